Source: an optimization exercise on an open RTL-to-GDS flow (aim: small area, a short achievable clock period and few clock cycles per item). Production flows keep margins and buffers that such runs may drop. RTL that was checked went through simulation tests only; none was proved equivalent to the original. Order is by start time. A run may have started before the one above it ended, and the first run may already hold edits. Some runs may be left out. An edit can pass the tests and still lose a function that they never use. For runs 3, 5 to 8, 10 and 11, only the layout was checked, not whether the RTL still works. Power figures rest on the tool's default switching activity, not on a simulated workload.

File: config.mk
export PLATFORM = sky130hd
export DESIGN_NAME = babe_dectree
export DESIGN_NICKNAME = babe_dectree
export VERILOG_FILES = /design/flow/design.v
export SDC_FILE = /design/flow/constraint.sdc
export NUM_CORES = 4
export LEC_CHECK = 0
export CAP_MARGIN = 20
export CORE_MARGIN = 2
export CORE_UTILIZATION = 40
export PLACE_DENSITY = 0.6
export SLEW_MARGIN = 20
File: constraint.sdc
create_clock -name core_clock -period 6.0 [get_ports {clk}]
set_input_delay 1.2000 -clock core_clock [delete_from_list [all_inputs] [get_ports {clk}]]
set_output_delay 1.2000 -clock core_clock [all_outputs]
set_load 0.01 [all_outputs]
File: design.v
module babe_dectree (
    input  wire        clk,
    input  wire        rst,
    input  wire        start,
    input  wire        first,
    input  wire [15:0] img_w,
    input  wire [15:0] stripe_y,
    input  wire [15:0] stripe_h,
    output wire        busy,
    output wire        fault,
    input  wire        in_valid,
    input  wire [7:0]  in_data,
    output wire        in_ready,
    output wire        job_valid,
    input  wire        job_ready,
    output wire [15:0] job_x,
    output wire [15:0] job_y,
    output wire [15:0] job_w,
    output wire [15:0] job_h,
    output wire [23:0] job_pal,
    output wire [7:0]  job_idx
);
    localparam S_IDLE = 2'd0;
    localparam S_NODE = 2'd1;    
    localparam S_IDX  = 2'd2;    
    localparam S_EMIT = 2'd3;    
    localparam DEPTH = 32;       
    reg [1:0]  state;
    reg [15:0] cx, cy, cw, ch;
    reg [63:0] stack [0:DEPTH-1];
    reg [5:0]  sp;
    reg [7:0]  bbuf;
    reg [3:0]  bcnt;             
    reg [2:0]  icnt;
    reg [7:0]  idx;
    reg [31:0] ord;              
    reg        fault_r;
    wire have_bit = (bcnt != 4'd0);
    wire bit_in   = bbuf[7];
    wire need_bit = (state == S_NODE) || (state == S_IDX);
    assign in_ready = need_bit && !have_bit;
    wire   load     = in_valid && in_ready;
    wire   take     = need_bit && have_bit;
    wire split_w = (cw >= ch) && (cw >= 16'd2);
    wire split_h = !split_w && (ch >= 16'd2);
    wire [15:0] w1 = cw >> 1;
    wire [15:0] h1 = ch >> 1;
    wire [4:0]  sp_top = sp[4:0] - 5'd1;
    always @(posedge clk) begin
        if (rst) begin
            state   <= S_IDLE;
            sp      <= 6'd0;
            bcnt    <= 4'd0;
            bbuf    <= 8'd0;
            ord     <= 32'd0;
            fault_r <= 1'b0;
            icnt    <= 3'd0;
            idx     <= 8'd0;
            cx      <= 16'd0;
            cy      <= 16'd0;
            cw      <= 16'd0;
            ch      <= 16'd0;
        end else begin
            if (load) begin
                bbuf <= in_data;
                bcnt <= 4'd8;
            end else if (take) begin
                bbuf <= {bbuf[6:0], 1'b0};
                bcnt <= bcnt - 4'd1;
            end
            case (state)
            S_IDLE: begin
                if (start) begin
                    cx      <= 16'd0;
                    cy      <= stripe_y;
                    cw      <= img_w;
                    ch      <= stripe_h;
                    sp      <= 6'd0;
                    fault_r <= 1'b0;
                    if (first) begin
                        bcnt <= 4'd0;
                        ord  <= 32'd0;
                    end
                    state <= S_NODE;
                end
            end
            S_NODE: begin
                if (take) begin
                    if (bit_in) begin
                        icnt  <= 3'd0;
                        state <= S_IDX;
                    end else if (split_w) begin
                        stack[sp[4:0]] <= {cx + w1, cy, cw - w1, ch};
                        sp <= sp + 6'd1;
                        cw <= w1;
                    end else if (split_h) begin
                        stack[sp[4:0]] <= {cx, cy + h1, cw, ch - h1};
                        sp <= sp + 6'd1;
                        ch <= h1;
                    end else begin
                        fault_r <= 1'b1;
                        state   <= S_IDLE;
                    end
                end
            end
            S_IDX: begin
                if (take) begin
                    idx  <= {idx[6:0], bit_in};
                    icnt <= icnt + 3'd1;
                    if (icnt == 3'd7)
                        state <= S_EMIT;
                end
            end
            S_EMIT: begin
                if (job_ready) begin
                    ord <= ord + 32'd1;
                    if (sp == 6'd0) begin
                        state <= S_IDLE;
                    end else begin
                        {cx, cy, cw, ch} <= stack[sp_top];
                        sp    <= sp - 6'd1;
                        state <= S_NODE;
                    end
                end
            end
            endcase
        end
    end
    assign busy      = (state != S_IDLE);
    assign fault     = fault_r;
    assign job_valid = (state == S_EMIT);
    assign job_x     = cx;
    assign job_y     = cy;
    assign job_w     = cw;
    assign job_h     = ch;
    assign job_pal   = ord[31:8];
    assign job_idx   = idx;
endmodule
File: run.sh
#!/bin/bash
# synth_recipe.tcl (not shown) runs the flow's synth.tcl, then flattens the netlist and writes it again
# the make line also repeats each setting of config.mk as NAME=value (left out here)
make -C /OpenROAD-flow-scripts/flow DESIGN_CONFIG=/design/flow/config.mk WORK_HOME=/design/flow/orfs CLKGATE_MAP_FILE= SYNTH_SCRIPT=/design/flow/synth_recipe.tcl finish
==> flow_metrics.py, run 1 <==
metrics = {
    "status": {
        "status": "finished clean",
    },
    "clock_network": {
        "cts.htree.levels": 4,
        "cts_hold_buf": 0,
        "cts_setup_buffers": 0,
        "cts_resized": 0,
        "cts-root-buf": "clkbuf_16",
        "clk_pin_slew_ns": 0.06,
        "cts.sinks": 2176,
        "worstSkewPairLatency_ns": 0.87,
        "cts_tree": "built",
        "cts_buffer_depth": 3,
        "cts_made_buffers": 220,
    },
    "synth": {
        "syn_inst": 4347,
        "ys_ff_latch": 2176,
        "synth_top_cell_by_area": "edfxtp_1",
        "syn_nets": 4533,
        "synthTopCellsByArea": "edfxtp_1 (70%), mux4_2 (16%), dfxtp_1 (2.9%)",
        "syn_area_per_cell_um2": 20.2,
        "async_reset_ff_frac": 0,
        "synth_top_area_share": 0.701,
        "yosysUniqueCellTypes": 72,
        "yosysSeqAreaShare": 0.731,
        "synth_ff_type": "edfxtp_1",
        "synth_edf_count": 2048,
        "synth_warnings": 1,
        "syn_area_mm2": 0.0877,
    },
    "finish": {
        "layout_commonest_cell": "edfxtp_1",
        "syn2layout_area_growth_pct": 15.8,
        "final_cell_mix": "edfxtp_1 (2048), mux4_2 (640), nand2_1 (249), clkbuf_16 (221)",
        "layout-drive-gt1-share": 0.254,
        "fin_nets": 4850,
    },
    "pwr": {
        "finalPower_w": 0.0480,
        "p_leak_nw": 31.5,
        "vdd_ir_drop_max_mv": 0.565,
        "power.density_mw_per_mm2": 472,
    },
    "floorplan": {
        "die_h_um": 472,
        "die_w_um": 472,
        "dieArea_mm2": 0.223,
        "ios": 162,
        "rows": 171,
        "coreArea_mm2": 0.218,
        "start_util": 0.403,
    },
    "place": {
        "port_buffers": 161,
        "gp_congestion": 0.876,
        "hpwl_um": 143000,
    },
    "route": {
        "drtIter0Drc": 5503,
        "wl_per_cell_um": 32.0,
        "remaining_drc_errors": 0,
        "totalWireLength_um": 247000,
        "post_drt_via_cell_ratio": 5.93,
        "drtAntennaViolNets": 0,
        "firstDrtPassIters": 7,
        "via_count": 45695,
    },
    "critical_path": {
        "path_cells": "inv_1 -> ha_1 -> o211ai_1 -> nor3_1 -> a21oi_1 -> o21bai_1 -> a211oi_2 -> nor2_1 -> nand3_1 -> nor2_4 -> buf_4",
        "crit_arrival_ns": 5.37,
        "crit_type": "flop to flop",
        "critPathRequiredTime_ns": 6.49,
        "worstRegToRegCells": 11,
        "r2r_slack_ns": 1.12,
        "end_kind": "flop",
        "r2r_end": "stack[19][10]",
        "endpoint": "stack[19][10]",
        "path_max_fanout": 22,
        "path_buf_inv": 2,
        "cp.depth": 11,
        "r2r_start": "ch[5]",
        "cpMaxStageDelayCell": "nor2_4",
        "cp-start-kind": "flop",
        "crit_start": "ch[5]",
        "critPathMaxStageDelay_ns": 0.98,
        "cpLargestDelayFamily": "simple AND/OR/NAND/NOR gates",
    },
    "sta": {
        "slew_headroom": 0.231,
        "fmax_mhz": 205,
        "setup-violations-final": 0,
        "hold_viol_final": 0,
        "rsz0062_at_grt": "false",
        "tns_ns": 0,
        "timing.final.crit_share": 0.813,
        "drv_slew": 0,
        "tightest_slew_ns": 1.15,
        "fin_skew_ns": 0.0378,
        "fin_crit_ns": 4.88,
    },
    "run": {
        "maxCapViolations": 0,
    },
    "global_route": {
        "grt_pass1_wl_um": 348000,
        "antenna_found_initial": 3,
        "grt_overflow": 0,
        "grt_start_max_net_pins": 97,
        "grt_usage": 0.220,
        "grt_pass1_vias": 45522,
    },
    "min_path": {
        "hold_class": "flop to flop",
    },
}
[worst min path at each step]
| stage | from | end | slack [ns] | cells after the start |
|---|---|---|---|---|
| floorplan | bbuf[1] | bbuf[1] | 0.44 | 2 |
| global placement | bbuf[6] | bbuf[6] | 0.44 | 2 |
| detailed placement | bbuf[6] | bbuf[6] | 0.45 | 2 |
| CTS | bbuf[6] | bbuf[6] | 0.46 | 2 |
| global route | bbuf[6] | bbuf[6] | 0.47 | 2 |
| finish | bbuf[6] | bbuf[6] | 0.45 | 2 |
[where the power goes]
part / internal, W / leakage, nW / total (W) / switching (W)
logic: 0.00460 / 8.15 / 0.0131 / 0.00852
registers: 0.0205 / 19.7 / 0.0208 / 0.000273
clock network: 0.00808 / 3.57 / 0.0140 / 0.00594
total: 0.0332 / 31.5 / 0.0480 / 0.0147
[kinds of logic (layout without fill, tap and decap cells)]
kind of cell,count (synthesis),after routing,synth area share
buf+inv,307,811,0.0164
flops,2176,2176,0.731
simple gates,567,567,0.0289
other cells,0,2,0
mux,658,658,0.166
xor+xnor,85,85,0.00870
compound gates,430,430,0.0309
fa+ha+maj,124,124,0.0181
[cells in the mapped netlist, types with 10 or more instances]
cell type	number
edfxtp_1	2048
mux4_2	640
nand2_1	250
a21oi_1	174
nor2_1	144
dfxtp_1	128
ha_1	119
clkbuf_1	106
o21ai_0	92
buf_2	72
inv_1	66
xnor2_1	43
a221oi_1	41
buf_4	41
xor2_1	41
nand3_1	40
nor3_1	26
mux2i_1	18
o211ai_1	18
nand2b_1	17
nand4_1	16
buf_1	15
nor2b_1	15
a31oi_1	14
or3_1	13
a211oi_1	10
o21a_1	10
o21bai_1	10
[stage by stage]
stage               utilization  hold WS, ns  setup slack [ns]  area, µm²  std cells
floorplan                     -        0.437             0.740      87700       4347
global placement          0.431        0.445              1.15      93900       7292
detailed placement        0.432        0.447              1.19      94000       7294
CTS                       0.466        0.456              1.18     101000       7703
global route              0.467        0.469             0.911     102000       7705
finish                    0.467        0.455              1.12     102000       7707
[layout make-up]
cell class | count | area [µm²]
diodes | 2 | 5.00
multi-input cells | 1864 | 22900
flip-flops and latches | 2176 | 64100
repair buffers | 335 | 3350
inverters | 67 | 251
clock inverters | 135 | 1590
fillers | 17881 | 116000
well taps | 2854 | 3570
clock buffers | 274 | 5800
[worst min-delay path, cell delays in order (launching register included)]
cell,delay [ns]
dfxtp_1,0.31
nand2_1,0.05
a21oi_1,0.05
[state kept, by name, summed over array words and instances, names as in the netlist, 6 cells and up, named ones only]
name,flops
ch,16
cx,16
ord,32
cy,16
cw,16
sp,6
idx,8
bbuf,8
stack,2048
[layer usage]
metal | GRT usage | wire [µm] | vias up
met5 | 0 | 0 | -
met4 | 0.0719 | 8260 | 0
met3 | 0.0358 | 18000 | 352
met2 | 0.354 | 119000 | 1968
met1 | 0.306 | 101000 | 24791
li1 | - | - | 18584
Testbench counts, summed over its fixed seeds: cycles 85,826, jobs 6,997.
==> run 2, diff against run 1 <==
==> design.v (replaced) <==
module babe_dectree (
    input  wire        clk,
    input  wire        rst,
    input  wire        start,
    input  wire        first,
    input  wire [15:0] img_w,
    input  wire [15:0] stripe_y,
    input  wire [15:0] stripe_h,
    output wire        busy,
    output wire        fault,
    input  wire        in_valid,
    input  wire [7:0]  in_data,
    output wire        in_ready,
    output wire        job_valid,
    input  wire        job_ready,
    output wire [15:0] job_x,
    output wire [15:0] job_y,
    output wire [15:0] job_w,
    output wire [15:0] job_h,
    output wire [23:0] job_pal,
    output wire [7:0]  job_idx
);
    reg        walking;          
    reg        busy_r;
    reg        fault_r;
    reg [16:0] bb;
    reg [4:0]  c;
    reg [15:0] x, y, w, h;
    reg [4:0]  nd;               
    reg [4:0]  na;               
    reg [15:0] gw, gh;
    reg        tv;
    reg        tdir;             
    reg [4:0]  td;               
    reg [4:0]  ta;
    reg [15:0] tw, th;
    reg        p2v;
    reg [4:0]  p2;
    reg [31:0] pend;
    reg        s_dir [0:31];
    reg [4:0]  s_a   [0:31];
    reg        s_pw  [0:31];
    reg        s_ph  [0:31];
    reg        jv;
    reg [15:0] jx, jy, jw, jh;
    reg [7:0]  ji;
    reg [31:0] ord;
    wire tb0 = bb[16];
    wire tb1 = bb[15];
    wire w_ge_h  = (w >= h);
    wire w_one   = (w == 16'd1);
    wire h_one   = (h == 16'd1);
    wire unsplit = w_one && h_one;
    wire dir_w   = w_ge_h && !w_one;         
    wire [15:0] w_lo = w >> 1;
    wire [15:0] h_lo = h >> 1;
    wire [15:0] w_hi = w - w_lo;
    wire [15:0] h_hi = h - h_lo;
    reg need;
    always @(*) begin
        need = 1'b0;
        if (c == 5'd0)
            need = 1'b1;
        else if (tb0) begin
            if (c < 5'd9) need = 1'b1;
            else if (c == 5'd9) need = tv;
        end else if (!unsplit) begin
            if (c == 5'd1) need = 1'b1;
            else if (tb1 && c < 5'd10) need = 1'b1;
        end
    end
    assign in_ready = walking && need && (c <= 5'd9);
    wire load = in_ready && in_valid;
    reg [24:0] av;
    always @(*) begin
        av = {bb, 8'd0};
        if (load) av = av | ({in_data, 17'd0} >> c);
    end
    wire [4:0] n_av = c + (load ? 5'd8 : 5'd0);
    wire job_free = !jv || job_ready;
    wire st_fault = walking && (c != 5'd0) && !tb0 && unsplit;
    wire st_merge = walking && (c >= 5'd2) && !tb0 && !unsplit && tb1 &&
                    (n_av >= 5'd10) && job_free;
    wire st_desc  = walking && (c != 5'd0) && !tb0 && !unsplit && !st_merge;
    wire st_leaf  = walking && (c != 5'd0) && tb0 && (n_av >= 5'd9) && job_free;
    wire [4:0] used = st_merge ? 5'd10 : st_leaf ? 5'd9 :
                      (st_desc || st_fault) ? 5'd1 : 5'd0;
    wire [4:0]  r_a  = s_a[p2];
    wire [4:0]  r_b  = p2 + 5'd1 - r_a;
    wire [15:0] r_fw = (r_a[4] ? 16'd0 : (gw >> r_a[3:0]));
    wire [15:0] r_fh = (r_b[4] ? 16'd0 : (gh >> r_b[3:0]));
    wire [15:0] r_w  = r_fw + {15'd0, s_pw[p2] ^ r_fw[0]};
    wire [15:0] r_h  = r_fh + {15'd0, s_ph[p2] ^ r_fh[0]};
    reg        q_v;
    reg [4:0]  q_d;
    integer i;
    always @(*) begin
        q_v = 1'b0;
        q_d = 5'd0;
        for (i = 0; i < 32; i = i + 1)
            if (pend[i] && (i < p2)) begin
                q_v = 1'b1;
                q_d = i;
            end
    end
    wire [15:0] px_a = st_merge ? (dir_w ? w_lo : 16'd0) : w;
    wire [15:0] px_b = (st_leaf && !tdir) ? tw : 16'd0;
    wire [15:0] py_a = st_merge ? (dir_w ? 16'd0 : h_lo) : h;
    wire [15:0] py_b = (st_leaf && tdir) ? th : 16'd0;
    wire [15:0] nx   = x + px_a - px_b;
    wire [15:0] ny   = y + py_a - py_b;
    wire walk_next = st_fault ? 1'b0 : (st_leaf && !tv) ? 1'b0 : walking;
    wire jv_next   = (st_leaf || st_merge) ? 1'b1 : (jv && !job_ready) ? 1'b1 : 1'b0;
    always @(posedge clk) begin
        if (rst) begin
            walking <= 1'b0;
            busy_r  <= 1'b0;
            fault_r <= 1'b0;
            jv      <= 1'b0;
        end else begin
            if (load || used != 5'd0) begin
                bb <= av[24:8] << used;
                c  <= n_av - used;
            end
            if (jv && job_ready) ord <= ord + 32'd1;
            if (jv && job_ready) jv <= 1'b0;
            if (!busy_r) begin
                if (start) begin
                    walking <= 1'b1;
                    fault_r <= 1'b0;
                    x   <= 16'd0;
                    y   <= stripe_y;
                    w   <= img_w;
                    h   <= stripe_h;
                    gw  <= img_w;
                    gh  <= stripe_h;
                    nd  <= 5'd0;
                    na  <= 5'd0;
                    tv  <= 1'b0;
                    p2v <= 1'b0;
                    pend <= 32'd0;
                    if (first) begin
                        c   <= 5'd0;
                        bb  <= 17'd0;
                        ord <= 32'd0;
                    end
                end
            end
            if (st_fault) begin
                walking <= 1'b0;
                fault_r <= 1'b1;
            end
            if (st_desc) begin
                pend[nd]  <= 1'b1;
                s_dir[nd] <= dir_w;
                s_a[nd]   <= na + {4'd0, dir_w};
                s_pw[nd]  <= dir_w ? w_hi[0] : w[0];
                s_ph[nd]  <= dir_w ? h[0] : h_hi[0];
                tv   <= 1'b1;
                tdir <= dir_w;
                td   <= nd;
                ta   <= na + {4'd0, dir_w};
                tw   <= dir_w ? w_hi : w;
                th   <= dir_w ? h : h_hi;
                p2v  <= tv;
                p2   <= td;
                if (dir_w) w <= w_lo;
                else       h <= h_lo;
                nd <= nd + 5'd1;
                na <= na + {4'd0, dir_w};
            end
            if (st_merge) begin
                jv <= 1'b1;
                jx <= x;
                jy <= y;
                jw <= dir_w ? w_lo : w;
                jh <= dir_w ? h : h_lo;
                ji <= av[22:15];
                x  <= nx;
                y  <= ny;
                if (dir_w) w <= w_hi;
                else       h <= h_hi;
                nd <= nd + 5'd1;
                na <= na + {4'd0, dir_w};
            end
            if (st_leaf) begin
                jv <= 1'b1;
                jx <= x;
                jy <= y;
                jw <= w;
                jh <= h;
                ji <= av[23:16];
                if (tv) begin
                    x  <= nx;
                    y  <= ny;
                    w  <= tw;
                    h  <= th;
                    nd <= td + 5'd1;
                    na <= ta;
                    pend[td] <= 1'b0;
                    tv  <= p2v;
                    tdir <= s_dir[p2];
                    td  <= p2;
                    ta  <= r_a;
                    tw  <= r_w;
                    th  <= r_h;
                    p2v <= q_v;
                    p2  <= q_d;
                end else begin
                    walking <= 1'b0;
                end
            end
            if (!busy_r) busy_r <= start;
            else         busy_r <= walk_next || jv_next;
        end
    end
    assign busy      = busy_r;
    assign fault     = fault_r;
    assign job_valid = jv;
    assign job_x     = jx;
    assign job_y     = jy;
    assign job_w     = jw;
    assign job_h     = jh;
    assign job_pal   = ord[31:8];
    assign job_idx   = ji;
endmodule
==> run 2 against run 1 <==
  * Now fails the layout checks on negative setup slack
  * Sequential power decreased by 75%
  * Synthesized cell count decreased by 27%
  * Clock power decreased by about 70%
  * Hold slack got worse by 0.0057 ns
  * Setup slack got worse by 1.2 ns
  * Non-clock buffer count increased by 84
  * Synthesized area decreased by 61%
  * Global-route usage increased by 0.42 points
  * Flip-flop and latch count decreased by 1598
  * Combinational power decreased by 49%
==> flow_metrics.py, run 2 <==
metrics = {
    "status": {
        "status": "failed layout checks",
        "checkFailReasons": "negative setup slack",
    },
    "global_route": {
        "antenna_found_initial": 0,
        "grt_pass1_vias": 25346,
        "grt_usage": 0.224,
        "grt_overflow": 0,
        "grt_start_max_net_pins": 107,
        "grt_pass1_wl_um": 154000,
    },
    "pwr": {
        "p_leak_nw": 15.3,
        "power.density_mw_per_mm2": 391,
        "vdd_ir_drop_max_mv": 0.297,
        "finalPower_w": 0.0162,
    },
    "sta": {
        "tightest_slew_ns": 1.16,
        "rsz0062_at_grt": "true",
        "fin_skew_ns": 0.0368,
        "fin_crit_ns": 6.06,
        "layout_setup_ws_ns": -0.0648,
        "slew_headroom": 0.221,
        "timing.final.crit_share": 1.01,
        "tns_ns": -0.136,
        "fmax_mhz": 165,
        "hold_viol_final": 0,
        "drv_slew": 0,
        "hold_ws_ns": 0.449,
        "setup-violations-final": 3,
    },
    "finish": {
        "layout-drive-gt1-share": 0.168,
        "final_cell_mix": "edfxtp_1 (569), nand2_1 (320), nor2_1 (295), buf_4 (239), a21oi_1 (182)",
        "antenna_cells": 0,
        "register_area_mm2": 0.0173,
        "largest_reg_flops": 160,
        "syn2layout_area_growth_pct": 20.5,
        "multi_input_area_mm2": 0.0162,
        "layout_commonest_cell": "edfxtp_1",
        "fillers": 7709,
        "fin_nets": 3692,
    },
    "synth": {
        "syn_area_mm2": 0.0345,
        "synth_commonest_cells": "edfxtp_1 (569), nand2_1 (323), nor2_1 (305)",
        "synth_warnings": 1,
        "async_reset_ff_frac": 0,
        "yosysUniqueCellTypes": 99,
        "synthTopCellsByArea": "edfxtp_1 (50%), ha_1 (4.4%), nand2_1 (3.5%)",
        "synth.most_common_cell": "edfxtp_1",
        "synth_top_area_share": 0.495,
        "syn_area_per_cell_um2": 10.8,
        "yosysSeqAreaShare": 0.501,
        "syn_inst": 3186,
        "ys_ff_latch": 578,
        "synth_top_cell_by_area": "edfxtp_1",
        "synth_ff_type": "edfxtp_1",
        "synth_edf_count": 569,
        "syn_nets": 3404,
    },
    "critical_path": {
        "cp-start-kind": "flop",
        "path_buf_inv": 7,
        "crit_arrival_ns": 6.54,
        "cpLargestDelayFamily": "simple AND/OR/NAND/NOR gates",
        "end_kind": "flop",
        "crit_type": "flop to flop",
        "cpMaxStageDelayCell": "or4_1",
        "critPathRequiredTime_ns": 6.48,
        "path_max_fanout": 5,
        "critPathMaxStageDelay_ns": 0.53,
    },
    "floorplan": {
        "ios": 162,
        "coreArea_mm2": 0.0853,
        "die_h_um": 298,
        "rows": 107,
        "start_util": 0.404,
        "die_w_um": 298,
        "dieArea_mm2": 0.0886,
    },
    "clock_network": {
        "cts_tree": "built",
        "worstSkewPairLatency_ns": 0.63,
        "cts.htree.levels": 3,
        "cts_buffer_depth": 3,
        "cts.sinks": 578,
        "cts_made_buffers": 69,
        "cts_hold_buf": 0,
        "cts-root-buf": "clkbuf_16",
        "clk_pin_slew_ns": 0.06,
    },
    "route": {
        "via_count": 26403,
        "wl_per_cell_um": 21.7,
        "firstDrtPassIters": 5,
        "drtIter0Drc": 2024,
        "remaining_drc_errors": 0,
        "drtAntennaViolNets": 0,
        "post_drt_via_cell_ratio": 5.65,
        "totalWireLength_um": 101000,
    },
    "run": {
        "maxCapViolations": 0,
    },
    "place": {
        "detailedPlace.worstSlack_ns": -0.425,
        "port_buffers": 161,
        "hpwl_um": 71300,
        "gp_congestion": 0.916,
    },
    "min_path": {
        "hold_class": "flop to flop",
    },
}
-- run 2: report_power, final --
part	internal, W	total [W]	switching, W
combinational	0.00283	0.00674	0.00391
sequential	0.00499	0.00528	0.000295
clock	0.00243	0.00421	0.00178
-- run 2: area by class of cell --
class,count,share of cell area
Clock inverter,45,0.0113
Tap cell,1144,0.0345
Clock buffer,79,0.0430
Inverter,176,0.0166
Multi-Input combinational cell,2230,0.389
Sequential cell,578,0.416
Timing Repair Buffer,419,0.0893
-- run 2: what timing repair did --
action | 4_1_cts | 5_1_grt
endpoints found under the setup margin | 13 | 15
gates cloned | 0 | 0
endpoints found under the hold margin | 0 | 0
resized for setup | 31 | 51
pin swaps | 44 | 64
setup buffers | 17 | 18
-- run 2: path summary, 6_finish.rpt --
path | cells past startpoint | to | slack [ns] | start
worst max register to register | 32 | x[14] | -0.06 | w[10]
worst min register to register | 0 | jy[13] | 0.45 | y[13]
worst min-delay path | 0 | jy[13] | 0.45 | y[13]
worst max-delay path | 32 | x[14] | -0.06 | w[10]
-- run 2: logic make-up after synthesis --
logic type / count (synthesis) / synth area share
buffers and inverters: 378 / 0.0472
adders and majority gates: 156 / 0.0640
xor gates and xnor gates: 112 / 0.0287
muxes: 181 / 0.0767
AOI/OAI and AO/OA: 748 / 0.143
and+or+nand+nor: 1033 / 0.140
DFF: 578 / 0.501
-- run 2: per-stage QoR --
step / std cells / cell area [µm²] / util
2_1_floorplan: 3186 / 34800 / -
3_3_place_gp: 4514 / 38600 / 0.453
3_5_place_dp: 4514 / 38600 / 0.453
4_1_cts: 4653 / 41200 / 0.483
5_1_grt: 4671 / 41500 / 0.487
6_report: 4671 / 41500 / 0.487
-- run 2: routing by layer --
layer | part of all wire | global-route usage | wire (µm) | up-vias
li1 | - | - | - | 12458
met1 | 0.44 | 0.310 | 44300 | 12819
met2 | 0.46 | 0.357 | 46800 | 951
met3 | 0.065 | 0.0332 | 6540 | 175
met4 | 0.036 | 0.0826 | 3670 | 0
met5 | 0 | 0 | 0 | -
Testbench counts for the RTL of run 2, summed over its fixed seeds: cycles 12,210, jobs 6,997.
==> run 3, diff against run 2 <==
==> design.v (replaced) <==
module babe_dectree (
    input  wire        clk,
    input  wire        rst,
    input  wire        start,
    input  wire        first,
    input  wire [15:0] img_w,
    input  wire [15:0] stripe_y,
    input  wire [15:0] stripe_h,
    output wire        busy,
    output wire        fault,
    input  wire        in_valid,
    input  wire [7:0]  in_data,
    output wire        in_ready,
    output wire        job_valid,
    input  wire        job_ready,
    output wire [15:0] job_x,
    output wire [15:0] job_y,
    output wire [15:0] job_w,
    output wire [15:0] job_h,
    output wire [23:0] job_pal,
    output wire [7:0]  job_idx
);
    localparam BW  = 18;         
    localparam LIM = BW - 8;     
    reg        walking;          
    reg        busy_r;
    reg        fault_r;
    reg [BW-1:0] bb;
    reg [4:0]    c;
    reg [15:0] x, y, w, h;
    reg        nge;              
    reg [4:0]  nd;               
    reg [4:0]  na;               
    reg [15:0] gw, gh;
    reg        tv;
    reg        tdir;             
    reg        tge;
    reg [4:0]  td;               
    reg [4:0]  ta;
    reg [15:0] tvw, tvh;
    reg        tiw, tih;
    reg        p2v;
    reg [4:0]  p2;
    reg [4:0]  p2a;
    reg [31:0] pend;             
    reg [31:0] s_dir;            
    reg [31:0] s_pw, s_ph;       
    reg [31:0] s_ge;             
    reg [4:0]  s_a [1:7];        
    reg        jv;
    reg [15:0] jx, jy, jw, jh;
    reg [7:0]  ji;
    reg [31:0] ord;
    wire w_one   = (w == 16'd1);
    wire h_one   = (h == 16'd1);
    wire unsplit = w_one && h_one;
    wire f_unsplit = (w == 16'd2 && h_one) || (w_one && h == 16'd2);
    wire [15:0] w_lo = w >> 1;
    wire [15:0] h_lo = h >> 1;
    wire [15:0] w_hi = w - w_lo;
    wire [15:0] h_hi = h - h_lo;
    wire f_ge = nge ? ({1'b0, w} >= {h, 1'b0}) : ({w, 1'b1} >= {1'b0, h});
    wire s_ge_n = nge ? (w_hi >= h) : ({w, 1'b0} >= {1'b0, h});
    wire b0  = bb[BW-1];
    wire b1  = bb[BW-2];
    wire b2  = bb[BW-3];
    wire b9  = bb[BW-10];
    wire b10 = bb[BW-11];
    reg need;
    always @(*) begin
        need = 1'b0;
        if (c == 5'd0)
            need = 1'b1;
        else if (b0) begin                           
            if (c < 5'd9)        need = 1'b1;
            else if (!tv)        need = 1'b0;
            else if (c == 5'd9)  need = 1'b1;
            else                 need = b9 && (c < 5'd18);
        end else if (!unsplit) begin                 
            if (c == 5'd1)       need = 1'b1;
            else if (b1) begin                       
                if (c < 5'd11)   need = 1'b1;
                else             need = b10 && (c < 5'd19);
            end else if (!f_unsplit) begin           
                if (c == 5'd2)   need = 1'b1;
                else             need = b2 && (c < 5'd11);
            end
        end
    end
    assign in_ready = walking && need && (c <= LIM);
    wire load = in_ready && in_valid;
    wire [BW+7:0] av = {bb, 8'd0} | (load ? ({in_data, {BW{1'b0}}} >> c) : {(BW+8){1'b0}});
    wire job_free = !jv || job_ready;
    wire c0 = (c == 5'd0);
    wire t_int   = c0 ? (load && !in_data[7]) : !b0;
    wire st_fault = walking && t_int && unsplit;
    wire st_merge = walking && !c0 && !b0 && b1 && !unsplit && (c >= 5'd2) &&
                    ((c >= 5'd10) || load) && job_free;
    wire st_desc  = walking && t_int && !unsplit && !st_merge;
    wire st_leaf  = walking && !c0 && b0 && ((c >= 5'd9) || load) && job_free;
    wire [BW+7:0] av1  = av << 1;
    wire [BW+7:0] av9  = av << 9;
    wire [BW+7:0] av10 = av << 10;
    wire [4:0]    cl   = load ? c + 5'd8 : c;
    wire [15:0] t_w = tvw + {15'd0, tiw};
    wire [15:0] t_h = tvh + {15'd0, tih};
    wire [4:0]  r_b  = p2 + 5'd1 - p2a;
    wire [15:0] r_vw = p2a[4] ? 16'd0 : (gw >> p2a[3:0]);
    wire [15:0] r_vh = r_b[4] ? 16'd0 : (gh >> r_b[3:0]);
    wire        r_iw = s_pw[p2] ^ r_vw[0];
    wire        r_ih = s_ph[p2] ^ r_vh[0];
    reg        q_v;
    reg [4:0]  q_d;
    integer i;
    always @(*) begin
        q_v = 1'b0;
        q_d = 5'd0;
        for (i = 0; i < 32; i = i + 1)
            if (pend[i] && (i < p2)) begin
                q_v = 1'b1;
                q_d = i;
            end
    end
    wire [4:0] q_base = (q_d[4:2] == 3'd0) ? 5'd0 : s_a[q_d[4:2]];
    wire [3:0] q_dirs = s_dir[{q_d[4:2], 2'b00} +: 4];
    wire [2:0] q_loc  = {2'd0, q_dirs[0]} +
                        {2'd0, q_dirs[1] & (q_d[1:0] >= 2'd1)} +
                        {2'd0, q_dirs[2] & (q_d[1:0] >= 2'd2)} +
                        {2'd0, q_dirs[3] & (q_d[1:0] == 2'd3)};
    wire [4:0] q_a = q_base + {2'd0, q_loc};
    wire        pop_x = b0 && !tdir;
    wire        pop_y = b0 && tdir;
    wire [15:0] x_sum = x + (b0 ? w : (nge ? w_lo : 16'd0)) + (pop_x ? ~tvw : 16'd0) + {15'd0, pop_x & ~tiw};
    wire [15:0] y_sum = y + (b0 ? h : (nge ? 16'd0 : h_lo)) + (pop_y ? ~tvh : 16'd0) + {15'd0, pop_y & ~tih};
    wire walk_next = (st_fault || (st_leaf && !tv)) ? 1'b0 : walking;
    wire jv_next   = st_leaf || st_merge || (jv && !job_ready);
    always @(posedge clk) begin
        if (rst) begin
            walking <= 1'b0;
            busy_r  <= 1'b0;
            fault_r <= 1'b0;
            jv      <= 1'b0;
        end else begin
            if (st_merge) begin
                bb <= av10[BW+7:8];
                c  <= cl - 5'd10;
            end else if (st_leaf) begin
                bb <= av9[BW+7:8];
                c  <= cl - 5'd9;
            end else if (st_desc || st_fault) begin
                bb <= av1[BW+7:8];
                c  <= cl - 5'd1;
            end else if (load) begin
                bb <= av[BW+7:8];
                c  <= cl;
            end
            if (jv && job_ready) ord <= ord + 32'd1;
            if (!busy_r) busy_r <= start;
            else         busy_r <= walk_next || jv_next;
            jv <= jv_next;
            if (!busy_r && start) begin
                walking <= 1'b1;
                fault_r <= 1'b0;
                x   <= 16'd0;
                y   <= stripe_y;
                w   <= img_w;
                h   <= stripe_h;
                nge <= (img_w >= stripe_h);
                gw  <= img_w;
                gh  <= stripe_h;
                nd  <= 5'd0;
                na  <= 5'd0;
                tv  <= 1'b0;
                p2v <= 1'b0;
                pend <= 32'd0;
                if (first) begin
                    c   <= 5'd0;
                    bb  <= {BW{1'b0}};
                    ord <= 32'd0;
                end
            end
            if (st_fault) begin
                walking <= 1'b0;
                fault_r <= 1'b1;
            end
            if (st_desc || st_merge) begin
                s_dir[nd] <= nge;
                if (nd[1:0] == 2'd0 && nd[4:2] != 3'd0)
                    s_a[nd[4:2]] <= na;
                nd <= nd + 5'd1;
                na <= na + {4'd0, nge};
            end
            if (st_desc) begin
                pend[nd] <= 1'b1;
                s_pw[nd] <= nge ? w_hi[0] : w[0];
                s_ph[nd] <= nge ? h[0] : h_hi[0];
                s_ge[nd] <= s_ge_n;
                tv   <= 1'b1;
                tdir <= nge;
                tge  <= s_ge_n;
                td   <= nd;
                ta   <= na + {4'd0, nge};
                tvw  <= nge ? w_hi : w;
                tvh  <= nge ? h : h_hi;
                tiw  <= 1'b0;
                tih  <= 1'b0;
                p2v  <= tv;
                p2   <= td;
                p2a  <= ta;
                if (nge) w <= w_lo;
                else     h <= h_lo;
                nge <= f_ge;
            end
            if (st_merge) begin
                jx <= x;
                jy <= y;
                jw <= nge ? w_lo : w;
                jh <= nge ? h : h_lo;
                ji <= av[BW+5:BW-2];
                x  <= x_sum;
                y  <= y_sum;
                if (nge) w <= w_hi;
                else     h <= h_hi;
                nge <= s_ge_n;
            end
            if (st_leaf) begin
                jx <= x;
                jy <= y;
                jw <= w;
                jh <= h;
                ji <= av[BW+6:BW-1];
                if (tv) begin
                    x   <= x_sum;
                    y   <= y_sum;
                    w   <= t_w;
                    h   <= t_h;
                    nge <= tge;
                    nd  <= td + 5'd1;
                    na  <= ta;
                    pend[td] <= 1'b0;
                    tv   <= p2v;
                    tdir <= s_dir[p2];
                    tge  <= s_ge[p2];
                    td   <= p2;
                    ta   <= p2a;
                    tvw  <= r_vw;
                    tvh  <= r_vh;
                    tiw  <= r_iw;
                    tih  <= r_ih;
                    p2v  <= q_v;
                    p2   <= q_d;
                    p2a  <= q_a;
                end else begin
                    walking <= 1'b0;
                end
            end
        end
    end
    assign busy      = busy_r;
    assign fault     = fault_r;
    assign job_valid = jv;
    assign job_x     = jx;
    assign job_y     = jy;
    assign job_w     = jw;
    assign job_h     = jh;
    assign job_pal   = ord[31:8];
    assign job_idx   = ji;
endmodule
==> run 3 against run 2 <==
  * Largest cell class is now multi-input gates
  * The run now finishes clean
  * Register-to-register slack improved by 0.72 ns
  * Highest routed layer is now met5
  * Flip-flop and latch count shrank 88
  * Sequential power down 13%
  * Final area is 6.7% lower
  * Maximum frequency rose by 10%
  * Clock power shrank about 20%
  * Final cell count rose by 3.4%
  * Setup slack improved by 0.57 ns
  * Total power fell by 18%
==> flow_metrics.py, run 3 <==
metrics = {
    "finish": {
        "largest_reg_flops": 35,
        "layout_commonest_cell": "nand2_1",
        "antenna_cells": 0,
        "fillers": 8158,
        "final_cell_mix": "nand2_1 (489), edfxtp_1 (486), o21ai_0 (318), nor2_1 (267), a21oi_1 (237)",
        "syn2layout_area_growth_pct": 13.4,
        "layout-drive-gt1-share": 0.0705,
        "fin_nets": 3915,
    },
    "synth": {
        "yosysUniqueCellTypes": 98,
        "synthSimpleGateAreaFrac": 0.148,
        "synth_commonest_cells": "nand2_1 (490), edfxtp_1 (486), o21ai_0 (318)",
        "synth_warnings": 1,
        "synth.most_common_cell": "nand2_1",
        "synth_mux_area_frac": 0.0598,
        "syn_area_per_cell_um2": 9.58,
        "ys_ff_latch": 490,
        "synthTopCellsByArea": "edfxtp_1 (43%), ha_1 (6.4%), nand2_1 (5.4%)",
        "async_reset_ff_frac": 0,
        "synth_top_area_share": 0.427,
        "syn_nets": 3844,
        "yosys.area_share.adder": 0.0863,
        "yosysSeqAreaShare": 0.429,
        "synth_comb_area_leader": "compound AO/OA/AOI/OAI gates",
        "syn_inst": 3569,
        "synth_ff_type": "edfxtp_1",
        "synth_edf_count": 486,
        "synth-compound-area-share": 0.192,
        "yosys.area_share.xor_xnor": 0.0338,
        "synth_top_cell_by_area": "edfxtp_1",
        "syn_area_mm2": 0.0342,
    },
    "pwr": {
        "power_frac_seq": 0.348,
        "power.internal_w": 0.00809,
        "p_clk_frac": 0.255,
        "power.density_mw_per_mm2": 341,
        "vdd_ir_drop_max_mv": 0.234,
        "combPwrFrac": 0.397,
        "p_leak_nw": 14.7,
        "switching_share": 0.388,
        "p_switching_w": 0.00513,
    },
    "clock_network": {
        "cts_setup_buffers": 0,
        "worstSkewPairLatency_ns": 0.66,
        "cts_made_buffers": 57,
        "cts-root-buf": "clkbuf_16",
        "cts.htree.levels": 2,
        "cts_resized": 0,
        "cts_hold_buf": 0,
        "cts_tree": "built",
        "cts.sinks": 490,
        "cts_buffer_depth": 3,
        "clk_pin_slew_ns": 0.06,
    },
    "global_route": {
        "grt_usage": 0.254,
        "grt_start_max_net_pins": 141,
        "antenna_found_initial": 4,
        "grt_overflow": 0,
        "grt_pass1_wl_um": 170000,
        "grt_pass1_vias": 26717,
    },
    "place": {
        "detailedPlace.worstSlack_ns": 0.731,
        "gp_congestion": 0.953,
        "port_buffers": 161,
        "hpwl_um": 83000,
    },
    "sta": {
        "drv_slew": 0,
        "slew_headroom": 0.248,
        "setup-violations-final": 0,
        "fmax_mhz": 182,
        "timing.final.crit_share": 0.916,
        "tns_ns": 0,
        "layout_setup_ws_ns": 0.506,
        "rsz0062_at_grt": "false",
        "hold_viol_final": 0,
        "fin_skew_ns": 0.0319,
        "tightest_slew_ns": 1.12,
        "fin_crit_ns": 5.49,
    },
    "route": {
        "drtIter0Drc": 3206,
        "wl_per_cell_um": 23.5,
        "via_count": 28528,
        "drtAntennaViolNets": 0,
        "firstDrtPassIters": 5,
        "remaining_drc_errors": 0,
        "post_drt_via_cell_ratio": 5.91,
        "totalWireLength_um": 114000,
    },
    "run": {
        "maxCapViolations": 0,
    },
    "critical_path": {
        "path_max_fanout": 8,
        "cp-start-kind": "flop",
        "critPathMaxStageDelay_ns": 0.75,
        "cpMaxStageDelayCell": "nor4_2",
        "critPathRequiredTime_ns": 4.80,
        "end_kind": "primary output",
        "path_buf_inv": 2,
        "crit_arrival_ns": 4.29,
        "path_cells": "inv_1 -> ha_1 -> nand4_1 -> nor4_2 -> a32oi_1 -> a211oi_2 -> a21o_1 -> a21oi_1 -> clkdlybuf4s50_1",
        "crit_type": "flop to primary output",
        "cpLargestDelayFamily": "compound AO/OA/AOI/OAI gates",
    },
    "status": {
        "status": "finished clean",
    },
    "floorplan": {
        "dieArea_mm2": 0.0878,
        "die_w_um": 296,
        "rows": 107,
        "ios": 162,
        "die_h_um": 296,
        "coreArea_mm2": 0.0849,
        "start_util": 0.403,
    },
    "min_path": {
        "hold_class": "flop to flop",
    },
}
run 3: changes by cell type in the layout (fill, tap and decap cells not counted), moves of 20 or more:
cell / before / now
nor2_1: 295 / 267
o21ai_0: 131 / 318
edfxtp_1: 569 / 486
nand2b_1: 18 / 40
inv_1: 148 / 191
a211oi_1: 26 / 46
nand2_1: 320 / 489
buf_4: 239 / 65
ha_1: 108 / 175
a21oi_1: 182 / 237
run 3: worst register-to-register path: stages, from the launching register on:
cell and delay, ns:
edfxtp_1 0.49, inv_1 0.20, ha_1 0.20, inv_1 0.06
fa_1 0.39, nor2b_1 0.14, o21ai_0 0.23, a21oi_1 0.13
o41a_1 0.37, a311oi_1 0.34, xor2_1 0.37, ha_1 0.32
a21oi_1 0.15, nor2b_1 0.06, o21ai_0 0.19, nand4_1 0.11
nor2_1 0.11, o31a_1 0.14, a211o_1 0.68, nand3b_1 0.28
o21ai_0 0.11
run 3: final timing paths:
| check | start | endpoint | slack, ns | depth (start not counted) |
|---|---|---|---|---|
| max reg2reg | w[0] | s_ge[31] | 0.66 | 20 |
| min | y[12] | jy[12] | 0.46 | 0 |
| min reg2reg | y[12] | jy[12] | 0.46 | 0 |
| max | h[3] | in_ready | 0.51 | 9 |
run 3: power groups by stage:
stage / Sequential [W] / Clock, W / Combinational [W]
2_1_floorplan: 0.00448 / 0 / 0.00374
3_5_place_dp: 0.00467 / 0 / 0.00516
6_report: 0.00461 / 0.00337 / 0.00525
5_1_grt: 0.00464 / 0.00356 / 0.00577
4_1_cts: 0.00460 / 0.00343 / 0.00518
3_3_place_gp: 0.00466 / 0 / 0.00514
run 3: cells by family (layout without fill, tap and decap cells):
logic type	count (synthesis)	count (layout)
AOI/OAI and AO/OA	1038	1038
xor gates and xnor gates	132	132
adders and majority gates	213	213
buffers and inverters	421	538
DFF	490	490
muxes	151	151
and+or+nand+nor	1124	1124
run 3: final cells by class:
cell class / count / area [µm²] / share of cell area
timing repair buffer: 234 / 2260 / 0.0583
multi-input combinational: 2658 / 17900 / 0.461
tap: 1144 / 1430 / 0.0369
sequential: 490 / 14700 / 0.379
clock buffer: 71 / 1480 / 0.0382
clock inverter: 34 / 280 / 0.00723
inverter: 199 / 751 / 0.0194
run 3: metrics by stage:
step | std cells | power [W] | hold WS, ns | cell area (µm²) | utilization
2_1_floorplan | 3569 | 0.00822 | 0.426 | 34200 | -
3_3_place_gp | 4725 | 0.00980 | 0.440 | 37000 | 0.436
3_5_place_dp | 4725 | 0.00982 | 0.444 | 37000 | 0.436
4_1_cts | 4830 | 0.0132 | 0.454 | 38700 | 0.456
5_1_grt | 4830 | 0.0140 | 0.463 | 38700 | 0.456
6_report | 4830 | 0.0132 | 0.456 | 38700 | 0.456
run 3: routing by layer:
metal  vias up  GRT usage  share of wire
li1      13283          -              -
met1     13767      0.356           0.43
met2      1270      0.406           0.46
met3       206     0.0324          0.076
met4         2     0.0875          0.035
met5         -          0        0.00011
==> run 4, diff against run 3 <==
==> design.v (replaced) <==
module babe_dectree (
    input  wire        clk,
    input  wire        rst,
    input  wire        start,
    input  wire        first,
    input  wire [15:0] img_w,
    input  wire [15:0] stripe_y,
    input  wire [15:0] stripe_h,
    output wire        busy,
    output wire        fault,
    input  wire        in_valid,
    input  wire [7:0]  in_data,
    output wire        in_ready,
    output wire        job_valid,
    input  wire        job_ready,
    output wire [15:0] job_x,
    output wire [15:0] job_y,
    output wire [15:0] job_w,
    output wire [15:0] job_h,
    output wire [23:0] job_pal,
    output wire [7:0]  job_idx
);
    localparam BW  = 18;         
    localparam LIM = BW - 8;     
    reg        walking;          
    reg        busy_r;
    reg        fault_r;
    reg        ir;               
    reg [BW-1:0] bb;
    reg [4:0]    c;
    reg [15:0] xe, ye, w, h;
    reg        nge, nun, nfun;
    reg [4:0]  nd;               
    reg [4:0]  na;               
    reg [15:0] gw, gh;
    reg        tv;
    reg        tdir;             
    reg        tge, tun, tfun;
    reg [4:0]  td;               
    reg [4:0]  ta;
    reg [15:0] tvw, tvh;
    reg        tiw, tih;
    reg        p2v;
    reg [4:0]  p2;
    reg [4:0]  p2a;
    reg [31:0] pend;             
    reg [31:0] s_dir;            
    reg [31:0] s_pw, s_ph;       
    reg [31:0] s_ge;             
    reg [4:0]  s_a [1:7];        
    reg        jv;
    reg [15:0] jx, jy, jw, jh;
    reg [7:0]  ji;
    reg [31:0] ord;
    function need_fn;            
        input [4:0] cc;
        input [10:0] bt;         
        input       tvalid, un, fun;
        begin
            need_fn = 1'b0;
            if (cc == 5'd0)
                need_fn = 1'b1;
            else if (bt[10]) begin                       
                if (cc < 5'd9)        need_fn = 1'b1;
                else if (!tvalid)     need_fn = 1'b0;
                else if (cc == 5'd9)  need_fn = 1'b1;
                else                  need_fn = bt[1] && (cc < 5'd18);
            end else if (!un) begin                      
                if (cc == 5'd1)       need_fn = 1'b1;
                else if (bt[9]) begin                    
                    if (cc < 5'd11)   need_fn = 1'b1;
                    else              need_fn = bt[0] && (cc < 5'd19);
                end else if (!fun) begin                 
                    if (cc == 5'd2)   need_fn = 1'b1;
                    else              need_fn = bt[8] && (cc < 5'd11);
                end
            end
        end
    endfunction
    function is1;                
        input [15:0] v;
        input        i;
        is1 = i ? (v == 16'd0) : (v == 16'd1);
    endfunction
    function is23;               
        input [15:0] v;
        input        i;
        is23 = i ? (v == 16'd1 || v == 16'd2) : (v == 16'd2 || v == 16'd3);
    endfunction
    wire [15:0] w_lo = w >> 1;
    wire [15:0] h_lo = h >> 1;
    wire [15:0] w_hi = w_lo + {15'd0, w[0]};
    wire [15:0] h_hi = h_lo + {15'd0, h[0]};
    wire [15:0] fw = nge ? w_lo : w;
    wire [15:0] fh = nge ? h : h_lo;
    wire [15:0] sw = nge ? w_hi : w;
    wire [15:0] sh = nge ? h : h_hi;
    wire f_ge = nge ? ({1'b0, w} >= {h, 1'b0}) : ({w, 1'b1} >= {1'b0, h});
    wire s_ge_n = nge ? (w_hi >= h) : ({w, 1'b0} >= {1'b0, h});
    wire f_fun = (is23(fw, 1'b0) && is1(fh, 1'b0)) || (is1(fw, 1'b0) && is23(fh, 1'b0));
    wire s_fun = (is23(sw, 1'b0) && is1(sh, 1'b0)) || (is1(sw, 1'b0) && is23(sh, 1'b0));
    wire s_un  = (w == 16'd2 && h == 16'd1) || (w == 16'd1 && h == 16'd2);
    wire b0  = bb[BW-1];
    wire b1  = bb[BW-2];
    assign in_ready = ir;
    wire load = ir && in_valid;
    wire [BW+7:0] av = {bb, 8'd0} | (load ? ({in_data, {BW{1'b0}}} >> c) : {(BW+8){1'b0}});
    wire job_free = !jv || job_ready;
    wire c0 = (c == 5'd0);
    wire t_int   = c0 ? (load && !in_data[7]) : !b0;
    wire st_fault = walking && t_int && nun;
    wire st_merge = walking && !c0 && !b0 && b1 && !nun && (c >= 5'd2) &&
                    ((c >= 5'd10) || load) && job_free;
    wire st_desc  = walking && t_int && !nun && !st_merge;
    wire st_leaf  = walking && !c0 && b0 && ((c >= 5'd9) || load) && job_free;
    wire st_pop   = st_leaf && tv;
    wire [4:0] cl = load ? c + 5'd8 : c;
    reg [BW+7:0] avs;
    reg [4:0]    c_nx;
    always @(*) begin
        if (st_merge)                  begin avs = av << 10; c_nx = cl - 5'd10; end
        else if (st_leaf)              begin avs = av << 9;  c_nx = cl - 5'd9;  end
        else if (st_desc || st_fault)  begin avs = av << 1;  c_nx = cl - 5'd1;  end
        else                           begin avs = av;       c_nx = cl;         end
    end
    wire [15:0] t_w = tvw + {15'd0, tiw};
    wire [15:0] t_h = tvh + {15'd0, tih};
    wire [4:0]  r_b  = p2 + 5'd1 - p2a;
    wire [15:0] r_vw = p2a[4] ? 16'd0 : (gw >> p2a[3:0]);
    wire [15:0] r_vh = r_b[4] ? 16'd0 : (gh >> r_b[3:0]);
    wire        r_iw = s_pw[p2] ^ r_vw[0];
    wire        r_ih = s_ph[p2] ^ r_vh[0];
    wire        r_un  = is1(r_vw, r_iw) && is1(r_vh, r_ih);
    wire        r_fun = (is23(r_vw, r_iw) && is1(r_vh, r_ih)) || (is1(r_vw, r_iw) && is23(r_vh, r_ih));
    reg [31:0] q_m, q_h;
    reg [4:0]  q_d;
    reg [4:0]  q_base;
    reg [2:0]  q_loc;
    integer i, k;
    always @(*) begin
        for (i = 0; i < 32; i = i + 1)
            q_m[i] = pend[i] && (i < p2);
        for (i = 0; i < 32; i = i + 1)
            q_h[i] = q_m[i] && !(|(q_m >> (i + 1)));
        q_d = 5'd0;
        for (i = 0; i < 32; i = i + 1)
            if (q_h[i]) q_d = q_d | i;
        q_base = 5'd0;
        for (k = 1; k < 8; k = k + 1)
            if (|q_h[4*k +: 4]) q_base = q_base | s_a[k];
        q_loc = 3'd0;
        for (i = 0; i < 32; i = i + 1)
            if (q_h[i]) q_loc = q_loc | (
                {2'd0, s_dir[i & ~3]} +
                {2'd0, s_dir[(i & ~3) + 1] & ((i & 3) >= 1)} +
                {2'd0, s_dir[(i & ~3) + 2] & ((i & 3) >= 2)} +
                {2'd0, s_dir[(i & ~3) + 3] & ((i & 3) == 3)});
    end
    wire       q_v = |q_m;
    wire [4:0] q_a = q_base + {2'd0, q_loc};
    wire        use_t = b0 && !c0;
    wire [15:0] xe_n = xe + (use_t ? tvw : ~w_lo) + {15'd0, use_t ? tiw : !w[0]};
    wire [15:0] ye_n = ye + (use_t ? tvh : ~h_lo) + {15'd0, use_t ? tih : !h[0]};
    wire [15:0] x_n  = xe - w;
    wire [15:0] y_n  = ye - h;
    wire walk_next = (st_fault || (st_leaf && !tv)) ? 1'b0 :
                     (!busy_r && start) ? 1'b1 : walking;
    wire jv_next   = st_leaf || st_merge || (jv && !job_ready);
    reg        tv_nx, un_nx, fun_nx;
    reg [4:0]  cs_nx;
    reg [BW-1:0] bs_nx;
    always @(*) begin
        tv_nx  = tv;
        un_nx  = nun;
        fun_nx = nfun;
        cs_nx  = c_nx;
        bs_nx  = avs[BW+7:8];
        if (!busy_r && start) begin
            tv_nx  = 1'b0;
            un_nx  = (img_w == 16'd1) && (stripe_h == 16'd1);
            fun_nx = (is23(img_w, 1'b0) && is1(stripe_h, 1'b0)) ||
                     (is1(img_w, 1'b0) && is23(stripe_h, 1'b0));
            if (first) begin
                cs_nx = 5'd0;
                bs_nx = {BW{1'b0}};
            end
        end
        if (st_desc) begin
            tv_nx  = 1'b1;
            un_nx  = nfun;
            fun_nx = f_fun;
        end
        if (st_merge) begin
            un_nx  = s_un;
            fun_nx = s_fun;
        end
        if (st_pop) begin
            tv_nx  = p2v;
            un_nx  = tun;
            fun_nx = tfun;
        end
    end
    always @(posedge clk) begin
        if (rst) begin
            walking <= 1'b0;
            busy_r  <= 1'b0;
            fault_r <= 1'b0;
            jv      <= 1'b0;
            ir      <= 1'b0;
        end else begin
            walking <= walk_next;
            jv      <= jv_next;
            if (!busy_r) busy_r <= start;
            else         busy_r <= walk_next || jv_next;
            ir <= walk_next && (cs_nx <= LIM) &&
                  need_fn(cs_nx, bs_nx[BW-1:BW-11], tv_nx, un_nx, fun_nx);
            bb  <= bs_nx;
            c   <= cs_nx;
            tv  <= tv_nx;
            nun <= un_nx;
            nfun <= fun_nx;
            if (jv && job_ready) ord <= ord + 32'd1;
            if (!busy_r && start) begin
                fault_r <= 1'b0;
                xe  <= img_w;
                ye  <= stripe_y + stripe_h;
                w   <= img_w;
                h   <= stripe_h;
                nge <= (img_w >= stripe_h);
                gw  <= img_w;
                gh  <= stripe_h;
                nd  <= 5'd0;
                na  <= 5'd0;
                p2v <= 1'b0;
                pend <= 32'd0;
                if (first) ord <= 32'd0;
            end
            if (st_fault) fault_r <= 1'b1;
            if (st_desc || st_merge) begin
                s_dir[nd] <= nge;
                if (nd[1:0] == 2'd0 && nd[4:2] != 3'd0)
                    s_a[nd[4:2]] <= na;
                nd <= nd + 5'd1;
                na <= na + {4'd0, nge};
            end
            if (st_desc) begin
                pend[nd] <= 1'b1;
                s_pw[nd] <= sw[0];
                s_ph[nd] <= sh[0];
                s_ge[nd] <= s_ge_n;
                tdir <= nge;
                tge  <= s_ge_n;
                tun  <= s_un;
                tfun <= s_fun;
                td   <= nd;
                ta   <= na + {4'd0, nge};
                tvw  <= sw;
                tvh  <= sh;
                tiw  <= 1'b0;
                tih  <= 1'b0;
                p2v  <= tv;
                p2   <= td;
                p2a  <= ta;
                if (nge) begin w <= w_lo; xe <= xe_n; end
                else     begin h <= h_lo; ye <= ye_n; end
                nge <= f_ge;
            end
            if (st_merge) begin
                jx <= x_n;
                jy <= y_n;
                jw <= fw;
                jh <= fh;
                ji <= av[BW+5:BW-2];
                if (nge) w <= w_hi;
                else     h <= h_hi;
                nge <= s_ge_n;
            end
            if (st_leaf) begin
                jx <= x_n;
                jy <= y_n;
                jw <= w;
                jh <= h;
                ji <= av[BW+6:BW-1];
            end
            if (st_pop) begin
                if (tdir) xe <= xe_n;
                else      ye <= ye_n;
                w   <= t_w;
                h   <= t_h;
                nge <= tge;
                nd  <= td + 5'd1;
                na  <= ta;
                pend[td] <= 1'b0;
                tdir <= s_dir[p2];
                tge  <= s_ge[p2];
                tun  <= r_un;
                tfun <= r_fun;
                td   <= p2;
                ta   <= p2a;
                tvw  <= r_vw;
                tvh  <= r_vh;
                tiw  <= r_iw;
                tih  <= r_ih;
                p2v  <= q_v;
                p2   <= q_d;
                p2a  <= q_a;
            end
        end
    end
    assign busy      = busy_r;
    assign fault     = fault_r;
    assign job_valid = jv;
    assign job_x     = jx;
    assign job_y     = jy;
    assign job_w     = jw;
    assign job_h     = jh;
    assign job_pal   = ord[31:8];
    assign job_idx   = ji;
endmodule
==> run 4 against run 3 <==
  * Final area is 2.7% higher
  * Clock power grew 5%
  * Highest routed layer is now met4
  * Sequential share of layout area is 0.63 points lower
  * Final cell count up 3.8%
  * Combinational power fell by 39%
  * Still clean on timing, DRC and antenna
  * Clock skew is 0.014 ns higher
  * Non-clock buffer count up 5
  * Core utilization is 0.13 points higher
  * Critical path type is now flop to flop
  * Flip-flop and latch count grew 5
==> flow_metrics.py, run 4 <==
metrics = {
    "critical_path": {
        "cpLargestDelayFamily": "compound AO/OA/AOI/OAI gates",
        "critPathMaxStageDelay_ns": 0.51,
        "r2r_start": "c[1]",
        "cp-start-kind": "flop",
        "r2r_end": "ye[14]",
        "end_kind": "flop",
        "path_cells": "inv_1 -> ha_1 -> or4b_4 -> nand2_2 -> buf_4 -> nand2_1 -> o21ai_0 -> fa_1 -> fa_1 -> nor2b_1 -> o21ai_0 -> nand2b_1 -> a21o_1 -> a21o_1 -> a21o_1 -> a41o_1 -> o41a_1 -> a221oi_1 -> xor2_1 -> a21oi_1",
        "path_buf_inv": 2,
        "cpMaxStageDelayCell": "or4b_4",
        "cp_common_cell": "a21o_1",
        "path_max_fanout": 24,
        "r2r_slack_ns": 0.78,
        "critPathRequiredTime_ns": 6.36,
        "worstRegToRegCells": 20,
        "crit_type": "flop to flop",
        "crit_arrival_ns": 5.58,
    },
    "finish": {
        "fin_nets": 4109,
        "fillers": 8254,
        "layout_commonest_cell": "nand2_1",
        "layout-drive-gt1-share": 0.0718,
        "multi_input_area_mm2": 0.0189,
        "syn2layout_area_growth_pct": 13.3,
        "final_cell_mix": "nand2_1 (519), edfxtp_1 (490), nor2_1 (330), o21ai_0 (311), a21oi_1 (294)",
        "antenna_cells": 0,
        "largest_reg_flops": 35,
        "final_cells": 5012,
        "register_area_mm2": 0.0148,
    },
    "clock_network": {
        "cts_buffer_depth": 3,
        "cts_tree": "built",
        "worstSkewPairLatency_ns": 0.66,
        "cts.sinks": 495,
        "cts_resized": 0,
        "cts.htree.levels": 2,
        "cts_made_buffers": 58,
        "cts-root-buf": "clkbuf_16",
        "clk_pin_slew_ns": 0.06,
        "cts_setup_buffers": 0,
        "cts_hold_buf": 0,
    },
    "route": {
        "wl_met3_um": 9190,
        "totalWireLength_um": 120000,
        "remaining_drc_errors": 0,
        "drtAntennaViolNets": 0,
        "wl_met1_um": 52700,
        "drtIter0Drc": 3418,
        "wl_met2_um": 54600,
        "via_count": 30236,
        "wl_per_cell_um": 24.0,
        "dr.max_layer_used": "met4",
        "post_drt_via_cell_ratio": 6.03,
        "firstDrtPassIters": 6,
    },
    "global_route": {
        "grt_overflow": 0,
        "grt_pass1_wl_um": 182000,
        "antenna_found_initial": 4,
        "grt_pass1_vias": 29012,
        "grt_usage": 0.262,
        "grt_start_max_net_pins": 97,
    },
    "floorplan": {
        "ios": 162,
        "start_util": 0.404,
        "dieArea_mm2": 0.0902,
        "die_w_um": 300,
        "die_h_um": 300,
        "rows": 108,
        "coreArea_mm2": 0.0869,
    },
    "sta": {
        "tns_ns": 0,
        "fmax_mhz": 192,
        "layout_setup_ws_ns": 0.779,
        "rsz0062_at_grt": "false",
        "hold_viol_final": 0,
        "setup-violations-final": 0,
        "timing.final.crit_share": 0.870,
        "fin_skew_ns": 0.0460,
        "fin_crit_ns": 5.22,
        "slew_headroom": 0.296,
        "drv_slew": 0,
        "tightest_slew_ns": 1.05,
    },
    "synth": {
        "synth_commonest_cells": "nand2_1 (522), edfxtp_1 (490), nor2_1 (336)",
        "yosysSeqAreaShare": 0.422,
        "synth_top_area_share": 0.419,
        "syn_area_per_cell_um2": 9.41,
        "yosysUniqueCellTypes": 102,
        "synthTopCellsByArea": "edfxtp_1 (42%), ha_1 (7.5%), nand2_1 (5.6%)",
        "syn_area_mm2": 0.0351,
        "synth_ff_type": "edfxtp_1",
        "synth_top_cell_by_area": "edfxtp_1",
        "synth_warnings": 1,
        "synth_edf_count": 490,
        "syn_nets": 4030,
        "async_reset_ff_frac": 0,
        "synth.most_common_cell": "nand2_1",
        "syn_inst": 3734,
        "ys_ff_latch": 495,
    },
    "place": {
        "port_buffers": 161,
        "gp_congestion": 0.962,
        "placed_cells": 4908,
        "hpwl_um": 89200,
        "detailedPlace.worstSlack_ns": 0.896,
    },
    "min_path": {
        "hold_end": "fault_r",
        "hold_class": "flop to flop",
        "hold_start": "fault_r",
        "hold_depth": 2,
    },
    "pwr": {
        "finalPower_w": 0.0111,
        "power.density_mw_per_mm2": 280,
        "vdd_ir_drop_max_mv": 0.262,
        "p_leak_nw": 14.9,
    },
    "run": {
        "maxCapViolations": 0,
    },
    "status": {
        "status": "finished clean",
    },
}
[run 4: cell count changes in the layout (fill, tap and decap cells not counted), moves of 22 or more]
cell / previous run / this run
a21oi_1: 237 / 294
a22oi_1: 64 / 31
ha_1: 175 / 210
inv_1: 191 / 142
nand2_1: 489 / 519
nand2b_1: 40 / 17
nand3_1: 88 / 117
nor2_1: 267 / 330
o211ai_1: 45 / 21
xnor2_1: 66 / 88
[run 4: per-stage QoR]
step / instance area, µm² / utilization / hold WS, ns
after CTS: 39800 / 0.458 / 0.471
final: 39800 / 0.458 / 0.464
after global placement: 38000 / 0.437 / 0.456
after detailed placement: 38000 / 0.437 / 0.458
after floorplan: 35100 / - / 0.481
after global routing: 39800 / 0.458 / 0.503
[run 4: metal layers]
| layer | global-route usage | up-vias |
|---|---|---|
| li1 | - | 13994 |
| met1 | 0.374 | 14687 |
| met2 | 0.411 | 1332 |
| met3 | 0.0337 | 223 |
| met4 | 0.0876 | 0 |
| met5 | 0 | - |
[run 4: layout make-up]
type	count	share of cell area
multi-input combinational	2868	0.474
tap	1155	0.0363
timing repair buffer	239	0.0565
sequential	495	0.372
clock buffer	74	0.0385
clock inverter	30	0.00736
inverter	151	0.0144
[run 4: worst max path at each step]
stage	start	to	slack (ns)	cells after the start
final	c[1]	ye[14]	0.78	20
after global routing	p2[4]	p2a[4]	0.41	17
after CTS	c[1]	ye[14]	0.82	20
after detailed placement	c[1]	ye[14]	0.90	20
after global placement	c[1]	ye[14]	0.94	20
after floorplan	in_valid	s_ge[0]	0.14	10
[run 4: kinds of logic after synthesis]
| group | synth area share |
|---|---|
| AO/OA/AOI/OAI | 0.185 |
| XOR/XNOR | 0.0416 |
| adder cells (fa/ha/maj) | 0.0885 |
| buffers and inverters | 0.0434 |
| flip-flops | 0.422 |
| multiplexers | 0.0546 |
| AND/OR/NAND/NOR | 0.165 |
[run 4: where the power goes]
part,switching (W),internal (W)
clock,0.00152,0.00201
combinational,0.00199,0.00122
sequential,0.000262,0.00415
[run 4: worst min-delay path: stages (launching register included)]
cell	delay (ns)
dfxtp_1	0.31
nand2_1	0.05
a21oi_1	0.05
Testbench counts for the RTL of run 4, summed over its fixed seeds: cycles 11,546, jobs 6,997.
==> run 5, diff against run 4 <==
--- a/design.v
+++ b/design.v
@@ -33,6 +33,7 @@
     reg [4:0]  nd;               
     reg [4:0]  na;               
     reg [15:0] gw, gh;
+    reg [3:0]  mw, mh;
     reg        tv;
     reg        tdir;             
     reg        tge, tun, tfun;
@@ -42,8 +43,8 @@
     reg        tiw, tih;
     reg        p2v;
     reg [4:0]  p2;
-    reg [4:0]  p2a;
-    reg [31:0] pend;             
+    reg [4:0]  p2a, p2b;
+    reg [31:0] prest;            
     reg [31:0] s_dir;            
     reg [31:0] s_pw, s_ph;       
     reg [31:0] s_ge;             
@@ -77,6 +78,24 @@
             end
         end
     endfunction
+    function [15:0] inc16;       
+        input [15:0] v;
+        input        i;
+        integer j;
+        begin
+            for (j = 0; j < 16; j = j + 1)
+                inc16[j] = v[j] ^ (i & (&(v | ~((16'd1 << j) - 16'd1))));
+        end
+    endfunction
+    function [3:0] msb16;        
+        input [15:0] v;
+        integer j;
+        begin
+            msb16 = 4'd0;
+            for (j = 0; j < 16; j = j + 1)
+                if (v[j]) msb16 = j;
+        end
+    endfunction
     function is1;                
         input [15:0] v;
         input        i;
@@ -89,8 +108,8 @@
     endfunction
     wire [15:0] w_lo = w >> 1;
     wire [15:0] h_lo = h >> 1;
-    wire [15:0] w_hi = w_lo + {15'd0, w[0]};
-    wire [15:0] h_hi = h_lo + {15'd0, h[0]};
+    wire [15:0] w_hi = inc16(w_lo, w[0]);
+    wire [15:0] h_hi = inc16(h_lo, h[0]);
     wire [15:0] fw = nge ? w_lo : w;
     wire [15:0] fh = nge ? h : h_lo;
     wire [15:0] sw = nge ? w_hi : w;
@@ -125,42 +144,59 @@
     end
     wire [15:0] t_w = tvw + {15'd0, tiw};
     wire [15:0] t_h = tvh + {15'd0, tih};
-    wire [4:0]  r_b  = p2 + 5'd1 - p2a;
     wire [15:0] r_vw = p2a[4] ? 16'd0 : (gw >> p2a[3:0]);
-    wire [15:0] r_vh = r_b[4] ? 16'd0 : (gh >> r_b[3:0]);
+    wire [15:0] r_vh = p2b[4] ? 16'd0 : (gh >> p2b[3:0]);
     wire        r_iw = s_pw[p2] ^ r_vw[0];
     wire        r_ih = s_ph[p2] ^ r_vh[0];
-    wire        r_un  = is1(r_vw, r_iw) && is1(r_vh, r_ih);
-    wire        r_fun = (is23(r_vw, r_iw) && is1(r_vh, r_ih)) || (is1(r_vw, r_iw) && is23(r_vh, r_ih));
-    reg [31:0] q_m, q_h;
+    wire        w_0  = p2a > {1'b0, mw};
+    wire        w_1  = p2a == {1'b0, mw};
+    wire        w_23 = p2a + 5'd1 == {1'b0, mw};
+    wire        h_0  = p2b > {1'b0, mh};
+    wire        h_1  = p2b == {1'b0, mh};
+    wire        h_23 = p2b + 5'd1 == {1'b0, mh};
+    wire        r_w1  = r_iw ? w_0 : w_1;
+    wire        r_h1  = r_ih ? h_0 : h_1;
+    wire        r_w23 = r_iw ? (w_1 || (w_23 && !r_vw[0])) : w_23;
+    wire        r_h23 = r_ih ? (h_1 || (h_23 && !r_vh[0])) : h_23;
+    wire        r_un  = r_w1 && r_h1;
+    wire        r_fun = (r_w23 && r_h1) || (r_w1 && r_h23);
+    reg [31:0] q_h;
     reg [4:0]  q_d;
-    reg [4:0]  q_base;
-    reg [2:0]  q_loc;
+    reg [4:0]  q_base, q_bb;
+    reg [2:0]  q_loc, q_lb;
+    reg [3:0]  q_g, q_n;
     integer i, k;
     always @(*) begin
         for (i = 0; i < 32; i = i + 1)
-            q_m[i] = pend[i] && (i < p2);
-        for (i = 0; i < 32; i = i + 1)
-            q_h[i] = q_m[i] && !(|(q_m >> (i + 1)));
+            q_h[i] = prest[i] && !(|(prest >> (i + 1)));
         q_d = 5'd0;
         for (i = 0; i < 32; i = i + 1)
             if (q_h[i]) q_d = q_d | i;
         q_base = 5'd0;
+        q_bb = 5'd0;
         for (k = 1; k < 8; k = k + 1)
-            if (|q_h[4*k +: 4]) q_base = q_base | s_a[k];
-        q_loc = 3'd0;
+            if (|q_h[4*k +: 4]) begin
+                q_base = q_base | s_a[k];
+                q_bb   = q_bb | (4 * k - s_a[k]);
+            end
+        q_g = 4'd0;
+        for (k = 0; k < 8; k = k + 1)
+            if (|q_h[4*k +: 4]) q_g = s_dir[4*k +: 4];
+        q_n = 4'd0;
         for (i = 0; i < 32; i = i + 1)
-            if (q_h[i]) q_loc = q_loc | (
-                {2'd0, s_dir[i & ~3]} +
-                {2'd0, s_dir[(i & ~3) + 1] & ((i & 3) >= 1)} +
-                {2'd0, s_dir[(i & ~3) + 2] & ((i & 3) >= 2)} +
-                {2'd0, s_dir[(i & ~3) + 3] & ((i & 3) == 3)});
+            if (q_h[i]) q_n = q_n | ~(4'b1110 << (i & 3));
+        q_loc = {2'd0, q_g[0] & q_n[0]} + {2'd0, q_g[1] & q_n[1]} +
+                {2'd0, q_g[2] & q_n[2]} + {2'd0, q_g[3] & q_n[3]};
+        q_lb  = {2'd0, !q_g[0] & q_n[0]} + {2'd0, !q_g[1] & q_n[1]} +
+                {2'd0, !q_g[2] & q_n[2]} + {2'd0, !q_g[3] & q_n[3]};
     end
-    wire       q_v = |q_m;
+    wire       q_v = |prest;
     wire [4:0] q_a = q_base + {2'd0, q_loc};
-    wire        use_t = b0 && !c0;
-    wire [15:0] xe_n = xe + (use_t ? tvw : ~w_lo) + {15'd0, use_t ? tiw : !w[0]};
-    wire [15:0] ye_n = ye + (use_t ? tvh : ~h_lo) + {15'd0, use_t ? tih : !h[0]};
+    wire [4:0] q_b = q_bb + {2'd0, q_lb};
+    wire [15:0] xe_t = xe + tvw + {15'd0, tiw};
+    wire [15:0] ye_t = ye + tvh + {15'd0, tih};
+    wire [15:0] xe_f = xe + ~w_lo + {15'd0, !w[0]};
+    wire [15:0] ye_f = ye + ~h_lo + {15'd0, !h[0]};
     wire [15:0] x_n  = xe - w;
     wire [15:0] y_n  = ye - h;
     wire walk_next = (st_fault || (st_leaf && !tv)) ? 1'b0 :
@@ -200,6 +236,33 @@
             fun_nx = tfun;
         end
     end
+    wire [BW+7:0] av0 = {bb, 8'd0};
+    wire [4:0] c8 = c + 5'd8;
+    wire n_n0 = (c <= LIM) && need_fn(c, av0[BW+7 -: 11], tv, nun, nfun);
+    wire n_n1 = (c8 <= LIM) && need_fn(c8, av[BW+7 -: 11], tv, nun, nfun);
+    wire n_d0 = (c - 5'd1 <= LIM) && need_fn(c - 5'd1, av0[BW+6 -: 11], 1'b1, nfun, f_fun);
+    wire n_d1 = (c8 - 5'd1 <= LIM) && need_fn(c8 - 5'd1, av[BW+6 -: 11], 1'b1, nfun, f_fun);
+    wire n_m0 = (c - 5'd10 <= LIM) && need_fn(c - 5'd10, av0[BW-3 -: 11], tv, s_un, s_fun);
+    wire n_m1 = (c8 - 5'd10 <= LIM) && need_fn(c8 - 5'd10, av[BW-3 -: 11], tv, s_un, s_fun);
+    wire n_p0 = (c - 5'd9 <= LIM) && need_fn(c - 5'd9, av0[BW-2 -: 11], p2v, tun, tfun);
+    wire n_p1 = (c8 - 5'd9 <= LIM) && need_fn(c8 - 5'd9, av[BW-2 -: 11], p2v, tun, tfun);
+    wire [4:0] c_st = first ? 5'd0 : c;
+    wire n_st = (c_st <= LIM) && need_fn(c_st, first ? 11'd0 : av0[BW+7 -: 11], 1'b0, un_nx, fun_nx);
+    reg ir_nx;
+    always @(*) begin
+        if (!busy_r)
+            ir_nx = start && n_st;
+        else if (!walking || st_fault || (st_leaf && !tv))
+            ir_nx = 1'b0;
+        else if (st_pop)
+            ir_nx = load ? n_p1 : n_p0;
+        else if (st_merge)
+            ir_nx = load ? n_m1 : n_m0;
+        else if (st_desc)
+            ir_nx = load ? n_d1 : n_d0;
+        else
+            ir_nx = load ? n_n1 : n_n0;
+    end
     always @(posedge clk) begin
         if (rst) begin
             walking <= 1'b0;
@@ -212,8 +275,7 @@
             jv      <= jv_next;
             if (!busy_r) busy_r <= start;
             else         busy_r <= walk_next || jv_next;
-            ir <= walk_next && (cs_nx <= LIM) &&
-                  need_fn(cs_nx, bs_nx[BW-1:BW-11], tv_nx, un_nx, fun_nx);
+            ir <= ir_nx;
             bb  <= bs_nx;
             c   <= cs_nx;
             tv  <= tv_nx;
@@ -229,10 +291,12 @@
                 nge <= (img_w >= stripe_h);
                 gw  <= img_w;
                 gh  <= stripe_h;
+                mw  <= msb16(img_w);
+                mh  <= msb16(stripe_h);
                 nd  <= 5'd0;
                 na  <= 5'd0;
                 p2v <= 1'b0;
-                pend <= 32'd0;
+                prest <= 32'd0;
                 if (first) ord <= 32'd0;
             end
             if (st_fault) fault_r <= 1'b1;
@@ -244,7 +308,7 @@
                 na <= na + {4'd0, nge};
             end
             if (st_desc) begin
-                pend[nd] <= 1'b1;
+                if (p2v) prest[p2] <= 1'b1;
                 s_pw[nd] <= sw[0];
                 s_ph[nd] <= sh[0];
                 s_ge[nd] <= s_ge_n;
@@ -261,8 +325,9 @@
                 p2v  <= tv;
                 p2   <= td;
                 p2a  <= ta;
-                if (nge) begin w <= w_lo; xe <= xe_n; end
-                else     begin h <= h_lo; ye <= ye_n; end
+                p2b  <= td + 5'd1 - ta;
+                if (nge) begin w <= w_lo; xe <= xe_f; end
+                else     begin h <= h_lo; ye <= ye_f; end
                 nge <= f_ge;
             end
             if (st_merge) begin
@@ -283,14 +348,14 @@
                 ji <= av[BW+6:BW-1];
             end
             if (st_pop) begin
-                if (tdir) xe <= xe_n;
-                else      ye <= ye_n;
+                if (tdir) xe <= xe_t;
+                else      ye <= ye_t;
                 w   <= t_w;
                 h   <= t_h;
                 nge <= tge;
                 nd  <= td + 5'd1;
                 na  <= ta;
-                pend[td] <= 1'b0;
+                prest <= prest & ~q_h;
                 tdir <= s_dir[p2];
                 tge  <= s_ge[p2];
                 tun  <= r_un;
@@ -304,6 +369,7 @@
                 p2v  <= q_v;
                 p2   <= q_d;
                 p2a  <= q_a;
+                p2b  <= q_b;
             end
         end
     end
--- a/config.mk
+++ b/config.mk
@@ -9,4 +9,5 @@
 export CORE_MARGIN = 2
 export CORE_UTILIZATION = 40
 export PLACE_DENSITY = 0.6
+export SETUP_SLACK_MARGIN = 3.5
 export SLEW_MARGIN = 20
==> run 5 against run 4 <==
  * Core utilization up 13 points
  * Wire length rose by 33%
  * Sequential power up 2%
  * Die area increased by 7.9%
  * Highest routed layer is now met5
  * Synthesized cell count increased by 6.9%
  * Synthesized area rose by 8.1%
  * Largest power group is now combinational logic
  * Critical path type unchanged
  * Still clean
  * Final cell count increased by 20%
  * Combinational power is 74% higher
  * Clock-buffer cell count up 3
  * Final area is 38% higher
==> flow_metrics.py, run 5 <==
metrics = {
    "status": {
        "status": "finished clean",
    },
    "clock_network": {
        "cts_buffer_depth": 3,
        "cts_made_buffers": 66,
        "cts.htree.levels": 3,
        "clk_pin_slew_ns": 0.06,
        "cts-root-buf": "clkbuf_16",
        "cts_tree": "built",
        "cts.sinks": 509,
        "worstSkewPairLatency_ns": 0.67,
    },
    "route": {
        "via_count": 38434,
        "firstDrtPassIters": 6,
        "wl_per_cell_um": 26.6,
        "post_drt_via_cell_ratio": 6.40,
        "drtIter0Drc": 5488,
        "drtAntennaViolNets": 0,
        "remaining_drc_errors": 0,
        "totalWireLength_um": 160000,
    },
    "global_route": {
        "grt_pass1_wl_um": 227000,
        "grt_usage": 0.303,
        "antenna_found_initial": 7,
        "grt_overflow": 0,
        "grt_pass1_vias": 36019,
        "grt_start_max_net_pins": 89,
    },
    "synth": {
        "synth.most_common_cell": "edfxtp_1",
        "syn_area_per_cell_um2": 9.51,
        "syn_inst": 3992,
        "synth_commonest_cells": "edfxtp_1 (504), nand2_1 (413), o21ai_0 (334)",
        "synth_edf_count": 504,
        "synth_ff_type": "edfxtp_1",
        "synth_warnings": 1,
        "syn_area_mm2": 0.0379,
        "yosysUniqueCellTypes": 103,
        "ys_ff_latch": 509,
        "synthTopCellsByArea": "edfxtp_1 (40%), ha_1 (7.5%), o21ai_0 (4.4%)",
        "yosysSeqAreaShare": 0.401,
        "synth_top_area_share": 0.399,
        "synth_top_cell_by_area": "edfxtp_1",
        "async_reset_ff_frac": 0,
        "syn_nets": 4299,
    },
    "place": {
        "detailedPlace.worstSlack_ns": 1.26,
        "hpwl_um": 91200,
        "gp_congestion": 0.928,
        "placed_cells": 5219,
        "port_buffers": 161,
    },
    "critical_path": {
        "critPathRequiredTime_ns": 6.42,
        "path_buf_inv": 2,
        "r2r_end": "p2a[4]",
        "crit_type": "flop to flop",
        "r2r_slack_ns": 1.87,
        "path_cells": "nor4_1 -> and2b_2 -> a221oi_2 -> nor2_2 -> fa_1 -> inv_2 -> fa_2 -> inv_2 -> fa_2 -> nor3b_4 -> xor2_1 -> o21ai_1",
        "crit_arrival_ns": 4.55,
        "path_max_fanout": 8,
        "worstRegToRegCells": 12,
        "cpMaxStageDelayCell": "nor4_1",
        "cp.depth": 12,
        "r2r_start": "prest[3]",
        "cpLargestDelayFamily": "simple AND/OR/NAND/NOR gates",
        "critPathMaxStageDelay_ns": 0.91,
        "cp-start-kind": "flop",
        "end_kind": "flop",
    },
    "finish": {
        "layout_commonest_cell": "edfxtp_1",
        "largest_reg_flops": 35,
        "final_cell_mix": "edfxtp_1 (504), buf_4 (376), nand2_1 (327), nor2_1 (242), a21oi_1 (209)",
        "final_cells": 6006,
        "fin_nets": 5005,
        "layout-drive-gt1-share": 0.342,
        "syn2layout_area_growth_pct": 45.0,
        "postLayoutCoreUtil": 0.588,
    },
    "sta": {
        "slew_headroom": 0.198,
        "rsz0062_at_grt": "true",
        "setup-violations-final": 0,
        "tns_ns": 0,
        "drv_slew": 0,
        "fin_crit_ns": 4.13,
        "fmax_mhz": 242,
        "tightest_slew_ns": 1.19,
        "fin_skew_ns": 0.0367,
        "layout_setup_ws_ns": 1.87,
        "timing.final.crit_share": 0.688,
        "hold_viol_final": 0,
    },
    "pwr": {
        "p_clk_frac": 0.287,
        "switching_share": 0.361,
        "finalPower_w": 0.0142,
        "power_frac_seq": 0.319,
        "p_leak_nw": 20.8,
        "vdd_ir_drop_max_mv": 0.215,
        "power.internal_w": 0.00905,
        "combPwrFrac": 0.394,
        "power.density_mw_per_mm2": 258,
        "p_switching_w": 0.00512,
    },
    "floorplan": {
        "coreArea_mm2": 0.0936,
        "start_util": 0.405,
        "ios": 162,
        "die_w_um": 312,
        "die_h_um": 312,
        "dieArea_mm2": 0.0973,
        "rows": 112,
    },
    "min_path": {
        "hold_depth": 2,
        "hold_start": "fault_r",
        "hold_class": "flop to flop",
        "hold_end": "fault_r",
    },
    "run": {
        "maxCapViolations": 0,
    },
}
-- run 5: cell count changes in the layout (fill, tap and decap cells not counted), moves of 69 or more --
cell / delta
a21oi_1: -85
buf_12: +81
buf_4: +302
buf_6: +147
clkdlybuf4s15_1: +69
clkdlybuf4s50_1: -143
nand2_1: -192
nor2_1: -88
o21ai_0: -124
o21ai_1: +71
-- run 5: cell families (layout without fill, tap and decap cells) --
| logic type | after synthesis | count (layout) | synth area share |
|---|---|---|---|
| AND/OR/NAND/NOR | 1250 | 1270 | 0.156 |
| AO/OA/AOI/OAI | 1193 | 1193 | 0.206 |
| flip-flops | 509 | 509 | 0.401 |
| buffers and inverters | 420 | 1157 | 0.0460 |
| adder cells (fa/ha/maj) | 245 | 245 | 0.0843 |
| XOR/XNOR | 234 | 234 | 0.0540 |
| multiplexers | 141 | 141 | 0.0513 |
| other | 0 | 3 | 0 |
-- run 5: how the worst max path moves through the flow --
stage,from,end,slack (ns)
after CTS,prest[26],p2b[4],1.94
after global routing,prest[28],p2b[4],1.77
after floorplan,in_data[7],s_ge[0],1.97
after detailed placement,in_data[7],ye[15],1.26
final,prest[3],p2a[4],1.87
after global placement,in_data[7],ye[15],1.20
-- run 5: power groups by stage --
stage | clock, W | combinational [W] | sequential (W)
after CTS | 0.00406 | 0.00488 | 0.00450
after global placement | 0 | 0.00338 | 0.00467
final | 0.00406 | 0.00558 | 0.00452
after floorplan | 0 | 0.00253 | 0.00449
after global routing | 0.00421 | 0.00589 | 0.00454
after detailed placement | 0 | 0.00341 | 0.00467
-- run 5: per-stage QoR --
step	area (µm²)	hold WS [ns]
6_report	55000	0.476
3_5_place_dp	40800	0.483
3_3_place_gp	40800	0.450
2_1_floorplan	38200	0.479
5_1_grt	55000	0.512
4_1_cts	51800	0.489
-- run 5: area by class of cell --
type                       count  area (µm²)
timing repair inverter         1        5.00
timing repair buffer         871        9950
clock inverter                42         385
fill                        7602       38600
sequential                   509       15200
inverter                     166         739
tap                         1254        1570
antenna                        3        7.51
multi-input combinational   3083       25400
clock buffer                  77        1740
-- run 5: repair_timing --
action | in CTS | in global routing
endpoints found under the setup margin | 1009 | 715
setup buffers | 442 | 132
resized for setup | 1211 | 486
pin swaps | 253 | 234
gates cloned | 72 | 19
hold buffers | 0 | 0
-- run 5: routing by layer --
layer  wire, µm  GRT usage  vias up  part of all wire
met2      70200      0.471     2602              0.44
li1           -          -    16631                 -
met3      18300     0.0763      710              0.11
met5         83          0        -           0.00052
met4      10800      0.156        9             0.068
met1      60400      0.392    18482              0.38
-- run 5: worst min-delay path: cells and delay by family, from the launching register on --
family             cells  cell delay, ns
AOI/OAI and AO/OA      1            0.06
DFF                    1            0.31
and+or+nand+nor        1            0.05
==> run 6, diff against run 5 <==
--- a/config.mk
+++ b/config.mk
@@ -9,5 +9,5 @@
 export CORE_MARGIN = 2
 export CORE_UTILIZATION = 40
 export PLACE_DENSITY = 0.6
-export SETUP_SLACK_MARGIN = 3.5
+export SETUP_SLACK_MARGIN = 2.5
 export SLEW_MARGIN = 20
==> run 6 against run 5 <==
  * Hold slack improved by 0.00085 ns
  * Sequential share of layout area increased by 6.2 points
  * Global-route usage decreased by 4.5 points
  * Final area decreased by 18%
  * Via count decreased by 12%
  * Critical path type unchanged
  * Critical endpoint is now p2b[4]
  * Largest power group is now registers
==> flow_metrics.py, run 6 <==
metrics = {
    "status": {
        "status": "finished clean",
    },
    "synth": {
        "synth_comb_area_leader": "compound AO/OA/AOI/OAI gates",
        "syn_inst": 3992,
        "synth_warnings": 1,
        "yosysSeqAreaShare": 0.401,
        "syn_area_per_cell_um2": 9.51,
        "async_reset_ff_frac": 0,
        "synth_mux_area_frac": 0.0513,
        "synth.most_common_cell": "edfxtp_1",
        "synthTopCellsByArea": "edfxtp_1 (40%), ha_1 (7.5%), o21ai_0 (4.4%)",
        "yosys.area_share.adder": 0.0843,
        "yosysUniqueCellTypes": 103,
        "synth_ff_type": "edfxtp_1",
        "synthSimpleGateAreaFrac": 0.156,
        "syn_nets": 4299,
        "synth_commonest_cells": "edfxtp_1 (504), nand2_1 (413), o21ai_0 (334)",
        "ys_ff_latch": 509,
        "syn_area_mm2": 0.0379,
        "synth_top_area_share": 0.399,
        "yosys.area_share.xor_xnor": 0.0540,
        "synth-compound-area-share": 0.206,
        "synth_edf_count": 504,
        "synth_top_cell_by_area": "edfxtp_1",
    },
    "pwr": {
        "switching_share": 0.347,
        "p_leak_nw": 16.5,
        "vdd_ir_drop_max_mv": 0.213,
        "p_switching_w": 0.00429,
        "power.density_mw_per_mm2": 275,
        "combPwrFrac": 0.311,
        "power_frac_seq": 0.367,
        "finalPower_w": 0.0124,
        "p_clk_frac": 0.323,
        "power.internal_w": 0.00809,
    },
    "clock_network": {
        "worstSkewPairLatency_ns": 0.65,
        "cts_made_buffers": 66,
        "cts-root-buf": "clkbuf_16",
        "clk_pin_slew_ns": 0.06,
        "cts.htree.levels": 3,
        "cts_tree": "built",
        "cts_buffer_depth": 3,
        "cts_hold_buf": 0,
        "cts.sinks": 509,
    },
    "critical_path": {
        "path_buf_inv": 2,
        "path_max_fanout": 5,
        "r2r_slack_ns": 1.94,
        "crit_type": "flop to flop",
        "worstRegToRegCells": 13,
        "crit_arrival_ns": 4.45,
        "cp.depth": 13,
        "end_kind": "flop",
        "path_cells": "or4_4 -> buf_12 -> a22oi_2 -> o21ai_1 -> a221o_1 -> a221o_1 -> fa_1 -> inv_1 -> fa_2 -> fa_2 -> nor3_2 -> xnor2_1 -> a21oi_1",
        "endpoint": "p2b[4]",
        "crit_start": "prest[26]",
        "cpLargestDelayFamily": "adder cells",
        "critPathRequiredTime_ns": 6.39,
        "cp-start-kind": "flop",
        "critPathMaxStageDelay_ns": 0.63,
        "cpMaxStageDelayCell": "or4_4",
        "r2r_end": "p2b[4]",
        "r2r_start": "prest[26]",
    },
    "min_path": {
        "hold_class": "flop to flop",
        "hold_depth": 2,
    },
    "finish": {
        "syn2layout_area_growth_pct": 18.6,
        "layout-drive-gt1-share": 0.138,
        "layout_commonest_cell": "edfxtp_1",
        "fin_nets": 4508,
        "largest_reg_flops": 35,
        "final_cells": 5507,
        "final_cell_mix": "edfxtp_1 (504), nand2_1 (406), o21ai_0 (318), nor2_1 (284), a21oi_1 (247)",
        "postLayoutCoreUtil": 0.481,
        "fillers": 8830,
    },
    "sta": {
        "slew_headroom": 0.258,
        "drv_slew": 0,
        "tightest_slew_ns": 1.11,
        "tns_ns": 0,
        "rsz0062_at_grt": "true",
        "hold_ws_ns": 0.477,
        "setup-violations-final": 0,
        "timing.final.crit_share": 0.676,
        "fin_crit_ns": 4.06,
        "hold_viol_final": 0,
        "fin_skew_ns": 0.0284,
        "fmax_mhz": 246,
    },
    "global_route": {
        "grt_start_max_net_pins": 97,
        "grt_pass1_vias": 31548,
        "grt_overflow": 0,
        "grt_usage": 0.259,
        "top_usage_layer": "met2",
        "antenna_found_initial": 4,
        "grt_util_met1": 0.355,
        "use_met2": 0.407,
        "use_met3": 0.0468,
        "grt_pass1_wl_um": 196000,
    },
    "run": {
        "maxCapViolations": 0,
    },
    "route": {
        "remaining_drc_errors": 0,
        "drtAntennaViolNets": 0,
        "post_drt_via_cell_ratio": 6.15,
        "firstDrtPassIters": 6,
        "drtIter0Drc": 4064,
        "via_count": 33857,
        "totalWireLength_um": 131000,
        "wl_per_cell_um": 23.9,
    },
    "place": {
        "port_buffers": 161,
        "placed_cells": 5219,
        "hpwl_um": 91200,
        "gp_congestion": 0.928,
    },
    "floorplan": {
        "dieArea_mm2": 0.0973,
        "die_h_um": 312,
        "ios": 162,
        "start_util": 0.405,
        "die_w_um": 312,
        "coreArea_mm2": 0.0936,
        "rows": 112,
    },
}
run 6: cell types whose count changed in the layout (fill, tap and decap cells not counted), moves of 57 or more:
| cell | before | now |
|---|---|---|
| buf_16 | 57 | 0 |
| o21ai_2 | 63 | 1 |
| clkdlybuf4s50_1 | 18 | 152 |
| buf_4 | 376 | 204 |
| clkdlybuf4s15_1 | 69 | 0 |
| buf_6 | 147 | 11 |
| o21ai_0 | 187 | 318 |
| nand2_1 | 327 | 406 |
| o21ai_1 | 77 | 18 |
| buf_12 | 85 | 13 |
run 6: how the worst min path moves through the flow:
stage / start / endpoint / slack (ns)
detailed placement: fault_r / fault_r / 0.48
global route: fault_r / fault_r / 0.51
finish: fault_r / fault_r / 0.48
CTS: fault_r / fault_r / 0.49
floorplan: fault_r / fault_r / 0.48
global placement: fault_r / fault_r / 0.45
run 6: cell families (layout without fill, tap and decap cells):
family          count (synthesis)  in the layout
mux                           141            141
flops                         509            509
simple gates                 1250           1253
xor+xnor                      234            234
buf+inv                       420            677
other cells                     0              1
fa+ha+maj                     245            245
compound gates               1193           1193
run 6: area by class of cell:
type	instances	area (µm²)	share of cell area
well taps	1254	1570	0.0349
clock inverters	42	385	0.00857
repair buffers	392	3590	0.0798
clock buffers	77	1740	0.0386
flip-flops and latches	509	15200	0.339
multi-input cells	3066	21800	0.485
diodes	1	2.50	0.0000556
inverters	166	669	0.0149
run 6: power by group through the flow:
stage               logic, W  registers (W)  clock network [W]
global placement     0.00338        0.00467                  0
floorplan            0.00253        0.00449                  0
detailed placement   0.00341        0.00467                  0
finish               0.00385        0.00454            0.00400
CTS                  0.00364        0.00454            0.00406
global route         0.00419        0.00456            0.00419
run 6: repair_timing:
| action | CTS | global route |
|---|---|---|
| setup endpoints to repair | 491 | 186 |
| setup buffers | 91 | 74 |
| pin swaps | 23 | 36 |
| resized for setup | 97 | 90 |
| cloned | 1 | 2 |
| endpoints found under the hold margin | 0 | 0 |
run 6: per-layer routing:
layer | vias to the layer above | wire [µm]
met2 | 1615 | 59100
met5 | - | 23
li1 | 15575 | -
met3 | 294 | 10900
met1 | 16369 | 56100
met4 | 4 | 5270
run 6: tightest hold or removal path: stages (launching register included):
cell and delay [ns]:
dfxtp_1 0.31, nand2_1 0.05, a21oi_1 0.06
run 6: metrics by stage:
step                instance area [µm²]  setup WS (ns)
detailed placement                40800           1.26
global route                      45000           1.78
floorplan                         38200           1.97
global placement                  40800           1.20
CTS                               44000           1.93
finish                            45000           1.94
==> run 7, diff against run 6 <==
--- a/config.mk
+++ b/config.mk
@@ -9,5 +9,5 @@
 export CORE_MARGIN = 2
 export CORE_UTILIZATION = 40
 export PLACE_DENSITY = 0.6
-export SETUP_SLACK_MARGIN = 2.5
+export SETUP_SLACK_MARGIN = 2.0
 export SLEW_MARGIN = 20
==> run 7 against run 6 <==
  * Die area did not move
  * Wire length is 0.78% lower
  * Clock-buffer cell count rose by 7
  * Non-clock buffer count shrank 57
  * Sequential power about the same
  * Global-route usage down 0.071 points
  * Hold slack got worse by 0.0067 ns
==> flow_metrics.py, run 7 <==
metrics = {
    "finish": {
        "final_cells": 5446,
        "syn2layout_area_growth_pct": 16.1,
        "postLayoutCoreUtil": 0.471,
        "largest_reg_flops": 35,
        "layout-drive-gt1-share": 0.110,
        "final_cell_mix": "edfxtp_1 (504), nand2_1 (408), o21ai_0 (327), nor2_1 (286), a21oi_1 (251)",
        "fin_nets": 4450,
        "layout_commonest_cell": "edfxtp_1",
        "antenna_cells": 0,
    },
    "floorplan": {
        "rows": 112,
        "die_w_um": 312,
        "die_h_um": 312,
        "start_util": 0.405,
        "ios": 162,
        "coreArea_mm2": 0.0936,
        "dieArea_mm2": 0.0973,
    },
    "critical_path": {
        "r2r_slack_ns": 1.85,
        "r2r_start": "prest[20]",
        "endpoint": "p2b[4]",
        "crit_arrival_ns": 4.53,
        "critPathRequiredTime_ns": 6.38,
        "worstRegToRegCells": 16,
        "crit_start": "prest[20]",
        "crit_type": "flop to flop",
        "path_max_fanout": 4,
        "r2r_end": "p2b[4]",
        "end_kind": "flop",
        "cp-start-kind": "flop",
    },
    "place": {
        "placed_cells": 5223,
        "hpwl_um": 91800,
        "gp_congestion": 0.936,
        "port_buffers": 161,
    },
    "pwr": {
        "power.density_mw_per_mm2": 277,
        "p_leak_nw": 16.1,
        "vdd_ir_drop_max_mv": 0.217,
        "finalPower_w": 0.0122,
    },
    "synth": {
        "yosysUniqueCellTypes": 103,
        "synth_commonest_cells": "edfxtp_1 (504), nand2_1 (413), o21ai_0 (334)",
        "synth_ff_type": "edfxtp_1",
        "syn_area_mm2": 0.0379,
        "synth_top_cell_by_area": "edfxtp_1",
        "syn_area_per_cell_um2": 9.51,
        "yosysSeqAreaShare": 0.401,
        "synth_edf_count": 504,
        "synthTopCellsByArea": "edfxtp_1 (40%), ha_1 (7.5%), o21ai_0 (4.4%)",
        "synth_top_area_share": 0.399,
        "ys_ff_latch": 509,
        "syn_inst": 3992,
        "async_reset_ff_frac": 0,
        "synth.most_common_cell": "edfxtp_1",
        "synth_warnings": 1,
        "syn_nets": 4299,
    },
    "clock_network": {
        "cts_made_buffers": 67,
        "cts-root-buf": "clkbuf_16",
        "cts.htree.levels": 3,
        "cts_hold_buf": 0,
        "clk_pin_slew_ns": 0.06,
        "worstSkewPairLatency_ns": 0.66,
        "cts_buffer_depth": 3,
        "cts.sinks": 509,
        "cts_tree": "built",
    },
    "sta": {
        "fmax_mhz": 241,
        "tightest_slew_ns": 1.18,
        "slew_headroom": 0.213,
        "hold_viol_final": 0,
        "drv_slew": 0,
        "rsz0062_at_grt": "true",
        "fin_skew_ns": 0.0306,
        "fin_crit_ns": 4.15,
        "hold_ws_ns": 0.470,
        "setup-violations-final": 0,
        "tns_ns": 0,
        "timing.final.crit_share": 0.691,
    },
    "global_route": {
        "antenna_found_initial": 4,
        "grt_pass1_wl_um": 196000,
        "grt_start_max_net_pins": 95,
        "grt_pass1_vias": 31691,
        "grt_overflow": 0,
        "grt_usage": 0.258,
    },
    "route": {
        "totalWireLength_um": 130000,
        "remaining_drc_errors": 0,
        "wl_per_cell_um": 23.9,
        "drtIter0Drc": 3957,
        "firstDrtPassIters": 7,
        "post_drt_via_cell_ratio": 6.17,
        "drtAntennaViolNets": 0,
        "via_count": 33587,
    },
    "run": {
        "maxCapViolations": 0,
    },
    "min_path": {
        "hold_start": "fault_r",
        "hold_class": "flop to flop",
    },
    "status": {
        "status": "finished clean",
    },
}
-- run 7: cell counts after synthesis --
Identical to the previous run, type by type.
-- run 7: what timing repair did --
| action | in CTS | in global routing |
|---|---|---|
| gates resized for setup | 37 | 34 |
| pin swaps | 15 | 15 |
| setup buffers | 64 | 40 |
| endpoints found under the hold margin | 0 | 0 |
| gates cloned | 0 | 1 |
| endpoints found under the setup margin | 110 | 203 |
-- run 7: through the flow --
stage,setup slack [ns],cell area [µm²]
2_1_floorplan,1.94,38200
3_3_place_gp,1.37,40800
3_5_place_dp,1.26,40800
4_1_cts,1.88,43600
5_1_grt,1.76,44100
6_report,1.85,44100
-- run 7: critical path, cell delays in order, from the launching register on --
cell and delay, ns:
edfxtp_1 0.44, nor4_4 0.34, buf_4 0.16, nand4_1 0.16
nor2b_2 0.20, and2_4 0.16, and3_4 0.22, and2b_2 0.18
a221o_1 0.24, a21oi_2 0.06, fa_1 0.57, inv_1 0.06
fa_2 0.36, fa_2 0.39, nor3_2 0.14, xnor2_1 0.13
a21oi_1 0.08
-- run 7: worst min-delay path by stage --
stage	endpoint	slack, ns	depth (start not counted)
after global routing	fault_r	0.49	2
after global placement	fault_r	0.46	2
after CTS	fault_r	0.47	2
after detailed placement	fault_r	0.46	2
after floorplan	fault_r	0.48	2
final	fault_r	0.47	2
-- run 7: report_power, final --
| group | total [W] | internal, W | switching (W) |
|---|---|---|---|
| Sequential | 0.00456 | 0.00426 | 0.000295 |
| Combinational | 0.00365 | 0.00143 | 0.00222 |
| Clock | 0.00399 | 0.00228 | 0.00171 |
-- run 7: layer usage --
metal	track usage	vias to the layer above	wire, µm
li1	-	15437	-
met1	0.355	16109	55600
met2	0.401	1696	58100
met3	0.0508	339	11400
met4	0.0993	6	5310
met5	0	-	32
-- run 7: layout make-up --
class | count | area [µm²]
Fill cell | 8853 | 49500
Multi-Input combinational cell | 3064 | 21400
Sequential cell | 509 | 15200
Timing Repair Buffer | 335 | 3100
Clock buffer | 84 | 1770
Tap cell | 1254 | 1570
Inverter | 166 | 643
Clock inverter | 34 | 340
-- run 7: kinds of logic (layout without fill, tap and decap cells) --
group / after synthesis / in the layout / synth area share
compound gates: 1193 / 1193 / 0.206
mux: 141 / 141 / 0.0513
simple gates: 1250 / 1251 / 0.156
xor+xnor: 234 / 234 / 0.0540
fa+ha+maj: 245 / 245 / 0.0843
buf+inv: 420 / 619 / 0.0460
flops: 509 / 509 / 0.401
==> run 8, diff against run 7 <==
--- a/design.v
+++ b/design.v
@@ -114,8 +114,12 @@
     wire [15:0] fh = nge ? h : h_lo;
     wire [15:0] sw = nge ? w_hi : w;
     wire [15:0] sh = nge ? h : h_hi;
-    wire f_ge = nge ? ({1'b0, w} >= {h, 1'b0}) : ({w, 1'b1} >= {1'b0, h});
-    wire s_ge_n = nge ? (w_hi >= h) : ({w, 1'b0} >= {1'b0, h});
+    wire [16:0] fa_op = nge ? {1'b0, w} : {w, 1'b1};
+    wire [16:0] fb_op = nge ? {h, 1'b0} : {1'b0, h};
+    wire [16:0] sa_op = nge ? {1'b0, w_hi} : {w, 1'b0};
+    wire [16:0] sb_op = {1'b0, h};
+    wire f_ge = fa_op >= fb_op;
+    wire s_ge_n = sa_op >= sb_op;
     wire f_fun = (is23(fw, 1'b0) && is1(fh, 1'b0)) || (is1(fw, 1'b0) && is23(fh, 1'b0));
     wire s_fun = (is23(sw, 1'b0) && is1(sh, 1'b0)) || (is1(sw, 1'b0) && is23(sh, 1'b0));
     wire s_un  = (w == 16'd2 && h == 16'd1) || (w == 16'd1 && h == 16'd2);
@@ -236,33 +240,6 @@
             fun_nx = tfun;
         end
     end
-    wire [BW+7:0] av0 = {bb, 8'd0};
-    wire [4:0] c8 = c + 5'd8;
-    wire n_n0 = (c <= LIM) && need_fn(c, av0[BW+7 -: 11], tv, nun, nfun);
-    wire n_n1 = (c8 <= LIM) && need_fn(c8, av[BW+7 -: 11], tv, nun, nfun);
-    wire n_d0 = (c - 5'd1 <= LIM) && need_fn(c - 5'd1, av0[BW+6 -: 11], 1'b1, nfun, f_fun);
-    wire n_d1 = (c8 - 5'd1 <= LIM) && need_fn(c8 - 5'd1, av[BW+6 -: 11], 1'b1, nfun, f_fun);
-    wire n_m0 = (c - 5'd10 <= LIM) && need_fn(c - 5'd10, av0[BW-3 -: 11], tv, s_un, s_fun);
-    wire n_m1 = (c8 - 5'd10 <= LIM) && need_fn(c8 - 5'd10, av[BW-3 -: 11], tv, s_un, s_fun);
-    wire n_p0 = (c - 5'd9 <= LIM) && need_fn(c - 5'd9, av0[BW-2 -: 11], p2v, tun, tfun);
-    wire n_p1 = (c8 - 5'd9 <= LIM) && need_fn(c8 - 5'd9, av[BW-2 -: 11], p2v, tun, tfun);
-    wire [4:0] c_st = first ? 5'd0 : c;
-    wire n_st = (c_st <= LIM) && need_fn(c_st, first ? 11'd0 : av0[BW+7 -: 11], 1'b0, un_nx, fun_nx);
-    reg ir_nx;
-    always @(*) begin
-        if (!busy_r)
-            ir_nx = start && n_st;
-        else if (!walking || st_fault || (st_leaf && !tv))
-            ir_nx = 1'b0;
-        else if (st_pop)
-            ir_nx = load ? n_p1 : n_p0;
-        else if (st_merge)
-            ir_nx = load ? n_m1 : n_m0;
-        else if (st_desc)
-            ir_nx = load ? n_d1 : n_d0;
-        else
-            ir_nx = load ? n_n1 : n_n0;
-    end
     always @(posedge clk) begin
         if (rst) begin
             walking <= 1'b0;
@@ -275,7 +252,8 @@
             jv      <= jv_next;
             if (!busy_r) busy_r <= start;
             else         busy_r <= walk_next || jv_next;
-            ir <= ir_nx;
+            ir <= walk_next && (cs_nx <= LIM) &&
+                  need_fn(cs_nx, bs_nx[BW-1:BW-11], tv_nx, un_nx, fun_nx);
             bb  <= bs_nx;
             c   <= cs_nx;
             tv  <= tv_nx;
==> run 8 against run 7 <==
  * Still clean
  * First-iteration DRC count rose by 0.48%
  * Hold slack improved by 0.039 ns
  * Via count fell by 3.0%
  * Synthesized cell count fell by 1.7%
  * Clock skew fell by 0.0073 ns
  * Clock-buffer cell count fell by 3
  * Combinational power barely moved
  * Synthesized area fell by 3.0%
  * Core utilization rose by 0.085 points
  * Clock power fell by 6.8%
  * Critical path depth did not move
  * Critical endpoint unchanged
  * Largest cell class unchanged
  * Highest routed layer unchanged
==> flow_metrics.py, run 8 <==
metrics = {
    "route": {
        "firstDrtPassIters": 6,
        "via_count": 32569,
        "totalWireLength_um": 127000,
        "wl_per_cell_um": 23.9,
        "remaining_drc_errors": 0,
        "drtIter0Drc": 3976,
        "post_drt_via_cell_ratio": 6.11,
        "drtAntennaViolNets": 0,
    },
    "sta": {
        "rsz0062_at_grt": "true",
        "fin_skew_ns": 0.0234,
        "fmax_mhz": 238,
        "fin_crit_ns": 4.19,
        "hold_viol_final": 0,
        "tns_ns": 0,
        "slew_headroom": 0.290,
        "setup-violations-final": 0,
        "timing.final.crit_share": 0.699,
        "tightest_slew_ns": 1.06,
        "drv_slew": 0,
    },
    "finish": {
        "syn2layout_area_growth_pct": 17.0,
        "layout-drive-gt1-share": 0.119,
        "final_cell_mix": "edfxtp_1 (504), nand2_1 (454), nor2_1 (322), o21ai_0 (301), a21oi_1 (260)",
        "largest_reg_flops": 35,
        "fin_area_mm2": 0.0431,
        "fin_nets": 4377,
        "layout_commonest_cell": "edfxtp_1",
        "antenna_cells": 0,
    },
    "global_route": {
        "grt_usage": 0.260,
        "grt_pass1_vias": 30376,
        "grt_start_max_net_pins": 143,
        "antenna_found_initial": 4,
        "grt_pass1_wl_um": 189000,
        "grt_overflow": 0,
    },
    "pwr": {
        "p_leak_nw": 16.1,
        "vdd_ir_drop_max_mv": 0.225,
        "finalPower_w": 0.0119,
        "power.density_mw_per_mm2": 276,
    },
    "synth": {
        "syn_area_per_cell_um2": 9.38,
        "synth_mux_area_frac": 0.0574,
        "synth_commonest_cells": "edfxtp_1 (504), nand2_1 (461), nor2_1 (341)",
        "synth_ff_type": "edfxtp_1",
        "yosys.area_share.xor_xnor": 0.0490,
        "async_reset_ff_frac": 0,
        "syn_inst": 3926,
        "synth_top_area_share": 0.411,
        "syn_nets": 4209,
        "syn_area_mm2": 0.0368,
        "yosysSeqAreaShare": 0.414,
        "synth-compound-area-share": 0.188,
        "synth_top_cell_by_area": "edfxtp_1",
        "synth.most_common_cell": "edfxtp_1",
        "synthSimpleGateAreaFrac": 0.169,
        "synth_warnings": 1,
        "synth_comb_area_leader": "compound AO/OA/AOI/OAI gates",
        "yosysUniqueCellTypes": 90,
        "yosys.area_share.adder": 0.0788,
        "synthTopCellsByArea": "edfxtp_1 (41%), ha_1 (6.9%), nand2_1 (4.7%)",
        "ys_ff_latch": 509,
        "synth_edf_count": 504,
    },
    "floorplan": {
        "die_h_um": 307,
        "start_util": 0.403,
        "dieArea_mm2": 0.0945,
        "die_w_um": 307,
        "ios": 162,
        "coreArea_mm2": 0.0914,
        "rows": 111,
    },
    "clock_network": {
        "worstSkewPairLatency_ns": 0.67,
        "clk_pin_slew_ns": 0.06,
        "cts_made_buffers": 60,
        "cts.htree.levels": 2,
        "cts_hold_buf": 0,
        "cts_buffer_depth": 3,
        "cts_tree": "built",
        "cts-root-buf": "clkbuf_16",
        "cts.sinks": 509,
    },
    "status": {
        "status": "finished clean",
    },
    "critical_path": {
        "path_cells": "or4_4 -> nor2_4 -> nand2_4 -> nor3_4 -> a221o_1 -> a21oi_1 -> o31a_1 -> nor3_4 -> nor2_2 -> fa_1 -> inv_2 -> fa_2 -> fa_2 -> nor3_2 -> xor2_1 -> a21oi_1",
        "cpMaxStageDelayCell": "or4_4",
        "path_max_fanout": 5,
        "crit_type": "flop to flop",
        "critPathMaxStageDelay_ns": 0.60,
        "critPathRequiredTime_ns": 6.41,
        "crit_arrival_ns": 4.60,
        "cp-start-kind": "flop",
        "end_kind": "flop",
    },
    "place": {
        "port_buffers": 161,
        "placed_cell_area_mm2": 0.0398,
        "gp_congestion": 0.983,
        "hpwl_um": 90700,
    },
    "min_path": {
        "hold_class": "flop to flop",
    },
    "run": {
        "maxCapViolations": 0,
    },
}
==> run 8: cell type report <==
| class | count | area (µm²) |
|---|---|---|
| fill | 8675 | 48300 |
| inverter | 167 | 647 |
| multi-input combinational | 3016 | 20700 |
| clock inverter | 29 | 314 |
| tap | 1186 | 1480 |
| clock buffer | 81 | 1620 |
| sequential | 509 | 15200 |
| timing repair buffer | 340 | 3130 |
==> run 8: metrics by stage <==
step / instances / hold slack, ns / util / setup slack (ns)
6_report: 5328 / 0.510 / 0.472 / 1.81
5_1_grt: 5328 / 0.544 / 0.472 / 1.59
4_1_cts: 5281 / 0.525 / 0.464 / 1.86
3_5_place_dp: 5114 / 0.516 / 0.436 / 0.740
3_3_place_gp: 5113 / 0.515 / 0.436 / 0.790
2_1_floorplan: 3926 / 0.481 / - / 1.36
==> run 8: worst paths after layout <==
| kind | startpoint | end | slack (ns) | cells after the start |
|---|---|---|---|---|
| worst min register to register | fault_r | fault_r | 0.51 | 2 |
| worst max register to register | prest[17] | p2b[4] | 1.81 | 16 |
| worst min-delay path | fault_r | fault_r | 0.51 | 2 |
| worst max-delay path | prest[17] | p2b[4] | 1.81 | 16 |
==> run 8: power by group <==
part           leakage (nW)  total, W  internal [W]  switching [W]
Clock                 0.946   0.00372       0.00215        0.00158
Sequential             4.76   0.00455       0.00427       0.000278
Combinational          10.3   0.00362       0.00142        0.00220
==> run 8: repair_timing <==
item                       4_1_cts  5_1_grt
pin swaps                       27       34
cloned                           1        4
gates resized for setup         55       73
setup endpoints to repair      206       55
setup buffers                   56       43
==> run 8: critical path, delay by kind of cell, from the launching register on <==
family | cells | cell delay [ns]
compound gates | 4 | 0.61
xor+xnor | 1 | 0.16
fa+ha+maj | 3 | 1.29
buf+inv | 1 | 0.05
flops | 1 | 0.47
simple gates | 7 | 1.37
==> run 8: logic make-up after synthesis <==
kind of cell,count (synthesis)
simple gates,1341
fa+ha+maj,221
mux,160
xor+xnor,206
buf+inv,402
compound gates,1087
flops,509
==> run 8: metal layers <==
metal / wire [µm] / share of wire / GRT usage / up-vias
li1: - / - / - / 15031
met1: 53600 / 0.42 / 0.359 / 15661
met2: 57100 / 0.45 / 0.406 / 1628
met3: 12500 / 0.098 / 0.0566 / 247
met4: 4210 / 0.033 / 0.0836 / 2
met5: 10 / 0.000078 / 0 / -
==> run 9, diff against run 8 <==
--- a/design.v
+++ b/design.v
@@ -96,6 +96,29 @@
                 if (v[j]) msb16 = j;
         end
     endfunction
+    function [2:0] cnt4;         
+        input [3:0] m;
+        begin
+            cnt4[0] = ^m;
+            cnt4[2] = &m;
+            cnt4[1] = ((m[0] & m[1]) | (m[2] & m[3]) | ((m[0] ^ m[1]) & (m[2] ^ m[3]))) & ~(&m);
+        end
+    endfunction
+    function [4:0] add53;        
+        input [4:0] g;
+        input [2:0] l;
+        reg [2:0] p, k;
+        reg c1, c2, c3, c4;
+        begin
+            p = g[2:0] ^ l;
+            k = g[2:0] & l;
+            c1 = k[0];
+            c2 = k[1] | (p[1] & k[0]);
+            c3 = k[2] | (p[2] & k[1]) | (p[2] & p[1] & k[0]);
+            c4 = g[3] & c3;
+            add53 = {g[4] ^ c4, g[3] ^ c3, p[2] ^ c2, p[1] ^ c1, p[0]};
+        end
+    endfunction
     function is1;                
         input [15:0] v;
         input        i;
@@ -189,14 +212,12 @@
         q_n = 4'd0;
         for (i = 0; i < 32; i = i + 1)
             if (q_h[i]) q_n = q_n | ~(4'b1110 << (i & 3));
-        q_loc = {2'd0, q_g[0] & q_n[0]} + {2'd0, q_g[1] & q_n[1]} +
-                {2'd0, q_g[2] & q_n[2]} + {2'd0, q_g[3] & q_n[3]};
-        q_lb  = {2'd0, !q_g[0] & q_n[0]} + {2'd0, !q_g[1] & q_n[1]} +
-                {2'd0, !q_g[2] & q_n[2]} + {2'd0, !q_g[3] & q_n[3]};
+        q_loc = cnt4(q_g & q_n);
+        q_lb  = cnt4(~q_g & q_n);
     end
     wire       q_v = |prest;
-    wire [4:0] q_a = q_base + {2'd0, q_loc};
-    wire [4:0] q_b = q_bb + {2'd0, q_lb};
+    wire [4:0] q_a = add53(q_base, q_loc);
+    wire [4:0] q_b = add53(q_bb, q_lb);
     wire [15:0] xe_t = xe + tvw + {15'd0, tiw};
     wire [15:0] ye_t = ye + tvh + {15'd0, tih};
     wire [15:0] xe_f = xe + ~w_lo + {15'd0, !w[0]};
--- a/config.mk
+++ b/config.mk
@@ -7,7 +7,7 @@
 export LEC_CHECK = 0
 export CAP_MARGIN = 20
 export CORE_MARGIN = 2
-export CORE_UTILIZATION = 40
-export PLACE_DENSITY = 0.6
+export CORE_UTILIZATION = 55
+export PLACE_DENSITY = 0.75
 export SETUP_SLACK_MARGIN = 2.0
 export SLEW_MARGIN = 20
==> run 9 against run 8 <==
  * Largest power group unchanged
  * Sequential share of layout area is 0.84 points higher
  * Combinational power is 6.9% lower
  * Register-to-register slack hardly changed
  * Core utilization is 17 points higher
  * Sequential power hardly changed
  * Clock power is 3% lower
  * Final area is 2.3% lower
  * Hold slack worse by 0.026 ns
  * First-iteration DRC count is 10% higher
  * Via count is 0.81% higher
  * Clock skew is 0.0019 ns higher
==> flow_metrics.py, run 9 <==
metrics = {
    "status": {
        "status": "finished clean",
    },
    "sta": {
        "drv_slew": 0,
        "timing.final.crit_share": 0.698,
        "slew_headroom": 0.247,
        "fmax_mhz": 239,
        "fin_skew_ns": 0.0253,
        "hold_viol_final": 0,
        "fin_crit_ns": 4.19,
        "rsz0062_at_grt": "true",
        "tightest_slew_ns": 1.13,
        "tns_ns": 0,
        "setup-violations-final": 0,
    },
    "synth": {
        "yosysSeqAreaShare": 0.413,
        "ys_ff_latch": 509,
        "syn_area_per_cell_um2": 9.40,
        "syn_inst": 3922,
        "synth_commonest_cells": "edfxtp_1 (504), nand2_1 (500), nor2_1 (334)",
        "synthTopCellsByArea": "edfxtp_1 (41%), ha_1 (7.3%), nand2_1 (5.1%)",
        "async_reset_ff_frac": 0,
        "syn_nets": 4213,
        "syn_area_mm2": 0.0369,
        "synth_edf_count": 504,
        "yosysUniqueCellTypes": 105,
        "synth_top_cell_by_area": "edfxtp_1",
        "synth.most_common_cell": "edfxtp_1",
        "synth_warnings": 1,
        "synth_top_area_share": 0.410,
        "synth_ff_type": "edfxtp_1",
    },
    "clock_network": {
        "cts_buffer_depth": 3,
        "cts.htree.levels": 2,
        "cts-root-buf": "clkbuf_16",
        "worstSkewPairLatency_ns": 0.65,
        "cts.sinks": 509,
        "cts_made_buffers": 57,
        "cts_tree": "built",
        "clk_pin_slew_ns": 0.06,
        "cts_hold_buf": 0,
    },
    "critical_path": {
        "r2r_end": "p2b[4]",
        "worstRegToRegCells": 20,
        "end_kind": "flop",
        "crit_arrival_ns": 4.57,
        "r2r_start": "prest[26]",
        "r2r_slack_ns": 1.81,
        "critPathRequiredTime_ns": 6.38,
        "crit_type": "flop to flop",
        "cp-start-kind": "flop",
        "path_max_fanout": 5,
    },
    "finish": {
        "layout_commonest_cell": "edfxtp_1",
        "layout-drive-gt1-share": 0.107,
        "register_area_mm2": 0.0152,
        "multi_input_area_mm2": 0.0206,
        "largest_reg_flops": 35,
        "fin_nets": 4323,
        "final_cell_mix": "edfxtp_1 (504), nand2_1 (492), nor2_1 (323), o21ai_0 (314), a21oi_1 (290)",
        "syn2layout_area_growth_pct": 14.1,
        "fillers": 5446,
    },
    "global_route": {
        "grt_pass1_wl_um": 180000,
        "grt_usage": 0.330,
        "antenna_found_initial": 5,
        "grt_start_max_net_pins": 130,
        "grt_overflow": 0,
        "grt_pass1_vias": 30729,
    },
    "pwr": {
        "p_clk_frac": 0.313,
        "power.density_mw_per_mm2": 273,
        "switching_share": 0.334,
        "vdd_ir_drop_max_mv": 0.262,
        "p_leak_nw": 15.8,
        "power_frac_seq": 0.393,
        "power.internal_w": 0.00766,
        "combPwrFrac": 0.293,
        "p_switching_w": 0.00385,
        "finalPower_w": 0.0115,
    },
    "floorplan": {
        "coreArea_mm2": 0.0661,
        "rows": 94,
        "die_w_um": 263,
        "die_h_um": 263,
        "ios": 162,
        "start_util": 0.558,
        "dieArea_mm2": 0.0691,
    },
    "route": {
        "drtIter0Drc": 4379,
        "remaining_drc_errors": 0,
        "wl_per_cell_um": 24.1,
        "firstDrtPassIters": 6,
        "post_drt_via_cell_ratio": 6.64,
        "drtAntennaViolNets": 0,
        "totalWireLength_um": 119000,
        "via_count": 32832,
    },
    "place": {
        "port_buffers": 161,
        "hpwl_um": 84000,
        "gp_congestion": 1.01,
    },
    "min_path": {
        "hold_class": "flop to flop",
        "hold_end": "fault_r",
        "hold_start": "fault_r",
        "hold_depth": 2,
    },
    "run": {
        "maxCapViolations": 0,
    },
}
==> run 9: timing repair <==
action | CTS | global route
cloned | 1 | 3
resized for setup | 37 | 63
setup buffers | 47 | 26
setup endpoints to repair | 209 | 84
pin swaps | 14 | 28
==> run 9: metal layers <==
layer	global-route usage	share of wire	vias to the layer above
met5	0	0	-
met4	0.154	0.052	0
met1	0.449	0.39	15505
li1	-	-	14840
met3	0.0648	0.11	401
met2	0.510	0.45	2086
==> run 9: worst max path at each step <==
stage                           start     end  slack [ns]
after floorplan             prest[30]  p2b[4]        1.87
after global placement    stripe_h[1]  ye[13]        1.20
after detailed placement  stripe_h[1]  ye[13]        1.16
after CTS                   prest[26]  p2b[4]        1.82
after global routing        prest[24]  p2b[4]        1.66
final                       prest[26]  p2b[4]        1.81
==> run 9: logic make-up (layout without fill, tap and decap cells) <==
family          Yosys count  count (layout)  share of synthesized area
compound gates         1099            1100                      0.189
flops                   509             509                      0.413
buf+inv                 405             560                     0.0458
xor+xnor                209             209                     0.0496
mux                     157             157                     0.0584
simple gates           1314            1315                      0.164
other cells               0               2                          0
fa+ha+maj               229             229                     0.0805
==> run 9: final cells by class <==
type,instances,share of cell area
well taps,864,0.0257
inverters,167,0.0152
flip-flops and latches,509,0.362
clock inverters,36,0.00907
multi-input cells,3010,0.489
repair buffers,287,0.0638
diodes,2,0.000119
clock buffers,70,0.0355
==> run 9: through the flow <==
step / utilization / std cells / area [µm²] / setup slack, ns / hold slack, ns
4_1_cts: 0.628 / 4913 / 41500 / 1.82 / 0.500
3_3_place_gp: 0.592 / 4759 / 39200 / 1.20 / 0.495
6_report: 0.637 / 4945 / 42100 / 1.81 / 0.483
5_1_grt: 0.637 / 4944 / 42100 / 1.66 / 0.540
3_5_place_dp: 0.592 / 4759 / 39200 / 1.16 / 0.491
2_1_floorplan: - / 3922 / 37100 / 1.87 / 0.481
==> run 9: power by group through the flow <==
stage / Sequential [W] / Combinational [W] / Clock (W)
5_1_grt: 0.00454 / 0.00366 / 0.00376
3_3_place_gp: 0.00464 / 0.00300 / 0
6_report: 0.00453 / 0.00337 / 0.00360
4_1_cts: 0.00453 / 0.00318 / 0.00363
2_1_floorplan: 0.00446 / 0.00229 / 0
3_5_place_dp: 0.00464 / 0.00304 / 0
==> run 9: worst max-delay path, cell delays in order, from the launching register on <==
cell,delay (ns)
edfxtp_1,0.45
or4_4,0.61
nor2_4,0.12
and2_4,0.16
and3_4,0.22
and2_4,0.17
o211a_4,0.18
a221oi_2,0.06
a31oi_2,0.21
nor2_1,0.06
ha_1,0.28
ha_2,0.16
nor3_2,0.03
or2_4,0.25
inv_2,0.07
ha_4,0.19
a21o_1,0.15
a21o_1,0.17
ha_4,0.16
xor2_1,0.14
a21oi_1,0.09
Testbench counts for the RTL of run 9, summed over its fixed seeds: cycles 11,546, jobs 6,997.
==> run 10, diff against run 9 <==
--- a/design.v
+++ b/design.v
@@ -139,10 +139,17 @@
     wire [15:0] sh = nge ? h : h_hi;
     wire [16:0] fa_op = nge ? {1'b0, w} : {w, 1'b1};
     wire [16:0] fb_op = nge ? {h, 1'b0} : {1'b0, h};
-    wire [16:0] sa_op = nge ? {1'b0, w_hi} : {w, 1'b0};
-    wire [16:0] sb_op = {1'b0, h};
     wire f_ge = fa_op >= fb_op;
-    wire s_ge_n = sa_op >= sb_op;
+    wire [15:0] hlow;            
+    genvar gi;
+    generate
+        for (gi = 0; gi < 16; gi = gi + 1) begin : hl
+            if (gi == 0) assign hlow[gi] = 1'b1;
+            else         assign hlow[gi] = ~(|h[gi-1:0]);
+        end
+    endgenerate
+    wire w_lo_p1_h = &(~((w_lo ^ h) ^ hlow));      
+    wire s_ge_n = nge ? (f_ge || (w[0] && w_lo_p1_h)) : ({w, 1'b0} >= {1'b0, h});
     wire f_fun = (is23(fw, 1'b0) && is1(fh, 1'b0)) || (is1(fw, 1'b0) && is23(fh, 1'b0));
     wire s_fun = (is23(sw, 1'b0) && is1(sh, 1'b0)) || (is1(sw, 1'b0) && is23(sh, 1'b0));
     wire s_un  = (w == 16'd2 && h == 16'd1) || (w == 16'd1 && h == 16'd2);
--- a/config.mk
+++ b/config.mk
@@ -7,7 +7,7 @@
 export LEC_CHECK = 0
 export CAP_MARGIN = 20
 export CORE_MARGIN = 2
-export CORE_UTILIZATION = 55
-export PLACE_DENSITY = 0.75
+export CORE_UTILIZATION = 40
+export PLACE_DENSITY = 0.6
 export SETUP_SLACK_MARGIN = 2.0
 export SLEW_MARGIN = 20
==> run 10 against run 9 <==
  * Core utilization down 17 points
  * Sequential share of layout area down 0.82 points
  * Non-clock buffer count up 19
  * Critical path type unchanged
  * Still clean
  * Largest power group unchanged
  * Maximum frequency down 2.1%
  * Flip-flop and latch count unchanged
==> flow_metrics.py, run 10 <==
metrics = {
    "critical_path": {
        "cp-start-kind": "flop",
        "endpoint": "p2b[4]",
        "critPathMaxStageDelay_ns": 0.41,
        "path_cells": "or3_4 -> or2_4 -> nor2_4 -> and3_4 -> nand2_8 -> nor3_4 -> nand2_2 -> nor2_4 -> a221o_1 -> a31oi_1 -> ha_1 -> ha_2 -> nor3_2 -> or2_4 -> inv_2 -> ha_4 -> a21o_1 -> a21o_1 -> ha_4 -> xor2_1 -> a21oi_1",
        "cp.depth": 21,
        "crit_type": "flop to flop",
        "cpLargestDelayFamily": "simple AND/OR/NAND/NOR gates",
        "r2r_end": "p2b[4]",
        "cpMaxStageDelayCell": "edfxtp_1",
        "path_buf_inv": 1,
        "critPathRequiredTime_ns": 6.39,
        "r2r_slack_ns": 1.72,
        "crit_start": "prest[31]",
        "worstRegToRegCells": 21,
        "r2r_start": "prest[31]",
        "end_kind": "flop",
        "path_max_fanout": 5,
        "crit_arrival_ns": 4.67,
    },
    "synth": {
        "synth_commonest_cells": "edfxtp_1 (504), nand2_1 (423), nor2_1 (313)",
        "synth_top_area_share": 0.406,
        "synth.most_common_cell": "edfxtp_1",
        "yosysUniqueCellTypes": 104,
        "synth_edf_count": 504,
        "syn_nets": 4206,
        "ys_ff_latch": 509,
        "synthTopCellsByArea": "edfxtp_1 (41%), ha_1 (7.2%), nand2_1 (4.3%)",
        "synth_top_cell_by_area": "edfxtp_1",
        "yosysSeqAreaShare": 0.409,
        "synth_warnings": 1,
        "syn_area_per_cell_um2": 9.52,
        "syn_area_mm2": 0.0373,
        "async_reset_ff_frac": 0,
        "syn_inst": 3915,
        "synth_ff_type": "edfxtp_1",
    },
    "clock_network": {
        "cts.sinks": 509,
        "cts_made_buffers": 58,
        "cts_buffer_depth": 3,
        "worstSkewPairLatency_ns": 0.66,
        "cts_tree": "built",
        "clk_pin_slew_ns": 0.06,
        "cts.htree.levels": 2,
        "cts-root-buf": "clkbuf_16",
    },
    "global_route": {
        "grt_start_max_net_pins": 74,
        "grt_overflow": 0,
        "grt_pass1_vias": 30253,
        "grt_usage": 0.255,
        "grt_pass1_wl_um": 188000,
        "use_met2": 0.403,
        "top_usage_layer": "met2",
        "antenna_found_initial": 10,
        "grt_util_met1": 0.361,
        "use_met3": 0.0407,
    },
    "pwr": {
        "p_leak_nw": 15.8,
        "finalPower_w": 0.0116,
        "vdd_ir_drop_max_mv": 0.221,
        "power.density_mw_per_mm2": 268,
    },
    "sta": {
        "tns_ns": 0,
        "tightest_slew_ns": 1.11,
        "fin_skew_ns": 0.0345,
        "fmax_mhz": 234,
        "rsz0062_at_grt": "true",
        "timing.final.crit_share": 0.713,
        "hold_viol_final": 0,
        "setup-violations-final": 0,
        "slew_headroom": 0.258,
        "fin_crit_ns": 4.28,
        "drv_slew": 0,
    },
    "route": {
        "remaining_drc_errors": 0,
        "drtIter0Drc": 3685,
        "wl_per_cell_um": 23.4,
        "drtAntennaViolNets": 0,
        "firstDrtPassIters": 6,
        "via_count": 32438,
        "post_drt_via_cell_ratio": 6.09,
        "totalWireLength_um": 125000,
    },
    "floorplan": {
        "coreArea_mm2": 0.0921,
        "die_w_um": 309,
        "dieArea_mm2": 0.0957,
        "start_util": 0.405,
        "rows": 111,
        "die_h_um": 309,
        "ios": 162,
    },
    "status": {
        "status": "finished clean",
    },
    "place": {
        "hpwl_um": 89600,
        "gp_congestion": 0.938,
        "placed_cells": 5143,
        "port_buffers": 161,
    },
    "finish": {
        "fillers": 8647,
        "layout-drive-gt1-share": 0.104,
        "fin_nets": 4327,
        "postLayoutCoreUtil": 0.468,
        "final_cells": 5330,
        "layout_commonest_cell": "edfxtp_1",
        "syn2layout_area_growth_pct": 15.5,
        "largest_reg_flops": 35,
        "final_cell_mix": "edfxtp_1 (504), nand2_1 (418), nor2_1 (304), o21ai_0 (301), a21oi_1 (267)",
    },
    "run": {
        "maxCapViolations": 0,
    },
    "min_path": {
        "hold_class": "flop to flop",
    },
}
-- run 10: cell count changes after synthesis, moves of 12 or more --
cell	before	now
a21oi_1	295	268
a22o_1	9	31
a32o_1	3	38
and3_1	27	40
mux2_2	44	32
nand2_1	500	423
nand3_1	123	136
nor2_1	334	313
o21ai_0	323	306
-- run 10: per-stage QoR --
stage | area [µm²] | worst slack (ns) | hold slack (ns)
global route | 43100 | 1.57 | 0.504
floorplan | 37500 | 1.83 | 0.481
CTS | 42700 | 1.78 | 0.473
global placement | 40200 | 1.36 | 0.454
finish | 43100 | 1.72 | 0.467
detailed placement | 40200 | 1.26 | 0.458
-- run 10: layout make-up --
type                            instances  area [µm²]  area share
Antenna cell                            2        5.00    0.000116
Tap cell                             1243        1560      0.0361
Clock inverter                         45         518      0.0120
Clock buffer                           64        1470      0.0342
Sequential cell                       509       15200       0.354
Timing Repair Buffer                  306        2860      0.0665
Inverter                              172         661      0.0153
Multi-Input combinational cell       2989       20800       0.482
-- run 10: timing repair --
item                                    in CTS  in global routing
setup buffers                               42                 30
endpoints found under the setup margin     233                165
resized for setup                           23                 26
pin swaps                                   30                  7
cloned                                       2                  1
hold buffers                                 0                  0
-- run 10: logic make-up after synthesis --
logic type      synth area share
fa+ha+maj                 0.0802
buf+inv                   0.0465
xor+xnor                  0.0484
flops                      0.409
compound gates             0.199
simple gates               0.161
mux                       0.0563
-- run 10: report_power, final --
group	switching (W)	leakage [nW]	internal, W
registers	0.000289	4.76	0.00424
logic	0.00195	10.0	0.00128
clock network	0.00160	0.975	0.00221
total	0.00384	15.8	0.00772
-- run 10: layer usage --
metal,vias to the layer above,wire length [µm]
li1,15046,-
met1,15642,53900
met2,1512,56500
met3,222,10900
met4,16,3520
met5,-,100
-- run 10: worst min path at each step --
stage                 start      end  slack [ns]  cells past startpoint
finish              fault_r  fault_r        0.47                      2
global route        fault_r  fault_r        0.50                      2
CTS                 fault_r  fault_r        0.47                      2
detailed placement  fault_r  fault_r        0.46                      2
global placement    fault_r  fault_r        0.45                      2
floorplan           fault_r  fault_r        0.48                      2
-- run 10: worst min-delay path: cells and delay by family (launching register included) --
family          cells  cell delay, ns
simple gates        1            0.05
flops               1            0.31
compound gates      1            0.05
==> run 11, diff against run 10 <==
--- a/design.v
+++ b/design.v
@@ -194,33 +194,45 @@
     wire        r_h23 = r_ih ? (h_1 || (h_23 && !r_vh[0])) : h_23;
     wire        r_un  = r_w1 && r_h1;
     wire        r_fun = (r_w23 && r_h1) || (r_w1 && r_h23);
+    wire [7:0]  g_any;
+    wire [1:0]  g_j  [0:7];
+    wire [2:0]  g_la [0:7];
+    wire [2:0]  g_lb [0:7];
+    genvar gk;
+    generate
+        for (gk = 0; gk < 8; gk = gk + 1) begin : grp
+            wire [3:0] pr = prest[4*gk +: 4];
+            wire [3:0] dr = s_dir[4*gk +: 4];
+            wire [3:0] m  = {pr[3], |pr[3:2], |pr[3:1], 1'b1};
+            assign g_any[gk] = |pr;
+            assign g_j[gk]   = pr[3] ? 2'd3 : pr[2] ? 2'd2 : pr[1] ? 2'd1 : 2'd0;
+            assign g_la[gk]  = cnt4(dr & m);
+            assign g_lb[gk]  = cnt4(~dr & m);
+        end
+    endgenerate
     reg [31:0] q_h;
     reg [4:0]  q_d;
     reg [4:0]  q_base, q_bb;
     reg [2:0]  q_loc, q_lb;
-    reg [3:0]  q_g, q_n;
     integer i, k;
     always @(*) begin
-        for (i = 0; i < 32; i = i + 1)
-            q_h[i] = prest[i] && !(|(prest >> (i + 1)));
+        q_h = 32'd0;
         q_d = 5'd0;
-        for (i = 0; i < 32; i = i + 1)
-            if (q_h[i]) q_d = q_d | i;
         q_base = 5'd0;
         q_bb = 5'd0;
-        for (k = 1; k < 8; k = k + 1)
-            if (|q_h[4*k +: 4]) begin
-                q_base = q_base | s_a[k];
-                q_bb   = q_bb | (4 * k - s_a[k]);
-            end
-        q_g = 4'd0;
+        q_loc = 3'd0;
+        q_lb = 3'd0;
         for (k = 0; k < 8; k = k + 1)
-            if (|q_h[4*k +: 4]) q_g = s_dir[4*k +: 4];
-        q_n = 4'd0;
-        for (i = 0; i < 32; i = i + 1)
-            if (q_h[i]) q_n = q_n | ~(4'b1110 << (i & 3));
-        q_loc = cnt4(q_g & q_n);
-        q_lb  = cnt4(~q_g & q_n);
+            if (g_any[k] && !(|(g_any >> (k + 1)))) begin
+                q_h[4*k + g_j[k]] = 1'b1;
+                q_d = q_d | (4 * k + g_j[k]);
+                if (k != 0) begin
+                    q_base = q_base | s_a[k == 0 ? 1 : k];
+                    q_bb   = q_bb | (4 * k - s_a[k == 0 ? 1 : k]);
+                end
+                q_loc = q_loc | g_la[k];
+                q_lb  = q_lb | g_lb[k];
+            end
     end
     wire       q_v = |prest;
     wire [4:0] q_a = add53(q_base, q_loc);
==> run 11 against run 10 <==
  * Still clean on timing, DRC and antenna
  * Wire length increased by 9.3%
  * Via count increased by 5.7%
  * Total power increased by 2.9%
  * Synthesized area increased by 2.4%
  * Synthesized cell count increased by 5.1%
  * Global-route usage increased by 0.98 points
  * Combinational power increased by 9.3%
  * Clock-buffer cell count increased by 5
  * Largest power group unchanged
  * Highest routed layer unchanged
==> flow_metrics.py, run 11 <==
metrics = {
    "finish": {
        "postLayoutCoreUtil": 0.465,
        "fin_nets": 4582,
        "antenna_cells": 0,
        "final_cell_mix": "edfxtp_1 (504), nand2_1 (495), o21ai_0 (363), nor2_1 (314), a21oi_1 (296)",
        "layout_commonest_cell": "edfxtp_1",
        "syn2layout_area_growth_pct": 15.3,
        "fillers": 9080,
        "largest_reg_flops": 35,
        "fin_area_mm2": 0.0440,
        "layout-drive-gt1-share": 0.0990,
    },
    "sta": {
        "fin_skew_ns": 0.0336,
        "fin_crit_ns": 3.98,
        "drv_slew": 0,
        "hold_viol_final": 0,
        "rsz0062_at_grt": "true",
        "slew_headroom": 0.300,
        "timing.final.crit_share": 0.664,
        "tightest_slew_ns": 1.05,
        "fmax_mhz": 251,
        "tns_ns": 0,
        "setup-violations-final": 0,
        "layout_setup_ws_ns": 2.02,
    },
    "clock_network": {
        "worstSkewPairLatency_ns": 0.69,
        "cts_made_buffers": 60,
        "cts-root-buf": "clkbuf_16",
        "cts.htree.levels": 2,
        "clk_pin_slew_ns": 0.06,
        "cts_tree": "built",
        "cts_buffer_depth": 3,
        "cts_hold_buf": 0,
        "cts.sinks": 509,
    },
    "pwr": {
        "p_leak_nw": 16.4,
        "power_frac_seq": 0.382,
        "finalPower_w": 0.0119,
        "power.density_mw_per_mm2": 270,
        "switching_share": 0.343,
        "p_clk_frac": 0.322,
        "vdd_ir_drop_max_mv": 0.229,
        "combPwrFrac": 0.296,
        "power.internal_w": 0.00782,
        "p_switching_w": 0.00408,
    },
    "min_path": {
        "hold_class": "flop to flop",
    },
    "synth": {
        "synth_mux_area_frac": 0.0533,
        "yosys.area_share.adder": 0.0925,
        "syn_area_per_cell_um2": 9.28,
        "yosysUniqueCellTypes": 94,
        "synth.most_common_cell": "edfxtp_1",
        "syn_area_mm2": 0.0382,
        "synth_commonest_cells": "edfxtp_1 (504), nand2_1 (502), o21ai_0 (368)",
        "synth_edf_count": 504,
        "synthSimpleGateAreaFrac": 0.169,
        "synth_top_cell_by_area": "edfxtp_1",
        "syn_nets": 4449,
        "yosysSeqAreaShare": 0.399,
        "synth_comb_area_leader": "compound AO/OA/AOI/OAI gates",
        "async_reset_ff_frac": 0,
        "yosys.area_share.xor_xnor": 0.0512,
        "synth_ff_type": "edfxtp_1",
        "synth_top_area_share": 0.396,
        "syn_inst": 4113,
        "synthTopCellsByArea": "edfxtp_1 (40%), ha_1 (8.5%), nand2_1 (4.9%)",
        "ys_ff_latch": 509,
        "synth_warnings": 1,
        "synth-compound-area-share": 0.190,
    },
    "floorplan": {
        "start_util": 0.403,
        "coreArea_mm2": 0.0947,
        "die_w_um": 313,
        "dieArea_mm2": 0.0979,
        "rows": 113,
        "die_h_um": 313,
        "ios": 162,
    },
    "place": {
        "hpwl_um": 99700,
        "detailedPlace.worstSlack_ns": 1.18,
        "gp_congestion": 1.02,
        "placed_cell_area_mm2": 0.0411,
        "port_buffers": 161,
    },
    "route": {
        "drtAntennaViolNets": 0,
        "drtIter0Drc": 4073,
        "totalWireLength_um": 137000,
        "post_drt_via_cell_ratio": 6.17,
        "via_count": 34277,
        "remaining_drc_errors": 0,
        "wl_per_cell_um": 24.6,
        "firstDrtPassIters": 9,
    },
    "global_route": {
        "use_met2": 0.431,
        "grt_overflow": 0,
        "use_met3": 0.0412,
        "grt_start_max_net_pins": 83,
        "grt_util_met1": 0.347,
        "grt_usage": 0.265,
        "grt_pass1_wl_um": 199000,
        "top_usage_layer": "met2",
        "antenna_found_initial": 2,
        "grt_pass1_vias": 31745,
    },
    "critical_path": {
        "crit_type": "flop to flop",
        "end_kind": "flop",
        "critPathRequiredTime_ns": 6.49,
        "path_max_fanout": 20,
        "cp-start-kind": "flop",
        "crit_arrival_ns": 4.47,
    },
    "status": {
        "status": "finished clean",
    },
    "run": {
        "maxCapViolations": 0,
    },
}
run 11: cell count changes in the layout (fill, tap and decap cells not counted), moves of 16 or more:
cell     delta
nor2b_1    +16
nand4_1    +18
or3_1      -17
and3_1     -22
a21oi_1    +29
o21ai_0    +62
ha_1       +50
a32o_1     -36
a22o_1     -18
nand2_1    +77
nor3_1     +22
xnor2_1    +16
run 11: repair_timing:
item | CTS | global route
pin swaps | 3 | 12
setup endpoints to repair | 310 | 69
gates resized for setup | 29 | 47
setup buffers | 24 | 48
cloned | 1 | 5
run 11: final timing paths:
kind / from / to / slack [ns] / cells after the start
worst min-delay path: s_ge[27] / s_ge[27] / 0.55 / 2
worst max-delay path: nge / s_ge[19] / 2.02 / 14
worst max register to register: nge / s_ge[19] / 2.02 / 14
worst min register to register: s_ge[27] / s_ge[27] / 0.55 / 2
run 11: stage by stage:
stage | hold WS (ns) | instances
after global placement | 0.533 | 5370
final | 0.554 | 5558
after detailed placement | 0.541 | 5370
after CTS | 0.554 | 5504
after floorplan | 0.481 | 4113
after global routing | 0.576 | 5558
run 11: power groups by stage:
stage | clock network [W] | registers, W | logic (W)
5_1_grt | 0.00401 | 0.00456 | 0.00382
6_report | 0.00383 | 0.00454 | 0.00352
3_5_place_dp | 0 | 0.00467 | 0.00319
4_1_cts | 0.00389 | 0.00456 | 0.00331
3_3_place_gp | 0 | 0.00467 | 0.00316
2_1_floorplan | 0 | 0.00447 | 0.00231
run 11: cell families (layout without fill, tap and decap cells):
group | after synthesis | after routing
compound gates | 1167 | 1169
fa+ha+maj | 274 | 274
buf+inv | 419 | 596
mux | 139 | 139
simple gates | 1382 | 1383
flops | 509 | 509
xor+xnor | 223 | 223
run 11: cell type report:
type,instances,area [µm²],area share
tap,1265,1580,0.0360
inverter,176,679,0.0154
multi-input combinational,3188,21700,0.492
timing repair buffer,311,2870,0.0653
clock inverter,40,443,0.0101
sequential,509,15200,0.346
clock buffer,69,1560,0.0354
run 11: per-layer routing:
metal,part of all wire,vias up
li1,-,15616
met1,0.40,16555
met2,0.46,1749
met3,0.089,355
met4,0.053,2
met5,0.000095,-
run 11: critical path, stage by stage, from the launching register on:
cell and delay [ns]:
edfxtp_1 0.54, clkinvlp_4 0.23, buf_6 0.25, nand2_1 0.14
o21ai_0 0.22, ha_1 0.36, o21ai_0 0.07, nand2b_1 0.08
a211oi_1 0.07, or3_1 0.39, a31o_2 0.31, a21oi_4 0.36
o32a_4 0.37, nand2_1 0.16, o21ai_0 0.22
==> run 12, diff against run 11 <==
==> design.v: back to that of run 9 <==
==> run 12 against run 11 <==
  * Sequential share of layout area up 1.2 points
  * Die area shrank 3.4%
  * Wire length fell by 8.6%
  * Highest routed layer unchanged
  * Critical path type unchanged
  * Combinational power down 4%
  * Synthesized area is 3.4% lower
==> flow_metrics.py, run 12 <==
metrics = {
    "status": {
        "status": "finished clean",
    },
    "pwr": {
        "power_frac_seq": 0.398,
        "combPwrFrac": 0.297,
        "p_leak_nw": 15.9,
        "vdd_ir_drop_max_mv": 0.205,
        "power.density_mw_per_mm2": 267,
        "switching_share": 0.344,
        "p_clk_frac": 0.306,
        "finalPower_w": 0.0114,
        "p_switching_w": 0.00392,
        "power.internal_w": 0.00748,
    },
    "place": {
        "port_buffers": 161,
        "placed_cells": 5094,
        "gp_congestion": 0.980,
        "hpwl_um": 88700,
    },
    "floorplan": {
        "start_util": 0.403,
        "die_w_um": 308,
        "coreArea_mm2": 0.0915,
        "ios": 162,
        "rows": 111,
        "dieArea_mm2": 0.0946,
        "die_h_um": 308,
    },
    "global_route": {
        "grt_usage": 0.254,
        "grt_pass1_vias": 29808,
        "grt_overflow": 0,
        "antenna_found_initial": 3,
        "grt_start_max_net_pins": 97,
        "grt_pass1_wl_um": 186000,
    },
    "sta": {
        "hold_viol_final": 0,
        "rsz0062_at_grt": "true",
        "drv_slew": 0,
        "fin_crit_ns": 4.11,
        "fmax_mhz": 243,
        "tightest_slew_ns": 1.14,
        "timing.final.crit_share": 0.685,
        "tns_ns": 0,
        "hold_ws_ns": 0.470,
        "setup-violations-final": 0,
        "fin_skew_ns": 0.0295,
        "slew_headroom": 0.241,
    },
    "critical_path": {
        "cp-start-kind": "flop",
        "r2r_slack_ns": 1.89,
        "crit_type": "flop to flop",
        "critPathRequiredTime_ns": 6.42,
        "worstRegToRegCells": 17,
        "r2r_start": "prest[24]",
        "crit_start": "prest[24]",
        "end_kind": "flop",
        "path_max_fanout": 5,
        "r2r_end": "p2a[4]",
        "crit_arrival_ns": 4.53,
    },
    "finish": {
        "final_cells": 5292,
        "layout-drive-gt1-share": 0.114,
        "layout_commonest_cell": "edfxtp_1",
        "largest_reg_flops": 35,
        "fin_nets": 4351,
        "postLayoutCoreUtil": 0.466,
        "final_cell_mix": "edfxtp_1 (504), nand2_1 (491), nor2_1 (322), o21ai_0 (316), a21oi_1 (287)",
        "syn2layout_area_growth_pct": 15.5,
    },
    "synth": {
        "yosysUniqueCellTypes": 105,
        "synth_edf_count": 504,
        "synth_top_area_share": 0.410,
        "synth_top_cell_by_area": "edfxtp_1",
        "syn_area_per_cell_um2": 9.40,
        "synth_commonest_cells": "edfxtp_1 (504), nand2_1 (500), nor2_1 (334)",
        "syn_nets": 4213,
        "synth_ff_type": "edfxtp_1",
        "synthTopCellsByArea": "edfxtp_1 (41%), ha_1 (7.3%), nand2_1 (5.1%)",
        "syn_inst": 3922,
        "synth_warnings": 1,
        "ys_ff_latch": 509,
        "async_reset_ff_frac": 0,
        "yosysSeqAreaShare": 0.413,
        "synth.most_common_cell": "edfxtp_1",
        "syn_area_mm2": 0.0369,
    },
    "min_path": {
        "hold_depth": 2,
        "hold_end": "fault_r",
        "hold_class": "flop to flop",
        "hold_start": "fault_r",
    },
    "clock_network": {
        "cts-root-buf": "clkbuf_16",
        "cts_hold_buf": 0,
        "clk_pin_slew_ns": 0.07,
        "cts_tree": "built",
        "worstSkewPairLatency_ns": 0.67,
        "cts_made_buffers": 58,
        "cts.sinks": 509,
        "cts_buffer_depth": 3,
        "cts.htree.levels": 2,
    },
    "route": {
        "totalWireLength_um": 125000,
        "post_drt_via_cell_ratio": 6.07,
        "via_count": 32109,
        "drtIter0Drc": 4111,
        "drtAntennaViolNets": 0,
        "wl_per_cell_um": 23.6,
        "firstDrtPassIters": 9,
        "remaining_drc_errors": 0,
    },
    "run": {
        "maxCapViolations": 0,
    },
}
==> run 12: cell types whose count changed in the layout (fill, tap and decap cells not counted), sizes merged, moves of 17 or more <==
cell	previous run	this run
a31oi	42	25
o31ai	15	32
nor3	114	80
ha	260	215
nand4	56	36
xnor2	130	107
o21ai	369	327
==> run 12: cell type report <==
cell class	instances	area, µm²
Fill cell	8593	48900
Multi-Input combinational cell	3010	20600
Sequential cell	509	15200
Timing Repair Buffer	314	2880
Tap cell	1186	1480
Clock buffer	66	1480
Inverter	167	644
Clock inverter	39	305
Antenna cell	1	2.50
==> run 12: per-layer routing <==
layer  track usage  wire, µm  vias up
met3        0.0508     11200      293
met1         0.347     52500    15473
li1              -         -    14899
met4        0.0897      4470        6
met5             0        37        -
met2         0.401     56500     1438
==> run 12: per-stage QoR <==
| stage | area [µm²] | setup slack, ns |
|---|---|---|
| floorplan | 37100 | 1.87 |
| global placement | 39700 | 1.16 |
| detailed placement | 39700 | 1.04 |
| CTS | 42100 | 1.90 |
| global route | 42600 | 1.72 |
| finish | 42600 | 1.89 |
==> run 12: cell families after synthesis <==
group / share of synthesized area
XOR/XNOR: 0.0496
buffers and inverters: 0.0458
adder cells (fa/ha/maj): 0.0805
AO/OA/AOI/OAI: 0.189
multiplexers: 0.0584
flip-flops: 0.413
AND/OR/NAND/NOR: 0.164
==> run 12: worst max-delay path, cell delays in order (launching register included) <==
cell and delay (ns):
edfxtp_1 0.40, or4_4 0.62, buf_6 0.17, a221oi_4 0.26, nor2_1 0.08, a221o_1 0.28, a221oi_2 0.27, a21oi_2 0.09
ha_1 0.31, ha_2 0.18, nor3_2 0.13, nor2_2 0.07, ha_1 0.27, a21o_1 0.16, a21o_1 0.17, ha_1 0.18
xor2_1 0.15, o21ai_1 0.07
==> run 12: power by group through the flow <==
stage	Sequential (W)	Clock, W	Combinational [W]
2_1_floorplan	0.00446	0	0.00229
3_5_place_dp	0.00464	0	0.00309
6_report	0.00453	0.00348	0.00338
4_1_cts	0.00453	0.00354	0.00323
5_1_grt	0.00455	0.00366	0.00368
3_3_place_gp	0.00464	0	0.00307
==> run 12: how the worst max path moves through the flow <==
stage / slack, ns / to
floorplan: 1.87 / p2b[4]
global placement: 1.16 / nge
detailed placement: 1.04 / p2a[4]
CTS: 1.90 / p2a[4]
global route: 1.72 / p2b[4]
finish: 1.89 / p2a[4]
==> run 12: what timing repair did <==
| item | CTS | global route |
|---|---|---|
| setup buffers | 56 | 32 |
| cloned | 1 | 3 |
| resized for setup | 40 | 58 |
| setup endpoints to repair | 231 | 79 |
| pin swaps | 19 | 25 |
Testbench counts for the RTL of run 12, summed over its fixed seeds: cycles 11,546, jobs 6,997.
==> run 13, diff against run 12 <==
--- a/design.v
+++ b/design.v
@@ -119,6 +119,21 @@
             add53 = {g[4] ^ c4, g[3] ^ c3, p[2] ^ c2, p[1] ^ c1, p[0]};
         end
     endfunction
+    function ge17;               
+        input [16:0] a, b;
+        reg [31:0] gt, eq;
+        integer l, j;
+        begin
+            gt = {15'd0, a & ~b};
+            eq = {15'h7fff, ~(a ^ b)};
+            for (l = 1; l < 32; l = l * 2)
+                for (j = 0; j < 32; j = j + 2 * l) begin
+                    gt[j] = gt[j + l] | (eq[j + l] & gt[j]);
+                    eq[j] = eq[j + l] & eq[j];
+                end
+            ge17 = gt[0] | eq[0];
+        end
+    endfunction
     function is1;                
         input [15:0] v;
         input        i;
@@ -139,10 +154,17 @@
     wire [15:0] sh = nge ? h : h_hi;
     wire [16:0] fa_op = nge ? {1'b0, w} : {w, 1'b1};
     wire [16:0] fb_op = nge ? {h, 1'b0} : {1'b0, h};
-    wire [16:0] sa_op = nge ? {1'b0, w_hi} : {w, 1'b0};
-    wire [16:0] sb_op = {1'b0, h};
-    wire f_ge = fa_op >= fb_op;
-    wire s_ge_n = sa_op >= sb_op;
+    wire f_ge = ge17(fa_op, fb_op);
+    wire [15:0] hlow;            
+    genvar gi;
+    generate
+        for (gi = 0; gi < 16; gi = gi + 1) begin : hl
+            if (gi == 0) assign hlow[gi] = 1'b1;
+            else         assign hlow[gi] = ~(|h[gi-1:0]);
+        end
+    endgenerate
+    wire w_lo_p1_h = &(~((w_lo ^ h) ^ hlow));      
+    wire s_ge_n = nge ? (f_ge || (w[0] && w_lo_p1_h)) : ge17({w, 1'b0}, {1'b0, h});
     wire f_fun = (is23(fw, 1'b0) && is1(fh, 1'b0)) || (is1(fw, 1'b0) && is23(fh, 1'b0));
     wire s_fun = (is23(sw, 1'b0) && is1(sh, 1'b0)) || (is1(sw, 1'b0) && is23(sh, 1'b0));
     wire s_un  = (w == 16'd2 && h == 16'd1) || (w == 16'd1 && h == 16'd2);
@@ -187,33 +209,45 @@
     wire        r_h23 = r_ih ? (h_1 || (h_23 && !r_vh[0])) : h_23;
     wire        r_un  = r_w1 && r_h1;
     wire        r_fun = (r_w23 && r_h1) || (r_w1 && r_h23);
+    wire [7:0]  g_any;
+    wire [1:0]  g_j  [0:7];
+    wire [2:0]  g_la [0:7];
+    wire [2:0]  g_lb [0:7];
+    genvar gk;
+    generate
+        for (gk = 0; gk < 8; gk = gk + 1) begin : grp
+            wire [3:0] pr = prest[4*gk +: 4];
+            wire [3:0] dr = s_dir[4*gk +: 4];
+            wire [3:0] m  = {pr[3], |pr[3:2], |pr[3:1], 1'b1};
+            assign g_any[gk] = |pr;
+            assign g_j[gk]   = pr[3] ? 2'd3 : pr[2] ? 2'd2 : pr[1] ? 2'd1 : 2'd0;
+            assign g_la[gk]  = cnt4(dr & m);
+            assign g_lb[gk]  = cnt4(~dr & m);
+        end
+    endgenerate
     reg [31:0] q_h;
     reg [4:0]  q_d;
     reg [4:0]  q_base, q_bb;
     reg [2:0]  q_loc, q_lb;
-    reg [3:0]  q_g, q_n;
     integer i, k;
     always @(*) begin
-        for (i = 0; i < 32; i = i + 1)
-            q_h[i] = prest[i] && !(|(prest >> (i + 1)));
+        q_h = 32'd0;
         q_d = 5'd0;
-        for (i = 0; i < 32; i = i + 1)
-            if (q_h[i]) q_d = q_d | i;
         q_base = 5'd0;
         q_bb = 5'd0;
-        for (k = 1; k < 8; k = k + 1)
-            if (|q_h[4*k +: 4]) begin
-                q_base = q_base | s_a[k];
-                q_bb   = q_bb | (4 * k - s_a[k]);
-            end
-        q_g = 4'd0;
+        q_loc = 3'd0;
+        q_lb = 3'd0;
         for (k = 0; k < 8; k = k + 1)
-            if (|q_h[4*k +: 4]) q_g = s_dir[4*k +: 4];
-        q_n = 4'd0;
-        for (i = 0; i < 32; i = i + 1)
-            if (q_h[i]) q_n = q_n | ~(4'b1110 << (i & 3));
-        q_loc = cnt4(q_g & q_n);
-        q_lb  = cnt4(~q_g & q_n);
+            if (g_any[k] && !(|(g_any >> (k + 1)))) begin
+                q_h[4*k + g_j[k]] = 1'b1;
+                q_d = q_d | (4 * k + g_j[k]);
+                if (k != 0) begin
+                    q_base = q_base | s_a[k == 0 ? 1 : k];
+                    q_bb   = q_bb | (4 * k - s_a[k == 0 ? 1 : k]);
+                end
+                q_loc = q_loc | g_la[k];
+                q_lb  = q_lb | g_lb[k];
+            end
     end
     wire       q_v = |prest;
     wire [4:0] q_a = add53(q_base, q_loc);
@@ -273,8 +307,11 @@
             jv      <= jv_next;
             if (!busy_r) busy_r <= start;
             else         busy_r <= walk_next || jv_next;
-            ir <= walk_next && (cs_nx <= LIM) &&
-                  need_fn(cs_nx, bs_nx[BW-1:BW-11], tv_nx, un_nx, fun_nx);
+            if (!busy_r)
+                ir <= start && (first || c0);
+            else
+                ir <= walk_next && (cs_nx <= LIM) &&
+                      need_fn(cs_nx, bs_nx[BW-1:BW-11], tv_nx, un_nx, fun_nx);
             bb  <= bs_nx;
             c   <= cs_nx;
             tv  <= tv_nx;
@@ -287,7 +324,7 @@
                 ye  <= stripe_y + stripe_h;
                 w   <= img_w;
                 h   <= stripe_h;
-                nge <= (img_w >= stripe_h);
+                nge <= ge17({1'b0, img_w}, {1'b0, stripe_h});
                 gw  <= img_w;
                 gh  <= stripe_h;
                 mw  <= msb16(img_w);
--- a/config.mk
+++ b/config.mk
@@ -5,9 +5,9 @@
 export SDC_FILE = /design/flow/constraint.sdc
 export NUM_CORES = 4
 export LEC_CHECK = 0
-export CAP_MARGIN = 20
+export CAP_MARGIN = 10
 export CORE_MARGIN = 2
 export CORE_UTILIZATION = 40
 export PLACE_DENSITY = 0.6
 export SETUP_SLACK_MARGIN = 2.0
-export SLEW_MARGIN = 20
+export SLEW_MARGIN = 10
==> run 13 against run 12 <==
  * Non-clock buffer count down 24
  * Die area grew 3.1%
  * Total power rose by 6.1%
  * Maximum frequency grew 4.6%
  * Highest routed layer unchanged
  * Clock-buffer cell count increased by 4
  * Largest cell class unchanged
  * Still clean on timing, DRC and antenna
  * Global-route usage is 0.48 points higher
  * Clock skew increased by 0.0065 ns
  * Combinational power is 7.7% higher
  * Core utilization decreased by 0.43 points
  * Clock power increased by 11%
  * Largest power group unchanged
==> flow_metrics.py, run 13 <==
metrics = {
    "synth": {
        "synth_commonest_cells": "edfxtp_1 (504), nand2_1 (498), o21ai_0 (346)",
        "synth_top_area_share": 0.398,
        "synth_mux_area_frac": 0.0533,
        "synthTopCellsByArea": "edfxtp_1 (40%), ha_1 (8.6%), nand2_1 (4.9%)",
        "syn_area_mm2": 0.0380,
        "yosysSeqAreaShare": 0.401,
        "synth.most_common_cell": "edfxtp_1",
        "synth_top_cell_by_area": "edfxtp_1",
        "yosys.area_share.adder": 0.0932,
        "syn_nets": 4417,
        "synth_warnings": 1,
        "yosysUniqueCellTypes": 94,
        "yosys.area_share.xor_xnor": 0.0467,
        "synth-compound-area-share": 0.187,
        "syn_inst": 4080,
        "synth_comb_area_leader": "compound AO/OA/AOI/OAI gates",
        "ys_ff_latch": 509,
        "synth_ff_type": "edfxtp_1",
        "syn_area_per_cell_um2": 9.32,
        "synth_edf_count": 504,
        "async_reset_ff_frac": 0,
        "synthSimpleGateAreaFrac": 0.176,
    },
    "critical_path": {
        "critPathRequiredTime_ns": 6.54,
        "cp-start-kind": "flop",
        "path_max_fanout": 16,
        "end_kind": "flop",
        "crit_type": "flop to flop",
        "crit_arrival_ns": 4.47,
    },
    "pwr": {
        "switching_share": 0.343,
        "power_frac_seq": 0.379,
        "p_clk_frac": 0.320,
        "p_switching_w": 0.00415,
        "combPwrFrac": 0.301,
        "p_leak_nw": 16.2,
        "power.density_mw_per_mm2": 277,
        "power.internal_w": 0.00795,
        "finalPower_w": 0.0121,
        "vdd_ir_drop_max_mv": 0.238,
    },
    "clock_network": {
        "cts.htree.levels": 2,
        "clk_pin_slew_ns": 0.06,
        "worstSkewPairLatency_ns": 0.67,
        "cts_made_buffers": 60,
        "cts-root-buf": "clkbuf_16",
        "cts_buffer_depth": 3,
        "cts.sinks": 509,
        "cts_tree": "built",
    },
    "sta": {
        "hold_ws_ns": 0.552,
        "fin_crit_ns": 3.93,
        "setup-violations-final": 0,
        "hold_viol_final": 0,
        "tightest_slew_ns": 1.03,
        "fmax_mhz": 255,
        "slew_headroom": 0.305,
        "drv_slew": 0,
        "timing.final.crit_share": 0.655,
        "rsz0062_at_grt": "true",
        "tns_ns": 0,
        "fin_skew_ns": 0.0360,
    },
    "floorplan": {
        "dieArea_mm2": 0.0976,
        "ios": 162,
        "die_w_um": 312,
        "start_util": 0.402,
        "rows": 113,
        "coreArea_mm2": 0.0946,
        "die_h_um": 312,
    },
    "global_route": {
        "grt_pass1_wl_um": 196000,
        "grt_start_max_net_pins": 83,
        "grt_usage": 0.259,
        "antenna_found_initial": 4,
        "grt_pass1_vias": 31163,
        "grt_overflow": 0,
    },
    "finish": {
        "syn2layout_area_growth_pct": 14.7,
        "final_cells": 5505,
        "largest_reg_flops": 35,
        "layout-drive-gt1-share": 0.0892,
        "postLayoutCoreUtil": 0.461,
        "fin_nets": 4529,
        "layout_commonest_cell": "edfxtp_1",
        "antenna_cells": 0,
        "final_cell_mix": "edfxtp_1 (504), nand2_1 (496), o21ai_0 (342), nor2_1 (325), a21oi_1 (299)",
    },
    "status": {
        "status": "finished clean",
    },
    "route": {
        "drtAntennaViolNets": 0,
        "remaining_drc_errors": 0,
        "post_drt_via_cell_ratio": 6.08,
        "wl_per_cell_um": 23.8,
        "drtIter0Drc": 4158,
        "firstDrtPassIters": 9,
        "via_count": 33492,
        "totalWireLength_um": 131000,
    },
    "place": {
        "placed_cells": 5342,
        "hpwl_um": 96000,
        "gp_congestion": 0.978,
        "port_buffers": 161,
    },
    "run": {
        "maxCapViolations": 0,
    },
    "min_path": {
        "hold_class": "flop to flop",
    },
}
run 13: worst paths after layout:
| check | depth (start not counted) | end | from | slack, ns |
|---|---|---|---|---|
| setup / recovery | 10 | ir | h[1] | 2.07 |
| hold / removal | 2 | s_ge[23] | s_ge[23] | 0.55 |
| setup reg to reg | 10 | ir | h[1] | 2.07 |
| hold reg to reg | 2 | s_ge[23] | s_ge[23] | 0.55 |
run 13: repair_timing:
item,CTS,global route
setup buffers,24,27
resized for setup,26,33
hold buffers,0,0
pin swaps,0,3
setup endpoints to repair,326,312
cloned,1,1
run 13: cell families (layout without fill, tap and decap cells):
family,after synthesis,after routing
xor+xnor,203,203
compound gates,1131,1131
flops,509,509
fa+ha+maj,275,275
mux,131,131
simple gates,1421,1421
buf+inv,410,570
run 13: critical path, stage by stage (launching register included):
cell and delay (ns):
edfxtp_1 0.34, buf_4 0.26, and4_1 0.46, nand3_2 0.28, a2111oi_1 0.78, nand4_1 0.23, nor4_2 0.58, nor2_1 0.09
o31ai_1 0.46, nor2b_1 0.21, o211ai_1 0.10
run 13: power by group through the flow:
stage               logic (W)  clock network [W]  registers, W
floorplan             0.00243                  0       0.00451
global placement      0.00338                  0       0.00469
detailed placement    0.00340                  0       0.00469
CTS                   0.00351            0.00391       0.00459
global route          0.00396            0.00405       0.00461
finish                0.00364            0.00387       0.00459
run 13: routing by layer:
| metal | vias up | GRT usage | wire length, µm |
|---|---|---|---|
| met2 | 1625 | 0.407 | 59100 |
| li1 | 15499 | - | - |
| met3 | 270 | 0.0373 | 11000 |
| met5 | - | 0 | 27 |
| met1 | 16094 | 0.359 | 55300 |
| met4 | 4 | 0.106 | 5470 |
run 13: per-stage QoR:
stage | cell area, µm² | worst slack (ns)
finish | 43600 | 2.07
global route | 43600 | 1.97
CTS | 43300 | 2.01
detailed placement | 40900 | 1.30
global placement | 40900 | 1.33
floorplan | 38100 | 1.85
run 13: final cells by class:
class,count,area [µm²]
inverter,170,644
timing repair buffer,290,2700
multi-input combinational,3161,21400
clock inverter,40,485
clock buffer,70,1540
tap,1265,1580
sequential,509,15200
fill,9024,51000
Testbench counts for the RTL of run 13, summed over its fixed seeds: cycles 11,584, jobs 6,997.
==> run 14, diff against run 13 <==
--- a/config.mk
+++ b/config.mk
@@ -5,9 +5,9 @@
 export SDC_FILE = /design/flow/constraint.sdc
 export NUM_CORES = 4
 export LEC_CHECK = 0
-export CAP_MARGIN = 10
+export CAP_MARGIN = 20
 export CORE_MARGIN = 2
 export CORE_UTILIZATION = 40
 export PLACE_DENSITY = 0.6
 export SETUP_SLACK_MARGIN = 2.0
-export SLEW_MARGIN = 10
+export SLEW_MARGIN = 20
==> run 14 against run 13 <==
  * Wire length unchanged
  * Critical endpoint unchanged
  * Final cell count unchanged
  * Sequential share of layout area unchanged
==> flow_metrics.py, run 14 <==
metrics = {
    "route": {
        "wl_per_cell_um": 23.8,
        "firstDrtPassIters": 9,
        "remaining_drc_errors": 0,
        "via_count": 33492,
        "totalWireLength_um": 131000,
        "drtAntennaViolNets": 0,
        "drtIter0Drc": 4158,
        "post_drt_via_cell_ratio": 6.08,
    },
    "clock_network": {
        "cts.htree.levels": 2,
        "worstSkewPairLatency_ns": 0.67,
        "cts.sinks": 509,
        "cts_tree": "built",
        "cts_made_buffers": 60,
        "cts_buffer_depth": 3,
        "cts-root-buf": "clkbuf_16",
        "clk_pin_slew_ns": 0.06,
    },
    "sta": {
        "hold_viol_final": 0,
        "fmax_mhz": 255,
        "layout_setup_ws_ns": 2.07,
        "fin_skew_ns": 0.0360,
        "timing.final.crit_share": 0.655,
        "rsz0062_at_grt": "true",
        "slew_headroom": 0.305,
        "tns_ns": 0,
        "fin_crit_ns": 3.93,
        "tightest_slew_ns": 1.03,
        "setup-violations-final": 0,
        "drv_slew": 0,
    },
    "critical_path": {
        "r2r_slack_ns": 2.07,
        "path_max_fanout": 16,
        "cp-start-kind": "flop",
        "critPathRequiredTime_ns": 6.54,
        "crit_arrival_ns": 4.47,
        "end_kind": "flop",
        "crit_type": "flop to flop",
    },
    "pwr": {
        "p_leak_nw": 16.2,
        "power.density_mw_per_mm2": 277,
        "vdd_ir_drop_max_mv": 0.238,
    },
    "global_route": {
        "grt_pass1_vias": 31163,
        "grt_pass1_wl_um": 196000,
        "antenna_found_initial": 4,
        "grt_start_max_net_pins": 83,
        "grt_usage": 0.259,
        "grt_overflow": 0,
    },
    "floorplan": {
        "dieArea_mm2": 0.0976,
        "die_w_um": 312,
        "coreArea_mm2": 0.0946,
        "rows": 113,
        "start_util": 0.402,
        "die_h_um": 312,
        "ios": 162,
    },
    "synth": {
        "syn_nets": 4417,
        "yosysUniqueCellTypes": 94,
        "syn_area_per_cell_um2": 9.32,
        "synth_commonest_cells": "edfxtp_1 (504), nand2_1 (498), o21ai_0 (346)",
        "syn_inst": 4080,
        "synth_top_area_share": 0.398,
        "synthTopCellsByArea": "edfxtp_1 (40%), ha_1 (8.6%), nand2_1 (4.9%)",
        "synth.most_common_cell": "edfxtp_1",
        "synth_ff_type": "edfxtp_1",
        "yosysSeqAreaShare": 0.401,
        "synth_top_cell_by_area": "edfxtp_1",
        "synth_edf_count": 504,
        "ys_ff_latch": 509,
        "async_reset_ff_frac": 0,
        "syn_area_mm2": 0.0380,
        "synth_warnings": 1,
    },
    "place": {
        "detailedPlace.worstSlack_ns": 1.30,
        "port_buffers": 161,
        "gp_congestion": 0.978,
        "hpwl_um": 96000,
    },
    "run": {
        "maxCapViolations": 0,
    },
    "finish": {
        "layout_commonest_cell": "edfxtp_1",
        "syn2layout_area_growth_pct": 14.7,
        "postLayoutCoreUtil": 0.461,
        "fin_nets": 4529,
        "final_cell_mix": "edfxtp_1 (504), nand2_1 (496), o21ai_0 (342), nor2_1 (325), a21oi_1 (299)",
        "antenna_cells": 0,
        "layout-drive-gt1-share": 0.0892,
        "largest_reg_flops": 35,
    },
    "min_path": {
        "hold_class": "flop to flop",
    },
    "status": {
        "status": "finished clean",
    },
}
run 14: routing by layer:
metal	up-vias	wire length [µm]	global-route usage
li1	15499	-	-
met1	16094	55300	0.359
met2	1625	59100	0.407
met3	270	11000	0.0373
met4	4	5470	0.106
met5	-	27	0
run 14: worst max-delay path, cell delays in order (launching register included):
cell       delay, ns
edfxtp_1        0.34
buf_4           0.26
and4_1          0.46
nand3_2         0.28
a2111oi_1       0.78
nand4_1         0.23
nor4_2          0.58
nor2_1          0.09
o31ai_1         0.46
nor2b_1         0.21
o211ai_1        0.10
run 14: final cells by class:
type	instances	area, µm²
fill	9024	51000
multi-input combinational	3161	21400
sequential	509	15200
timing repair buffer	290	2700
tap	1265	1580
clock buffer	70	1540
inverter	170	644
clock inverter	40	485
run 14: path summary, 6_finish.rpt:
| kind | endpoint | startpoint | cells after the start |
|---|---|---|---|
| min reg2reg | s_ge[23] | s_ge[23] | 2 |
| max | ir | h[1] | 10 |
| min | s_ge[23] | s_ge[23] | 2 |
| max reg2reg | ir | h[1] | 10 |
run 14: cell families after synthesis:
logic type      count (synthesis)  synth area share
compound gates               1131             0.187
xor+xnor                      203            0.0467
fa+ha+maj                     275            0.0932
buf+inv                       410            0.0440
flops                         509             0.401
mux                           131            0.0533
simple gates                 1421             0.176
run 14: report_power, final:
group          switching [W]  internal, W  total, W
Combinational        0.00224      0.00140   0.00364
Clock                0.00161      0.00226   0.00387
Sequential          0.000302      0.00428   0.00459
run 14: repair_timing:
action	in CTS	in global routing
cloned	1	1
gates resized for setup	26	33
endpoints found under the setup margin	326	312
pin swaps	0	3
hold buffers	0	0
setup buffers	24	27
run 14: through the flow:
stage | total power (W) | hold WS [ns] | area (µm²) | instances
after floorplan | 0.00694 | 0.481 | 38100 | 4080
after global placement | 0.00807 | 0.531 | 40900 | 5342
after detailed placement | 0.00809 | 0.542 | 40900 | 5342
after CTS | 0.0120 | 0.555 | 43300 | 5477
after global routing | 0.0126 | 0.584 | 43600 | 5505
final | 0.0121 | 0.552 | 43600 | 5505
==> run 15, diff against run 14 <==
--- a/config.mk
+++ b/config.mk
@@ -9,5 +9,5 @@
 export CORE_MARGIN = 2
 export CORE_UTILIZATION = 40
 export PLACE_DENSITY = 0.6
-export SETUP_SLACK_MARGIN = 2.0
+export SETUP_SLACK_MARGIN = 1.7
 export SLEW_MARGIN = 20
==> run 15 against run 14 <==
  * Final cell count down 0.74%
  * Critical path depth increased by 1
  * Wire length is 1.9% lower
  * Synthesized area did not move
  * Synthesized cell count did not move
  * Setup slack lost 0.28 ns
  * Hold slack gained 0.0028 ns
  * Final area down 1.4%
  * Maximum frequency decreased by 6.7%
  * Register-to-register slack worse by 0.28 ns
  * Flip-flop and latch count unchanged
  * Via count decreased by 0.73%
  * Highest routed layer unchanged
==> flow_metrics.py, run 15 <==
metrics = {
    "route": {
        "remaining_drc_errors": 0,
        "drtIter0Drc": 3892,
        "via_count": 33246,
        "post_drt_via_cell_ratio": 6.08,
        "totalWireLength_um": 128000,
        "firstDrtPassIters": 6,
        "drtAntennaViolNets": 0,
        "wl_per_cell_um": 23.5,
    },
    "global_route": {
        "grt_pass1_wl_um": 194000,
        "grt_start_max_net_pins": 88,
        "use_met2": 0.397,
        "grt_overflow": 0,
        "top_usage_layer": "met2",
        "antenna_found_initial": 3,
        "grt_usage": 0.257,
        "grt_util_met1": 0.356,
        "use_met3": 0.0400,
        "grt_pass1_vias": 31131,
    },
    "critical_path": {
        "path_buf_inv": 1,
        "r2r_slack_ns": 1.79,
        "crit_start": "nge",
        "r2r_end": "ir",
        "crit_arrival_ns": 4.76,
        "cp-start-kind": "flop",
        "cpLargestDelayFamily": "simple AND/OR/NAND/NOR gates",
        "critPathRequiredTime_ns": 6.55,
        "end_kind": "flop",
        "crit_type": "flop to flop",
        "cpMaxStageDelayCell": "nor4_2",
        "r2r_start": "nge",
        "critPathMaxStageDelay_ns": 0.66,
        "path_max_fanout": 65,
        "worstRegToRegCells": 11,
        "path_cells": "buf_4 -> nor2b_1 -> a21oi_1 -> nand4_1 -> nor3_1 -> o21ai_0 -> nor4_2 -> o21ai_0 -> o31ai_1 -> nor2b_1 -> o211ai_1",
    },
    "run": {
        "maxCapViolations": 0,
    },
    "synth": {
        "synth.most_common_cell": "edfxtp_1",
        "yosysSeqAreaShare": 0.401,
        "syn_nets": 4417,
        "synth_warnings": 1,
        "synth_top_cell_by_area": "edfxtp_1",
        "ys_ff_latch": 509,
        "synth_top_area_share": 0.398,
        "synth_ff_type": "edfxtp_1",
        "synth_edf_count": 504,
        "syn_area_per_cell_um2": 9.32,
        "synth_commonest_cells": "edfxtp_1 (504), nand2_1 (498), o21ai_0 (346)",
        "syn_inst": 4080,
        "yosysUniqueCellTypes": 94,
        "async_reset_ff_frac": 0,
        "syn_area_mm2": 0.0380,
        "synthTopCellsByArea": "edfxtp_1 (40%), ha_1 (8.6%), nand2_1 (4.9%)",
    },
    "sta": {
        "setup-violations-final": 0,
        "drv_slew": 0,
        "fmax_mhz": 237,
        "layout_setup_ws_ns": 1.79,
        "rsz0062_at_grt": "true",
        "tns_ns": 0,
        "hold_viol_final": 0,
        "fin_crit_ns": 4.21,
        "timing.final.crit_share": 0.702,
        "tightest_slew_ns": 1.03,
        "fin_skew_ns": 0.0237,
        "slew_headroom": 0.309,
    },
    "clock_network": {
        "cts-root-buf": "clkbuf_16",
        "cts.htree.levels": 2,
        "clk_pin_slew_ns": 0.07,
        "cts_hold_buf": 0,
        "worstSkewPairLatency_ns": 0.69,
        "cts_made_buffers": 59,
        "cts_buffer_depth": 3,
        "cts_tree": "built",
        "cts.sinks": 509,
    },
    "place": {
        "detailedPlace.worstSlack_ns": 1.16,
        "port_buffers": 161,
        "hpwl_um": 95700,
        "gp_congestion": 0.959,
    },
    "floorplan": {
        "coreArea_mm2": 0.0946,
        "die_h_um": 312,
        "ios": 162,
        "dieArea_mm2": 0.0976,
        "die_w_um": 312,
        "rows": 113,
        "start_util": 0.402,
    },
    "pwr": {
        "power_frac_seq": 0.395,
        "power.density_mw_per_mm2": 274,
        "combPwrFrac": 0.295,
        "p_switching_w": 0.00410,
        "vdd_ir_drop_max_mv": 0.237,
        "p_clk_frac": 0.310,
        "power.internal_w": 0.00767,
        "p_leak_nw": 15.9,
        "finalPower_w": 0.0118,
        "switching_share": 0.348,
    },
    "finish": {
        "layout_commonest_cell": "edfxtp_1",
        "syn2layout_area_growth_pct": 13.1,
        "largest_reg_flops": 35,
        "fin_nets": 4486,
        "final_cell_mix": "edfxtp_1 (504), nand2_1 (495), o21ai_0 (344), nor2_1 (326), a21oi_1 (299)",
        "layout-drive-gt1-share": 0.0767,
        "fillers": 8990,
    },
    "min_path": {
        "hold_end": "s_ph[19]",
        "hold_start": "s_ph[19]",
        "hold_depth": 2,
        "hold_class": "flop to flop",
    },
    "status": {
        "status": "finished clean",
    },
}
[run 15: how the worst max path moves through the flow]
| stage | slack [ns] | end | depth (start not counted) |
|---|---|---|---|
| after floorplan | 1.79 | s_ge[0] | 11 |
| after global placement | 1.27 | ye[4] | 9 |
| after detailed placement | 1.16 | h[14] | 11 |
| after CTS | 1.72 | ir | 11 |
| after global routing | 1.65 | prest[13] | 12 |
| final | 1.79 | ir | 11 |
[run 15: power groups by stage]
stage	Combinational, W	Sequential, W	Clock (W)
detailed placement	0.00336	0.00472	0
finish	0.00347	0.00465	0.00365
floorplan	0.00243	0.00451	0
global placement	0.00334	0.00471	0
CTS	0.00339	0.00464	0.00372
global route	0.00381	0.00467	0.00382
[run 15: cell families (layout without fill, tap and decap cells)]
logic type	Yosys count	in the layout	synth area share
buffers and inverters	410	528	0.0440
AOI/OAI and AO/OA	1131	1131	0.187
xor gates and xnor gates	203	203	0.0467
other	0	1	0
and+or+nand+nor	1421	1421	0.176
adders and majority gates	275	275	0.0932
muxes	131	131	0.0533
DFF	509	509	0.401
[run 15: per-stage QoR]
stage | instances | utilization | hold WS, ns | area [µm²]
finish | 5464 | 0.455 | 0.555 | 43000
global route | 5464 | 0.455 | 0.563 | 43000
CTS | 5454 | 0.453 | 0.556 | 42800
detailed placement | 5342 | 0.432 | 0.542 | 40900
global placement | 5342 | 0.432 | 0.531 | 40900
floorplan | 4080 | - | 0.481 | 38100
[run 15: worst reg2reg max path: stages (launching register included)]
cell and delay [ns]:
edfxtp_1 0.36, buf_4 0.61, nor2b_1 0.23, a21oi_1 0.58
nand4_1 0.21, nor3_1 0.38, o21ai_0 0.26, nor4_2 0.66
o21ai_0 0.17, o31ai_1 0.35, nor2b_1 0.19, o211ai_1 0.10
[run 15: layout make-up]
cell class	instances	area (µm²)	share of cell area
tap	1265	1580	0.0368
timing repair buffer	248	2300	0.0535
clock buffer	72	1550	0.0360
multi-input combinational	3161	21300	0.496
antenna	1	2.50	0.0000582
inverter	170	642	0.0149
clock inverter	38	355	0.00826
sequential	509	15200	0.354
[run 15: layer usage]
layer,up-vias,wire length (µm)
met3,289,10400
li1,15410,-
met2,1579,57300
met1,15966,54600
met4,2,6130
met5,-,9
[run 15: what timing repair did]
item / CTS / global route
setup buffers: 2 / 9
hold endpoints to repair: 0 / 0
setup endpoints to repair: 86 / 127
pin swaps: 0 / 1
gates resized for setup: 8 / 21
==> run 16, diff against run 15 <==
--- a/config.mk
+++ b/config.mk
@@ -9,5 +9,5 @@
 export CORE_MARGIN = 2
 export CORE_UTILIZATION = 40
 export PLACE_DENSITY = 0.6
-export SETUP_SLACK_MARGIN = 1.7
+export SETUP_SLACK_MARGIN = 2.6
 export SLEW_MARGIN = 20
==> run 16 against run 15 <==
  * Setup slack better by 0.47 ns
  * Critical path depth is 3 higher
  * Die area stayed put
  * Critical path type unchanged
==> flow_metrics.py, run 16 <==
metrics = {
    "status": {
        "status": "finished clean",
    },
    "synth": {
        "synth_edf_count": 504,
        "syn_nets": 4417,
        "yosysUniqueCellTypes": 94,
        "yosysSeqAreaShare": 0.401,
        "synth_ff_type": "edfxtp_1",
        "syn_area_mm2": 0.0380,
        "syn_area_per_cell_um2": 9.32,
        "synth_top_cell_by_area": "edfxtp_1",
        "synthTopCellsByArea": "edfxtp_1 (40%), ha_1 (8.6%), nand2_1 (4.9%)",
        "synth.most_common_cell": "edfxtp_1",
        "syn_inst": 4080,
        "async_reset_ff_frac": 0,
        "synth_commonest_cells": "edfxtp_1 (504), nand2_1 (498), o21ai_0 (346)",
        "ys_ff_latch": 509,
        "synth_warnings": 1,
        "synth_top_area_share": 0.398,
    },
    "floorplan": {
        "dieArea_mm2": 0.0976,
        "die_h_um": 312,
        "rows": 113,
        "coreArea_mm2": 0.0946,
        "ios": 162,
        "die_w_um": 312,
        "start_util": 0.402,
    },
    "clock_network": {
        "clk_pin_slew_ns": 0.06,
        "cts_buffer_depth": 3,
        "cts_hold_buf": 0,
        "cts_made_buffers": 61,
        "cts_tree": "built",
        "cts.sinks": 509,
        "worstSkewPairLatency_ns": 0.67,
        "cts-root-buf": "clkbuf_16",
        "cts.htree.levels": 2,
    },
    "finish": {
        "postLayoutCoreUtil": 0.480,
        "largest_reg_flops": 35,
        "final_cells": 5596,
        "syn2layout_area_growth_pct": 19.4,
        "antenna_cells": 0,
        "final_cell_mix": "edfxtp_1 (504), nand2_1 (487), nor2_1 (317), o21ai_0 (303), a21oi_1 (284)",
        "fin_nets": 4623,
        "layout_commonest_cell": "edfxtp_1",
        "fin_area_mm2": 0.0454,
        "layout-drive-gt1-share": 0.143,
    },
    "global_route": {
        "grt_start_max_net_pins": 73,
        "grt_overflow": 0,
        "grt_pass1_vias": 31808,
        "antenna_found_initial": 1,
        "grt_pass1_wl_um": 199000,
        "grt_usage": 0.264,
    },
    "run": {
        "maxCapViolations": 0,
    },
    "place": {
        "port_buffers": 161,
        "placed_cell_area_mm2": 0.0409,
        "gp_congestion": 0.963,
        "detailedPlace.worstSlack_ns": 1.09,
        "placed_cells": 5331,
        "hpwl_um": 95000,
    },
    "route": {
        "wl_per_cell_um": 24.0,
        "remaining_drc_errors": 0,
        "via_count": 34173,
        "firstDrtPassIters": 6,
        "totalWireLength_um": 134000,
        "drtIter0Drc": 3765,
        "post_drt_via_cell_ratio": 6.11,
        "drtAntennaViolNets": 0,
    },
    "pwr": {
        "power.density_mw_per_mm2": 274,
        "vdd_ir_drop_max_mv": 0.227,
        "power.internal_w": 0.00812,
        "switching_share": 0.347,
        "power_frac_seq": 0.367,
        "p_switching_w": 0.00431,
        "p_leak_nw": 16.9,
        "p_clk_frac": 0.309,
        "combPwrFrac": 0.324,
    },
    "critical_path": {
        "critPathRequiredTime_ns": 6.41,
        "end_kind": "flop",
        "cp-start-kind": "flop",
        "crit_arrival_ns": 4.16,
        "path_max_fanout": 15,
        "crit_type": "flop to flop",
    },
    "sta": {
        "hold_viol_final": 0,
        "timing.final.crit_share": 0.624,
        "drv_slew": 0,
        "rsz0062_at_grt": "true",
        "fin_crit_ns": 3.74,
        "setup-violations-final": 0,
        "tns_ns": 0,
        "fin_skew_ns": 0.0205,
        "slew_headroom": 0.328,
        "tightest_slew_ns": 1.01,
        "layout_setup_ws_ns": 2.26,
        "fmax_mhz": 267,
    },
    "min_path": {
        "hold_class": "flop to flop",
    },
}
[run 16: cell count changes in the layout (fill, tap and decap cells not counted), moves of 14 or more]
cell,delta
buf_6,+14
o21ai_1,+19
a21oi_1,-15
ha_1,-15
o21ai_0,-41
buf_4,+105
o21ai_2,+22
a21oi_2,+14
[run 16: stage by stage]
stage | total power [W] | hold slack (ns)
finish | 0.0124 | 0.475
global route | 0.0130 | 0.492
CTS | 0.0122 | 0.480
detailed placement | 0.00809 | 0.472
global placement | 0.00806 | 0.476
floorplan | 0.00696 | 0.481
[run 16: path summary, 6_finish.rpt]
check | start | end | slack [ns] | depth (start not counted)
worst min register to register | fault_r | fault_r | 0.47 | 2
worst max-delay path | prest[26] | p2b[3] | 2.26 | 14
worst min-delay path | fault_r | fault_r | 0.47 | 2
worst max register to register | prest[26] | p2b[3] | 2.26 | 14
[run 16: per-layer routing]
layer  global-route usage  part of all wire
met1                0.363              0.42
met4                0.104             0.043
met3               0.0407             0.081
met5                    0          0.000067
met2                0.419              0.45
[run 16: power by group through the flow]
stage                     Combinational, W  Sequential (W)  Clock [W]
final                              0.00403         0.00456    0.00384
after global routing               0.00435         0.00458    0.00403
after CTS                          0.00372         0.00455    0.00390
after detailed placement           0.00336         0.00472          0
after global placement             0.00333         0.00472          0
after floorplan                    0.00245         0.00451          0
[run 16: layout make-up]
| cell class | instances | area [µm²] |
|---|---|---|
| Sequential cell | 509 | 15200 |
| Inverter | 170 | 674 |
| Timing Repair Buffer | 381 | 3600 |
| Multi-Input combinational cell | 3163 | 22300 |
| Clock buffer | 74 | 1580 |
| Clock inverter | 34 | 437 |
| Fill cell | 8825 | 49200 |
| Tap cell | 1265 | 1580 |
[run 16: kinds of logic after synthesis]
| group | after synthesis | share of synthesized area |
|---|---|---|
| compound gates | 1131 | 0.187 |
| xor+xnor | 203 | 0.0467 |
| fa+ha+maj | 275 | 0.0932 |
| buf+inv | 410 | 0.0440 |
| flops | 509 | 0.401 |
| mux | 131 | 0.0533 |
| simple gates | 1421 | 0.176 |
[run 16: critical path, stage by stage (launching register included)]
cell and delay, ns:
edfxtp_1 0.50, nor3_4 0.24, buf_4 0.15, nand2b_2 0.26, nand2_1 0.37, o21ai_0 0.19
a31oi_1 0.25, nand4_1 0.21, a31oi_1 0.27, o21ai_0 0.15, ha_1 0.33, a21o_1 0.19
ha_2 0.24, nand2_1 0.06, o21ai_1 0.07
[run 16: repair_timing]
action | in CTS | in global routing
endpoints found under the setup margin | 546 | 310
pin swaps | 48 | 75
cloned | 4 | 3
endpoints found under the hold margin | 0 | 0
resized for setup | 147 | 178
setup buffers | 101 | 49
==> run 17, diff against run 16 <==
--- a/config.mk
+++ b/config.mk
@@ -9,5 +9,5 @@
 export CORE_MARGIN = 2
 export CORE_UTILIZATION = 40
 export PLACE_DENSITY = 0.6
-export SETUP_SLACK_MARGIN = 2.6
+export SETUP_SLACK_MARGIN = 2.2
 export SLEW_MARGIN = 20
==> run 17 against run 16 <==
  * Combinational power fell by 6.5%
  * Critical path type unchanged
  * Total power down 2.4%
  * Highest routed layer unchanged
  * Maximum frequency decreased by 3.2%
  * Synthesized cell count stayed put
  * Synthesized area unchanged
  * Non-clock buffer count decreased by 65
==> flow_metrics.py, run 17 <==
metrics = {
    "sta": {
        "fin_skew_ns": 0.0242,
        "rsz0062_at_grt": "true",
        "slew_headroom": 0.316,
        "hold_ws_ns": 0.506,
        "tns_ns": 0,
        "layout_setup_ws_ns": 2.13,
        "hold_viol_final": 0,
        "fin_crit_ns": 3.87,
        "fmax_mhz": 259,
        "timing.final.crit_share": 0.644,
        "drv_slew": 0,
        "tightest_slew_ns": 1.03,
        "setup-violations-final": 0,
    },
    "global_route": {
        "use_met2": 0.416,
        "antenna_found_initial": 3,
        "grt_pass1_vias": 31301,
        "grt_start_max_net_pins": 97,
        "use_met3": 0.0438,
        "grt_usage": 0.263,
        "grt_pass1_wl_um": 198000,
        "grt_util_met1": 0.364,
        "grt_overflow": 0,
        "top_usage_layer": "met2",
    },
    "pwr": {
        "power.internal_w": 0.00792,
        "finalPower_w": 0.0121,
        "power_frac_seq": 0.378,
        "p_switching_w": 0.00421,
        "vdd_ir_drop_max_mv": 0.254,
        "power.density_mw_per_mm2": 275,
        "p_clk_frac": 0.311,
        "switching_share": 0.347,
        "p_leak_nw": 16.4,
        "combPwrFrac": 0.311,
    },
    "synth": {
        "syn_area_per_cell_um2": 9.32,
        "yosysUniqueCellTypes": 94,
        "synthTopCellsByArea": "edfxtp_1 (40%), ha_1 (8.6%), nand2_1 (4.9%)",
        "syn_area_mm2": 0.0380,
        "synth_mux_area_frac": 0.0533,
        "synth_commonest_cells": "edfxtp_1 (504), nand2_1 (498), o21ai_0 (346)",
        "synth_edf_count": 504,
        "ys_ff_latch": 509,
        "syn_nets": 4417,
        "yosysSeqAreaShare": 0.401,
        "async_reset_ff_frac": 0,
        "synthSimpleGateAreaFrac": 0.176,
        "synth_ff_type": "edfxtp_1",
        "syn_inst": 4080,
        "synth_comb_area_leader": "compound AO/OA/AOI/OAI gates",
        "synth_top_cell_by_area": "edfxtp_1",
        "synth.most_common_cell": "edfxtp_1",
        "synth_warnings": 1,
        "synth_top_area_share": 0.398,
        "yosys.area_share.adder": 0.0932,
        "yosys.area_share.xor_xnor": 0.0467,
        "synth-compound-area-share": 0.187,
    },
    "critical_path": {
        "critPathMaxStageDelay_ns": 0.46,
        "path_cells": "nor3_2 -> buf_4 -> buf_4 -> nor2b_1 -> ha_1 -> ha_2 -> nor3_2 -> a21oi_1 -> nand2_1 -> o211ai_1 -> a221o_1 -> a221oi_2 -> o21ai_2 -> ha_1 -> a21o_1 -> a21o_1 -> ha_2 -> xor2_2 -> o21ai_1",
        "path_max_fanout": 4,
        "r2r_start": "prest[31]",
        "end_kind": "flop",
        "cp-start-kind": "flop",
        "critPathRequiredTime_ns": 6.40,
        "cpMaxStageDelayCell": "edfxtp_1",
        "crit_arrival_ns": 4.27,
        "crit_type": "flop to flop",
        "crit_start": "prest[31]",
        "cpLargestDelayFamily": "compound AO/OA/AOI/OAI gates",
        "path_buf_inv": 2,
    },
    "finish": {
        "largest_reg_flops": 35,
        "syn2layout_area_growth_pct": 15.9,
        "layout_commonest_cell": "edfxtp_1",
        "fin_nets": 4556,
        "final_cell_mix": "edfxtp_1 (504), nand2_1 (493), o21ai_0 (335), nor2_1 (319), a21oi_1 (294)",
        "layout-drive-gt1-share": 0.105,
    },
    "route": {
        "drtIter0Drc": 3975,
        "totalWireLength_um": 133000,
        "drtAntennaViolNets": 0,
        "wl_per_cell_um": 24.1,
        "via_count": 33770,
        "remaining_drc_errors": 0,
        "firstDrtPassIters": 7,
        "post_drt_via_cell_ratio": 6.10,
    },
    "place": {
        "hpwl_um": 95600,
        "gp_congestion": 0.974,
        "detailedPlace.worstSlack_ns": 1.33,
        "port_buffers": 161,
    },
    "status": {
        "status": "finished clean",
    },
    "clock_network": {
        "clk_pin_slew_ns": 0.06,
        "cts_buffer_depth": 3,
        "cts-root-buf": "clkbuf_16",
        "cts.sinks": 509,
        "cts_made_buffers": 61,
        "cts.htree.levels": 2,
        "worstSkewPairLatency_ns": 0.68,
        "cts_tree": "built",
    },
    "min_path": {
        "hold_class": "flop to flop",
        "hold_start": "fault_r",
    },
    "run": {
        "maxCapViolations": 0,
    },
    "floorplan": {
        "start_util": 0.402,
        "rows": 113,
        "dieArea_mm2": 0.0976,
        "die_w_um": 312,
        "die_h_um": 312,
        "ios": 162,
        "coreArea_mm2": 0.0946,
    },
}
run 17: cell counts after synthesis:
No cell type changed its count.
run 17: timing repair:
item,in CTS,in global routing
hold buffers,0,0
cloned,2,0
pin swaps,12,24
gates resized for setup,55,68
setup buffers,45,42
endpoints found under the setup margin,280,175
run 17: area by class of cell:
class	instances	area, µm²
Sequential cell	509	15200
Clock inverter	32	357
Fill cell	8962	50500
Multi-Input combinational cell	3161	21700
Clock buffer	78	1610
Inverter	170	661
Antenna cell	1	2.50
Tap cell	1265	1580
Timing Repair Buffer	316	2930
run 17: stage by stage:
stage	utilization	cells	area (µm²)
floorplan	-	4080	38200
global placement	0.433	5332	40900
detailed placement	0.433	5332	40900
global route	0.466	5531	44100
finish	0.466	5532	44100
CTS	0.460	5489	43500
run 17: cells by family after synthesis:
group                      after synthesis
AOI/OAI and AO/OA                     1131
xor gates and xnor gates               203
adders and majority gates              275
buffers and inverters                  410
DFF                                    509
muxes                                  131
and+or+nand+nor                       1421
run 17: final timing paths:
check | end | slack (ns) | cells past startpoint
worst max-delay path | p2a[4] | 2.13 | 19
worst min-delay path | fault_r | 0.51 | 2
worst max register to register | p2a[4] | 2.13 | 19
worst min register to register | fault_r | 0.51 | 2
run 17: worst register-to-register path: cells and delay by family (launching register included):
kind,cells,cell delay [ns]
adders and majority gates,4,0.90
AOI/OAI and AO/OA,8,1.35
and+or+nand+nor,4,0.43
buffers and inverters,2,0.27
xor gates and xnor gates,1,0.19
DFF,1,0.46
run 17: metal layers:
layer,vias to the layer above,share of wire
met5,-,0.00026
met4,6,0.037
met3,263,0.086
met2,1681,0.45
met1,16246,0.42
li1,15574,-
run 17: power by group through the flow:
stage	combinational [W]	clock [W]	sequential [W]
finish	0.00377	0.00377	0.00458
global route	0.00409	0.00395	0.00460
CTS	0.00357	0.00384	0.00459
detailed placement	0.00341	0	0.00471
global placement	0.00339	0	0.00471
floorplan	0.00245	0	0.00451
==> run 18, diff against run 17 <==
--- a/config.mk
+++ b/config.mk
@@ -9,5 +9,5 @@
 export CORE_MARGIN = 2
 export CORE_UTILIZATION = 40
 export PLACE_DENSITY = 0.6
-export SETUP_SLACK_MARGIN = 2.2
+export SETUP_SLACK_MARGIN = 2.4
 export SLEW_MARGIN = 20
==> run 18 against run 17 <==
  * Still clean on timing, DRC and antenna
  * Clock skew is 0.00098 ns lower
  * Non-clock buffer count up 54
  * Clock-buffer cell count is 4 lower
  * Clock power rose by 2%
  * Register-to-register slack better by 0.14 ns
  * Core utilization up 1.0 points
  * Flip-flop and latch count stayed put
  * Critical endpoint is now p2b[3]
  * Highest routed layer unchanged
==> flow_metrics.py, run 18 <==
metrics = {
    "finish": {
        "layout_commonest_cell": "edfxtp_1",
        "final_cell_mix": "edfxtp_1 (504), nand2_1 (489), o21ai_0 (323), nor2_1 (314), a21oi_1 (285)",
        "fin_area_mm2": 0.0450,
        "antenna_cells": 0,
        "postLayoutCoreUtil": 0.476,
        "fin_nets": 4613,
        "layout-drive-gt1-share": 0.133,
        "syn2layout_area_growth_pct": 18.4,
        "largest_reg_flops": 35,
    },
    "place": {
        "detailedPlace.worstSlack_ns": 1.09,
        "hpwl_um": 95000,
        "gp_congestion": 0.963,
        "port_buffers": 161,
        "placed_cell_area_mm2": 0.0409,
    },
    "global_route": {
        "grt_overflow": 0,
        "grt_pass1_wl_um": 198000,
        "grt_pass1_vias": 31582,
        "grt_usage": 0.262,
        "grt_start_max_net_pins": 73,
        "antenna_found_initial": 1,
    },
    "synth": {
        "synth_top_area_share": 0.398,
        "syn_inst": 4080,
        "async_reset_ff_frac": 0,
        "synth_top_cell_by_area": "edfxtp_1",
        "yosysUniqueCellTypes": 94,
        "syn_area_per_cell_um2": 9.32,
        "synth_ff_type": "edfxtp_1",
        "synth_warnings": 1,
        "synth_commonest_cells": "edfxtp_1 (504), nand2_1 (498), o21ai_0 (346)",
        "synth.most_common_cell": "edfxtp_1",
        "syn_nets": 4417,
        "synth_edf_count": 504,
        "synthTopCellsByArea": "edfxtp_1 (40%), ha_1 (8.6%), nand2_1 (4.9%)",
        "ys_ff_latch": 509,
        "yosysSeqAreaShare": 0.401,
        "syn_area_mm2": 0.0380,
    },
    "clock_network": {
        "cts.htree.levels": 2,
        "cts_hold_buf": 0,
        "cts_buffer_depth": 3,
        "clk_pin_slew_ns": 0.06,
        "cts-root-buf": "clkbuf_16",
        "worstSkewPairLatency_ns": 0.68,
        "cts_tree": "built",
        "cts.sinks": 509,
        "cts_made_buffers": 61,
    },
    "floorplan": {
        "dieArea_mm2": 0.0976,
        "start_util": 0.402,
        "coreArea_mm2": 0.0946,
        "die_h_um": 312,
        "die_w_um": 312,
        "rows": 113,
        "ios": 162,
    },
    "pwr": {
        "vdd_ir_drop_max_mv": 0.223,
        "p_leak_nw": 16.8,
        "power.density_mw_per_mm2": 274,
    },
    "critical_path": {
        "r2r_start": "prest[23]",
        "endpoint": "p2b[3]",
        "crit_arrival_ns": 4.13,
        "end_kind": "flop",
        "r2r_end": "p2b[3]",
        "crit_type": "flop to flop",
        "worstRegToRegCells": 18,
        "r2r_slack_ns": 2.27,
        "critPathRequiredTime_ns": 6.40,
        "path_max_fanout": 5,
        "cp-start-kind": "flop",
        "crit_start": "prest[23]",
    },
    "sta": {
        "rsz0062_at_grt": "true",
        "fin_skew_ns": 0.0232,
        "tightest_slew_ns": 1.12,
        "hold_viol_final": 0,
        "slew_headroom": 0.257,
        "tns_ns": 0,
        "fmax_mhz": 268,
        "layout_setup_ws_ns": 2.27,
        "timing.final.crit_share": 0.622,
        "setup-violations-final": 0,
        "fin_crit_ns": 3.73,
        "drv_slew": 0,
    },
    "route": {
        "wl_per_cell_um": 23.9,
        "firstDrtPassIters": 8,
        "post_drt_via_cell_ratio": 6.12,
        "via_count": 34166,
        "drtAntennaViolNets": 0,
        "drtIter0Drc": 3911,
        "remaining_drc_errors": 0,
        "totalWireLength_um": 134000,
    },
    "min_path": {
        "hold_class": "flop to flop",
    },
    "run": {
        "maxCapViolations": 0,
    },
    "status": {
        "status": "finished clean",
    },
}
==> run 18: critical path, cell delays in order (launching register included) <==
cell and delay (ns):
edfxtp_1 0.48, nor3_2 0.21, buf_4 0.16, nor2_2 0.04
ha_1 0.29, ha_2 0.17, nor3_2 0.09, a21oi_1 0.06
nand2_1 0.08, o211ai_1 0.15, a221o_1 0.36, a221oi_2 0.28
o21ai_2 0.11, ha_1 0.28, a21o_1 0.18, a21o_1 0.15
ha_2 0.24, nand2_1 0.06, o21ai_1 0.08
==> run 18: logic make-up after synthesis <==
family | count (synthesis) | share of synthesized area
AO/OA/AOI/OAI | 1131 | 0.187
XOR/XNOR | 203 | 0.0467
adder cells (fa/ha/maj) | 275 | 0.0932
buffers and inverters | 410 | 0.0440
flip-flops | 509 | 0.401
multiplexers | 131 | 0.0533
AND/OR/NAND/NOR | 1421 | 0.176
==> run 18: what timing repair did <==
item | CTS | global route
setup buffers | 74 | 65
setup endpoints to repair | 516 | 170
gates resized for setup | 101 | 139
pin swaps | 40 | 38
cloned | 4 | 4
==> run 18: worst min-delay path by stage <==
stage / start / end / slack [ns] / cells past startpoint
2_1_floorplan: fault_r / fault_r / 0.48 / 2
6_report: fault_r / fault_r / 0.47 / 2
3_3_place_gp: fault_r / fault_r / 0.48 / 2
5_1_grt: fault_r / fault_r / 0.49 / 2
4_1_cts: fault_r / fault_r / 0.48 / 2
3_5_place_dp: fault_r / fault_r / 0.47 / 2
==> run 18: through the flow <==
step	total power [W]	std cells	hold WS (ns)
global route	0.0129	5586	0.492
CTS	0.0121	5517	0.480
global placement	0.00806	5330	0.476
floorplan	0.00696	4080	0.481
finish	0.0124	5586	0.474
detailed placement	0.00809	5331	0.472
==> run 18: cell type report <==
class | instances | area [µm²]
Clock buffer | 74 | 1580
Timing Repair Buffer | 370 | 3500
Multi-Input combinational cell | 3164 | 22000
Tap cell | 1265 | 1580
Inverter | 170 | 671
Fill cell | 8863 | 49500
Sequential cell | 509 | 15200
Clock inverter | 34 | 437
==> run 18: report_power, final <==
| part | switching, W | total, W | leakage (nW) | internal, W |
|---|---|---|---|---|
| sequential | 0.000283 | 0.00457 | 4.76 | 0.00428 |
| clock | 0.00160 | 0.00384 | 0.965 | 0.00224 |
| combinational | 0.00239 | 0.00395 | 11.1 | 0.00156 |
| total | 0.00427 | 0.0124 | 16.8 | 0.00809 |
==> run 18: metal layers <==
layer | part of all wire | wire, µm | GRT usage
met1 | 0.42 | 56000 | 0.361
met2 | 0.46 | 60900 | 0.417
met3 | 0.084 | 11300 | 0.0411
met4 | 0.040 | 5410 | 0.0991
met5 | 0.000067 | 9 | 0
==> run 19, diff against run 18 <==
--- a/config.mk
+++ b/config.mk
@@ -9,5 +9,5 @@
 export CORE_MARGIN = 2
 export CORE_UTILIZATION = 40
 export PLACE_DENSITY = 0.6
-export SETUP_SLACK_MARGIN = 2.4
+export SETUP_SLACK_MARGIN = 2.5
 export SLEW_MARGIN = 20
==> run 19 against run 18 <==
  * Maximum frequency increased by 0.43%
  * Core utilization rose by 0.32 points
  * Combinational power rose by 2%
  * Synthesized cell count unchanged
  * Synthesized area unchanged
  * Clock skew increased by 0.0034 ns
  * Clock-buffer cell count unchanged
  * First-iteration DRC count decreased by 4.7%
  * Critical path depth decreased by 3
  * Flip-flop and latch count stayed put
  * Sequential power hardly changed
  * Final cell count rose by 0.20%
  * Highest routed layer unchanged
==> flow_metrics.py, run 19 <==
metrics = {
    "global_route": {
        "grt_pass1_wl_um": 199000,
        "antenna_found_initial": 1,
        "grt_pass1_vias": 31738,
        "grt_usage": 0.264,
        "grt_start_max_net_pins": 73,
        "grt_overflow": 0,
    },
    "clock_network": {
        "cts_tree": "built",
        "worstSkewPairLatency_ns": 0.67,
        "cts_buffer_depth": 3,
        "clk_pin_slew_ns": 0.06,
        "cts-root-buf": "clkbuf_16",
        "cts.htree.levels": 2,
        "cts.sinks": 509,
        "cts_made_buffers": 61,
    },
    "sta": {
        "hold_viol_final": 0,
        "hold_ws_ns": 0.474,
        "setup-violations-final": 0,
        "fmax_mhz": 269,
        "fin_skew_ns": 0.0266,
        "tns_ns": 0,
        "slew_headroom": 0.357,
        "rsz0062_at_grt": "true",
        "timing.final.crit_share": 0.619,
        "drv_slew": 0,
        "tightest_slew_ns": 0.965,
        "fin_crit_ns": 3.71,
    },
    "synth": {
        "synth_commonest_cells": "edfxtp_1 (504), nand2_1 (498), o21ai_0 (346)",
        "yosysUniqueCellTypes": 94,
        "synth.most_common_cell": "edfxtp_1",
        "syn_area_per_cell_um2": 9.32,
        "ys_ff_latch": 509,
        "syn_inst": 4080,
        "async_reset_ff_frac": 0,
        "syn_area_mm2": 0.0380,
        "synth_ff_type": "edfxtp_1",
        "syn_nets": 4417,
        "synth_warnings": 1,
        "synth_top_cell_by_area": "edfxtp_1",
        "synth_edf_count": 504,
        "yosysSeqAreaShare": 0.401,
        "synthTopCellsByArea": "edfxtp_1 (40%), ha_1 (8.6%), nand2_1 (4.9%)",
        "synth_top_area_share": 0.398,
    },
    "route": {
        "remaining_drc_errors": 0,
        "drtAntennaViolNets": 0,
        "firstDrtPassIters": 6,
        "wl_per_cell_um": 24.0,
        "drtIter0Drc": 3727,
        "totalWireLength_um": 134000,
        "via_count": 34298,
        "post_drt_via_cell_ratio": 6.13,
    },
    "pwr": {
        "power.density_mw_per_mm2": 274,
        "combPwrFrac": 0.323,
        "p_clk_frac": 0.309,
        "p_leak_nw": 16.9,
        "p_switching_w": 0.00429,
        "power_frac_seq": 0.368,
        "power.internal_w": 0.00812,
        "vdd_ir_drop_max_mv": 0.228,
        "switching_share": 0.345,
    },
    "finish": {
        "antenna_cells": 0,
        "layout-drive-gt1-share": 0.140,
        "fin_nets": 4624,
        "largest_reg_flops": 35,
        "postLayoutCoreUtil": 0.479,
        "fin_area_mm2": 0.0453,
        "final_cell_mix": "edfxtp_1 (504), nand2_1 (487), nor2_1 (315), o21ai_0 (310), a21oi_1 (289)",
        "syn2layout_area_growth_pct": 19.2,
        "layout_commonest_cell": "edfxtp_1",
    },
    "floorplan": {
        "die_h_um": 312,
        "die_w_um": 312,
        "ios": 162,
        "coreArea_mm2": 0.0946,
        "start_util": 0.402,
        "dieArea_mm2": 0.0976,
        "rows": 113,
    },
    "critical_path": {
        "end_kind": "flop",
        "path_max_fanout": 4,
        "cp-start-kind": "flop",
        "crit_type": "flop to flop",
        "crit_arrival_ns": 4.13,
        "critPathRequiredTime_ns": 6.42,
    },
    "place": {
        "port_buffers": 161,
        "placed_cell_area_mm2": 0.0409,
        "gp_congestion": 0.963,
        "hpwl_um": 95000,
    },
    "status": {
        "status": "finished clean",
    },
    "run": {
        "maxCapViolations": 0,
    },
    "min_path": {
        "hold_class": "flop to flop",
    },
}
## run 19: cell counts after synthesis
Identical to the previous run, type by type.
## run 19: routing by layer
metal,GRT usage,vias to the layer above,share of wire
met2,0.418,1694,0.45
met3,0.0403,328,0.085
met1,0.362,16565,0.42
li1,-,15709,-
met5,0,-,0.000067
met4,0.103,2,0.043
## run 19: cell families after synthesis
kind of cell / share of synthesized area
AO/OA/AOI/OAI: 0.187
XOR/XNOR: 0.0467
adder cells (fa/ha/maj): 0.0932
buffers and inverters: 0.0440
flip-flops: 0.401
multiplexers: 0.0533
AND/OR/NAND/NOR: 0.176
## run 19: final timing paths
check,startpoint,endpoint,slack [ns],cells past startpoint
max,prest[26],p2a[4],2.29,15
min,fault_r,fault_r,0.47,2
max reg2reg,prest[26],p2a[4],2.29,15
min reg2reg,fault_r,fault_r,0.47,2
## run 19: repair_timing
item | 4_1_cts | 5_1_grt
cloned | 4 | 4
gates resized for setup | 116 | 179
hold buffers | 0 | 0
setup buffers | 92 | 58
endpoints found under the setup margin | 534 | 217
pin swaps | 45 | 54
## run 19: layout make-up
type                    count  area (µm²)
fillers                  8831       49200
multi-input cells        3163       22200
flip-flops and latches    509       15200
repair buffers            382        3600
well taps                1265        1580
clock buffers              74        1580
inverters                 170         677
clock inverters            34         437
## run 19: critical path, stage by stage (launching register included)
cell	delay (ns)
edfxtp_1	0.50
nor3_4	0.24
nor2b_1	0.08
ha_1	0.30
ha_2	0.19
o311ai_2	0.24
o211ai_1	0.16
a221o_1	0.33
a221oi_2	0.24
o21ai_2	0.12
ha_1	0.29
a21o_1	0.18
a21o_1	0.16
ha_2	0.17
xor2_1	0.17
o21ai_1	0.09
## run 19: per-stage QoR
| stage | setup WS [ns] | std cells | power [W] |
|---|---|---|---|
| floorplan | 2.11 | 4080 | 0.00696 |
| global placement | 1.15 | 5330 | 0.00806 |
| detailed placement | 1.09 | 5331 | 0.00809 |
| CTS | 2.31 | 5535 | 0.0121 |
| global route | 2.10 | 5597 | 0.0129 |
| finish | 2.29 | 5597 | 0.0124 |
## run 19: power by group through the flow
stage / Sequential (W) / Clock, W / Combinational (W)
detailed placement: 0.00472 / 0 / 0.00336
global route: 0.00458 / 0.00402 / 0.00434
CTS: 0.00456 / 0.00390 / 0.00367
finish: 0.00456 / 0.00383 / 0.00401
global placement: 0.00472 / 0 / 0.00333
floorplan: 0.00451 / 0 / 0.00245
==> run 20, diff against run 19 <==
--- a/config.mk
+++ b/config.mk
@@ -8,6 +8,6 @@
 export CAP_MARGIN = 20
 export CORE_MARGIN = 2
 export CORE_UTILIZATION = 40
-export PLACE_DENSITY = 0.6
-export SETUP_SLACK_MARGIN = 2.5
+export PLACE_DENSITY = 0.65
+export SETUP_SLACK_MARGIN = 2.4
 export SLEW_MARGIN = 20
==> run 20 against run 19 <==
  * Global-route usage shrank 1.1 points
  * Via count decreased by 0.59%
  * Total power fell by 1.5%
  * Synthesized area did not move
  * Clock power about the same
  * Flip-flop and latch count did not move
  * Wire length is 4.2% lower
  * Core utilization is 0.67 points lower
  * Register-to-register slack better by 0.02 ns
  * Sequential share of layout area up 0.48 points
  * Critical path depth rose by 2
  * Synthesized cell count did not move
  * Critical endpoint is now p2b[4]
  * Largest power group unchanged
==> flow_metrics.py, run 20 <==
metrics = {
    "status": {
        "status": "finished clean",
    },
    "clock_network": {
        "cts-root-buf": "clkbuf_16",
        "cts_made_buffers": 58,
        "worstSkewPairLatency_ns": 0.67,
        "cts_buffer_depth": 3,
        "cts_hold_buf": 0,
        "cts_tree": "built",
        "cts.sinks": 509,
        "clk_pin_slew_ns": 0.07,
        "cts.htree.levels": 2,
    },
    "finish": {
        "register_area_mm2": 0.0152,
        "fillers": 8780,
        "final_cells": 5562,
        "multi_input_area_mm2": 0.0220,
        "layout-drive-gt1-share": 0.124,
        "syn2layout_area_growth_pct": 17.5,
        "antenna_cells": 0,
        "final_cell_mix": "edfxtp_1 (504), nand2_1 (487), o21ai_0 (327), nor2_1 (316), a21oi_1 (292)",
        "layout_commonest_cell": "edfxtp_1",
        "fin_nets": 4584,
        "largest_reg_flops": 35,
    },
    "global_route": {
        "antenna_found_initial": 3,
        "grt_pass1_vias": 31661,
        "grt_pass1_wl_um": 192000,
        "grt_start_max_net_pins": 54,
        "grt_usage": 0.253,
        "grt_overflow": 0,
    },
    "place": {
        "placed_cells": 5333,
        "gp_congestion": 0.997,
        "port_buffers": 161,
        "hpwl_um": 93300,
        "detailedPlace.worstSlack_ns": 1.43,
    },
    "min_path": {
        "hold_depth": 2,
        "hold_class": "flop to flop",
    },
    "floorplan": {
        "dieArea_mm2": 0.0976,
        "rows": 113,
        "start_util": 0.402,
        "die_h_um": 312,
        "ios": 162,
        "die_w_um": 312,
        "coreArea_mm2": 0.0946,
    },
    "synth": {
        "syn_inst": 4080,
        "ys_ff_latch": 509,
        "synth_top_area_share": 0.398,
        "async_reset_ff_frac": 0,
        "synth_edf_count": 504,
        "synth.most_common_cell": "edfxtp_1",
        "synthTopCellsByArea": "edfxtp_1 (40%), ha_1 (8.6%), nand2_1 (4.9%)",
        "yosysSeqAreaShare": 0.401,
        "syn_area_per_cell_um2": 9.32,
        "syn_area_mm2": 0.0380,
        "synth_top_cell_by_area": "edfxtp_1",
        "yosysUniqueCellTypes": 94,
        "synth_ff_type": "edfxtp_1",
        "syn_nets": 4417,
        "synth_commonest_cells": "edfxtp_1 (504), nand2_1 (498), o21ai_0 (346)",
        "synth_warnings": 1,
    },
    "pwr": {
        "switching_share": 0.343,
        "vdd_ir_drop_max_mv": 0.234,
        "p_switching_w": 0.00419,
        "power.internal_w": 0.00803,
        "p_clk_frac": 0.314,
        "power_frac_seq": 0.375,
        "p_leak_nw": 16.6,
        "power.density_mw_per_mm2": 273,
        "combPwrFrac": 0.311,
    },
    "sta": {
        "rsz0062_at_grt": "true",
        "tightest_slew_ns": 0.973,
        "slew_headroom": 0.351,
        "drv_slew": 0,
        "fin_crit_ns": 3.70,
        "hold_viol_final": 0,
        "fmax_mhz": 271,
        "fin_skew_ns": 0.0545,
        "layout_setup_ws_ns": 2.30,
        "tns_ns": 0,
        "setup-violations-final": 0,
        "timing.final.crit_share": 0.616,
    },
    "route": {
        "drtIter0Drc": 4271,
        "firstDrtPassIters": 7,
        "via_count": 34094,
        "wl_per_cell_um": 23.1,
        "post_drt_via_cell_ratio": 6.13,
        "drtAntennaViolNets": 0,
        "totalWireLength_um": 129000,
        "remaining_drc_errors": 0,
    },
    "critical_path": {
        "path_max_fanout": 7,
        "end_kind": "flop",
        "worstRegToRegCells": 17,
        "crit_arrival_ns": 4.10,
        "crit_type": "flop to flop",
        "critPathRequiredTime_ns": 6.40,
        "cp-start-kind": "flop",
    },
    "run": {
        "maxCapViolations": 0,
    },
}
[run 20: critical path: stages, from the launching register on]
cell	delay, ns
edfxtp_1	0.51
nor3_4	0.25
nor2_1	0.07
ha_1	0.31
ha_4	0.18
nor3_4	0.17
a21oi_2	0.06
nand2_1	0.07
o211ai_1	0.11
a221o_1	0.30
a221oi_2	0.24
o21ai_2	0.12
ha_1	0.28
a21o_1	0.17
a21o_1	0.21
ha_4	0.16
xor2_1	0.14
a21oi_1	0.08
[run 20: power by group through the flow]
stage,Sequential (W),Combinational [W],Clock [W]
global route,0.00461,0.00413,0.00402
finish,0.00458,0.00380,0.00383
floorplan,0.00451,0.00245,0
global placement,0.00472,0.00330,0
detailed placement,0.00473,0.00333,0
CTS,0.00459,0.00356,0.00389
[run 20: routing by layer]
| layer | track usage | wire length [µm] | vias to the layer above | share of wire |
|---|---|---|---|---|
| met2 | 0.404 | 59000 | 1954 | 0.46 |
| met3 | 0.0469 | 12700 | 329 | 0.099 |
| met1 | 0.336 | 50700 | 16216 | 0.39 |
| li1 | - | - | 15591 | - |
| met5 | 0 | 27 | - | 0.00021 |
| met4 | 0.110 | 6180 | 4 | 0.048 |
[run 20: layout make-up]
| type | count | share of cell area |
|---|---|---|
| repair buffers | 346 | 0.0721 |
| clock inverters | 44 | 0.0115 |
| inverters | 170 | 0.0150 |
| flip-flops and latches | 509 | 0.341 |
| well taps | 1265 | 0.0354 |
| multi-input cells | 3162 | 0.492 |
| clock buffers | 66 | 0.0331 |
[run 20: worst paths after layout]
kind | startpoint | end | slack, ns
worst max-delay path | prest[23] | p2b[4] | 2.30
worst min-delay path | fault_r | fault_r | 0.49
worst max register to register | prest[23] | p2b[4] | 2.30
worst min register to register | fault_r | fault_r | 0.49
[run 20: kinds of logic (layout without fill, tap and decap cells)]
kind of cell               count (synthesis)  count (layout)  synth area share
muxes                                    131             131            0.0533
AOI/OAI and AO/OA                       1131            1131             0.187
DFF                                      509             509             0.401
and+or+nand+nor                         1421            1422             0.176
buffers and inverters                    410             626            0.0440
adders and majority gates                275             275            0.0932
xor gates and xnor gates                 203             203            0.0467
[run 20: timing repair]
action | CTS | global route
setup endpoints to repair | 440 | 156
resized for setup | 101 | 108
gates cloned | 1 | 1
pin swaps | 31 | 27
endpoints found under the hold margin | 0 | 0
setup buffers | 64 | 53
[run 20: metrics by stage]
step / hold WS, ns / utilization / area, µm² / power, W
floorplan: 0.481 / - / 38200 / 0.00696
global placement: 0.491 / 0.433 / 40900 / 0.00802
detailed placement: 0.500 / 0.433 / 40900 / 0.00806
CTS: 0.509 / 0.463 / 43800 / 0.0120
global route: 0.522 / 0.473 / 44700 / 0.0128
finish: 0.492 / 0.473 / 44700 / 0.0122

==> static timing again, ports no longer ideal <==
In the flow no input, the clock included, has a driving cell. The finished layouts below were timed again as built, in two steps.
Step 1: set_driving_cell puts a clkbuf_16 on clk and a buf_2 on each other input, an assumption about the parent block.
Step 2 adds t to the input delays and takes it off the output delays; t is the mean of the earliest and latest rising clock arrival at the registers after step 1. Input paths then give back, and output paths get back, about the clock's delay inside the block.
a / b / c = ideal / step 1 / step 2; a / b = the first two.
run | t (ns) | setup WS [ns] | hold WS [ns] | latest minus earliest clock arrival (ns) | cell pins on the clock port's net
run 1 | 0.950 | 1.120 / 1.120 / 1.120 | 0.455 / 0.455 / 0.455 | 0.046 / 0.046 | 1
run 2 | 0.673 | -0.065 / -0.065 / -0.309 | 0.449 / 0.449 / 0.449 | 0.037 / 0.037 | 1
run 3 | 0.714 | 0.506 / 0.437 / 0.664 | 0.456 / 0.456 / 0.456 | 0.032 / 0.033 | 1
run 4 | 0.702 | 0.779 / 0.779 / 0.779 | 0.464 / 0.464 / 0.464 | 0.047 / 0.047 | 1
run 5 | 0.722 | 1.873 / 1.873 / 1.873 | 0.476 / 0.476 / 0.476 | 0.037 / 0.037 | 1
run 6 | 0.706 | 1.942 / 1.942 / 1.880 | 0.477 / 0.477 / 0.477 | 0.029 / 0.029 | 1
run 7 | 0.708 | 1.851 / 1.851 / 1.587 | 0.470 / 0.470 / 0.470 | 0.032 / 0.031 | 1
run 8 | 0.724 | 1.806 / 1.806 / 1.392 | 0.510 / 0.510 / 0.510 | 0.024 / 0.023 | 1
run 9 | 0.703 | 1.811 / 1.811 / 1.498 | 0.483 / 0.483 / 0.483 | 0.026 / 0.026 | 1
run 10 | 0.715 | 1.723 / 1.723 / 1.499 | 0.467 / 0.467 / 0.467 | 0.036 / 0.036 | 1
run 11 | 0.735 | 2.018 / 2.018 / 1.456 | 0.554 / 0.554 / 0.554 | 0.036 / 0.036 | 1
run 12 | 0.727 | 1.890 / 1.890 / 1.470 | 0.470 / 0.470 / 0.470 | 0.032 / 0.032 | 1
run 13 | 0.722 | 2.071 / 2.071 / 1.426 | 0.552 / 0.552 / 0.552 | 0.044 / 0.044 | 1
run 14 | 0.722 | 2.071 / 2.071 / 1.426 | 0.552 / 0.552 / 0.552 | 0.044 / 0.044 | 1
run 15 | 0.748 | 1.787 / 1.787 / 1.301 | 0.555 / 0.555 / 0.555 | 0.024 / 0.024 | 1
run 16 | 0.728 | 2.259 / 2.259 / 1.742 | 0.475 / 0.475 / 0.475 | 0.021 / 0.021 | 1
run 17 | 0.731 | 2.134 / 2.134 / 1.552 | 0.506 / 0.506 / 0.506 | 0.026 / 0.026 | 1
run 18 | 0.730 | 2.270 / 2.270 / 1.692 | 0.474 / 0.474 / 0.474 | 0.024 / 0.024 | 1
run 19 | 0.727 | 2.287 / 2.287 / 1.752 | 0.474 / 0.474 / 0.474 | 0.028 / 0.028 | 1
run 20 | 0.715 | 2.305 / 2.305 / 1.797 | 0.492 / 0.492 / 0.492 | 0.056 / 0.057 | 1
